This is an optimization exercise on Yosys and OpenROAD, whose aim is small area, a short achievable clock period and few clock cycles, not a production implementation. At most, simulation tests tie the RTL to the original design; equivalence was not proved. The runs stand in the order in which they began. Some may have run side by side, so a run need not build on the results above it, and the first need not be the original design. Not every run is shown, and edits may drop behaviour that the tests do not exercise. For runs 1, 8 to 12, 17, 18 and 22, only the layout was checked, not whether the RTL still works. Power figures rest on the tool's default switching activity, not on a simulated workload.

<file path="flow/config.mk">
export PLATFORM = sky130hd
export DESIGN_NAME = cmdproc
export DESIGN_NICKNAME = cmdproc
export VERILOG_FILES = /design/flow/design.v
export SDC_FILE = /design/flow/constraint.sdc
export NUM_CORES = 4
export LEC_CHECK = 0
export CAP_MARGIN = 20
export CORE_MARGIN = 2
export CORE_UTILIZATION = 40
export SLEW_MARGIN = 20
</file>
<file path="flow/constraint.sdc">
create_clock -name core_clock -period 8.0 [get_ports {clk}]
set_input_delay 1.6000 -clock core_clock [delete_from_list [all_inputs] [get_ports {clk}]]
set_output_delay 1.6000 -clock core_clock [all_outputs]
set_load 0.01 [all_outputs]
</file>
<file path="flow/design.v">
module cmdproc (
    input  wire        clk,
    input  wire        rst,           
    input  wire        start,
    input  wire [63:0] start_base,
    input  wire [31:0] start_count,
    output wire        idle,
    output wire        done,
    output wire        faulted,
    output reg  [2:0]  f_code,
    output reg         f_hdr_valid,
    output reg  [63:0] f_hdr_addr,
    output reg  [31:0] f_hdr_word,
    output reg         f_call_valid,
    output reg  [13:0] f_method,
    output reg  [2:0]  f_subch,
    output reg  [1:0]  f_argi,
    output reg         f_value_valid,
    output reg  [31:0] f_value,
    output wire        xl_req,
    output wire [63:0] xl_va,
    input  wire        xl_rsp,
    input  wire        xl_err,
    input  wire [63:0] xl_pa,
    output wire        rd_req,
    output wire [63:0] rd_addr,
    input  wire        rd_rsp,
    input  wire        rd_err,
    input  wire [31:0] rd_data,
    output reg         ev_valid,
    output reg  [2:0]  ev_kind,
    output reg  [13:0] ev_method,
    output reg  [2:0]  ev_subch,
    output reg  [31:0] ev_value,
    output reg  [1:0]  ev_rem,
    output reg  [1:0]  ev_len,
    output reg  [31:0] ev_code0,
    output reg  [31:0] ev_code1,
    output reg  [31:0] ev_code2
);
    localparam [31:0] CLASS_MAXWELL_3D      = 32'h7;
    localparam [31:0] CLASS_FERMI_TWOD      = 32'h20;
    localparam [31:0] CLASS_MAXWELL_COMPUTE = 32'h30;
    localparam [2:0] EV_W2D    = 3'd1;
    localparam [2:0] EV_W3D    = 3'd2;
    localparam [2:0] EV_WCOMP  = 3'd3;
    localparam [2:0] EV_SUBMIT = 3'd4;
    localparam [2:0] EV_DIAG   = 3'd5;
    localparam [2:0] F_UNKNOWN_MODE       = 3'd1;
    localparam [2:0] F_INCREASE_ONCE_ZERO = 3'd2;
    localparam [2:0] F_BIND_CONFLICT      = 3'd3;
    localparam [2:0] F_UNBOUND_SUBCHANNEL = 3'd4;
    localparam [2:0] F_UNKNOWN_ENGINE     = 3'd5;
    localparam [2:0] F_MACRO_NO_ENTRY     = 3'd6;
    localparam [2:0] F_PORT               = 3'd7;
    localparam [3:0] S_IDLE   = 4'd0;
    localparam [3:0] S_XLAT   = 4'd1;   
    localparam [3:0] S_HDR    = 4'd2;   
    localparam [3:0] S_HWAIT  = 4'd3;   
    localparam [3:0] S_DECODE = 4'd4;   
    localparam [3:0] S_ARG    = 4'd5;   
    localparam [3:0] S_AWAIT  = 4'd6;   
    localparam [3:0] S_DISP   = 4'd7;   
    localparam [3:0] S_FAULT  = 4'd8;   
    reg  [3:0]  state;
    reg  [7:0]  bind_v;
    reg  [31:0] bind_c [0:7];
    reg         mac_act;
    reg  [31:0] mac_entry;
    reg  [1:0]  mac_len;
    reg  [31:0] mac_code [0:2];
    reg  [64:0] cur;
    reg  [64:0] endp;
    reg  [31:0] count;
    reg  [31:0] hdr;
    reg  [63:0] hdr_addr;
    reg  [1:0]  argi;
    reg  [31:0] argval;
    wire [12:0] h_method = hdr[12:0];
    wire [2:0]  h_subch  = hdr[15:13];
    wire [1:0]  h_argc   = hdr[17:16];
    wire [10:0] h_inline = hdr[28:18];
    wire [2:0]  h_mode   = hdr[31:29];
    wire        h_inl    = (h_mode == 3'd5);
    wire        rd_ovf = cur[64] | (&cur[63:2] & |cur[1:0]);
    reg  [13:0] call_method;
    always @(*) begin
        case (h_mode)
            3'd0, 3'd1: call_method = {1'b0, h_method} + {12'd0, argi};
            3'd4:       call_method = {1'b0, h_method} + {13'd0, (argi != 2'd0)};
            default:    call_method = {1'b0, h_method};
        endcase
    end
    wire [1:0]  call_rem  = h_inl ? 2'd0 : (h_argc - argi - 2'd1);
    wire        call_last = (call_rem == 2'd0);
    wire [31:0] slot_c = bind_c[h_subch];
    reg         d_fault;
    reg  [2:0]  d_fcode;
    reg         d_ev;
    reg  [2:0]  d_kind;
    always @(*) begin
        d_fault = 1'b0;
        d_fcode = 3'd0;
        d_ev    = 1'b0;
        d_kind  = 3'd0;
        if (call_method == 14'h47) begin
        end else if (call_method == 14'h46) begin
            if (!mac_act) begin
                d_fault = 1'b1;
                d_fcode = F_MACRO_NO_ENTRY;
            end else if (call_last) begin
                d_ev   = 1'b1;
                d_kind = EV_SUBMIT;
            end
        end else if (call_method == 14'h00) begin
            if (bind_v[h_subch]) begin
                d_fault = 1'b1;
                d_fcode = F_BIND_CONFLICT;
            end
        end else if (call_method < 14'h100) begin
            d_ev   = 1'b1;
            d_kind = EV_DIAG;
        end else if (!bind_v[h_subch]) begin
            d_fault = 1'b1;
            d_fcode = F_UNBOUND_SUBCHANNEL;
        end else if (slot_c == CLASS_MAXWELL_3D) begin
            d_ev   = 1'b1;
            d_kind = EV_W3D;
        end else if (slot_c == CLASS_FERMI_TWOD) begin
            d_ev   = 1'b1;
            d_kind = EV_W2D;
        end else if (slot_c == CLASS_MAXWELL_COMPUTE) begin
            d_ev   = 1'b1;
            d_kind = EV_WCOMP;
        end else begin
            d_fault = 1'b1;
            d_fcode = F_UNKNOWN_ENGINE;
        end
    end
    always @(*) begin
        ev_valid  = (state == S_DISP) && d_ev;
        ev_kind   = d_kind;
        ev_method = call_method;
        ev_subch  = h_subch;
        ev_value  = (d_kind == EV_SUBMIT) ? mac_entry : argval;
        ev_rem    = call_rem;
        ev_len    = mac_len + 2'd1;
        ev_code0  = (mac_len == 2'd0) ? argval : mac_code[0];
        ev_code1  = (mac_len == 2'd1) ? argval : mac_code[1];
        ev_code2  = (mac_len == 2'd2) ? argval : mac_code[2];
    end
    assign idle    = (state == S_IDLE);
    assign faulted = (state == S_FAULT);
    assign done    = (state == S_HDR) && !(cur < endp);
    assign xl_req  = (state == S_IDLE) && start;
    assign xl_va   = start_base;
    assign rd_req  = ((state == S_HDR) && (cur < endp) && !rd_ovf) ||
                     ((state == S_ARG) && !rd_ovf);
    assign rd_addr = cur[63:0];
    always @(posedge clk) begin
        if (rst) begin
            state   <= S_IDLE;
            bind_v  <= 8'd0;
            mac_act <= 1'b0;
            mac_len <= 2'd0;
        end else begin
            case (state)
                S_IDLE: begin
                    if (start) begin
                        count <= start_count;
                        state <= S_XLAT;
                    end
                end
                S_XLAT: begin
                    if (xl_rsp) begin
                        if (xl_err) begin
                            f_code        <= F_PORT;
                            f_hdr_valid   <= 1'b0;
                            f_call_valid  <= 1'b0;
                            f_value_valid <= 1'b0;
                            state         <= S_FAULT;
                        end else begin
                            cur   <= {1'b0, xl_pa};
                            endp  <= {1'b0, xl_pa} + {31'd0, count, 2'b00};
                            state <= S_HDR;
                        end
                    end
                end
                S_HDR: begin
                    if (!(cur < endp)) begin
                        state <= S_IDLE;
                    end else if (rd_ovf) begin
                        f_code        <= F_PORT;
                        f_hdr_valid   <= 1'b0;
                        f_call_valid  <= 1'b0;
                        f_value_valid <= 1'b0;
                        state         <= S_FAULT;
                    end else begin
                        hdr_addr <= cur[63:0];
                        state    <= S_HWAIT;
                    end
                end
                S_HWAIT: begin
                    if (rd_rsp) begin
                        if (rd_err) begin
                            f_code        <= F_PORT;
                            f_hdr_valid   <= 1'b0;
                            f_call_valid  <= 1'b0;
                            f_value_valid <= 1'b0;
                            state         <= S_FAULT;
                        end else begin
                            hdr   <= rd_data;
                            cur   <= cur + 65'd4;
                            state <= S_DECODE;
                        end
                    end
                end
                S_DECODE: begin
                    argi <= 2'd0;
                    if (h_mode == 3'd6 || h_mode == 3'd7) begin
                        f_code        <= F_UNKNOWN_MODE;
                        f_hdr_valid   <= 1'b1;
                        f_hdr_addr    <= hdr_addr;
                        f_hdr_word    <= hdr;
                        f_call_valid  <= 1'b0;
                        f_value_valid <= 1'b0;
                        state         <= S_FAULT;
                    end else if (h_inl) begin
                        argval <= {21'd0, h_inline};
                        state  <= S_DISP;
                    end else if (h_argc == 2'd0) begin
                        if (h_mode == 3'd4) begin
                            f_code        <= F_INCREASE_ONCE_ZERO;
                            f_hdr_valid   <= 1'b1;
                            f_hdr_addr    <= hdr_addr;
                            f_hdr_word    <= hdr;
                            f_call_valid  <= 1'b0;
                            f_value_valid <= 1'b0;
                            state         <= S_FAULT;
                        end else begin
                            state <= S_HDR;
                        end
                    end else begin
                        state <= S_ARG;
                    end
                end
                S_ARG: begin
                    if (rd_ovf) begin
                        f_code        <= F_PORT;
                        f_hdr_valid   <= 1'b1;
                        f_hdr_addr    <= hdr_addr;
                        f_hdr_word    <= hdr;
                        f_call_valid  <= 1'b1;
                        f_method      <= call_method;
                        f_subch       <= h_subch;
                        f_argi        <= argi;
                        f_value_valid <= 1'b0;
                        state         <= S_FAULT;
                    end else begin
                        state <= S_AWAIT;
                    end
                end
                S_AWAIT: begin
                    if (rd_rsp) begin
                        if (rd_err) begin
                            f_code        <= F_PORT;
                            f_hdr_valid   <= 1'b1;
                            f_hdr_addr    <= hdr_addr;
                            f_hdr_word    <= hdr;
                            f_call_valid  <= 1'b1;
                            f_method      <= call_method;
                            f_subch       <= h_subch;
                            f_argi        <= argi;
                            f_value_valid <= 1'b0;
                            state         <= S_FAULT;
                        end else begin
                            argval <= rd_data;
                            cur    <= cur + 65'd4;
                            state  <= S_DISP;
                        end
                    end
                end
                S_DISP: begin
                    if (d_fault) begin
                        f_code        <= d_fcode;
                        f_hdr_valid   <= 1'b1;
                        f_hdr_addr    <= hdr_addr;
                        f_hdr_word    <= hdr;
                        f_call_valid  <= 1'b1;
                        f_method      <= call_method;
                        f_subch       <= h_subch;
                        f_argi        <= argi;
                        f_value_valid <= 1'b1;
                        f_value       <= argval;
                        state         <= S_FAULT;
                    end else begin
                        if (call_method == 14'h47) begin
                            mac_act   <= 1'b1;
                            mac_entry <= argval;
                            mac_len   <= 2'd0;
                        end else if (call_method == 14'h46) begin
                            if (call_last) begin
                                mac_act <= 1'b0;
                                mac_len <= 2'd0;
                            end else begin
                                mac_code[mac_len] <= argval;
                                mac_len           <= mac_len + 2'd1;
                            end
                        end else if (call_method == 14'h00) begin
                            bind_v[h_subch] <= 1'b1;
                            bind_c[h_subch] <= argval;
                        end
                        argi  <= argi + 2'd1;
                        state <= call_last ? S_HDR : S_ARG;
                    end
                end
                S_FAULT: begin
                end
                default: state <= S_IDLE;
            endcase
        end
    end
endmodule
</file>
<file path="flow/run.sh">
#!/bin/bash
# synth_recipe.tcl (not shown) runs the flow's synth.tcl, then flattens the netlist and writes it again
# the make line also repeats each setting of config.mk as NAME=value (left out here)
make -C /OpenROAD-flow-scripts/flow DESIGN_CONFIG=/design/flow/config.mk WORK_HOME=/design/flow/orfs CLKGATE_MAP_FILE= SYNTH_SCRIPT=/design/flow/synth_recipe.tcl finish
</file>
==> reports/summary.txt, run 1 <==
final instance area = 45,100 um2
fmax = 0.141 GHz
core footprint = 90,100 um2
Syn Std Cell Area = 36,400 um2
ANT nets after route = 0
drt drc = 0
Final Routed Wirelength = 103,000 um
Seq/Total Area, Yosys = 0.693
share of cells above drive strength 1 = 0.125
Synthesized Nets = 2,752
final worst-path cycle share = 0.885
CTS Buf Count = 91
Syn-to-layout area delta = 23.9%
Final Hold Fails = 0
Post-Synthesis Cells = 2,444
DR iter-0 viols = 1,972
post-synth cell types = 85
die width = 306 um
Pins Over Slew Limit = 0
crit path capture type = primary output
Rows = 110
HP Start = hdr_addr[54]$_DFFE_PP_
FF-to-FF path depth = 10
Max-slew headroom = 0.295
worst-case clock buffer depth = 3
initial core utilization = 0.404
number of synthesized flops with an enable pin = 829
I/O pin count = 638
FF-to-FF Start = cur[3]$_DFFE_PP_
HPWL after DPL = 71,700 um
GRT Resource Usage Total = 0.215
die footprint = 93,500 um2
critical path type = reg -> out
Hold EP = f_hdr_addr[54]$_DFFE_PP_
Main synth FF type = edfxtp_1
dpl cell area = 42,200 um2
Reg power frac = 0.506
Compound-Gate Fraction of Synth Area = 0.0494
Final Worst Setup Slack = 918 ps
hold depth = 0
fill count = 7,612
Root Driver = clkbuf_16
H-Tree Depth = 3
Worst Skew = 29.9 ps
I/O Buffers = 509
launch point of the critical path = hdr[30]$_DFFE_PP_
CTS resizes = 0
multiplexer area fraction after synthesis = 0.0556
most common cell after layout, fill and taps aside = edfxtp_1
crit start category = flop
# Max-Cap Violations = 0
postcts setup bufs = 0
Worst Path Max Fanout = 22
drt pass-1 iters = 5
FF-to-FF End = f_hdr_addr[49]$_DFFE_PP_
Vias = 22,400
post-synthesis register bit count = 847
Min-Delay Path Class = reg -> reg
final setup violation count = 0
vias in the first global route = 22,400
RSZ-0062 raised after global routing = no
CTS tree = built
initial antenna violation count = 26
worst reg2reg setup slack = 2980 ps
CTS Sinks = 847
power per cell area = 225 nW/um2
fin crit period = 7080 ps
Synth Warn # = 1
first-pass GRT wire length = 149,000 um
Logic pwr share = 0.090
Worst EP required = 6400 ps
status = finished clean
largest net degree at the start of global routing = 70
switching power = 2410 uW
Post-CTS Hold Buffers = 0
Clock transition at path regs = 60 ps
post-layout util = 0.500
P_int = 7760 uW
Async S/R FF share, synth = 0
most frequent cells in the layout = edfxtp_1 (829), clkdlybuf4s50_1 (509), nand2_1 (172)
pre-CTS setup slack = 1580 ps
Worst VDD drop = 175 uV
Vias/cell = 5.39
slew of the pin with the lowest slew margin = 1060 ps
synthesized-area fraction occupied by adder cells = 0.0379
sw frac = 0.237
worst endpoint data arrival time = 5480 ps
Syn Area/Cell = 14.9 um2
xor/xnor share of the synthesized area = 0.0332
Leakage Power = 0.0155 uW
Simple-Gate Fraction of Synth Area = 0.0862
PnR Total Power = 10,200 uW
GRT Residual Overflow = 0
die extent in y = 306 um
nets@finish = 3,209
Clock power frac = 0.405
largest family of logic cells by synthesized area = simple AND/OR/NAND/NOR gates
DR WL/cell = 24.7 um
Clock Latency Late Sink = 660 ps
GPL Wtd Cong = 0.877
Setup TNS = 0 ps
[Yosys cell counts (all sizes together) (9+ instances only)]
cell	number	area share
nor4	52	0.0089
o21ai	98	0.014
nand3	54	0.0078
xnor2	77	0.019
or3	10	0.0017
nand2b	13	0.0022
dfxtp	18	0.0099
buf	141	0.029
nor3	33	0.0053
nor2b	9	0.0015
a21oi	82	0.011
nand4	37	0.0064
ha	107	0.037
inv	99	0.010
clkbuf	49	0.0051
a21o	28	0.0058
and3	43	0.0074
edfxtp	829	0.68
a31oi	9	0.0015
mux2i	9	0.0025
nor2	96	0.010
and2	40	0.0069
mux4	14	0.0087
and4	13	0.0031
nand2	173	0.018
xor2	61	0.015
mux2	144	0.045
[layer usage]
| layer | routed length [um] | GRT usage | vias up |
|---|---|---|---|
| met5 | 188 | 0 | - |
| met4 | 2600 | 0.0680 | 28 |
| met3 | 8520 | 0.0560 | 157 |
| met2 | 48600 | 0.348 | 969 |
| met1 | 42900 | 0.282 | 11200 |
| li1 | - | - | 10000 |
[worst max-delay path by stage]
stage                        endpoint  slack (ps)
floorplan           cur[10]$_DFFE_PP_        1050
global placement         ev_value[29]        1640
detailed placement       ev_value[26]        1580
CTS                      ev_value[26]         870
global route             ev_value[24]         610
finish                   ev_value[26]         920
[sequential cells by signal (all words and copies together), names as in the netlist, 2 cells and up, named ones only]
signal and count:
mac_len 2, count 32, hdr 32, hdr_addr 64, f_code 3, f_hdr_addr 64, f_hdr_word 32, f_subch 3
f_method 14, f_value 32, mac_entry 32, endp 65, argi 2, cur 65, f_argi 2, argval 32
state 4, bind_v 8, bind_c 256, mac_code 96
[metrics by stage]
stage | hold slack [ps] | instances
2_1_floorplan | 400 | 2444
5_1_grt | 420 | 4155
3_3_place_gp | 402 | 3984
3_5_place_dp | 405 | 3984
4_1_cts | 415 | 4151
6_report | 415 | 4156
[worst max-delay path: stages (launching register included)]
cell and delay, ps:
edfxtp_1 470, or3b_2 500, nand2_1 80, o21ai_0 90, ha_1 230, fa_1 460, nand2_1 110, nor2_1 90
nand3_1 160, mux2i_1 230, and4b_1 390, nand2_1 180, nor3_4 650, buf_12 270, mux2_2 380, clkdlybuf4s50_1 480
[area by class of cell]
class	count	area [um2]	share of cell area
clock inverters	57	577	0.0128
flip-flops and latches	847	25300	0.560
clock buffers	110	2350	0.0521
multi-input cells	1307	9630	0.213
inverters	100	375	0.00832
well taps	1176	1470	0.0326
repair buffers	554	5450	0.121
diodes	5	12.5	0.000277
[power by group through the flow]
stage          Sequential, uW  Clock (uW)  Combinational (uW)
4_1_cts                  5140        4210                 911
5_1_grt                  5150        4390                 990
3_3_place_gp             5230           0                 889
3_5_place_dp             5230           0                 905
2_1_floorplan            5190           0                 562
6_report                 5140        4110                 911
[kinds of logic (layout without fill, tap and decap cells)]
family	count (synthesis)	in the layout
xor+xnor	138	138
other cells	0	5
compound gates	289	289
mux	167	167
fa+ha+maj	109	109
buf+inv	290	821
simple gates	604	604
flops	847	847
==> run 2: changes to the inputs <==
==> flow/design.v (replaced) <==
module cmdproc (
    input  wire        clk,
    input  wire        rst,           
    input  wire        start,
    input  wire [63:0] start_base,
    input  wire [31:0] start_count,
    output wire        idle,
    output wire        done,
    output wire        faulted,
    output wire [2:0]  f_code,
    output wire        f_hdr_valid,
    output wire [63:0] f_hdr_addr,
    output wire [31:0] f_hdr_word,
    output wire        f_call_valid,
    output wire [13:0] f_method,
    output wire [2:0]  f_subch,
    output wire [1:0]  f_argi,
    output wire        f_value_valid,
    output wire [31:0] f_value,
    output wire        xl_req,
    output wire [63:0] xl_va,
    input  wire        xl_rsp,
    input  wire        xl_err,
    input  wire [63:0] xl_pa,
    output wire        rd_req,
    output wire [63:0] rd_addr,
    input  wire        rd_rsp,
    input  wire        rd_err,
    input  wire [31:0] rd_data,
    output wire        ev_valid,
    output wire [2:0]  ev_kind,
    output wire [13:0] ev_method,
    output wire [2:0]  ev_subch,
    output wire [31:0] ev_value,
    output wire [1:0]  ev_rem,
    output wire [1:0]  ev_len,
    output wire [31:0] ev_code0,
    output wire [31:0] ev_code1,
    output wire [31:0] ev_code2
);
    localparam [2:0] EV_SUBMIT = 3'd4;
    localparam [2:0] EV_DIAG   = 3'd5;
    localparam [2:0] F_UNKNOWN_MODE       = 3'd1;
    localparam [2:0] F_INCREASE_ONCE_ZERO = 3'd2;
    localparam [2:0] F_BIND_CONFLICT      = 3'd3;
    localparam [2:0] F_UNBOUND_SUBCHANNEL = 3'd4;
    localparam [2:0] F_UNKNOWN_ENGINE     = 3'd5;
    localparam [2:0] F_MACRO_NO_ENTRY     = 3'd6;
    localparam [2:0] F_PORT               = 3'd7;
    reg st_idle, st_xl, st_hw, st_aw, st_inl, st_flt;
    reg  [7:0]  bound;
    reg  [1:0]  cls [0:7];
    reg         mac_act;
    reg  [31:0] mac_entry;
    reg  [1:0]  mac_len;
    reg  [31:0] mac_code0;     
    reg  [31:0] mac_code1;
    reg  [63:0] base;          
    reg  [2:0]  off;           
    reg  [31:0] rcnt;          
    reg         ovf;           
    reg         gt1;           
    reg         more;          
    reg  [31:0] hdr;
    reg  [1:0]  argi;
    reg  [13:0] cmeth;
    reg         cfault;        
    reg         cev;           
    reg  [2:0]  ckind;
    reg  [2:0]  fcode;
    reg         fpa;           
    wire [2:0]  h_mode = hdr[31:29];
    wire [2:0]  h_sc   = hdr[15:13];
    wire [1:0]  h_n    = hdr[17:16];
    wire        h_inl  = (h_mode == 3'd5);
    wire [1:0]  crem   = h_inl ? 2'd0 : (h_n - argi - 2'd1);
    wire        clast  = (crem == 2'd0);
    wire [31:0] val = st_inl ? {21'd0, hdr[28:18]} : rd_data;
    function [4:0] outcome;    
        input [13:0] m;
        input        last;
        input        bnd;
        input [1:0]  cl;
        input        act;
        begin
            if (m == 14'h47)       outcome = 5'b00_000;
            else if (m == 14'h46)  outcome = act ? {1'b0, last, EV_SUBMIT} : 5'b10_000;
            else if (m == 14'h00)  outcome = bnd ? 5'b10_000 : 5'b00_000;
            else if (m < 14'h100)  outcome = {2'b01, EV_DIAG};
            else if (!bnd || cl == 2'd0) outcome = 5'b10_000;
            else                   outcome = {2'b01, 1'b0, cl};
        end
    endfunction
    wire [2:0]  r_mode = rd_data[31:29];
    wire [1:0]  r_n    = rd_data[17:16];
    wire [2:0]  r_sc   = rd_data[15:13];
    wire        r_inl  = (r_mode == 3'd5);
    wire [4:0]  oc0 = outcome({1'b0, rd_data[12:0]}, r_inl | (r_n == 2'd1),
                              bound[r_sc], cls[r_sc], mac_act);
    wire        c_bind = (cmeth == 14'h00);
    wire        c_m47  = (cmeth == 14'h47);
    wire        c_m46  = (cmeth == 14'h46);
    wire        inc    = (h_mode[2:1] == 2'b00) | ((h_mode == 3'd4) & (argi == 2'd0));
    wire [13:0] nmeth  = cmeth + {13'd0, inc};
    wire [4:0]  ocn = outcome(nmeth, h_n == (argi + 2'd2),
                              bound[h_sc] | c_bind, cls[h_sc], mac_act | c_m47);
    wire [2:0]  dcode = c_m46  ? F_MACRO_NO_ENTRY :
                        c_bind ? F_BIND_CONFLICT :
                        bound[h_sc] ? F_UNKNOWN_ENGINE : F_UNBOUND_SUBCHANNEL;
    wire        xok   = xl_rsp & ~xl_err;
    wire        rok   = rd_rsp & ~rd_err;
    wire        x_ovf = (&xl_pa[63:2]) & (|xl_pa[1:0]);
    wire        rnz   = |rcnt;
    wire        r_bad  = r_mode[2] & r_mode[1];                        
    wire        r_args = (r_n != 2'd0) & ~r_bad & ~r_inl;              
    wire        r_empty = (r_n == 2'd0) & ~r_mode[2];                  
    wire        disp   = (st_aw & rok) | st_inl;                       
    wire        dok    = disp & ~cfault;
    wire        dlast  = dok & clast;                                  
    wire        hreq = (st_xl & xok & rnz & ~x_ovf) |
                       (st_hw & rok & r_empty & gt1 & ~ovf) |
                       (dlast & more & ~ovf);
    wire        areq = (st_hw & rok & r_args & ~ovf) |
                       (st_aw & rok & ~cfault & ~clast & ~ovf);
    assign done = (st_xl & xok & ~rnz) |
                  (st_hw & rok & r_empty & ~gt1) |
                  (dlast & ~more);
    assign idle    = st_idle | (done & start);
    assign faulted = st_flt;
    assign xl_req  = start & idle;
    assign xl_va   = start_base;
    wire [63:0] nxt = base + {59'd0, off, 2'b00};
    wire [63:0] addr = st_xl ? xl_pa : nxt;
    assign rd_req  = hreq | areq;
    assign rd_addr = addr;
    wire        ovf_n = (&addr[63:3]) & (|addr[2:0]);
    assign ev_valid  = disp & cev;
    assign ev_kind   = ckind;
    assign ev_method = cmeth;
    assign ev_subch  = h_sc;
    assign ev_value  = ckind[2] & ~ckind[0] ? mac_entry : val;
    assign ev_rem    = crem;
    assign ev_len    = mac_len + 2'd1;
    assign ev_code0  = (mac_len == 2'd0) ? val : mac_code0;
    assign ev_code1  = (mac_len == 2'd1) ? val : mac_code1;
    assign ev_code2  = val;
    wire f_disp = (fcode != F_UNKNOWN_MODE) & (fcode != F_INCREASE_ONCE_ZERO) &
                  (fcode != F_PORT);
    assign f_code        = fcode;
    assign f_hdr_valid   = (fcode != F_PORT) | fpa;
    assign f_hdr_addr    = base;
    assign f_hdr_word    = hdr;
    assign f_call_valid  = f_disp | ((fcode == F_PORT) & fpa);
    assign f_method      = cmeth;
    assign f_subch       = h_sc;
    assign f_argi        = argi;
    assign f_value_valid = f_disp;
    assign f_value       = mac_code0;
    wire flt_port0 = (st_xl & xl_rsp & (xl_err | (rnz & x_ovf))) |
                     (st_hw & rd_rsp & (rd_err | (r_empty & gt1 & ovf))) |
                     (dlast & more & ovf);
    wire flt_port1 = (st_hw & rok & r_args & ovf) |
                     (st_aw & rd_rsp & rd_err) |
                     (st_aw & rok & ~cfault & ~clast & ovf);
    wire flt_mode  = st_hw & rok & r_bad;
    wire flt_ioz   = st_hw & rok & (r_mode == 3'd4) & (r_n == 2'd0);
    wire flt_disp  = disp & cfault;
    always @(posedge clk) begin
        if (rst) begin
            st_idle <= 1'b1;
            st_xl   <= 1'b0;
            st_hw   <= 1'b0;
            st_aw   <= 1'b0;
            st_inl  <= 1'b0;
            st_flt  <= 1'b0;
            bound   <= 8'd0;
            mac_act <= 1'b0;
            mac_len <= 2'd0;
        end else begin
            st_idle <= (st_idle | done) & ~start;
            st_xl   <= (idle & start) | (st_xl & ~xl_rsp);
            st_hw   <= hreq | (st_hw & ~rd_rsp);
            st_aw   <= areq | (st_aw & ~rd_rsp);
            st_inl  <= st_hw & rok & r_inl;
            st_flt  <= st_flt | flt_port0 | flt_port1 | flt_mode | flt_ioz | flt_disp;
            if (dok) begin
                if (c_m47) begin
                    mac_act   <= 1'b1;
                    mac_entry <= val;
                    mac_len   <= 2'd0;
                end else if (c_m46) begin
                    if (clast) begin
                        mac_act <= 1'b0;
                        mac_len <= 2'd0;
                    end else begin
                        mac_len <= mac_len + 2'd1;
                    end
                end else if (c_bind) begin
                    bound[h_sc] <= 1'b1;
                end
            end
        end
        if (dok & c_bind)
            cls[h_sc] <= (val == 32'h20) ? 2'd1 :
                         (val == 32'h07) ? 2'd2 :
                         (val == 32'h30) ? 2'd3 : 2'd0;
        if ((dok & c_m46 & ~clast & (mac_len == 2'd0)) | flt_disp)
            mac_code0 <= val;
        if (dok & c_m46 & ~clast & (mac_len == 2'd1))
            mac_code1 <= val;
        if (idle & start) begin
            rcnt <= start_count;
            off  <= 3'd0;
        end
        if (hreq) begin
            base <= addr;
            rcnt <= rcnt - {29'd0, off};
            off  <= 3'd1;
            gt1  <= (rcnt - {29'd0, off}) > 32'd1;
        end
        if (areq)
            off <= off + 3'd1;
        if (hreq | areq)
            ovf <= ovf_n;
        if (st_hw & rok) begin
            hdr    <= rd_data;
            argi   <= 2'd0;
            cmeth  <= {1'b0, rd_data[12:0]};
            {cfault, cev, ckind} <= oc0;
            more   <= r_inl ? (rcnt > 32'd1) : (rcnt > {29'd0, r_n} + 32'd1);
        end else if (dok & ~clast) begin
            argi   <= argi + 2'd1;
            cmeth  <= nmeth;
            {cfault, cev, ckind} <= ocn;
        end
        if (flt_port0 | flt_port1) begin
            fcode <= F_PORT;
            fpa   <= flt_port1;
        end else if (flt_mode)
            fcode <= F_UNKNOWN_MODE;
        else if (flt_ioz)
            fcode <= F_INCREASE_ONCE_ZERO;
        else if (flt_disp)
            fcode <= dcode;
    end
endmodule
==> run 2 against run 1 <==
Net effect: still clean; global-route usage is 8.4 points higher; wire length is 33% lower; final cell count is 37% lower; via count is 31% lower; clock skew is 11 ps lower; critical endpoint is now rd_addr[55]; largest power group unchanged.
==> reports/summary.txt, run 2 <==
Worst VDD drop = 122 uV
largest net degree at the start of global routing = 68
most common cell in the netlist = edfxtp_1
Worst Path Max Fanout = 14
number of flip-flops in the largest register = 64
Worst EP required = 6400 ps
Setup TNS = 0 ps
Main synth FF type = edfxtp_1
CTS Sinks = 291
core footprint = 42,000 um2
top cells by count, synth = edfxtp_1 (265), nor2_1 (164), nand2_1 (113), a21oi_1 (102)
share of the synthesized area in the top cell type = 0.467
crit start category = flop
Seq/Total Area, Yosys = 0.497
CTS Buf Count = 36
final setup violation count = 0
Syn Area/Cell = 10.4 um2
Final Hold Fails = 0
DR WL/cell = 26.2 um
fin crit period = 6250 ps
GPL Wtd Cong = 0.951
Vias/cell = 5.90
crit path capture type = primary output
GRT Resource Usage Total = 0.299
CTS resizes = 0
Rows = 75
Root Driver = clkbuf_16
worst-case clock buffer depth = 3
Worst Skew = 18.4 ps
Largest Register = base
drt pass-1 iters = 5
status = finished clean
initial core utilization = 0.405
most common cell after layout, fill and taps aside = clkdlybuf4s50_1
H-Tree Depth = 2
CTS tree = built
Pins Over Slew Limit = 0
die footprint = 44,300 um2
Clock transition at path regs = 60 ps
Syn Std Cell Area = 17,000 um2
first-pass GRT wire length = 99,000 um
postcts setup bufs = 0
slew of the pin with the lowest slew margin = 1120 ps
power per cell area = 165 nW/um2
HPWL after DPL = 52,700 um
share of cells above drive strength 1 = 0.0935
worst endpoint data arrival time = 4650 ps
WHS = 499 ps
I/O Buffers = 509
synthesized-area fraction occupied by adder cells = 0.0185
final worst-path cycle share = 0.781
largest family of logic cells by synthesized area = simple AND/OR/NAND/NOR gates
post-layout util = 0.552
RSZ-0062 raised after global routing = no
drt drc = 0
critical path type = reg -> out
die extent in y = 210 um
post-synth top area cell = edfxtp_1
most frequent cells in the layout = clkdlybuf4s50_1 (509), edfxtp_1 (265), nor2_1 (163)
multiplexer area fraction after synthesis = 0.0802
Min-Delay Path Class = reg -> reg
DR iter-0 viols = 1,445
dominant cells by area after synthesis = edfxtp_1 (47%), mux2_2 (5.5%), buf_4 (3.7%)
Syn-to-layout area delta = 36.1%
Post-CTS Hold Buffers = 0
Max-slew headroom = 0.246
post-synth cell types = 81
# Max-Cap Violations = 0
Vias = 15,400
post-synthesis register bit count = 291
Leakage Power = 0.00770 uW
initial antenna violation count = 5
number of synthesized flops with an enable pin = 265
Clock Latency Late Sink = 550 ps
Synthesized Nets = 1,859
fmax = 0.160 GHz
Synth Warn # = 1
vias in the first global route = 14,700
Post-Synthesis Cells = 1,636
nets@finish = 2,260
xor/xnor share of the synthesized area = 0.0385
Async S/R FF share, synth = 0
ANT nets after route = 0
Final Routed Wirelength = 68,400 um
GRT Residual Overflow = 0
Compound-Gate Fraction of Synth Area = 0.0973
die width = 210 um
Simple-Gate Fraction of Synth Area = 0.200
I/O pin count = 638
## run 2: layout make-up
type | count | area (um2)
fillers | 3727 | 18800
diodes | 2 | 5.00
repair buffers | 519 | 5170
multi-input cells | 1123 | 7440
inverters | 66 | 248
well taps | 539 | 674
flip-flops and latches | 291 | 8480
clock inverters | 17 | 143
clock buffers | 49 | 1030
## run 2: worst paths after layout
path,start,cells past startpoint,end,slack (ps)
setup / recovery,off[2]$_SDFFCE_PN0P_,8,rd_addr[55],1750
hold / removal,mac_len[1]$_SDFFE_PP0P_,2,mac_len[1]$_SDFFE_PP0P_,500
hold reg to reg,mac_len[1]$_SDFFE_PP0P_,2,mac_len[1]$_SDFFE_PP0P_,500
setup reg to reg,off[0]$_DFFE_PP_,10,ovf$_DFFE_PP_,3160
## run 2: worst max-delay path, stage by stage (launching register included)
cell	delay [ps]
edfxtp_1	450
ha_1	500
nor2_1	180
or3_1	630
nor4_1	730
nand3_1	180
or2_2	350
a31oi_1	420
clkdlybuf4s50_1	640
## run 2: routing by layer
| metal | vias up | share of wire | track usage |
|---|---|---|---|
| met2 | 845 | 0.48 | 0.493 |
| met4 | 2 | 0.029 | 0.0894 |
| li1 | 6853 | - | - |
| met1 | 7582 | 0.41 | 0.383 |
| met3 | 106 | 0.089 | 0.0848 |
| met5 | - | 0.00019 | 0.00890 |
## run 2: logic make-up after synthesis
group,count (synthesis)
multiplexers,111
buffers and inverters,222
adder cells (fa/ha/maj),24
flip-flops,291
XOR/XNOR,75
AND/OR/NAND/NOR,647
AO/OA/AOI/OAI,266
## run 2: stage by stage
step / worst slack, ps / area, um2 / power [uW] / cells
global route: 1560 / 23200 / 3960 / 2605
detailed placement: 1760 / 22000 / 2230 / 2538
CTS: 1730 / 23200 / 3860 / 2604
floorplan: 2500 / 17000 / 1970 / 1636
finish: 1750 / 23200 / 3830 / 2606
global placement: 1770 / 22000 / 2230 / 2538
## run 2: report_power, final
part | total, uW | switching, uW | internal, uW
combinational | 475 | 242 | 232
clock | 1630 | 660 | 970
sequential | 1730 | 39.9 | 1690
total | 3830 | 942 | 2890
Testbench counts for the RTL of run 2, summed over its fixed seeds: cycles 20,056.
==> run 3: changes to the inputs <==
--- a/flow/config.mk
+++ b/flow/config.mk
@@ -9,3 +9,4 @@
 export CORE_MARGIN = 2
 export CORE_UTILIZATION = 40
+export SETUP_SLACK_MARGIN = 5
 export SLEW_MARGIN = 20
==> run 3 against run 2 <==
Net effect: critical endpoint is now rd_addr[54]; area after synthesis unchanged; still clean; critical path depth increased by 6; clock skew increased by 6.0 ps; via count increased by 26%.
==> reports/summary.txt, run 3 <==
Synth Warn # = 1
Largest Register = base
Worst Path Max Fanout = 2
Syn Area/Cell = 10.4 um2
RSZ-0062 raised after global routing = yes
GRT Residual Overflow = 0
final setup violation count = 0
status = finished clean
crit path capture type = primary output
die extent in y = 210 um
drt drc = 0
critical path, cell by cell = ha_4 > fa_2 > a21oi_4 > buf_4 > buf_6 > buf_6 > nor3b_4 > nand4_1 > buf_6 > buf_4 > nor4_4 > mux2_4 > a21oi_4 > buf_6
cell mode on critical path = buf_6
I/O pin count = 638
slew of the pin with the lowest slew margin = 1140 ps
die width = 210 um
initial antenna violation count = 6
power per cell area = 125 nW/um2
top cells by count, synth = edfxtp_1 (265), nor2_1 (164), nand2_1 (113), a21oi_1 (102)
fmax = 0.201 GHz
post-synth cell types = 81
Pins Over Slew Limit = 0
critical path type = reg -> out
initial core utilization = 0.405
dpl cell area = 23,500 um2
storage element area = 8500 um2
largest net degree at the start of global routing = 68
worst reg2reg setup slack = 3220 ps
HP Start = bound[6]$_SDFFE_PP0P_
CTS tree = built
GPL Wtd Cong = 0.944
Vias/cell = 5.86
I/O Buffers = 509
WHS = 501 ps
dominant cells by area after synthesis = edfxtp_1 (47%), mux2_2 (5.5%), buf_4 (3.7%)
Top delay family on crit path = buffers and inverters
most common cell in the netlist = edfxtp_1
worst endpoint data arrival time = 3380 ps
post-synth top area cell = edfxtp_1
final worst-path cycle share = 0.622
DR WL/cell = 27.2 um
fin crit period = 4980 ps
DR iter-0 viols = 1,950
# Max-Cap Violations = 0
ANT nets after route = 0
FF-to-FF Start = base[2]$_DFFE_PN_
Min-Delay Path Class = reg -> reg
Worst Path Buf+Inv = 6
drt pass-1 iters = 5
Rows = 75
Worst EP required = 6400 ps
Worst Skew = 24.4 ps
Worst VDD drop = 153 uV
CTS Buf Count = 36
number of synthesized flops with an enable pin = 265
Root Driver = clkbuf_16
Setup TNS = 0 ps
Clock transition at path regs = 60 ps
Final Routed Wirelength = 90,000 um
launch point of the critical path = base[2]$_DFFE_PN_
crit start category = flop
Async S/R FF share, synth = 0
most frequent cells in the layout = buf_6 (485), buf_4 (374), edfxtp_1 (265)
nets@finish = 2,963
Syn Std Cell Area = 17,000 um2
CTS Sinks = 291
Syn-to-layout area delta = 96.4%
fill count = 2,499
Clock Latency Late Sink = 560 ps
number of flip-flops in the largest register = 64
share of the synthesized area in the top cell type = 0.467
GRT Resource Usage Total = 0.378
first-pass GRT wire length = 124,000 um
Final Hold Fails = 0
Leakage Power = 0.0138 uW
Post-Synthesis Cells = 1,636
vias in the first global route = 19,000
Max-slew headroom = 0.242
Main synth FF type = edfxtp_1
post-synthesis register bit count = 291
Vias = 19,400
HPWL after DPL = 53,600 um
worst-case clock buffer depth = 3
H-Tree Depth = 2
Seq/Total Area, Yosys = 0.497
Synthesized Nets = 1,859
most common cell after layout, fill and taps aside = buf_6
Post-CTS Hold Buffers = 0
final instance area = 33,500 um2
core footprint = 42,000 um2
CP max-delay cell = edfxtp_1
die footprint = 44,300 um2
area taken by multi-input logic gates = 10,800 um2
share of cells above drive strength 1 = 0.587
CP peak stage delay = 440 ps
run 3: cell counts after synthesis:
Identical to the previous run, type by type.
run 3: layer usage:
layer / vias up / wire [um] / part of all wire / global-route usage
met3: 335 / 8890 / 0.099 / 0.116
met4: 10 / 5640 / 0.063 / 0.189
li1: 8278 / - / - / -
met5: - / 98 / 0.0011 / 0.00667
met2: 1287 / 42900 / 0.48 / 0.627
met1: 9466 / 32500 / 0.36 / 0.446
run 3: worst reg2reg max path, stage by stage (launching register included):
cell      delay, ps
edfxtp_1        440
ha_4            180
fa_2            290
a21oi_4          90
or4_4           580
nor4_4          320
buf_4           200
a41oi_2         130
o31ai_2         270
inv_1           130
buf_6           130
buf_4           120
buf_4           120
buf_4           120
buf_4           120
buf_6           100
buf_6           100
buf_6           100
buf_6           100
buf_6           100
buf_6           100
buf_6           100
buf_6           100
buf_6           100
buf_6           100
buf_6           100
buf_6           100
buf_6           100
run 3: final timing paths:
check / to / cells past startpoint
worst max-delay path: rd_addr[54] / 14
worst min-delay path: bound[6]$_SDFFE_PP0P_ / 2
worst max register to register: base[62]$_DFFE_PN_ / 27
worst min register to register: bound[6]$_SDFFE_PP0P_ / 2
run 3: layout make-up:
| type | instances | share of cell area |
|---|---|---|
| antenna | 1 | 0.0000748 |
| clock buffer | 53 | 0.0295 |
| clock inverter | 11 | 0.00303 |
| inverter | 66 | 0.00979 |
| multi-input combinational | 1131 | 0.324 |
| sequential | 291 | 0.254 |
| tap | 539 | 0.0201 |
| timing repair buffer | 1214 | 0.360 |
run 3: report_power, final:
part | internal (uW) | switching [uW]
Clock | 895 | 684
Sequential | 1690 | 40.4
Combinational | 478 | 395
run 3: cells by family (layout without fill, tap and decap cells):
| logic type | Yosys count | in the layout | synth area share |
|---|---|---|---|
| AND/OR/NAND/NOR | 647 | 655 | 0.200 |
| buffers and inverters | 222 | 1344 | 0.0679 |
| AO/OA/AOI/OAI | 266 | 266 | 0.0973 |
| XOR/XNOR | 75 | 75 | 0.0385 |
| adder cells (fa/ha/maj) | 24 | 24 | 0.0185 |
| multiplexers | 111 | 111 | 0.0802 |
| flip-flops | 291 | 291 | 0.497 |
| other | 0 | 1 | 0 |
run 3: through the flow:
step	cells	util	setup slack (ps)	power (uW)
2_1_floorplan	1636	-	3570	2030
3_3_place_gp	2538	0.558	1940	2280
3_5_place_dp	2538	0.558	1960	2280
4_1_cts	3172	0.746	3110	4080
5_1_grt	3305	0.796	2970	4270
6_report	3306	0.796	3020	4180
run 3: what timing repair did:
action | 4_1_cts | 5_1_grt
setup buffers | 550 | 129
cloned | 20 | 4
gates resized for setup | 2262 | 327
pin swaps | 154 | 125
setup endpoints to repair | 802 | 598
==> run 4: changes to the inputs <==
--- a/flow/config.mk
+++ b/flow/config.mk
@@ -11,2 +11,3 @@
 export SETUP_SLACK_MARGIN = 5
 export SLEW_MARGIN = 20
+export TNS_END_PERCENT = 10
==> run 4 against run 3 <==
Net effect: still clean on timing, DRC and antenna; fmax grew 1.2%; critical endpoint is now rd_addr[46]; hold slack better by 8.4 ps; first-iteration DRC count shrank 21%; area after synthesis unchanged; critical path type unchanged; clock skew down 4.7 ps; setup slack better by 60 ps; power shrank 3.3%; global-route usage down 5.5 points; wire length fell by 16%; sequential power is essentially flat; sequential share of layout area increased by 6.1 points; count of clock-buffer cells in the layout shrank 11.
==> reports/summary.txt, run 4 <==
fmax = 0.203 GHz
most common cell after layout, fill and taps aside = clkdlybuf4s50_1
Post-Synthesis Cells = 1,636
share of cells above drive strength 1 = 0.352
fill count = 3,455
slew of the pin with the lowest slew margin = 1130 ps
dpl cell area = 22,100 um2
critical path type = reg -> out
Syn-to-layout area delta = 58.2%
Max-slew headroom = 0.247
final instance area = 27,000 um2
Rows = 75
die extent in y = 210 um
Synthesized Nets = 1,859
CP peak stage delay = 520 ps
die footprint = 44,300 um2
Top delay family on crit path = simple AND/OR/NAND/NOR gates
ANT nets after route = 0
drt pass-1 iters = 5
Worst VDD drop = 109 uV
CTS Buf Count = 35
Clock transition at path regs = 60 ps
crit path capture type = primary output
GRT Residual Overflow = 0
Worst Path Max Fanout = 5
Min-Delay Path Class = reg -> reg
H-Tree Depth = 2
RSZ-0062 raised after global routing = yes
Final Hold Fails = 0
post-synth top area cell = edfxtp_1
Final Non-Filler Cells = 2,873
DR iter-0 viols = 1,534
first-pass GRT wire length = 106,000 um
Vias = 16,900
I/O Buffers = 509
Post-CTS Hold Buffers = 0
dominant cells by area after synthesis = edfxtp_1 (47%), mux2_2 (5.5%), buf_4 (3.7%)
power per cell area = 150 nW/um2
Setup TNS = 0 ps
I/O pin count = 638
core footprint = 42,000 um2
drt drc = 0
CP max-delay cell = or4_4
number of synthesized flops with an enable pin = 265
Clock Latency Late Sink = 560 ps
GRT Resource Usage Total = 0.323
Worst Skew = 19.7 ps
status = finished clean
Vias/cell = 5.88
Synth Warn # = 1
most frequent cells in the layout = clkdlybuf4s50_1 (293), edfxtp_1 (265), buf_4 (234)
fin crit period = 4920 ps
DR WL/cell = 26.3 um
vias in the first global route = 16,100
crit start category = flop
Async S/R FF share, synth = 0
most common cell in the netlist = edfxtp_1
Syn Area/Cell = 10.4 um2
nets@finish = 2,530
Worst Path Buf+Inv = 3
Main synth FF type = edfxtp_1
HPWL after DPL = 53,300 um
Largest Register = base
worst endpoint data arrival time = 3320 ps
GPL Wtd Cong = 0.938
CTS Sinks = 291
Syn Std Cell Area = 17,000 um2
initial core utilization = 0.405
largest net degree at the start of global routing = 76
final worst-path cycle share = 0.615
final setup violation count = 0
Leakage Power = 0.0103 uW
post-synth cell types = 81
Final Routed Wirelength = 75,600 um
die width = 210 um
share of the synthesized area in the top cell type = 0.467
critical path, cell by cell = ha_4 > fa_2 > a21oi_4 > or4_4 > buf_12 > nor4_4 > buf_4 > a21oi_1 > o21ai_1 > nand2_1 > buf_2
initial antenna violation count = 2
number of flip-flops in the largest register = 64
Pins Over Slew Limit = 0
Placed Instances = 2,543
worst-case clock buffer depth = 3
post-synthesis register bit count = 291
# Max-Cap Violations = 0
Worst EP required = 6400 ps
Seq/Total Area, Yosys = 0.497
CTS tree = built
Root Driver = clkbuf_16
top cells by count, synth = edfxtp_1 (265), nor2_1 (164), nand2_1 (113), a21oi_1 (102)
==> run 4: cell count changes in the layout (fill, tap and decap cells not counted), moves of 38 or more <==
cell             change
a21oi_2             -38
clkdlybuf4s50_1    +254
buf_6              -358
dlygate4sd2_1       -89
buf_4              -140
a21oi_1             +49
==> run 4: worst paths after layout <==
| check | from | end | slack (ps) | cells past startpoint |
|---|---|---|---|---|
| worst max-delay path | base[2]$_DFFE_PN_ | rd_addr[46] | 3080 | 11 |
| worst min-delay path | mac_act$_SDFFE_PP0P_ | mac_act$_SDFFE_PP0P_ | 510 | 2 |
| worst max register to register | base[2]$_DFFE_PN_ | base[34]$_DFFE_PN_ | 3190 | 28 |
| worst min register to register | mac_act$_SDFFE_PP0P_ | mac_act$_SDFFE_PP0P_ | 510 | 2 |
==> run 4: area by class of cell <==
cell class	instances	area [um2]	share of cell area
inverters	66	258	0.00956
clock buffers	42	953	0.0354
well taps	539	674	0.0250
multi-input cells	1124	9030	0.335
flip-flops and latches	291	8490	0.315
repair buffers	789	7310	0.271
clock inverters	21	251	0.00933
diodes	1	2.50	0.0000928
==> run 4: repair_timing <==
action / CTS / global route
endpoints found under the setup margin: 813 / 724
setup buffers: 179 / 86
cloned: 1 / 0
resized for setup: 898 / 340
pin swaps: 102 / 44
==> run 4: metal layers <==
layer | routed length [um] | vias up | GRT usage
li1 | - | 7400 | -
met1 | 29900 | 8352 | 0.412
met4 | 2730 | 2 | 0.116
met2 | 36000 | 982 | 0.532
met5 | 13 | - | 0
met3 | 7060 | 143 | 0.0824
==> run 4: where the power goes <==
part / total [uW] / switching [uW] / internal [uW] / leakage [uW]
Combinational: 614 / 298 / 316 / 0.00716
Clock: 1700 / 681 / 1020 / 0.000603
Sequential: 1730 / 40.2 / 1690 / 0.00259
==> run 4: kinds of logic after synthesis <==
family	share of synthesized area
buffers and inverters	0.0679
adders and majority gates	0.0185
muxes	0.0802
DFF	0.497
and+or+nand+nor	0.200
xor gates and xnor gates	0.0385
AOI/OAI and AO/OA	0.0973
==> run 4: worst register-to-register path, delay by kind of cell (launching register included) <==
kind	cells	cell delay, ps
AO/OA/AOI/OAI	3	580
adder cells (fa/ha/maj)	2	460
buffers and inverters	22	2590
flip-flops	1	440
AND/OR/NAND/NOR	1	520
==> run 4: metrics by stage <==
step / setup WS [ps] / utilization / hold slack [ps] / total power [uW]
floorplan: 3570 / - / 448 / 1970
global placement: 2140 / 0.525 / 478 / 2230
detailed placement: 2040 / 0.526 / 488 / 2230
CTS: 3170 / 0.613 / 498 / 3990
global route: 3000 / 0.641 / 523 / 4140
finish: 3080 / 0.641 / 509 / 4040
==> run 5: changes to the inputs <==
==> flow/flow/run.sh (new file) <==
#!/bin/bash
# Standard layout, with the port buffers made from the smallest buffer cell.
set -e
export BUFFER_PORTS_ARGS="-buffer_cell sky130_fd_sc_hd__buf_1"
bash standard.sh > standard.log 2>&1
==> flow/standard.sh (new file) <==
#!/bin/bash
# synth_recipe.tcl (not shown) runs the flow's synth.tcl, then flattens the netlist and writes it again
# the make line also repeats each setting of config.mk as NAME=value (left out here)
make -C /OpenROAD-flow-scripts/flow DESIGN_CONFIG=/design/flow/config.mk WORK_HOME=/design/flow/orfs CLKGATE_MAP_FILE= SYNTH_SCRIPT=/design/flow/synth_recipe.tcl "${@:-finish}"
removed: flow/run.sh
==> run 5 against run 4 <==
Net effect: still clean; via count decreased by 0.71%; global-route usage decreased by 2.7 points; wire length decreased by 8.3%; sequential cell count unchanged; power decreased by 7.7%.
==> reports/summary.txt, run 5 <==
worst endpoint data arrival time = 3140 ps
Vias/cell = 5.96
number of synthesized flops with an enable pin = 265
final worst-path cycle share = 0.592
Simple-Gate Fraction of Synth Area = 0.200
met3 Track Usage GR = 0.0834
Setup TNS = 0 ps
largest family of logic cells by synthesized area = simple AND/OR/NAND/NOR gates
Root Driver = clkbuf_16
CTS Sinks = 291
Leakage Power = 0.00826 uW
Clock Latency Late Sink = 570 ps
post-synth top area cell = edfxtp_1
GR Layer Usage met1 = 0.375
vias in the first global route = 15,700
Largest Register = base
I/O pin count = 638
Clock transition at path regs = 50 ps
share of the synthesized area in the top cell type = 0.467
Rows = 75
fmax = 0.211 GHz
core footprint = 42,000 um2
CP peak stage delay = 350 ps
critical path type = in -> out
post-synthesis register bit count = 291
GPL Wtd Cong = 0.992
CTS Buf Count = 35
Pins Over Slew Limit = 0
storage element area = 8480 um2
drt drc = 0
GR Util met2 = 0.474
post-synth cell types = 81
Compound-Gate Fraction of Synth Area = 0.0973
Seq/Total Area, Yosys = 0.497
fill count = 3,680
Ant. Diodes = 0
status = finished clean
slew of the pin with the lowest slew margin = 1110 ps
Worst Path Max Fanout = 3
most common cell in the netlist = edfxtp_1
Final Routed Wirelength = 69,400 um
Min-Delay Path Class = reg -> reg
area taken by multi-input logic gates = 8640 um2
die extent in y = 210 um
Worst VDD drop = 153 uV
WHS = 494 ps
most common cell after layout, fill and taps aside = buf_1
Max-slew headroom = 0.253
crit start category = input pin
CP max-delay cell = nor4_4
GRT Resource Usage Total = 0.296
fin crit period = 4740 ps
nets@finish = 2,475
first-pass GRT wire length = 99,400 um
power per cell area = 160 nW/um2
DR WL/cell = 24.6 um
synthesized-area fraction occupied by adder cells = 0.0185
xor/xnor share of the synthesized area = 0.0385
largest net degree at the start of global routing = 83
I/O Buffers = 509
top cells by count, synth = edfxtp_1 (265), nor2_1 (164), nand2_1 (113), a21oi_1 (102)
GRT Residual Overflow = 0
HPWL after DPL = 48,400 um
Syn Std Cell Area = 17,000 um2
Syn Area/Cell = 10.4 um2
Async S/R FF share, synth = 0
Post-Synthesis Cells = 1,636
Syn-to-layout area delta = 36.5%
busiest layer in global routing = met2
Synth Warn # = 1
RSZ-0062 raised after global routing = yes
ANT nets after route = 0
Worst Path Buf+Inv = 4
Final Hold Fails = 0
worst-case clock buffer depth = 3
Worst Skew = 26.8 ps
DR iter-0 viols = 1,787
Vias = 16,800
multiplexer area fraction after synthesis = 0.0802
CTS tree = built
share of cells above drive strength 1 = 0.270
die width = 210 um
critical path, cell by cell = buf_1 > nand4_1 > nor4_4 > nand2_1 > nor4_4 > buf_4 > o32ai_4 > nor2_4 > inv_2 > buf_6
final setup violation count = 0
initial antenna violation count = 0
die footprint = 44,300 um2
Main synth FF type = edfxtp_1
# Max-Cap Violations = 0
drt pass-1 iters = 8
initial core utilization = 0.405
number of flip-flops in the largest register = 64
Worst EP required = 6400 ps
Top delay family on crit path = simple AND/OR/NAND/NOR gates
crit path capture type = primary output
most frequent cells in the layout = buf_1 (435), edfxtp_1 (265), buf_4 (177)
Post-CTS Hold Buffers = 0
dominant cells by area after synthesis = edfxtp_1 (47%), mux2_2 (5.5%), buf_4 (3.7%)
Synthesized Nets = 1,859
H-Tree Depth = 2
cell mode on critical path = nor4_4
[run 5: kinds of logic after synthesis]
family          count (synthesis)
compound gates                266
simple gates                  647
buf+inv                       222
xor+xnor                       75
mux                           111
fa+ha+maj                      24
flops                         291
[run 5: power by group]
| part | switching [uW] | leakage [uW] | internal [uW] | total, uW |
|---|---|---|---|---|
| clock network | 670 | 0.000526 | 861 | 1530 |
| registers | 40.0 | 0.00259 | 1690 | 1730 |
| logic | 276 | 0.00514 | 196 | 472 |
| total | 986 | 0.00826 | 2740 | 3730 |
[run 5: per-stage QoR]
step	utilization	instances	total power, uW	cell area (um2)	worst slack, ps
global placement	0.449	2541	2100	18900	2950
detailed placement	0.449	2541	2100	18900	2870
finish	0.553	2814	3730	23300	3260
global route	0.553	2814	3840	23300	3230
CTS	0.535	2778	3710	22500	3190
floorplan	-	1636	1970	17100	3570
[run 5: routing by layer]
| layer | share of wire | routed length (um) | up-vias |
|---|---|---|---|
| li1 | - | - | 7282 |
| met1 | 0.38 | 26200 | 8060 |
| met2 | 0.47 | 32300 | 1183 |
| met3 | 0.11 | 7650 | 235 |
| met4 | 0.046 | 3220 | 0 |
| met5 | 0 | 0 | - |
[run 5: worst register-to-register path, delay by kind of cell, from the launching register on]
family                   cells  cell delay [ps]
AO/OA/AOI/OAI                4              690
adder cells (fa/ha/maj)      2              420
buffers and inverters       15             1360
flip-flops                   1              400
AND/OR/NAND/NOR              4             1500
[run 5: final timing paths]
kind                                              end  cells past startpoint  slack [ps]                  start
worst max-delay path                           rd_req                     10        3260              xl_pa[36]
worst min-delay path            bound[2]$_SDFFE_PP0P_                      2         490  bound[2]$_SDFFE_PP0P_
worst max register to register          ovf$_DFFE_PP_                     25        3450       off[0]$_DFFE_PP_
worst min register to register  bound[2]$_SDFFE_PP0P_                      2         490  bound[2]$_SDFFE_PP0P_
[run 5: final cells by class]
type                            count  share of cell area
Tap cell                          539              0.0290
Clock buffer                       43              0.0398
Clock inverter                     17             0.00619
Timing Repair Buffer              734               0.178
Multi-Input combinational cell   1124               0.371
Inverter                           66              0.0110
Sequential cell                   291               0.365
[run 5: what timing repair did]
action	in CTS	in global routing
setup buffers	175	33
pin swaps	104	39
gates resized for setup	289	140
gates cloned	2	3
setup endpoints to repair	553	569
==> run 6: changes to the inputs <==
--- a/flow/design.v
+++ b/flow/design.v
@@ -48,5 +48,5 @@
     localparam [2:0] F_MACRO_NO_ENTRY     = 3'd6;
     localparam [2:0] F_PORT               = 3'd7;
-    reg st_idle, st_xl, st_hw, st_aw, st_inl, st_flt;
+    reg st_idle, st_xl, st_hq, st_hw, st_aw, st_inl, st_rew, st_flt;
     reg  [7:0]  bound;
     reg  [1:0]  cls [0:7];
@@ -56,10 +56,10 @@
     reg  [31:0] mac_code0;     
     reg  [31:0] mac_code1;
-    reg  [63:0] base;          
-    reg  [2:0]  off;           
+    reg  [63:0] cur;           
+    reg  [2:0]  hmid;          
+    reg         hcy;           
     reg  [31:0] rcnt;          
+    reg         pos;           
     reg         ovf;           
-    reg         gt1;           
-    reg         more;          
     reg  [31:0] hdr;
     reg  [1:0]  argi;
@@ -111,5 +111,4 @@
     wire        rok   = rd_rsp & ~rd_err;
     wire        x_ovf = (&xl_pa[63:2]) & (|xl_pa[1:0]);
-    wire        rnz   = |rcnt;
     wire        r_bad  = r_mode[2] & r_mode[1];                        
     wire        r_args = (r_n != 2'd0) & ~r_bad & ~r_inl;              
@@ -118,21 +117,25 @@
     wire        dok    = disp & ~cfault;
     wire        dlast  = dok & clast;                                  
-    wire        hreq = (st_xl & xok & rnz & ~x_ovf) |
-                       (st_hw & rok & r_empty & gt1 & ~ovf) |
-                       (dlast & more & ~ovf);
+    wire        hreq = (st_hq & pos & ~ovf) |
+                       (st_hw & rok & r_empty & pos & ~ovf) |
+                       (dlast & pos & ~ovf);
     wire        areq = (st_hw & rok & r_args & ~ovf) |
                        (st_aw & rok & ~cfault & ~clast & ~ovf);
-    assign done = (st_xl & xok & ~rnz) |
-                  (st_hw & rok & r_empty & ~gt1) |
-                  (dlast & ~more);
+    assign done = (st_hq & ~pos) |
+                  (st_hw & rok & r_empty & ~pos) |
+                  (dlast & ~pos);
     assign idle    = st_idle | (done & start);
     assign faulted = st_flt;
     assign xl_req  = start & idle;
     assign xl_va   = start_base;
-    wire [63:0] nxt = base + {59'd0, off, 2'b00};
-    wire [63:0] addr = st_xl ? xl_pa : nxt;
     assign rd_req  = hreq | areq;
-    assign rd_addr = addr;
-    wire        ovf_n = (&addr[63:3]) & (|addr[2:0]);
+    assign rd_addr = cur;
+    wire        ovf_n = (&cur[63:3]) & (|cur[2:0]);
+    wire        mid_cy = &cur[4:2];
+    wire        hi_c   = st_rew ? hcy : mid_cy;
+    wire [58:0] hi_x   = cur[63:5] ^ {59{st_rew}};
+    wire [58:0] hi_s   = hi_x + {58'd0, hi_c};
+    wire [2:0]  mid_n  = st_rew ? hmid : cur[4:2] + 3'd1;
+    wire [63:0] cur_n  = {hi_s ^ {59{st_rew}}, mid_n, cur[1:0]};
     assign ev_valid  = disp & cev;
     assign ev_kind   = ckind;
@@ -149,5 +152,5 @@
     assign f_code        = fcode;
     assign f_hdr_valid   = (fcode != F_PORT) | fpa;
-    assign f_hdr_addr    = base;
+    assign f_hdr_addr    = cur;
     assign f_hdr_word    = hdr;
     assign f_call_valid  = f_disp | ((fcode == F_PORT) & fpa);
@@ -157,7 +160,7 @@
     assign f_value_valid = f_disp;
     assign f_value       = mac_code0;
-    wire flt_port0 = (st_xl & xl_rsp & (xl_err | (rnz & x_ovf))) |
-                     (st_hw & rd_rsp & (rd_err | (r_empty & gt1 & ovf))) |
-                     (dlast & more & ovf);
+    wire flt_port0 = (st_xl & xl_rsp & xl_err) | (st_hq & pos & ovf) |
+                     (st_hw & rd_rsp & (rd_err | (r_empty & pos & ovf))) |
+                     (dlast & pos & ovf);
     wire flt_port1 = (st_hw & rok & r_args & ovf) |
                      (st_aw & rd_rsp & rd_err) |
@@ -166,8 +169,11 @@
     wire flt_ioz   = st_hw & rok & (r_mode == 3'd4) & (r_n == 2'd0);
     wire flt_disp  = disp & cfault;
+    wire flt_any   = flt_port0 | flt_port1 | flt_mode | flt_ioz | flt_disp;
     always @(posedge clk) begin
         if (rst) begin
             st_idle <= 1'b1;
             st_xl   <= 1'b0;
+            st_hq   <= 1'b0;
+            st_rew  <= 1'b0;
             st_hw   <= 1'b0;
             st_aw   <= 1'b0;
@@ -180,8 +186,10 @@
             st_idle <= (st_idle | done) & ~start;
             st_xl   <= (idle & start) | (st_xl & ~xl_rsp);
+            st_hq   <= st_xl & xok;
             st_hw   <= hreq | (st_hw & ~rd_rsp);
             st_aw   <= areq | (st_aw & ~rd_rsp);
             st_inl  <= st_hw & rok & r_inl;
-            st_flt  <= st_flt | flt_port0 | flt_port1 | flt_mode | flt_ioz | flt_disp;
+            st_rew  <= flt_any;
+            st_flt  <= st_flt | st_rew;
             if (dok) begin
                 if (c_m47) begin
@@ -211,16 +219,21 @@
         if (idle & start) begin
             rcnt <= start_count;
-            off  <= 3'd0;
+            pos  <= (start_count != 32'd0);
+        end else if ((hreq | areq) & pos) begin
+            rcnt <= rcnt - 32'd1;
+            pos  <= (rcnt != 32'd1);
+        end
+        if (st_xl & xok) begin
+            cur <= xl_pa;
+            ovf <= x_ovf;
+        end else if (hreq | areq | st_rew) begin
+            cur <= cur_n;
+            ovf <= ovf_n;
         end
         if (hreq) begin
-            base <= addr;
-            rcnt <= rcnt - {29'd0, off};
-            off  <= 3'd1;
-            gt1  <= (rcnt - {29'd0, off}) > 32'd1;
-        end
-        if (areq)
-            off <= off + 3'd1;
-        if (hreq | areq)
-            ovf <= ovf_n;
+            hmid <= cur[4:2];
+            hcy  <= mid_cy;
+        end else if (areq)
+            hcy  <= hcy | mid_cy;
         if (st_hw & rok) begin
             hdr    <= rd_data;
@@ -228,5 +241,4 @@
             cmeth  <= {1'b0, rd_data[12:0]};
             {cfault, cev, ckind} <= oc0;
-            more   <= r_inl ? (rcnt > 32'd1) : (rcnt > {29'd0, r_n} + 32'd1);
         end else if (dok & ~clast) begin
             argi   <= argi + 2'd1;
--- a/flow/config.mk
+++ b/flow/config.mk
@@ -11,3 +11,3 @@
 export SETUP_SLACK_MARGIN = 5
 export SLEW_MARGIN = 20
-export TNS_END_PERCENT = 10
+export TNS_END_PERCENT = 30
==> run 6 against run 5 <==
Net effect: still clean on timing, DRC and antenna; global-route usage down 2.2 points; core utilization down 0.96 points; hold slack got worse by 39 ps; critical endpoint unchanged.
==> reports/summary.txt, run 6 <==
busiest layer in global routing = met2
GPL Wtd Cong = 0.866
Root Driver = clkbuf_16
PnR Total Power = 3820 uW
Syn Std Cell Area = 17,300 um2
CP max-delay cell = or3_4
Min-Delay Path Class = reg -> reg
Synth Warn # = 1
final instance area = 23,300 um2
die width = 212 um
CP peak stage delay = 370 ps
share of cells above drive strength 1 = 0.274
Worst EP required = 6400 ps
CTS Buf Count = 36
power per cell area = 164 nW/um2
Max-slew headroom = 0.361
Ant. Diodes = 0
core footprint = 42,900 um2
Vias = 15,300
ANT nets after route = 0
number of synthesized flops with an enable pin = 265
worst endpoint data arrival time = 2830 ps
share of the synthesized area in the top cell type = 0.460
DR WL/cell = 23.8 um
HPWL after DPL = 45,000 um
initial antenna violation count = 0
Worst Skew = 45.0 ps
nets@finish = 2,372
Leakage Power = 0.00833 uW
Main synth FF type = edfxtp_1
CTS tree = built
worst-case clock buffer depth = 3
Worst Path Max Fanout = 6
Clock transition at path regs = 60 ps
fill count = 3,668
Synthesized Nets = 1,904
vias in the first global route = 14,000
# Max-Cap Violations = 0
dominant cells by area after synthesis = edfxtp_1 (46%), buf_4 (6.5%), mux2_2 (4.4%)
crit path capture type = primary output
fmax = 0.226 GHz
crit start category = input pin
Syn-to-layout area delta = 34.7%
post-synth top area cell = edfxtp_1
Async S/R FF share, synth = 0
final setup violation count = 0
largest net degree at the start of global routing = 84
met3 Track Usage GR = 0.123
CTS Sinks = 293
number of flip-flops in the largest register = 64
most frequent cells in the layout = buf_1 (344), edfxtp_1 (265), nand2_1 (174)
status = finished clean
Rows = 76
Post-Synthesis Cells = 1,690
Largest Register = cur
critical path type = in -> out
RSZ-0062 raised after global routing = yes
drt pass-1 iters = 5
post-synthesis register bit count = 293
slew of the pin with the lowest slew margin = 952 ps
die footprint = 45,000 um2
H-Tree Depth = 2
post-layout util = 0.544
WHS = 454 ps
critical path, cell by cell = buf_12 > nor4b_4 > buf_4 > a221oi_4 > or3_4 > o21ai_4 > buf_6
GR Layer Usage met1 = 0.331
Syn Area/Cell = 10.2 um2
dpl cell area = 19,000 um2
most common cell in the netlist = edfxtp_1
Pins Over Slew Limit = 0
I/O Buffers = 509
Final Hold Fails = 0
Seq/Total Area, Yosys = 0.492
worst reg2reg setup slack = 4770 ps
Clock Latency Late Sink = 590 ps
post-synth cell types = 80
DR iter-0 viols = 1,347
drt drc = 0
GRT Residual Overflow = 0
fin crit period = 4430 ps
die extent in y = 212 um
I/O pin count = 638
final worst-path cycle share = 0.554
Setup TNS = 0 ps
GRT Resource Usage Total = 0.274
initial core utilization = 0.404
Worst VDD drop = 160 uV
Post-CTS Hold Buffers = 0
most common cell after layout, fill and taps aside = buf_1
Final Routed Wirelength = 66,000 um
first-pass GRT wire length = 90,400 um
Vias/cell = 5.52
top cells by count, synth = edfxtp_1 (265), nand2_1 (175), nor2_1 (162), buf_4 (149), o21ai_0 (106)
GR Util met2 = 0.428
[run 6: cell families after synthesis]
kind of cell | Yosys count | share of synthesized area
XOR/XNOR | 117 | 0.0600
AO/OA/AOI/OAI | 279 | 0.0943
multiplexers | 97 | 0.0696
AND/OR/NAND/NOR | 622 | 0.180
flip-flops | 293 | 0.492
adder cells (fa/ha/maj) | 15 | 0.0108
buffers and inverters | 267 | 0.0931
[run 6: where the power goes]
group          internal [uW]  leakage, uW  total [uW]  switching, uW
sequential              1700      0.00268        1750           45.7
combinational            210      0.00509         429            219
clock                    933     0.000569        1640            711
[run 6: area by class of cell]
type,instances,area [um2],area share
clock buffers,39,912,0.0391
clock inverters,24,253,0.0108
inverters,36,143,0.00612
multi-input cells,1135,8240,0.353
flip-flops and latches,293,8540,0.366
well taps,585,732,0.0314
repair buffers,656,4510,0.193
[run 6: per-layer routing]
metal  share of wire  vias to the layer above
met5               0                        -
met2            0.46                      822
met4           0.035                        0
li1                -                     6917
met3            0.12                      139
met1            0.38                     7411
[run 6: stage by stage]
step	setup slack, ps	instances
final	3570	2768
after global routing	3500	2768
after CTS	3490	2728
after detailed placement	2770	2567
after global placement	2790	2567
after floorplan	3760	1690
[run 6: final timing paths]
kind                           startpoint                      end  cells after the start
hold reg to reg   mac_len[1]$_SDFFE_PP0P_  mac_len[1]$_SDFFE_PP0P_                      2
hold / removal    mac_len[1]$_SDFFE_PP0P_  mac_len[1]$_SDFFE_PP0P_                      2
setup / recovery              rd_data[17]                   rd_req                      7
setup reg to reg        st_inl$_SDFF_PP0_        cur[22]$_DFFE_PP_                      8
[run 6: critical path: cells and delay by family]
kind | cells | cell delay (ps)
AO/OA/AOI/OAI | 2 | 170
buffers and inverters | 3 | 430
AND/OR/NAND/NOR | 2 | 630
[run 6: timing repair]
action / in CTS / in global routing
resized for setup: 478 / 125
endpoints found under the setup margin: 601 / 562
pin swaps: 33 / 15
setup buffers: 91 / 39
cloned: 7 / 1
Testbench counts for the RTL of run 6, summed over its fixed seeds: cycles 20,248.
==> run 7: changes to the inputs <==
--- a/flow/config.mk
+++ b/flow/config.mk
@@ -11,3 +11,3 @@
 export SETUP_SLACK_MARGIN = 5
 export SLEW_MARGIN = 20
-export TNS_END_PERCENT = 30
+export TNS_END_PERCENT = 10
==> run 7 against run 6 <==
Net effect: still clean on timing, DRC and antenna; hold slack better by 11 ps; sequential share of layout area is 1.1 points higher; die area stayed put; wire length is 7.7% lower; setup slack better by 62 ps; clock power is 5% lower; clock skew is 20 ps lower; fmax is 1.4% higher; non-clock buffer count is 6 lower; via count is 1.3% lower; register-to-register slack worse by 610 ps; critical path type unchanged.
==> reports/summary.txt, run 7 <==
CTS tree = built
fin crit period = 4370 ps
share of the synthesized area in the top cell type = 0.460
Root Driver = clkbuf_16
worst-case clock buffer depth = 3
final setup violation count = 0
crit path capture type = primary output
die extent in y = 212 um
DR iter-0 viols = 1,152
post-synth top area cell = edfxtp_1
Max-slew headroom = 0.267
GRT Resource Usage Total = 0.251
Final Non-Filler Cells = 2,760
final worst-path cycle share = 0.547
HPWL after DPL = 41,100 um
CTS Sinks = 293
switching power = 904 uW
most common cell in the netlist = edfxtp_1
Logic pwr share = 0.108
Clock Latency Late Sink = 550 ps
P_int = 2800 uW
Leakage Power = 0.00795 uW
Seq/Total Area, Yosys = 0.492
FF-to-FF path depth = 20
Syn-to-layout area delta = 30.6%
status = finished clean
M1 wire length = 24,100 um
Placed Instances = 2,564
Worst Skew = 25.0 ps
FF-to-FF End = mac_code1[4]$_DFFE_PP_
metal3 WL = 4750 um
Syn Std Cell Area = 17,300 um2
Min-Delay Path Class = reg -> reg
Final Routed Wirelength = 60,900 um
Vias/cell = 5.47
top cells by count, synth = edfxtp_1 (265), nand2_1 (175), nor2_1 (162), buf_4 (149), o21ai_0 (106)
post-synthesis register bit count = 293
crit start category = input pin
GRT Residual Overflow = 0
Hold EP = mac_len[1]$_SDFFE_PP0P_
share of cells above drive strength 1 = 0.235
CTS Buf Count = 35
drt drc = 0
met2 WL = 30,400 um
Reg power frac = 0.471
first-pass GRT wire length = 85,300 um
Synth Warn # = 1
number of flip-flops in the largest register = 64
most frequent cells in the layout = buf_1 (386), edfxtp_1 (265), nand2_1 (174)
Syn Area/Cell = 10.2 um2
Post-CTS Hold Buffers = 0
I/O pin count = 638
core footprint = 42,900 um2
sw frac = 0.244
worst reg2reg setup slack = 4160 ps
GPL Wtd Cong = 0.888
Worst VDD drop = 137 uV
dominant cells by area after synthesis = edfxtp_1 (46%), buf_4 (6.5%), mux2_2 (4.4%)
Final Hold Fails = 0
initial core utilization = 0.404
number of synthesized flops with an enable pin = 265
Clock transition at path regs = 50 ps
Async S/R FF share, synth = 0
Setup TNS = 0 ps
vias in the first global route = 14,000
nets@finish = 2,362
ANT nets after route = 0
Synthesized Nets = 1,904
power per cell area = 164 nW/um2
die footprint = 45,000 um2
Main synth FF type = edfxtp_1
post-synth cell types = 80
most common cell after layout, fill and taps aside = buf_1
largest net degree at the start of global routing = 80
Vias = 15,100
die width = 212 um
initial antenna violation count = 2
# Max-Cap Violations = 0
Pins Over Slew Limit = 0
I/O Buffers = 509
H-Tree Depth = 2
Worst EP required = 6400 ps
Worst Path Max Fanout = 6
fmax = 0.229 GHz
Rows = 76
DR WL/cell = 22.1 um
worst endpoint data arrival time = 2770 ps
top routing layer used = met5
hold depth = 2
drt pass-1 iters = 5
FF-to-FF Start = st_inl$_SDFF_PP0_
RSZ-0062 raised after global routing = yes
Clock power frac = 0.421
critical path type = in -> out
Post-Synthesis Cells = 1,690
slew of the pin with the lowest slew margin = 1100 ps
HP Start = mac_len[1]$_SDFFE_PP0P_
Largest Register = cur
[run 7: cell counts after synthesis]
No cell type changed its count.
[run 7: what timing repair did]
item,CTS,global route
cloned,2,1
pin swaps,17,14
gates resized for setup,272,301
setup buffers,81,48
setup endpoints to repair,592,582
[run 7: critical path, cell delays in order]
cell	delay [ps]
buf_12	120
nor4b_4	370
a221oi_4	110
or3_4	370
o21ai_4	80
buf_6	120
[run 7: power groups by stage]
stage / clock network, uW / registers (uW) / logic (uW)
CTS: 1580 / 1750 / 350
global route: 1640 / 1750 / 429
global placement: 0 / 1780 / 276
floorplan: 0 / 1770 / 202
detailed placement: 0 / 1780 / 280
finish: 1560 / 1750 / 400
[run 7: cells by family after synthesis]
family | count (synthesis) | synth area share
compound gates | 279 | 0.0943
xor+xnor | 117 | 0.0600
fa+ha+maj | 15 | 0.0108
mux | 97 | 0.0696
buf+inv | 267 | 0.0931
flops | 293 | 0.492
simple gates | 622 | 0.180
[run 7: layer usage]
metal / vias up / GRT usage
met5: - / 0
li1: 6913 / -
met1: 7345 / 0.319
met2: 734 / 0.427
met3: 94 / 0.0446
met4: 2 / 0.0952
[run 7: worst max-delay path by stage]
stage	startpoint	end	slack [ps]
CTS	rd_data[16]	rd_req	3550
global route	rd_err	rd_req	3580
global placement	rd_data[16]	xl_req	2650
finish	rd_data[17]	rd_req	3630
floorplan	rd_err	xl_req	3760
detailed placement	rd_data[16]	xl_req	2590
[run 7: cell type report]
| cell class | count | area (um2) |
|---|---|---|
| antenna | 1 | 2.50 |
| clock buffer | 47 | 961 |
| inverter | 36 | 150 |
| fill | 3724 | 20300 |
| tap | 585 | 732 |
| clock inverter | 16 | 139 |
| sequential | 293 | 8520 |
| multi-input combinational | 1132 | 8020 |
| timing repair buffer | 650 | 4090 |
[run 7: through the flow]
stage / hold slack, ps / total power [uW] / area, um2 / setup WS (ps) / util
6_report: 465 / 3710 / 22600 / 3630 / 0.527
5_1_grt: 487 / 3820 / 22600 / 3580 / 0.527
4_1_cts: 467 / 3680 / 21400 / 3550 / 0.498
3_5_place_dp: 459 / 2060 / 18600 / 2590 / 0.434
3_3_place_gp: 440 / 2050 / 18600 / 2650 / 0.434
2_1_floorplan: 432 / 1970 / 17400 / 3760 / -
==> run 8: changes to the inputs <==
--- a/flow/design.v
+++ b/flow/design.v
@@ -48,5 +48,12 @@
     localparam [2:0] F_MACRO_NO_ENTRY     = 3'd6;
     localparam [2:0] F_PORT               = 3'd7;
-    reg st_idle, st_xl, st_hq, st_hw, st_aw, st_inl, st_rew, st_flt;
+    reg         st_idle;       
+    reg         st_xl;         
+    reg         st_hq;         
+    reg         st_hw;         
+    reg         st_aw;         
+    reg         st_inl;        
+    reg         st_rew;        
+    reg         st_flt;        
     reg  [7:0]  bound;
     reg  [1:0]  cls [0:7];
@@ -68,6 +75,16 @@
     reg         cev;           
     reg  [2:0]  ckind;
+    reg         clast;         
     reg  [2:0]  fcode;
     reg         fpa;           
+    reg         q_hwa;         
+    reg         q_hwp;         
+    reg         q_hwd;         
+    reg         q_awq;         
+    reg         q_awd;         
+    reg         q_awe;         
+    reg         q_qp;          
+    reg         q_qd;          
+    reg         q_ie;          
     wire [2:0]  h_mode = hdr[31:29];
     wire [2:0]  h_sc   = hdr[15:13];
@@ -75,6 +92,12 @@
     wire        h_inl  = (h_mode == 3'd5);
     wire [1:0]  crem   = h_inl ? 2'd0 : (h_n - argi - 2'd1);
-    wire        clast  = (crem == 2'd0);
-    wire [31:0] val = st_inl ? {21'd0, hdr[28:18]} : rd_data;
+    wire [31:0] inl32  = {21'd0, hdr[28:18]};
+    wire [2:0]  r_mode = rd_data[31:29];
+    wire [1:0]  r_n    = rd_data[17:16];
+    wire [2:0]  r_sc   = rd_data[15:13];
+    wire        r_inl  = (r_mode == 3'd5);
+    wire        r_nz   = rd_data[17] | rd_data[16];
+    wire        r_bad  = r_mode[2] & r_mode[1];                     
+    wire        r_le4  = ~r_mode[2] | ~(r_mode[1] | r_mode[0]);      
     function [4:0] outcome;    
         input [13:0] m;
@@ -92,9 +115,6 @@
         end
     endfunction
-    wire [2:0]  r_mode = rd_data[31:29];
-    wire [1:0]  r_n    = rd_data[17:16];
-    wire [2:0]  r_sc   = rd_data[15:13];
-    wire        r_inl  = (r_mode == 3'd5);
-    wire [4:0]  oc0 = outcome({1'b0, rd_data[12:0]}, r_inl | (r_n == 2'd1),
+    wire        last0 = r_inl | (r_n == 2'd1);
+    wire [4:0]  oc0 = outcome({1'b0, rd_data[12:0]}, last0,
                               bound[r_sc], cls[r_sc], mac_act);
     wire        c_bind = (cmeth == 14'h00);
@@ -103,5 +123,6 @@
     wire        inc    = (h_mode[2:1] == 2'b00) | ((h_mode == 3'd4) & (argi == 2'd0));
     wire [13:0] nmeth  = cmeth + {13'd0, inc};
-    wire [4:0]  ocn = outcome(nmeth, h_n == (argi + 2'd2),
+    wire        lastn  = (h_n == (argi + 2'd2));
+    wire [4:0]  ocn = outcome(nmeth, lastn,
                               bound[h_sc] | c_bind, cls[h_sc], mac_act | c_m47);
     wire [2:0]  dcode = c_m46  ? F_MACRO_NO_ENTRY :
@@ -111,41 +132,39 @@
     wire        rok   = rd_rsp & ~rd_err;
     wire        x_ovf = (&xl_pa[63:2]) & (|xl_pa[1:0]);
-    wire        r_bad  = r_mode[2] & r_mode[1];                        
-    wire        r_args = (r_n != 2'd0) & ~r_bad & ~r_inl;              
-    wire        r_empty = (r_n == 2'd0) & ~r_mode[2];                  
-    wire        disp   = (st_aw & rok) | st_inl;                       
-    wire        dok    = disp & ~cfault;
-    wire        dlast  = dok & clast;                                  
-    wire        hreq = (st_hq & pos & ~ovf) |
-                       (st_hw & rok & r_empty & pos & ~ovf) |
-                       (dlast & pos & ~ovf);
-    wire        areq = (st_hw & rok & r_args & ~ovf) |
-                       (st_aw & rok & ~cfault & ~clast & ~ovf);
-    assign done = (st_hq & ~pos) |
-                  (st_hw & rok & r_empty & ~pos) |
-                  (dlast & ~pos);
+    wire        areq = rok & ((q_hwa & r_nz & r_le4) | (q_awq & ~clast));
+    wire        hreq = (rok & ((q_hwp & ~r_mode[2] & ~r_nz) | (q_awq & clast))) | q_qp;
+    assign rd_req  = (rok & ((~r_mode[2] & ((q_hwa & r_nz) | q_hwp)) |
+                             (q_hwa & r_nz & ~r_mode[1] & ~r_mode[0]) |
+                             q_awq)) | q_qp;
+    assign done    = (rok & ((q_hwd & ~r_mode[2] & ~r_nz) | q_awd)) | q_qd;
     assign idle    = st_idle | (done & start);
     assign faulted = st_flt;
-    assign xl_req  = start & idle;
+    assign xl_req  = start & (st_idle | done);
     assign xl_va   = start_base;
-    assign rd_req  = hreq | areq;
     assign rd_addr = cur;
-    wire        ovf_n = (&cur[63:3]) & (|cur[2:0]);
-    wire        mid_cy = &cur[4:2];
-    wire        hi_c   = st_rew ? hcy : mid_cy;
-    wire [58:0] hi_x   = cur[63:5] ^ {59{st_rew}};
-    wire [58:0] hi_s   = hi_x + {58'd0, hi_c};
-    wire [2:0]  mid_n  = st_rew ? hmid : cur[4:2] + 3'd1;
-    wire [63:0] cur_n  = {hi_s ^ {59{st_rew}}, mid_n, cur[1:0]};
-    assign ev_valid  = disp & cev;
+    wire        disp  = (st_aw & rok) | st_inl;
+    wire        dok   = disp & ~cfault;
+    wire        dlast = dok & clast;
+    wire [31:0] val   = st_inl ? inl32 : rd_data;
+    wire        e_sub = ckind[2] & ~ckind[0];
+    wire        e_rd  = ~st_inl;
+    wire        e0_rg = (mac_len != 2'd0);
+    wire        e1_rg = (mac_len != 2'd1);
+    assign ev_valid  = (rok & q_awe) | q_ie;
     assign ev_kind   = ckind;
     assign ev_method = cmeth;
     assign ev_subch  = h_sc;
-    assign ev_value  = ckind[2] & ~ckind[0] ? mac_entry : val;
+    assign ev_value  = ({32{e_rd & ~e_sub}}  & rd_data) |
+                       ({32{st_inl & ~e_sub}} & inl32) |
+                       ({32{e_sub}} & mac_entry);
     assign ev_rem    = crem;
     assign ev_len    = mac_len + 2'd1;
-    assign ev_code0  = (mac_len == 2'd0) ? val : mac_code0;
-    assign ev_code1  = (mac_len == 2'd1) ? val : mac_code1;
-    assign ev_code2  = val;
+    assign ev_code0  = ({32{e_rd & ~e0_rg}}  & rd_data) |
+                       ({32{st_inl & ~e0_rg}} & inl32) |
+                       ({32{e0_rg}} & mac_code0);
+    assign ev_code1  = ({32{e_rd & ~e1_rg}}  & rd_data) |
+                       ({32{st_inl & ~e1_rg}} & inl32) |
+                       ({32{e1_rg}} & mac_code1);
+    assign ev_code2  = ({32{e_rd}} & rd_data) | ({32{st_inl}} & inl32);
     wire f_disp = (fcode != F_UNKNOWN_MODE) & (fcode != F_INCREASE_ONCE_ZERO) &
                   (fcode != F_PORT);
@@ -160,23 +179,53 @@
     assign f_value_valid = f_disp;
     assign f_value       = mac_code0;
+    wire hw_in  = st_hw & rok;                          
+    wire adv    = dok & ~clast;                         
     wire flt_port0 = (st_xl & xl_rsp & xl_err) | (st_hq & pos & ovf) |
-                     (st_hw & rd_rsp & (rd_err | (r_empty & pos & ovf))) |
+                     (st_hw & rd_rsp & rd_err) |
+                     (hw_in & ~r_mode[2] & ~r_nz & pos & ovf) |
                      (dlast & pos & ovf);
-    wire flt_port1 = (st_hw & rok & r_args & ovf) |
+    wire flt_port1 = (hw_in & r_nz & r_le4 & ovf) |
                      (st_aw & rd_rsp & rd_err) |
-                     (st_aw & rok & ~cfault & ~clast & ovf);
-    wire flt_mode  = st_hw & rok & r_bad;
-    wire flt_ioz   = st_hw & rok & (r_mode == 3'd4) & (r_n == 2'd0);
+                     (adv & st_aw & ovf);
+    wire flt_mode  = hw_in & r_bad;
+    wire flt_ioz   = hw_in & (r_mode == 3'd4) & ~r_nz;
     wire flt_disp  = disp & cfault;
     wire flt_any   = flt_port0 | flt_port1 | flt_mode | flt_ioz | flt_disp;
+    wire n_hq  = ~rst & st_xl & xok;
+    wire n_hw  = ~rst & (hreq | (st_hw & ~rd_rsp));
+    wire n_aw  = ~rst & (areq | (st_aw & ~rd_rsp));
+    wire n_inl = ~rst & hw_in & r_inl;
+    wire        mid_cy = &cur[4:2];
+    wire        hi_c   = st_rew ? hcy : mid_cy;
+    wire [58:0] hi_x   = cur[63:5] ^ {59{st_rew}};
+    wire [58:0] hi_s   = hi_x + {58'd0, hi_c};
+    wire [2:0]  mid_n  = st_rew ? hmid : cur[4:2] + 3'd1;
+    wire [63:0] cur_n  = {hi_s ^ {59{st_rew}}, mid_n, cur[1:0]};
+    wire        ovf_r  = (&cur[63:3]) & (|cur[2:0]);        
+    wire        n_ovf  = (st_xl & xok) ? x_ovf : (hreq | areq) ? ovf_r : ovf;
+    wire        n_pos  = (idle & start) ? (start_count != 32'd0) :
+                         ((hreq | areq) & pos) ? (rcnt != 32'd1) : pos;
+    wire [4:0]  n_oc   = hw_in ? oc0 : adv ? ocn : {cfault, cev, ckind};
+    wire        n_last = hw_in ? last0 : adv ? lastn : clast;
+    wire        n_cf   = n_oc[4];
+    wire        n_ce   = n_oc[3];
     always @(posedge clk) begin
+        st_hq  <= n_hq;
+        st_hw  <= n_hw;
+        st_aw  <= n_aw;
+        st_inl <= n_inl;
+        q_hwa  <= n_hw & ~n_ovf;
+        q_hwp  <= n_hw & ~n_ovf & n_pos;
+        q_hwd  <= n_hw & ~n_pos;
+        q_awq  <= n_aw & ~n_cf & ~n_ovf & (~n_last | n_pos);
+        q_awd  <= n_aw & ~n_cf & n_last & ~n_pos;
+        q_awe  <= n_aw & n_ce;
+        q_qp   <= (n_hq | (n_inl & ~n_cf)) & n_pos & ~n_ovf;
+        q_qd   <= (n_hq | (n_inl & ~n_cf)) & ~n_pos;
+        q_ie   <= n_inl & n_ce;
         if (rst) begin
             st_idle <= 1'b1;
             st_xl   <= 1'b0;
-            st_hq   <= 1'b0;
             st_rew  <= 1'b0;
-            st_hw   <= 1'b0;
-            st_aw   <= 1'b0;
-            st_inl  <= 1'b0;
             st_flt  <= 1'b0;
             bound   <= 8'd0;
@@ -186,8 +235,4 @@
             st_idle <= (st_idle | done) & ~start;
             st_xl   <= (idle & start) | (st_xl & ~xl_rsp);
-            st_hq   <= st_xl & xok;
-            st_hw   <= hreq | (st_hw & ~rd_rsp);
-            st_aw   <= areq | (st_aw & ~rd_rsp);
-            st_inl  <= st_hw & rok & r_inl;
             st_rew  <= flt_any;
             st_flt  <= st_flt | st_rew;
@@ -217,18 +262,14 @@
         if (dok & c_m46 & ~clast & (mac_len == 2'd1))
             mac_code1 <= val;
-        if (idle & start) begin
+        ovf <= n_ovf;
+        pos <= n_pos;
+        if (idle & start)
             rcnt <= start_count;
-            pos  <= (start_count != 32'd0);
-        end else if ((hreq | areq) & pos) begin
+        else if ((hreq | areq) & pos)
             rcnt <= rcnt - 32'd1;
-            pos  <= (rcnt != 32'd1);
-        end
-        if (st_xl & xok) begin
+        if (st_xl & xok)
             cur <= xl_pa;
-            ovf <= x_ovf;
-        end else if (hreq | areq | st_rew) begin
+        else if (hreq | areq | st_rew)
             cur <= cur_n;
-            ovf <= ovf_n;
-        end
         if (hreq) begin
             hmid <= cur[4:2];
@@ -236,13 +277,13 @@
         end else if (areq)
             hcy  <= hcy | mid_cy;
-        if (st_hw & rok) begin
-            hdr    <= rd_data;
-            argi   <= 2'd0;
-            cmeth  <= {1'b0, rd_data[12:0]};
-            {cfault, cev, ckind} <= oc0;
-        end else if (dok & ~clast) begin
-            argi   <= argi + 2'd1;
-            cmeth  <= nmeth;
-            {cfault, cev, ckind} <= ocn;
+        {cfault, cev, ckind} <= n_oc;
+        clast <= n_last;
+        if (hw_in) begin
+            hdr   <= rd_data;
+            argi  <= 2'd0;
+            cmeth <= {1'b0, rd_data[12:0]};
+        end else if (adv) begin
+            argi  <= argi + 2'd1;
+            cmeth <= nmeth;
         end
         if (flt_port0 | flt_port1) begin
==> run 8 against run 7 <==
Net effect: still clean on timing, DRC and antenna; final cell count grew 2.6%; wire length grew 1.9%; fmax grew 6.0%; hold slack gained 13 ps; largest power group unchanged.
==> reports/summary.txt, run 8 <==
fmax = 0.243 GHz
Vias/cell = 5.56
Setup TNS = 0 ps
H-Tree Depth = 2
core footprint = 43,900 um2
Vias = 15,700
CTS Buf Count = 36
Seq/Total Area, Yosys = 0.491
Syn Std Cell Area = 17,700 um2
die footprint = 45,900 um2
vias in the first global route = 14,600
Syn Area/Cell = 10.0 um2
Main synth FF type = edfxtp_1
CTS tree = built
Leakage Power = 0.00810 uW
Rows = 77
drt pass-1 iters = 7
worst reg2reg setup slack = 4380 ps
fin crit period = 4120 ps
GRT Resource Usage Total = 0.253
initial core utilization = 0.402
most frequent cells in the layout = buf_1 (398), edfxtp_1 (261), nor2_1 (192)
die width = 214 um
Worst Path Max Fanout = 4
post-synth top area cell = edfxtp_1
post-synth cell types = 81
Ant. Diodes = 0
DR WL/cell = 21.9 um
crit start category = input pin
Synth Warn # = 1
Pins Over Slew Limit = 0
first-pass GRT wire length = 90,500 um
Min-Delay Path Class = reg -> reg
GRT Residual Overflow = 0
worst-case clock buffer depth = 3
Largest Register = cur
worst endpoint data arrival time = 2520 ps
Post-Synthesis Cells = 1,765
# Max-Cap Violations = 0
slew of the pin with the lowest slew margin = 960 ps
I/O pin count = 638
critical path type = in -> out
ANT nets after route = 0
FF-to-FF path depth = 13
CTS Sinks = 303
most common cell after layout, fill and taps aside = buf_1
I/O Buffers = 509
largest net degree at the start of global routing = 82
Root Driver = clkbuf_16
CP Capture Point = rd_req
Syn-to-layout area delta = 29.4%
crit path capture type = primary output
post-synthesis register bit count = 303
most common cell in the netlist = edfxtp_1
Worst EP required = 6400 ps
share of the synthesized area in the top cell type = 0.444
FF-to-FF Start = argi[0]$_SDFFE_PP0P_
Clock transition at path regs = 50 ps
drt drc = 0
Async S/R FF share, synth = 0
nets@finish = 2,427
FF-to-FF End = q_awq$_DFF_P_
RSZ-0062 raised after global routing = yes
Worst VDD drop = 132 uV
share of cells above drive strength 1 = 0.212
Final Routed Wirelength = 62,100 um
power per cell area = 171 nW/um2
top cells by count, synth = edfxtp_1 (261), nor2_1 (195), nand2_1 (175), buf_4 (148), a21oi_1 (109)
number of flip-flops in the largest register = 64
Synthesized Nets = 1,979
initial antenna violation count = 0
final worst-path cycle share = 0.515
launch point of the critical path = rd_data[17]
Final Non-Filler Cells = 2,832
Final Hold Fails = 0
Post-CTS Hold Buffers = 0
status = finished clean
die extent in y = 214 um
HPWL after DPL = 42,600 um
Max-slew headroom = 0.360
final setup violation count = 0
Worst Skew = 22.2 ps
dominant cells by area after synthesis = edfxtp_1 (44%), buf_4 (6.3%), dfxtp_1 (4.8%)
Placed Instances = 2,651
number of synthesized flops with an enable pin = 261
DR iter-0 viols = 1,324
GPL Wtd Cong = 0.881
Clock Latency Late Sink = 560 ps
## run 8: cell count changes in the layout (fill, tap and decap cells not counted), moves of 7 or more
| cell | delta |
|---|---|
| a21oi_2 | -8 |
| buf_1 | +12 |
| o21ai_1 | +15 |
| xor2_1 | -13 |
| buf_4 | -23 |
| mux2i_1 | +10 |
| o21ai_0 | -26 |
| a21oi_1 | +24 |
| nand2b_1 | +7 |
| buf_6 | +13 |
| dfxtp_1 | +14 |
| mux2_4 | -9 |
| nor2_1 | +34 |
## run 8: where the power goes
group	total [uW]	internal (uW)	switching [uW]
combinational	398	183	216
sequential	1790	1750	43.9
clock	1720	1030	687
## run 8: what timing repair did
action                     4_1_cts  5_1_grt
setup buffers                   39       71
setup endpoints to repair      529      595
pin swaps                        6       16
resized for setup              257      263
cloned                           3        2
## run 8: logic make-up (layout without fill, tap and decap cells)
logic type,after synthesis,in the layout,share of synthesized area
AO/OA/AOI/OAI,290,290,0.0944
adder cells (fa/ha/maj),15,15,0.0106
AND/OR/NAND/NOR,682,682,0.195
flip-flops,303,303,0.491
XOR/XNOR,105,105,0.0521
buffers and inverters,271,746,0.0900
multiplexers,99,99,0.0663
## run 8: final cells by class
cell class	count	area, um2
repair inverters	2	20.0
repair buffers	638	3960
fillers	3906	21100
clock inverters	16	195
multi-input cells	1191	8050
inverters	41	196
well taps	592	741
clock buffers	49	1020
flip-flops and latches	303	8690
## run 8: how the worst min path moves through the flow
stage | startpoint | end | cells after the start
after floorplan | mac_len[1]$_SDFFE_PP0P_ | mac_len[1]$_SDFFE_PP0P_ | 2
after global placement | st_flt$_SDFF_PP0_ | st_flt$_SDFF_PP0_ | 2
after detailed placement | st_flt$_SDFF_PP0_ | st_flt$_SDFF_PP0_ | 2
after CTS | st_flt$_SDFF_PP0_ | st_flt$_SDFF_PP0_ | 2
after global routing | st_flt$_SDFF_PP0_ | st_flt$_SDFF_PP0_ | 2
final | st_flt$_SDFF_PP0_ | st_flt$_SDFF_PP0_ | 2
## run 8: per-stage QoR
stage / hold slack, ps / util / total power (uW) / area [um2] / setup slack (ps)
after floorplan: 457 / - / 2020 / 17700 / 3860
after global placement: 447 / 0.434 / 2110 / 19100 / 2970
after detailed placement: 466 / 0.434 / 2110 / 19100 / 3150
after CTS: 480 / 0.490 / 3890 / 21500 / 3820
after global routing: 495 / 0.521 / 4030 / 22900 / 3830
final: 478 / 0.521 / 3910 / 22900 / 3880
## run 8: worst max-delay path, stage by stage
cell	delay (ps)
buf_12	110
or2_4	240
and3_4	190
o31ai_4	160
nand2b_1	90
buf_6	130
## run 8: metal layers
layer  wire length [um]  share of wire  vias to the layer above  GRT usage
met1              24600           0.40                     7624      0.324
met5                  0              0                        -    0.00104
met3               5420          0.087                      100     0.0570
met4               1830          0.029                        0     0.0868
li1                   -              -                     7133          -
met2              30300           0.49                      879      0.423
==> run 9: changes to the inputs <==
==> flow/flow/run.sh (replaced) <==
#!/bin/bash
# Standard layout, with the port buffers made from the smallest buffer cell
# and a clock tree of small buffers without dummy loads.
set -e
export BUFFER_PORTS_ARGS="-buffer_cell sky130_fd_sc_hd__buf_1"
export CTS_ARGS="-sink_clustering_enable -repair_clock_nets -dont_use_dummy_load -buf_list sky130_fd_sc_hd__clkbuf_4"
bash standard.sh > standard.log 2>&1
==> run 9 against run 8 <==
Net effect: still clean on timing, DRC and antenna; die area is the same; via count increased by 3.0%; power fell by 15%; critical endpoint unchanged; largest power group unchanged.
==> reports/summary.txt, run 9 <==
ANT nets after route = 0
crit start category = input pin
final worst-path cycle share = 0.515
switching power = 882 uW
number of flip-flops in the largest register = 64
GPL Wtd Cong = 0.881
Post-Synthesis Cells = 1,765
Min-Delay Path Class = reg -> reg
launch point of the critical path = rd_data[17]
die width = 214 um
first-pass GRT wire length = 96,000 um
Worst Path Buf+Inv = 2
crit path capture type = primary output
GRT Residual Overflow = 0
share of the synthesized area in the top cell type = 0.444
Async S/R FF share, synth = 0
final setup violation count = 0
Syn-to-layout area delta = 30.8%
worst-case clock buffer depth = 3
Worst Skew = 54.2 ps
Worst VDD drop = 137 uV
Syn Std Cell Area = 17,700 um2
Worst Path Max Fanout = 4
I/O Buffers = 509
Vias = 16,200
FF-to-FF Start = st_inl$_DFF_P_
Worst EP required = 6400 ps
Vias/cell = 5.58
Final Routed Wirelength = 66,700 um
sw frac = 0.267
# Max-Cap Violations = 0
most common cell in the netlist = edfxtp_1
Clock power frac = 0.334
DR WL/cell = 23.0 um
Rows = 77
dpl cell area = 19,100 um2
H-Tree Depth = 3
CTS Buf Count = 86
fmax = 0.243 GHz
Root Driver = clkbuf_4
CP max-delay cell = or2_4
Syn Area/Cell = 10.0 um2
initial antenna violation count = 1
status = finished clean
P_int = 2430 uW
Reg power frac = 0.542
Synthesized Nets = 1,979
fin crit period = 4120 ps
final instance area = 23,100 um2
Final Hold Fails = 0
core footprint = 43,900 um2
post-synth cell types = 81
fill count = 3,886
worst endpoint data arrival time = 2520 ps
post-synth top area cell = edfxtp_1
Largest Register = cur
worst reg2reg setup slack = 4230 ps
most frequent cells in the layout = buf_1 (381), edfxtp_1 (261), nor2_1 (190)
most common cell after layout, fill and taps aside = buf_1
Seq/Total Area, Yosys = 0.491
HP Start = st_flt$_SDFF_PP0_
CTS tree = built
CTS Sinks = 303
power per cell area = 143 nW/um2
die extent in y = 214 um
Main synth FF type = edfxtp_1
number of synthesized flops with an enable pin = 261
drt pass-1 iters = 7
dominant cells by area after synthesis = edfxtp_1 (44%), buf_4 (6.3%), dfxtp_1 (4.8%)
DR iter-0 viols = 1,334
initial core utilization = 0.402
largest net degree at the start of global routing = 82
Synth Warn # = 1
Leakage Power = 0.00835 uW
Top delay family on crit path = simple AND/OR/NAND/NOR gates
die footprint = 45,900 um2
Pins Over Slew Limit = 0
Clock Latency Late Sink = 780 ps
I/O pin count = 638
CP peak stage delay = 240 ps
GRT Resource Usage Total = 0.274
vias in the first global route = 15,300
Clock transition at path regs = 50 ps
critical path type = in -> out
Max-slew headroom = 0.354
Setup TNS = 0 ps
top cells by count, synth = edfxtp_1 (261), nor2_1 (195), nand2_1 (175), buf_4 (148), a21oi_1 (109)
HPWL after DPL = 42,600 um
drt drc = 0
Logic pwr share = 0.124
nets@finish = 2,528
slew of the pin with the lowest slew margin = 970 ps
RSZ-0062 raised after global routing = yes
post-synthesis register bit count = 303
share of cells above drive strength 1 = 0.255
critical path, cell by cell = buf_12 > or2_4 > and3_4 > o31ai_4 > nand2b_1 > buf_6
run 9: cell counts after synthesis:
No cell type changed its count.
run 9: worst reg2reg max path, cell delays in order, from the launching register on:
cell and delay (ps):
dfxtp_4 520, buf_12 200, mux2i_4 330, inv_2 90, buf_4 140, buf_4 120, buf_4 120, buf_4 130
buf_4 130, buf_4 120, buf_4 120, buf_4 150, a2111o_1 350, nor3_1 330, nand4_1 190, nor2_1 480
run 9: path summary, 6_finish.rpt:
| path | to | depth (start not counted) |
|---|---|---|
| hold / removal | st_flt$_SDFF_PP0_ | 2 |
| setup / recovery | rd_req | 6 |
| hold reg to reg | st_flt$_SDFF_PP0_ | 2 |
| setup reg to reg | cls[3][0]$_DFFE_PP_ | 15 |
run 9: stage by stage:
stage	setup WS [ps]	instances	hold WS, ps	utilization	total power [uW]
floorplan	3860	1765	457	-	2020
global placement	2970	2651	447	0.434	2110
detailed placement	3150	2651	466	0.434	2110
CTS	3820	2828	479	0.497	3290
global route	3830	2905	494	0.526	3440
finish	3880	2905	475	0.526	3310
run 9: logic make-up after synthesis:
kind of cell / synth area share
XOR/XNOR: 0.0521
adder cells (fa/ha/maj): 0.0106
multiplexers: 0.0663
flip-flops: 0.491
buffers and inverters: 0.0900
AND/OR/NAND/NOR: 0.195
AO/OA/AOI/OAI: 0.0944
run 9: metal layers:
metal,global-route usage,part of all wire
met5,0.00104,0
met3,0.0736,0.087
met1,0.336,0.39
met2,0.456,0.49
met4,0.111,0.031
run 9: timing repair:
| item | CTS | global route |
|---|---|---|
| resized for setup | 352 | 214 |
| hold buffers | 0 | 0 |
| endpoints found under the setup margin | 694 | 673 |
| setup buffers | 79 | 72 |
| pin swaps | 9 | 19 |
| gates cloned | 12 | 3 |
run 9: cell type report:
type                       count  area, um2  share of cell area
inverter                      41        194             0.00839
multi-input combinational   1195       8180               0.354
clock buffer                  86        646              0.0279
sequential                   303       8690               0.376
timing repair buffer         685       4630               0.200
timing repair inverter         2       20.0            0.000867
tap                          592        741              0.0321
antenna                        1       2.50            0.000108
run 9: power groups by stage:
stage               Sequential [uW]  Clock (uW)  Combinational, uW
floorplan                      1820           0                204
global placement               1830           0                283
detailed placement             1830           0                286
CTS                            1800        1130                363
global route                   1800        1210                438
finish                         1790        1100                411
==> run 10: changes to the inputs <==
==> flow/flow/run.sh (replaced) <==
#!/bin/bash
# Standard layout, with the port buffers made from the smallest buffer cell.
set -e
export BUFFER_PORTS_ARGS="-buffer_cell sky130_fd_sc_hd__buf_1"
bash standard.sh > standard.log 2>&1
--- a/flow/config.mk
+++ b/flow/config.mk
@@ -11,3 +11,3 @@
 export SETUP_SLACK_MARGIN = 5
 export SLEW_MARGIN = 20
-export TNS_END_PERCENT = 10
+export TNS_END_PERCENT = 4
==> run 10 against run 9 <==
Net effect: register-to-register slack better by 130 ps; cell area down 6.2%; setup slack worse by 15 ps; critical path type unchanged; largest cell class unchanged.
==> reports/summary.txt, run 10 <==
Async S/R FF share, synth = 0
Post-CTS Hold Buffers = 0
Syn Area/Cell = 10.0 um2
Syn-to-layout area delta = 22.7%
largest net degree at the start of global routing = 82
Synth Warn # = 1
Final Hold Fails = 0
DR iter-0 viols = 1,288
die extent in y = 214 um
CP Capture Point = ev_value[12]
I/O Buffers = 509
Rows = 77
share of the synthesized area in the top cell type = 0.444
GPL Wtd Cong = 0.881
post-synth cell types = 81
initial core utilization = 0.402
fin crit period = 4130 ps
slew of the pin with the lowest slew margin = 950 ps
Setup TNS = 0 ps
PnR Total Power = 3850 uW
HPWL after DPL = 42,600 um
Pins Over Slew Limit = 0
die width = 214 um
DR WL/cell = 21.7 um
H-Tree Depth = 2
post-synthesis register bit count = 303
CTS Buf Count = 36
Synthesized Nets = 1,979
Worst Path Max Fanout = 8
Seq/Total Area, Yosys = 0.491
top cells by count, synth = edfxtp_1 (261), nor2_1 (195), nand2_1 (175), buf_4 (148), a21oi_1 (109)
status = finished clean
Vias/cell = 5.52
Clock transition at path regs = 50 ps
post-layout util = 0.493
share of cells above drive strength 1 = 0.153
Post-Synthesis Cells = 1,765
worst endpoint data arrival time = 2530 ps
Vias = 15,400
Final Routed Wirelength = 60,500 um
first-pass GRT wire length = 89,000 um
Min-Delay Path Class = reg -> reg
Leakage Power = 0.00738 uW
dominant cells by area after synthesis = edfxtp_1 (44%), buf_4 (6.3%), dfxtp_1 (4.8%)
worst-case clock buffer depth = 3
FF-to-FF End = q_awq$_DFF_P_
die footprint = 45,900 um2
initial antenna violation count = 1
CTS Sinks = 303
I/O pin count = 638
Clock Latency Late Sink = 550 ps
FF-to-FF path depth = 13
GRT Resource Usage Total = 0.250
fmax = 0.242 GHz
crit path capture type = primary output
Syn Std Cell Area = 17,700 um2
GRT Residual Overflow = 0
most frequent cells in the layout = buf_1 (466), edfxtp_1 (261), nor2_1 (193)
Worst Skew = 18.5 ps
Worst EP required = 6400 ps
CTS tree = built
FF-to-FF Start = argi[0]$_SDFFE_PP0P_
ANT nets after route = 0
post-synth top area cell = edfxtp_1
nets@finish = 2,381
launch point of the critical path = rd_data[12]
worst reg2reg setup slack = 4360 ps
crit start category = input pin
fill count = 4,112
number of synthesized flops with an enable pin = 261
number of flip-flops in the largest register = 64
Main synth FF type = edfxtp_1
most common cell after layout, fill and taps aside = buf_1
# Max-Cap Violations = 0
power per cell area = 178 nW/um2
most common cell in the netlist = edfxtp_1
Root Driver = clkbuf_16
critical path type = in -> out
Max-slew headroom = 0.367
RSZ-0062 raised after global routing = yes
core footprint = 43,900 um2
final worst-path cycle share = 0.517
Worst VDD drop = 131 uV
final setup violation count = 0
vias in the first global route = 14,500
drt drc = 0
drt pass-1 iters = 5
Largest Register = cur
[run 10: changes by cell type in the layout (fill, tap and decap cells not counted), moves of 30 or more]
cell	before	now
clkbuf_16	2	39
buf_4	140	68
buf_1	381	466
mux2_4	54	24
buf_6	93	35
mux2_2	10	40
clkbuf_4	86	0
[run 10: worst min-delay path by stage]
stage | from | cells past startpoint | slack, ps | to
2_1_floorplan | mac_len[1]$_SDFFE_PP0P_ | 2 | 460 | mac_len[1]$_SDFFE_PP0P_
3_3_place_gp | st_flt$_SDFF_PP0_ | 2 | 450 | st_flt$_SDFF_PP0_
3_5_place_dp | st_flt$_SDFF_PP0_ | 2 | 470 | st_flt$_SDFF_PP0_
4_1_cts | st_flt$_SDFF_PP0_ | 2 | 480 | st_flt$_SDFF_PP0_
5_1_grt | st_flt$_SDFF_PP0_ | 2 | 500 | st_flt$_SDFF_PP0_
6_report | st_flt$_SDFF_PP0_ | 2 | 480 | st_flt$_SDFF_PP0_
[run 10: area by class of cell]
type	count	area, um2	area share
Timing Repair Buffer	592	3040	0.140
Multi-Input combinational cell	1191	7770	0.359
Antenna cell	1	2.50	0.000115
Timing Repair inverter	2	20.0	0.000924
Clock inverter	16	195	0.00901
Tap cell	592	741	0.0342
Clock buffer	49	1020	0.0472
Sequential cell	303	8690	0.401
Inverter	41	189	0.00872
[run 10: timing repair]
item | in CTS | in global routing
resized for setup | 140 | 90
pin swaps | 5 | 4
gates cloned | 3 | 2
setup buffers | 19 | 45
endpoints found under the setup margin | 529 | 595
[run 10: cells by family (layout without fill, tap and decap cells)]
group,Yosys count,count (layout),synth area share
other,0,1,0
adders and majority gates,15,15,0.0106
xor gates and xnor gates,105,105,0.0521
and+or+nand+nor,682,682,0.195
AOI/OAI and AO/OA,290,290,0.0944
muxes,99,99,0.0663
DFF,303,303,0.491
buffers and inverters,271,700,0.0900
[run 10: per-layer routing]
metal  global-route usage  routed length (um)
met4               0.0979                2120
met3               0.0586                5370
met2                0.408               28800
met5              0.00104                   0
met1                0.321               24200
[run 10: worst max-delay path, stage by stage]
cell and delay [ps]:
buf_1 270, nor2b_4 320, mux2_2 190, buf_1 150
[run 10: through the flow]
stage | hold slack, ps | worst slack, ps | cells | instance area (um2)
2_1_floorplan | 457 | 3860 | 1765 | 17700
3_3_place_gp | 447 | 2970 | 2651 | 19100
3_5_place_dp | 466 | 3150 | 2651 | 19100
4_1_cts | 480 | 3820 | 2738 | 21000
5_1_grt | 495 | 3820 | 2787 | 21700
6_report | 479 | 3870 | 2787 | 21700
[run 10: power breakdown]
part | internal [uW] | total [uW] | switching, uW
registers | 1750 | 1790 | 44.1
logic | 141 | 346 | 205
clock network | 1030 | 1710 | 680
==> run 11: changes to the inputs <==
--- a/flow/design.v
+++ b/flow/design.v
@@ -78,4 +78,5 @@
     reg  [2:0]  fcode;
     reg         fpa;           
+    reg         q_xp;          
     reg         q_hwa;         
     reg         q_hwp;         
@@ -131,10 +132,12 @@
     wire        xok   = xl_rsp & ~xl_err;
     wire        rok   = rd_rsp & ~rd_err;
-    wire        x_ovf = (&xl_pa[63:2]) & (|xl_pa[1:0]);
+    wire        x_fast = xok & q_xp & ~(&xl_pa[63:60]);    
     wire        areq = rok & ((q_hwa & r_nz & r_le4) | (q_awq & ~clast));
-    wire        hreq = (rok & ((q_hwp & ~r_mode[2] & ~r_nz) | (q_awq & clast))) | q_qp;
+    wire        hreq = (rok & ((q_hwp & ~r_mode[2] & ~r_nz) | (q_awq & clast))) | q_qp |
+                       x_fast;
     assign rd_req  = (rok & ((~r_mode[2] & ((q_hwa & r_nz) | q_hwp)) |
                              (q_hwa & r_nz & ~r_mode[1] & ~r_mode[0]) |
-                             q_awq)) | q_qp;
+                             q_awq)) | q_qp |
+                     (xl_rsp & ~xl_err & q_xp & ~(&xl_pa[63:60]));
     assign done    = (rok & ((q_hwd & ~r_mode[2] & ~r_nz) | q_awd)) | q_qd;
     assign idle    = st_idle | (done & start);
@@ -142,5 +145,6 @@
     assign xl_req  = start & (st_idle | done);
     assign xl_va   = start_base;
-    assign rd_addr = cur;
+    wire [63:0] addr = st_xl ? xl_pa : cur;
+    assign rd_addr = addr;
     wire        disp  = (st_aw & rok) | st_inl;
     wire        dok   = disp & ~cfault;
@@ -192,16 +196,19 @@
     wire flt_disp  = disp & cfault;
     wire flt_any   = flt_port0 | flt_port1 | flt_mode | flt_ioz | flt_disp;
-    wire n_hq  = ~rst & st_xl & xok;
+    wire n_hq  = ~rst & st_xl & xok & ~x_fast;
     wire n_hw  = ~rst & (hreq | (st_hw & ~rd_rsp));
     wire n_aw  = ~rst & (areq | (st_aw & ~rd_rsp));
     wire n_inl = ~rst & hw_in & r_inl;
-    wire        mid_cy = &cur[4:2];
-    wire        hi_c   = st_rew ? hcy : mid_cy;
-    wire [58:0] hi_x   = cur[63:5] ^ {59{st_rew}};
+    wire        rq     = hreq | areq;
+    wire        mid_cy = &addr[4:2];
+    wire        hi_c   = st_rew ? hcy : (rq & mid_cy);
+    wire [58:0] hi_x   = addr[63:5] ^ {59{st_rew}};
     wire [58:0] hi_s   = hi_x + {58'd0, hi_c};
-    wire [2:0]  mid_n  = st_rew ? hmid : cur[4:2] + 3'd1;
-    wire [63:0] cur_n  = {hi_s ^ {59{st_rew}}, mid_n, cur[1:0]};
-    wire        ovf_r  = (&cur[63:3]) & (|cur[2:0]);        
-    wire        n_ovf  = (st_xl & xok) ? x_ovf : (hreq | areq) ? ovf_r : ovf;
+    wire [2:0]  mid_n  = st_rew ? hmid : addr[4:2] + {2'd0, rq};
+    wire [63:0] cur_n  = {hi_s ^ {59{st_rew}}, mid_n, addr[1:0]};
+    wire        top_1  = &addr[63:3];
+    wire        ovf_r  = top_1 & (|addr[2:0]);       
+    wire        x_ovf  = top_1 & addr[2] & (|addr[1:0]);    
+    wire        n_ovf  = rq ? ovf_r : (st_xl & xok) ? x_ovf : ovf;
     wire        n_pos  = (idle & start) ? (start_count != 32'd0) :
                          ((hreq | areq) & pos) ? (rcnt != 32'd1) : pos;
@@ -215,4 +222,5 @@
         st_aw  <= n_aw;
         st_inl <= n_inl;
+        q_xp   <= ~rst & ((idle & start) | (st_xl & ~xl_rsp)) & n_pos;
         q_hwa  <= n_hw & ~n_ovf;
         q_hwp  <= n_hw & ~n_ovf & n_pos;
@@ -268,10 +276,8 @@
         else if ((hreq | areq) & pos)
             rcnt <= rcnt - 32'd1;
-        if (st_xl & xok)
-            cur <= xl_pa;
-        else if (hreq | areq | st_rew)
+        if ((st_xl & xok) | rq | st_rew)
             cur <= cur_n;
         if (hreq) begin
-            hmid <= cur[4:2];
+            hmid <= addr[4:2];
             hcy  <= mid_cy;
         end else if (areq)
==> run 11 against run 10 <==
Net effect: sequential share of layout area is 1.7 points lower; sequential power is 3% higher; core utilization is 1.9 points higher; die area is 2.0% higher; non-clock buffer count is 6 higher; first-iteration DRC count is 11% higher; clock skew is 2.3 ps lower; synthesized cell count is 3.9% lower; critical endpoint is now xl_req.
==> reports/summary.txt, run 11 <==
initial core utilization = 0.407
Synthesized Nets = 1,910
Rows = 77
Vias = 15,900
Async S/R FF share, synth = 0
largest family of logic cells by synthesized area = simple AND/OR/NAND/NOR gates
# Max-Cap Violations = 0
crit start category = input pin
die footprint = 46,800 um2
Main synth FF type = edfxtp_1
Seq/Total Area, Yosys = 0.482
Syn-to-layout area delta = 25.9%
met2 WL = 32,200 um
CTS Sinks = 304
fmax = 0.235 GHz
sw frac = 0.274
post-synthesis register bit count = 304
Simple-Gate Fraction of Synth Area = 0.186
top cells by count, synth = edfxtp_1 (261), nor2_1 (128), nand2_1 (125), buf_4 (91), mux2_2 (87)
HPWL after DPL = 57,000 um
initial antenna violation count = 3
CTS tree = built
CTS Buf Count = 37
Post-Synthesis Cells = 1,696
GRT Residual Overflow = 0
drt drc = 0
DR WL/cell = 26.9 um
top routing layer used = met4
Root Driver = clkbuf_16
Syn Area/Cell = 10.6 um2
status = finished clean
DR iter-0 viols = 1,434
H-Tree Depth = 2
Setup TNS = 0 ps
Reg power frac = 0.442
dominant cells by area after synthesis = edfxtp_1 (43%), mux2_2 (5.4%), dfxtp_1 (4.8%)
crit path capture type = primary output
critical path type = in -> out
Placed Instances = 2,651
final setup violation count = 0
Worst Skew = 16.2 ps
share of cells above drive strength 1 = 0.197
Clock transition at path regs = 50 ps
vias in the first global route = 14,800
most common cell in the netlist = edfxtp_1
I/O Buffers = 509
nets@finish = 2,388
Vias/cell = 5.69
GRT Resource Usage Total = 0.307
number of flip-flops in the largest register = 64
Logic pwr share = 0.153
worst endpoint data arrival time = 2650 ps
die width = 216 um
Clock Latency Late Sink = 550 ps
M1 wire length = 28,000 um
fill count = 4,093
Synth Warn # = 1
worst-case clock buffer depth = 3
Post-CTS Hold Buffers = 0
switching power = 1150 uW
share of the synthesized area in the top cell type = 0.435
GPL Wtd Cong = 1.01
ANT nets after route = 0
fin crit period = 4250 ps
multiplexer area fraction after synthesis = 0.104
Min-Delay Path Class = reg -> reg
post-synth cell types = 92
Worst EP required = 6400 ps
Worst VDD drop = 144 uV
Max-slew headroom = 0.363
Clock power frac = 0.404
largest net degree at the start of global routing = 73
Worst Path Max Fanout = 4
most common cell after layout, fill and taps aside = buf_1
post-synth top area cell = edfxtp_1
most frequent cells in the layout = buf_1 (448), edfxtp_1 (261), nand2_1 (124)
Final Hold Fails = 0
Compound-Gate Fraction of Synth Area = 0.0897
final worst-path cycle share = 0.531
Largest Register = cur
Final Non-Filler Cells = 2,794
I/O pin count = 638
first-pass GRT wire length = 105,000 um
power per cell area = 184 nW/um2
metal3 WL = 12,500 um
xor/xnor share of the synthesized area = 0.0543
P_int = 3040 uW
Pins Over Slew Limit = 0
slew of the pin with the lowest slew margin = 928 ps
RSZ-0062 raised after global routing = yes
number of synthesized flops with an enable pin = 261
drt pass-1 iters = 6
core footprint = 44,300 um2
Syn Std Cell Area = 18,000 um2
synthesized-area fraction occupied by adder cells = 0.0104
die extent in y = 216 um
Final Routed Wirelength = 75,100 um
Leakage Power = 0.00774 uW
run 11: cell count changes after synthesis, moves of 23 or more:
| cell | change |
|---|---|
| inv_1 | +37 |
| buf_4 | -57 |
| clkbuf_1 | -29 |
| nor2_1 | -67 |
| nand2_1 | -50 |
| a21oi_1 | -40 |
| mux2_2 | +23 |
| mux2i_1 | +40 |
run 11: final cells by class:
cell class | count | area (um2) | share of cell area
timing repair buffer | 598 | 3200 | 0.141
multi-input combinational | 1151 | 8550 | 0.377
tap | 592 | 741 | 0.0326
sequential | 304 | 8700 | 0.383
antenna | 2 | 5.00 | 0.000220
clock inverter | 14 | 159 | 0.00700
inverter | 82 | 317 | 0.0139
clock buffer | 51 | 1030 | 0.0454
run 11: routing by layer:
layer / GRT usage / vias to the layer above
met5: 0 / -
met4: 0.105 / 0
met3: 0.207 / 162
met2: 0.447 / 742
met1: 0.360 / 7880
li1: - / 7115
run 11: power groups by stage:
stage | Combinational, uW | Clock [uW] | Sequential (uW)
2_1_floorplan | 365 | 0 | 1870
3_3_place_gp | 539 | 0 | 1880
3_5_place_dp | 545 | 0 | 1890
4_1_cts | 590 | 1710 | 1850
5_1_grt | 684 | 1780 | 1860
6_report | 642 | 1690 | 1850
run 11: worst max-delay path, stage by stage:
cell	delay (ps)
buf_12	110
nor4b_4	320
o21ai_1	110
nand2b_1	150
o21a_4	160
buf_12	100
buf_6	90
run 11: cell families (layout without fill, tap and decap cells):
group / after synthesis / after routing
AO/OA/AOI/OAI: 250 / 250
XOR/XNOR: 111 / 111
AND/OR/NAND/NOR: 610 / 610
flip-flops: 304 / 304
buffers and inverters: 241 / 745
multiplexers: 165 / 165
adder cells (fa/ha/maj): 15 / 15
other: 0 / 2
run 11: through the flow:
step | setup WS (ps) | util | hold slack [ps] | area [um2] | total power [uW]
after floorplan | 3620 | - | 451 | 18100 | 2240
after CTS | 3810 | 0.493 | 475 | 21900 | 4150
after global placement | 2590 | 0.447 | 456 | 19800 | 2420
after global routing | 3690 | 0.512 | 493 | 22700 | 4320
final | 3750 | 0.512 | 470 | 22700 | 4190
after detailed placement | 2450 | 0.447 | 465 | 19800 | 2430
run 11: timing repair:
item                                   in CTS  in global routing
pin swaps                                  13                  9
setup endpoints to repair                 681                654
endpoints found under the hold margin       0                  0
resized for setup                         150                176
cloned                                      3                  0
setup buffers                              29                 43
run 11: final timing paths:
kind,startpoint,endpoint,slack [ps],cells past startpoint
hold reg to reg,st_flt$_SDFF_PP0_,st_flt$_SDFF_PP0_,470,2
setup reg to reg,st_xl$_SDFF_PP0_,cur[54]$_DFFE_PP_,4210,8
setup / recovery,rd_data[17],xl_req,3750,7
hold / removal,st_flt$_SDFF_PP0_,st_flt$_SDFF_PP0_,470,2
==> run 12: changes to the inputs <==
==> flow/flow/run.sh (replaced) <==
#!/bin/bash
# Standard layout, with the port buffers made from the smallest buffer cell
# and a clock tree of small buffers without dummy loads.
set -e
export BUFFER_PORTS_ARGS="-buffer_cell sky130_fd_sc_hd__buf_1"
export CTS_ARGS="-sink_clustering_enable -repair_clock_nets -dont_use_dummy_load -buf_list sky130_fd_sc_hd__clkbuf_4"
bash standard.sh > standard.log 2>&1
==> run 12 against run 11 <==
Net effect: cell area fell by 0.58%; combinational power rose by 2%; sequential share of layout area rose by 0.23 points; area after synthesis did not move; register-to-register slack improved by 240 ps; setup slack improved by 52 ps; first-iteration DRC count fell by 0.56%; synthesized cell count did not move; power fell by 14%.
==> reports/summary.txt, run 12 <==
FF-to-FF path depth = 11
WHS = 474 ps
Syn Area/Cell = 10.6 um2
Synthesized Nets = 1,910
GPL Wtd Cong = 1.01
Setup TNS = 0 ps
H-Tree Depth = 3
Seq/Total Area, Yosys = 0.482
Worst Path Max Fanout = 3
RSZ-0062 raised after global routing = yes
critical path, cell by cell = buf_12 > nor4b_4 > o21ai_1 > nand2b_1 > buf_6 > a21o_1 > buf_6
CP max-delay cell = nor4b_4
FF-to-FF Start = hdr[29]$_DFFE_PP_
most common cell after layout, fill and taps aside = buf_1
post-synth cell types = 92
post-synthesis register bit count = 304
Root Driver = clkbuf_4
fill count = 4,121
vias in the first global route = 15,200
die extent in y = 216 um
Placed Instances = 2,651
fin crit period = 4200 ps
worst reg2reg setup slack = 4450 ps
I/O pin count = 638
power per cell area = 160 nW/um2
Max-slew headroom = 0.378
# Max-Cap Violations = 0
Vias = 16,300
number of flip-flops in the largest register = 64
first-pass GRT wire length = 106,000 um
Clock Latency Late Sink = 830 ps
number of synthesized flops with an enable pin = 261
slew of the pin with the lowest slew margin = 907 ps
Final Non-Filler Cells = 2,832
DR iter-0 viols = 1,426
core footprint = 44,300 um2
Syn-to-layout area delta = 25.2%
dominant cells by area after synthesis = edfxtp_1 (43%), mux2_2 (5.4%), dfxtp_1 (4.8%)
share of cells above drive strength 1 = 0.224
most frequent cells in the layout = buf_1 (434), edfxtp_1 (261), nand2_1 (124)
fmax = 0.238 GHz
ANT nets after route = 0
post-layout util = 0.509
initial antenna violation count = 5
Post-Synthesis Cells = 1,696
Synth Warn # = 1
drt drc = 0
crit path capture type = primary output
most common cell in the netlist = edfxtp_1
cell mode on critical path = buf_6
hold depth = 2
largest net degree at the start of global routing = 73
final worst-path cycle share = 0.524
crit start category = input pin
Leakage Power = 0.00780 uW
top cells by count, synth = edfxtp_1 (261), nor2_1 (128), nand2_1 (125), buf_4 (91), mux2_2 (87)
Rows = 77
GRT Resource Usage Total = 0.312
Clock transition at path regs = 60 ps
Pins Over Slew Limit = 0
drt pass-1 iters = 6
share of the synthesized area in the top cell type = 0.435
HPWL after DPL = 57,000 um
die width = 216 um
critical path type = in -> out
Largest Register = cur
final setup violation count = 0
Final Hold Fails = 0
CP peak stage delay = 290 ps
worst-case clock buffer depth = 3
I/O Buffers = 509
GRT Residual Overflow = 0
DR WL/cell = 27.1 um
initial core utilization = 0.407
Worst VDD drop = 98.5 uV
Worst EP required = 6400 ps
Hold EP = st_flt$_SDFF_PP0_
PnR Total Power = 3610 uW
Main synth FF type = edfxtp_1
Post-CTS Hold Buffers = 0
Syn Std Cell Area = 18,000 um2
Vias/cell = 5.75
nets@finish = 2,450
die footprint = 46,800 um2
Async S/R FF share, synth = 0
post-synth top area cell = edfxtp_1
HP Start = st_flt$_SDFF_PP0_
Min-Delay Path Class = reg -> reg
CTS Buf Count = 85
Worst Skew = 98.8 ps
worst endpoint data arrival time = 2600 ps
FF-to-FF End = ckind[2]$_DFFE_PP_
Final Routed Wirelength = 76,900 um
CTS tree = built
status = finished clean
CTS Sinks = 304
## run 12: cell type report
| type | instances | area (um2) | area share |
|---|---|---|---|
| multi-input combinational | 1153 | 8640 | 0.383 |
| timing repair buffer | 610 | 3510 | 0.156 |
| clock buffer | 85 | 638 | 0.0283 |
| inverter | 82 | 317 | 0.0140 |
| antenna | 6 | 15.0 | 0.000665 |
| sequential | 304 | 8700 | 0.386 |
| tap | 592 | 741 | 0.0328 |
## run 12: metrics by stage
step                instance area [um2]  setup WS (ps)
global route                      22600           3740
global placement                  19800           2590
detailed placement                19800           2450
finish                            22600           3800
CTS                               21700           3810
floorplan                         18100           3620
## run 12: worst max path at each step
stage,startpoint,end,slack [ps],cells past startpoint
2_1_floorplan,rd_data[31],xl_req,3620,7
3_3_place_gp,rd_data[16],cur[45]$_DFFE_PP_,2590,12
3_5_place_dp,rd_data[16],cur[45]$_DFFE_PP_,2450,12
4_1_cts,rd_data[31],idle,3810,7
5_1_grt,rd_data[17],idle,3740,7
6_report,rd_data[17],idle,3800,7
## run 12: worst max-delay path, delay by kind of cell
kind	cells	cell delay, ps
AOI/OAI and AO/OA	2	210
buffers and inverters	3	340
and+or+nand+nor	2	430
## run 12: where the power goes
part / total [uW] / leakage [uW] / internal (uW) / switching [uW]
registers: 1850 / 0.00270 / 1790 / 63.2
clock network: 1100 / 0.000391 / 480 / 619
logic: 657 / 0.00471 / 263 / 394
## run 12: routing by layer
metal,vias up,global-route usage,part of all wire
li1,7246,-,-
met1,7972,0.362,0.37
met2,876,0.446,0.43
met3,194,0.217,0.17
met4,4,0.111,0.032
met5,-,0.0406,0.0035
## run 12: kinds of logic (layout without fill, tap and decap cells)
family / count (synthesis) / after routing / synth area share
XOR/XNOR: 111 / 111 / 0.0543
multiplexers: 165 / 165 / 0.104
adder cells (fa/ha/maj): 15 / 15 / 0.0104
AND/OR/NAND/NOR: 610 / 612 / 0.186
buffers and inverters: 241 / 777 / 0.0732
AO/OA/AOI/OAI: 250 / 250 / 0.0897
other: 0 / 6 / 0
flip-flops: 304 / 304 / 0.482
## run 12: timing repair
item                                    in CTS  in global routing
endpoints found under the setup margin     740                640
resized for setup                          216                153
gates cloned                                 4                  3
endpoints found under the hold margin        0                  0
setup buffers                               38                 44
pin swaps                                    9                 11
==> run 13: changes to the inputs <==
--- a/flow/design.v
+++ b/flow/design.v
@@ -78,5 +78,4 @@
     reg  [2:0]  fcode;
     reg         fpa;           
-    reg         q_xp;          
     reg         q_hwa;         
     reg         q_hwp;         
@@ -88,4 +87,8 @@
     reg         q_qd;          
     reg         q_ie;          
+    reg         sv_rd, sv_in, sv_me;
+    reg         s0_rd, s0_in, s0_rg;
+    reg         s1_rd, s1_in, s1_rg;
+    reg         s2_rd, s2_in;
     wire [2:0]  h_mode = hdr[31:29];
     wire [2:0]  h_sc   = hdr[15:13];
@@ -132,12 +135,10 @@
     wire        xok   = xl_rsp & ~xl_err;
     wire        rok   = rd_rsp & ~rd_err;
-    wire        x_fast = xok & q_xp & ~(&xl_pa[63:60]);    
+    wire        x_ovf = (&xl_pa[63:2]) & (|xl_pa[1:0]);
     wire        areq = rok & ((q_hwa & r_nz & r_le4) | (q_awq & ~clast));
-    wire        hreq = (rok & ((q_hwp & ~r_mode[2] & ~r_nz) | (q_awq & clast))) | q_qp |
-                       x_fast;
+    wire        hreq = (rok & ((q_hwp & ~r_mode[2] & ~r_nz) | (q_awq & clast))) | q_qp;
     assign rd_req  = (rok & ((~r_mode[2] & ((q_hwa & r_nz) | q_hwp)) |
                              (q_hwa & r_nz & ~r_mode[1] & ~r_mode[0]) |
-                             q_awq)) | q_qp |
-                     (xl_rsp & ~xl_err & q_xp & ~(&xl_pa[63:60]));
+                             q_awq)) | q_qp;
     assign done    = (rok & ((q_hwd & ~r_mode[2] & ~r_nz) | q_awd)) | q_qd;
     assign idle    = st_idle | (done & start);
@@ -145,30 +146,22 @@
     assign xl_req  = start & (st_idle | done);
     assign xl_va   = start_base;
-    wire [63:0] addr = st_xl ? xl_pa : cur;
-    assign rd_addr = addr;
+    assign rd_addr = cur;
     wire        disp  = (st_aw & rok) | st_inl;
     wire        dok   = disp & ~cfault;
     wire        dlast = dok & clast;
     wire [31:0] val   = st_inl ? inl32 : rd_data;
-    wire        e_sub = ckind[2] & ~ckind[0];
-    wire        e_rd  = ~st_inl;
-    wire        e0_rg = (mac_len != 2'd0);
-    wire        e1_rg = (mac_len != 2'd1);
     assign ev_valid  = (rok & q_awe) | q_ie;
     assign ev_kind   = ckind;
     assign ev_method = cmeth;
     assign ev_subch  = h_sc;
-    assign ev_value  = ({32{e_rd & ~e_sub}}  & rd_data) |
-                       ({32{st_inl & ~e_sub}} & inl32) |
-                       ({32{e_sub}} & mac_entry);
+    assign ev_value  = ({32{sv_rd}} & rd_data) | ({32{sv_in}} & inl32) |
+                       ({32{sv_me}} & mac_entry);
     assign ev_rem    = crem;
     assign ev_len    = mac_len + 2'd1;
-    assign ev_code0  = ({32{e_rd & ~e0_rg}}  & rd_data) |
-                       ({32{st_inl & ~e0_rg}} & inl32) |
-                       ({32{e0_rg}} & mac_code0);
-    assign ev_code1  = ({32{e_rd & ~e1_rg}}  & rd_data) |
-                       ({32{st_inl & ~e1_rg}} & inl32) |
-                       ({32{e1_rg}} & mac_code1);
-    assign ev_code2  = ({32{e_rd}} & rd_data) | ({32{st_inl}} & inl32);
+    assign ev_code0  = ({32{s0_rd}} & rd_data) | ({32{s0_in}} & inl32) |
+                       ({32{s0_rg}} & mac_code0);
+    assign ev_code1  = ({32{s1_rd}} & rd_data) | ({32{s1_in}} & inl32) |
+                       ({32{s1_rg}} & mac_code1);
+    assign ev_code2  = ({32{s2_rd}} & rd_data) | ({32{s2_in}} & inl32);
     wire f_disp = (fcode != F_UNKNOWN_MODE) & (fcode != F_INCREASE_ONCE_ZERO) &
                   (fcode != F_PORT);
@@ -196,19 +189,35 @@
     wire flt_disp  = disp & cfault;
     wire flt_any   = flt_port0 | flt_port1 | flt_mode | flt_ioz | flt_disp;
-    wire n_hq  = ~rst & st_xl & xok & ~x_fast;
+    wire n_hq  = ~rst & st_xl & xok;
     wire n_hw  = ~rst & (hreq | (st_hw & ~rd_rsp));
     wire n_aw  = ~rst & (areq | (st_aw & ~rd_rsp));
     wire n_inl = ~rst & hw_in & r_inl;
-    wire        rq     = hreq | areq;
-    wire        mid_cy = &addr[4:2];
-    wire        hi_c   = st_rew ? hcy : (rq & mid_cy);
-    wire [58:0] hi_x   = addr[63:5] ^ {59{st_rew}};
-    wire [58:0] hi_s   = hi_x + {58'd0, hi_c};
-    wire [2:0]  mid_n  = st_rew ? hmid : addr[4:2] + {2'd0, rq};
-    wire [63:0] cur_n  = {hi_s ^ {59{st_rew}}, mid_n, addr[1:0]};
-    wire        top_1  = &addr[63:3];
-    wire        ovf_r  = top_1 & (|addr[2:0]);       
-    wire        x_ovf  = top_1 & addr[2] & (|addr[1:0]);    
-    wire        n_ovf  = rq ? ovf_r : (st_xl & xok) ? x_ovf : ovf;
+    wire        mid_cy = &cur[4:2];
+    wire        hi_c   = st_rew ? hcy : mid_cy;
+    wire [58:0] hi_x   = cur[63:5] ^ {59{st_rew}};
+    wire [7:0]  grp_all;
+    wire [7:0]  grp_in;
+    wire [58:0] hi_p;
+    genvar g, b;
+    generate
+        for (g = 0; g < 8; g = g + 1) begin : grp
+            localparam integer W = (g == 7) ? 3 : 8;
+            wire [W:0] p;
+            assign p[0] = grp_in[g];
+            for (b = 0; b < W; b = b + 1) begin : bit_
+                assign hi_p[8*g+b] = p[b];
+                assign p[b+1] = p[b] & hi_x[8*g+b];
+            end
+            assign grp_all[g] = &hi_x[8*g + W - 1 : 8*g];
+        end
+        assign grp_in[0] = hi_c;
+        for (g = 1; g < 8; g = g + 1) begin : gcarry
+            assign grp_in[g] = grp_in[g-1] & grp_all[g-1];
+        end
+    endgenerate
+    wire [2:0]  mid_n  = st_rew ? hmid : cur[4:2] + 3'd1;
+    wire [63:0] cur_n  = {cur[63:5] ^ hi_p, mid_n, cur[1:0]};
+    wire        ovf_r  = (&cur[63:3]) & (|cur[2:0]);        
+    wire        n_ovf  = (st_xl & xok) ? x_ovf : (hreq | areq) ? ovf_r : ovf;
     wire        n_pos  = (idle & start) ? (start_count != 32'd0) :
                          ((hreq | areq) & pos) ? (rcnt != 32'd1) : pos;
@@ -217,4 +226,8 @@
     wire        n_cf   = n_oc[4];
     wire        n_ce   = n_oc[3];
+    wire        n_sub  = n_oc[2] & ~n_oc[0];
+    wire [1:0]  n_mlen = rst ? 2'd0 :
+                         (dok & (c_m47 | (c_m46 & clast))) ? 2'd0 :
+                         (dok & c_m46) ? mac_len + 2'd1 : mac_len;
     always @(posedge clk) begin
         st_hq  <= n_hq;
@@ -222,5 +235,4 @@
         st_aw  <= n_aw;
         st_inl <= n_inl;
-        q_xp   <= ~rst & ((idle & start) | (st_xl & ~xl_rsp)) & n_pos;
         q_hwa  <= n_hw & ~n_ovf;
         q_hwp  <= n_hw & ~n_ovf & n_pos;
@@ -232,4 +244,16 @@
         q_qd   <= (n_hq | (n_inl & ~n_cf)) & ~n_pos;
         q_ie   <= n_inl & n_ce;
+        sv_rd  <= ~n_inl & ~n_sub;
+        sv_in  <= n_inl & ~n_sub;
+        sv_me  <= n_sub;
+        s0_rd  <= ~n_inl & (n_mlen == 2'd0);
+        s0_in  <= n_inl & (n_mlen == 2'd0);
+        s0_rg  <= (n_mlen != 2'd0);
+        s1_rd  <= ~n_inl & (n_mlen == 2'd1);
+        s1_in  <= n_inl & (n_mlen == 2'd1);
+        s1_rg  <= (n_mlen != 2'd1);
+        s2_rd  <= ~n_inl;
+        s2_in  <= n_inl;
+        mac_len <= n_mlen;
         if (rst) begin
             st_idle <= 1'b1;
@@ -239,5 +263,4 @@
             bound   <= 8'd0;
             mac_act <= 1'b0;
-            mac_len <= 2'd0;
         end else begin
             st_idle <= (st_idle | done) & ~start;
@@ -249,12 +272,7 @@
                     mac_act   <= 1'b1;
                     mac_entry <= val;
-                    mac_len   <= 2'd0;
                 end else if (c_m46) begin
-                    if (clast) begin
+                    if (clast)
                         mac_act <= 1'b0;
-                        mac_len <= 2'd0;
-                    end else begin
-                        mac_len <= mac_len + 2'd1;
-                    end
                 end else if (c_bind) begin
                     bound[h_sc] <= 1'b1;
@@ -269,5 +287,5 @@
             mac_code0 <= val;
         if (dok & c_m46 & ~clast & (mac_len == 2'd1))
-            mac_code1 <= val;
+            mac_code1 <= rd_data;      
         ovf <= n_ovf;
         pos <= n_pos;
@@ -276,8 +294,10 @@
         else if ((hreq | areq) & pos)
             rcnt <= rcnt - 32'd1;
-        if ((st_xl & xok) | rq | st_rew)
+        if (st_xl & xok)
+            cur <= xl_pa;
+        else if (hreq | areq | st_rew)
             cur <= cur_n;
         if (hreq) begin
-            hmid <= addr[4:2];
+            hmid <= cur[4:2];
             hcy  <= mid_cy;
         end else if (areq)
==> flow/flow/run.sh (replaced) <==
#!/bin/bash
# Standard layout, with the port buffers made from the smallest buffer cell.
set -e
export BUFFER_PORTS_ARGS="-buffer_cell sky130_fd_sc_hd__buf_1"
bash standard.sh > standard.log 2>&1
==> run 13 against run 12 <==
Net effect: non-clock buffer count decreased by 1; hold slack better by 7.1 ps; setup slack got worse by 10 ps; synthesized cell count grew 4.0%; clock power grew 53%; via count down 1.5%; global-route usage decreased by 4.7 points; clock skew is 82 ps lower; area after synthesis shrank 0.19%.
==> reports/summary.txt, run 13 <==
Placed Instances = 2,647
die extent in y = 216 um
Syn-to-layout area delta = 22.9%
Clock Latency Late Sink = 570 ps
Logic pwr share = 0.095
most common cell after layout, fill and taps aside = buf_1
most frequent cells in the layout = buf_1 (479), edfxtp_1 (259), nand2_1 (166)
post-synth cell types = 85
P_int = 2920 uW
Post-CTS Hold Buffers = 0
Worst Skew = 17.1 ps
post-synthesis register bit count = 313
ANT nets after route = 0
WHS = 481 ps
post-synth top area cell = edfxtp_1
Syn Area/Cell = 10.2 um2
Final Hold Fails = 0
slew of the pin with the lowest slew margin = 1190 ps
I/O Buffers = 509
Vias = 16,000
worst-case clock buffer depth = 3
HPWL after DPL = 46,300 um
drt drc = 0
Max-slew headroom = 0.204
RSZ-0062 raised after global routing = yes
Root Driver = clkbuf_16
Vias/cell = 5.73
Pins Over Slew Limit = 0
Seq/Total Area, Yosys = 0.492
die footprint = 46,700 um2
Main synth FF type = edfxtp_1
initial antenna violation count = 0
crit path capture type = primary output
Leakage Power = 0.00745 uW
top cells by count, synth = edfxtp_1 (259), nand2_1 (168), buf_4 (148), o21ai_0 (111), nor2_1 (106)
worst endpoint data arrival time = 2610 ps
Final Worst Setup Slack = 3790 ps
I/O pin count = 638
first-pass GRT wire length = 93,000 um
GRT Residual Overflow = 0
# Max-Cap Violations = 0
Worst Path Max Fanout = 11
CTS tree = built
pre-CTS setup slack = 2830 ps
share of the synthesized area in the top cell type = 0.432
Async S/R FF share, synth = 0
share of cells above drive strength 1 = 0.124
drt pass-1 iters = 8
initial core utilization = 0.406
DR WL/cell = 24.0 um
Min-Delay Path Class = reg -> reg
Reg power frac = 0.475
nets@finish = 2,389
status = finished clean
Largest Register = cur
critical path type = in -> out
fin crit period = 4210 ps
power per cell area = 176 nW/um2
Worst VDD drop = 153 uV
Worst EP required = 6400 ps
number of flip-flops in the largest register = 64
CTS Sinks = 313
final worst-path cycle share = 0.526
Clock transition at path regs = 60 ps
Final Non-Filler Cells = 2,798
number of synthesized flops with an enable pin = 259
vias in the first global route = 14,400
Rows = 77
sw frac = 0.251
Post-Synthesis Cells = 1,764
Clock power frac = 0.430
core footprint = 44,300 um2
CTS Buf Count = 38
Synth Warn # = 1
Final Routed Wirelength = 67,100 um
crit start category = input pin
Synthesized Nets = 1,976
dominant cells by area after synthesis = edfxtp_1 (43%), buf_4 (6.2%), dfxtp_1 (6.0%)
switching power = 978 uW
largest net degree at the start of global routing = 86
most common cell in the netlist = edfxtp_1
Syn Std Cell Area = 18,000 um2
die width = 216 um
final setup violation count = 0
H-Tree Depth = 2
GRT Resource Usage Total = 0.264
Setup TNS = 0 ps
GPL Wtd Cong = 0.913
DR iter-0 viols = 1,605
fmax = 0.238 GHz
## run 13: changes by cell type in the layout (fill, tap and decap cells not counted), moves of 39 or more
| cell | delta |
|---|---|
| clkbuf_4 | -85 |
| buf_1 | +45 |
| mux2_2 | -55 |
| clkbuf_16 | +39 |
| a22o_1 | +77 |
| nand2_1 | +42 |
## run 13: power groups by stage
stage | registers (uW) | logic, uW | clock network (uW)
after floorplan | 1870 | 218 | 0
after global placement | 1880 | 307 | 0
after detailed placement | 1880 | 310 | 0
after CTS | 1850 | 343 | 1710
after global routing | 1850 | 400 | 1760
final | 1850 | 370 | 1680
## run 13: logic make-up after synthesis
logic type / count (synthesis) / synth area share
AO/OA/AOI/OAI: 361 / 0.140
AND/OR/NAND/NOR: 619 / 0.182
flip-flops: 313 / 0.492
adder cells (fa/ha/maj): 13 / 0.00904
XOR/XNOR: 123 / 0.0603
multiplexers: 28 / 0.0204
buffers and inverters: 307 / 0.0962
## run 13: per-layer routing
| metal | track usage | up-vias | routed length, um |
|---|---|---|---|
| li1 | - | 7235 | - |
| met1 | 0.339 | 7753 | 26200 |
| met2 | 0.431 | 910 | 31700 |
| met3 | 0.0637 | 146 | 6480 |
| met4 | 0.101 | 2 | 2690 |
| met5 | 0.00625 | - | 46 |
## run 13: worst max-delay path, stage by stage
cell and delay (ps):
buf_2 190, a222oi_1 560, inv_1 90, buf_1 160
## run 13: path summary, 6_finish.rpt
| kind | from | to | slack (ps) | cells past startpoint |
|---|---|---|---|---|
| max | rd_data[0] | ev_code0[0] | 3790 | 4 |
| min | st_flt$_SDFF_PP0_ | st_flt$_SDFF_PP0_ | 480 | 2 |
| max reg2reg | st_inl$_DFF_P_ | cls[0][1]$_DFFE_PP_ | 4510 | 8 |
| min reg2reg | st_flt$_SDFF_PP0_ | st_flt$_SDFF_PP0_ | 480 | 2 |
## run 13: timing repair
action | CTS | global route
setup endpoints to repair | 576 | 551
pin swaps | 16 | 35
gates resized for setup | 85 | 124
cloned | 4 | 5
setup buffers | 16 | 57
## run 13: through the flow
stage          total power, uW  area, um2   util
2_1_floorplan             2090      18000      -
3_3_place_gp              2190      19400  0.437
3_5_place_dp              2190      19400  0.437
4_1_cts                   3900      21100  0.476
5_1_grt                   4020      22100  0.499
6_report                  3890      22100  0.499
## run 13: cell type report
class / instances / area [um2]
inverter: 69 / 280
timing repair buffer: 609 / 3160
antenna: 3 / 7.51
sequential: 313 / 8870
tap: 592 / 741
clock buffer: 53 / 1060
fill: 4138 / 22200
multi-input combinational: 1146 / 7870
clock inverter: 13 / 128
Testbench counts for the RTL of run 13, summed over its fixed seeds: cycles 20,248.
==> run 14: changes to the inputs <==
==> flow/flow/run.sh (replaced) <==
#!/bin/bash
# Standard layout, with the port buffers made from the smallest buffer cell
# and a clock tree of small buffers without dummy loads.
set -e
export BUFFER_PORTS_ARGS="-buffer_cell sky130_fd_sc_hd__buf_1"
export CTS_ARGS="-sink_clustering_enable -repair_clock_nets -dont_use_dummy_load -buf_list sky130_fd_sc_hd__clkbuf_4"
bash standard.sh > standard.log 2>&1
==> run 14 against run 13 <==
Net effect: sequential cell count is the same; combinational power grew 1%; non-clock buffer count shrank 4; area after synthesis is the same; count of clock-buffer cells in the layout grew 34; die area is the same; via count grew 0.69%; global-route usage grew 0.49 points; cell area shrank 2.6%; sequential power is essentially flat; register-to-register slack lost 60 ps.
==> reports/summary.txt, run 14 <==
status = finished clean
Post-Synthesis Cells = 1,764
H-Tree Depth = 3
Worst EP required = 6400 ps
nets@finish = 2,432
GR Util met2 = 0.438
Vias = 16,200
crit start category = input pin
die extent in y = 216 um
number of flip-flops in the largest register = 64
GRT Residual Overflow = 0
final setup violation count = 0
die width = 216 um
die footprint = 46,700 um2
drt drc = 0
worst endpoint data arrival time = 2560 ps
DR WL/cell = 23.8 um
Async S/R FF share, synth = 0
fill count = 4,256
drt pass-1 iters = 9
worst reg2reg setup slack = 4450 ps
GR Layer Usage met1 = 0.349
met3 Track Usage GR = 0.0653
power per cell area = 155 nW/um2
share of the synthesized area in the top cell type = 0.432
first-pass GRT wire length = 95,000 um
Root Driver = clkbuf_4
post-synthesis register bit count = 313
number of synthesized flops with an enable pin = 259
slew of the pin with the lowest slew margin = 1190 ps
ANT nets after route = 0
Setup TNS = 0 ps
initial core utilization = 0.406
Leakage Power = 0.00730 uW
worst-case clock buffer depth = 3
most common cell after layout, fill and taps aside = buf_1
busiest layer in global routing = met2
vias in the first global route = 14,900
Final Hold Fails = 0
FF-to-FF path depth = 8
fin crit period = 4160 ps
core footprint = 44,300 um2
# Max-Cap Violations = 0
Pins Over Slew Limit = 0
Largest Register = cur
Synth Warn # = 1
most frequent cells in the layout = buf_1 (466), edfxtp_1 (259), nand2_1 (167)
DR iter-0 viols = 1,652
Final Routed Wirelength = 66,900 um
Syn-to-layout area delta = 19.7%
I/O pin count = 638
GRT Resource Usage Total = 0.269
fmax = 0.240 GHz
Main synth FF type = edfxtp_1
Syn Area/Cell = 10.2 um2
crit path capture type = primary output
Synthesized Nets = 1,976
post-synth top area cell = edfxtp_1
Seq/Total Area, Yosys = 0.492
CTS Sinks = 313
dominant cells by area after synthesis = edfxtp_1 (43%), buf_4 (6.2%), dfxtp_1 (6.0%)
Clock Latency Late Sink = 820 ps
WHS = 482 ps
Clock transition at path regs = 60 ps
post-synth cell types = 85
top cells by count, synth = edfxtp_1 (259), nand2_1 (168), buf_4 (148), o21ai_0 (111), nor2_1 (106)
Worst Path Max Fanout = 4
initial antenna violation count = 3
Max-slew headroom = 0.204
share of cells above drive strength 1 = 0.140
Min-Delay Path Class = reg -> reg
RSZ-0062 raised after global routing = yes
GPL Wtd Cong = 0.913
Rows = 77
CTS tree = built
hold depth = 2
I/O Buffers = 509
CTS Buf Count = 87
final worst-path cycle share = 0.520
largest net degree at the start of global routing = 86
HPWL after DPL = 46,300 um
Vias/cell = 5.74
Worst Skew = 121 ps
Worst VDD drop = 95.7 uV
critical path type = in -> out
Syn Std Cell Area = 18,000 um2
most common cell in the netlist = edfxtp_1
[run 14: cell counts after synthesis]
No cell type changed its count.
[run 14: worst max-delay path: stages]
cell and delay, ps:
buf_12 110, nor4b_4 320, o21ai_4 130, a21boi_4 180, buf_12 130, buf_6 90
[run 14: logic make-up after synthesis]
family / synth area share
mux: 0.0204
xor+xnor: 0.0603
flops: 0.492
simple gates: 0.182
compound gates: 0.140
buf+inv: 0.0962
fa+ha+maj: 0.00904
[run 14: cell type report]
cell class	count	area, um2	share of cell area
flip-flops and latches	313	8870	0.412
multi-input cells	1144	7790	0.362
repair buffers	605	3190	0.148
well taps	592	741	0.0344
clock buffers	87	653	0.0303
inverters	69	277	0.0128
diodes	4	10.0	0.000465
[run 14: what timing repair did]
item | CTS | global route
hold buffers | 0 | 0
resized for setup | 159 | 76
gates cloned | 4 | 1
setup buffers | 38 | 33
setup endpoints to repair | 733 | 638
pin swaps | 21 | 27
[run 14: final timing paths]
check	start	endpoint
min reg2reg	st_flt$_SDFF_PP0_	st_flt$_SDFF_PP0_
max reg2reg	st_inl$_DFF_P_	cls[0][1]$_DFFE_PP_
min	st_flt$_SDFF_PP0_	st_flt$_SDFF_PP0_
max	rd_data[17]	xl_req
[run 14: routing by layer]
metal / vias to the layer above / wire length [um]
li1: 7313 / -
met2: 879 / 32100
met5: - / 46
met1: 7837 / 26600
met3: 125 / 6030
met4: 2 / 2070
[run 14: power by group]
group	internal, uW	switching [uW]	leakage, uW
combinational	159	215	0.00413
clock	490	628	0.000400
sequential	1800	47.5	0.00276
total	2450	891	0.00730
[run 14: metrics by stage]
step / setup WS [ps] / util / instances / total power, uW / cell area [um2]
3_5_place_dp: 2830 / 0.437 / 2647 / 2190 / 19400
3_3_place_gp: 2860 / 0.437 / 2647 / 2190 / 19400
4_1_cts: 3830 / 0.473 / 2776 / 3360 / 21000
5_1_grt: 3820 / 0.486 / 2812 / 3480 / 21500
2_1_floorplan: 3740 / - / 1764 / 2090 / 18000
6_report: 3840 / 0.486 / 2814 / 3340 / 21500
==> run 15: changes to the inputs <==
--- a/flow/design.v
+++ b/flow/design.v
@@ -142,7 +142,8 @@
                              q_awq)) | q_qp;
     assign done    = (rok & ((q_hwd & ~r_mode[2] & ~r_nz) | q_awd)) | q_qd;
-    assign idle    = st_idle | (done & start);
+    wire   done_c  = (rok & q_awd) | q_qd;
+    assign idle    = st_idle | (done_c & start);
     assign faulted = st_flt;
-    assign xl_req  = start & (st_idle | done);
+    assign xl_req  = start & (st_idle | done_c);
     assign xl_va   = start_base;
     assign rd_addr = cur;
@@ -264,5 +265,5 @@
             mac_act <= 1'b0;
         end else begin
-            st_idle <= (st_idle | done) & ~start;
+            st_idle <= (st_idle | done) & ~(idle & start);
             st_xl   <= (idle & start) | (st_xl & ~xl_rsp);
             st_rew  <= flt_any;
==> run 15 against run 14 <==
Net effect: combinational power rose by 28%; highest routed layer is now met4; still clean on timing, DRC and antenna; register-to-register slack improved by 300 ps; critical endpoint is now done; sequential power barely moved; count of clock-buffer cells in the layout rose by 3; critical path type unchanged.
==> reports/summary.txt, run 15 <==
hold depth = 2
GRT Residual Overflow = 0
core footprint = 44,500 um2
Root Driver = clkbuf_4
crit path capture type = primary output
share of the synthesized area in the top cell type = 0.429
Post-Synthesis Cells = 1,792
fin crit period = 4220 ps
die width = 217 um
final worst-path cycle share = 0.527
Async S/R FF share, synth = 0
Post-CTS Hold Buffers = 0
Final Routed Wirelength = 69,700 um
pre-CTS setup slack = 2790 ps
status = finished clean
dominant cells by area after synthesis = edfxtp_1 (43%), buf_4 (6.2%), dfxtp_1 (6.0%)
initial core utilization = 0.407
final setup violation count = 0
ANT nets after route = 0
# Max-Cap Violations = 0
Clock transition at path regs = 60 ps
Leakage Power = 0.00730 uW
slew of the pin with the lowest slew margin = 943 ps
post-synth cell types = 88
FF-to-FF End = cls[6][1]$_DFFE_PP_
H-Tree Depth = 3
most frequent cells in the layout = buf_1 (463), edfxtp_1 (259), nand2_1 (178)
GPL Wtd Cong = 0.919
post-layout util = 0.484
post-synthesis register bit count = 313
Final Hold Fails = 0
most common cell in the netlist = edfxtp_1
HPWL after DPL = 48,000 um
worst reg2reg setup slack = 4750 ps
Syn Std Cell Area = 18,100 um2
DR WL/cell = 24.5 um
HP Start = st_flt$_SDFF_PP0_
number of flip-flops in the largest register = 64
Syn Area/Cell = 10.1 um2
largest net degree at the start of global routing = 63
CTS Buf Count = 90
Synth Warn # = 1
Worst VDD drop = 98.7 uV
FF-to-FF Start = st_inl$_DFF_P_
Worst Path Max Fanout = 3
Final Worst Setup Slack = 3780 ps
nets@finish = 2,463
critical path type = in -> out
Min-Delay Path Class = reg -> reg
GRT Resource Usage Total = 0.280
most common cell after layout, fill and taps aside = buf_1
Vias = 16,600
first-pass GRT wire length = 99,300 um
CTS tree = built
I/O pin count = 638
worst endpoint data arrival time = 2620 ps
Vias/cell = 5.84
Rows = 77
worst-case clock buffer depth = 3
Max-slew headroom = 0.371
DR iter-0 viols = 1,869
die extent in y = 217 um
RSZ-0062 raised after global routing = yes
top cells by count, synth = edfxtp_1 (259), nand2_1 (178), buf_4 (149), nor2_1 (126), o21ai_0 (99)
Largest Register = cur
Final Non-Filler Cells = 2,848
vias in the first global route = 15,700
Main synth FF type = edfxtp_1
initial antenna violation count = 5
Seq/Total Area, Yosys = 0.489
Worst Skew = 110 ps
post-synth top area cell = edfxtp_1
share of cells above drive strength 1 = 0.139
I/O Buffers = 509
Setup TNS = 0 ps
fill count = 4,251
crit start category = input pin
FF-to-FF path depth = 8
Clock Latency Late Sink = 850 ps
drt pass-1 iters = 6
area taken by multi-input logic gates = 7750 um2
number of synthesized flops with an enable pin = 259
Pins Over Slew Limit = 0
drt drc = 0
CTS Sinks = 313
Synthesized Nets = 2,004
Syn-to-layout area delta = 18.9%
Placed Instances = 2,680
Worst EP required = 6400 ps
fmax = 0.237 GHz
storage element area = 8860 um2
die footprint = 47,000 um2
Hold EP = st_flt$_SDFF_PP0_
power per cell area = 162 nW/um2
## run 15: final cells by class
class | count | share of cell area
Timing Repair inverter | 2 | 0.000465
Clock buffer | 90 | 0.0314
Multi-Input combinational cell | 1168 | 0.360
Antenna cell | 7 | 0.000813
Tap cell | 592 | 0.0344
Timing Repair Buffer | 603 | 0.148
Sequential cell | 313 | 0.411
Inverter | 73 | 0.0135
## run 15: logic make-up (layout without fill, tap and decap cells)
| family | count (synthesis) | in the layout | synth area share |
|---|---|---|---|
| AO/OA/AOI/OAI | 365 | 365 | 0.141 |
| buffers and inverters | 311 | 768 | 0.0966 |
| XOR/XNOR | 120 | 120 | 0.0580 |
| multiplexers | 28 | 28 | 0.0203 |
| flip-flops | 313 | 313 | 0.489 |
| adder cells (fa/ha/maj) | 13 | 13 | 0.00897 |
| AND/OR/NAND/NOR | 642 | 642 | 0.186 |
| other | 0 | 7 | 0 |
## run 15: repair_timing
action / 4_1_cts / 5_1_grt
cloned: 4 / 7
pin swaps: 14 / 21
endpoints found under the setup margin: 752 / 703
resized for setup: 97 / 118
setup buffers: 20 / 39
## run 15: power by group
| part | total [uW] | leakage [uW] | switching [uW] | internal (uW) |
|---|---|---|---|---|
| Clock | 1140 | 0.000414 | 638 | 507 |
| Sequential | 1860 | 0.00277 | 52.5 | 1810 |
| Combinational | 480 | 0.00412 | 285 | 195 |
| Total | 3490 | 0.00730 | 976 | 2510 |
## run 15: worst max-delay path, cell delays in order
cell and delay, ps:
buf_1 80, buf_6 120, or2_4 270, nor2_4 130, a21oi_2 70, o21bai_2 180
buf_2 170
## run 15: layer usage
layer	global-route usage	routed length (um)	vias to the layer above
met5	0	0	-
met4	0.0952	2170	0
met3	0.0765	7090	124
met2	0.460	33400	1110
met1	0.357	27100	8001
li1	-	-	7395
## run 15: worst max path at each step
stage	start	end	slack (ps)	depth (start not counted)
after floorplan	rd_err	xl_req	3950	4
after global placement	rd_err	xl_req	2920	5
after detailed placement	rd_err	xl_req	2790	5
after CTS	rd_data[16]	done	3770	7
after global routing	rd_data[16]	done	3740	7
final	rd_data[16]	done	3780	7
## run 15: per-stage QoR
step                      instance area (um2)  hold WS (ps)  power (uW)
after global routing                    21500           517        3650
final                                   21500           502        3490
after CTS                               20700           512        3490
after detailed placement                19500           501        2300
after floorplan                         18200           463        2160
after global placement                  19500           482        2300
Testbench counts for the RTL of run 15, summed over its fixed seeds: cycles 20,254.
==> run 16: changes to the inputs <==
--- a/flow/config.mk
+++ b/flow/config.mk
@@ -8,5 +8,6 @@
 export CAP_MARGIN = 20
 export CORE_MARGIN = 2
-export CORE_UTILIZATION = 40
+export CORE_UTILIZATION = 55
+export PLACE_DENSITY = 0.68
 export SETUP_SLACK_MARGIN = 5
 export SLEW_MARGIN = 20
==> run 16 against run 15 <==
Net effect: largest power group unchanged; highest routed layer is now met5; global-route usage increased by 12 points; setup slack worse by 33 ps; non-clock buffer count fell by 2; count of clock-buffer cells in the layout fell by 4; core utilization increased by 17 points; hold slack worse by 22 ps; wire length grew 4.1%.
==> reports/summary.txt, run 16 <==
Worst Skew = 91.1 ps
worst reg2reg setup slack = 4690 ps
final setup violation count = 0
GRT Resource Usage Total = 0.401
Root Driver = clkbuf_4
Max-slew headroom = 0.377
Rows = 66
number of flip-flops in the largest register = 64
die width = 186 um
drt drc = 0
worst-case clock buffer depth = 3
sw frac = 0.278
H-Tree Depth = 3
P_int = 2490 uW
most common cell in the netlist = edfxtp_1
I/O Buffers = 509
fin crit period = 4250 ps
Min-Delay Path Class = reg -> reg
initial antenna violation count = 5
post-synthesis register bit count = 313
first-pass GRT wire length = 99,700 um
Seq/Total Area, Yosys = 0.489
CP peak stage delay = 260 ps
CTS tree = built
Clock power frac = 0.322
post-synth top area cell = edfxtp_1
initial core utilization = 0.557
Worst VDD drop = 112 uV
ANT nets after route = 0
DR WL/cell = 26.9 um
nets@finish = 2,457
Final Hold Fails = 0
status = finished clean
Largest Register = cur
most common cell after layout, fill and taps aside = buf_1
die footprint = 34,400 um2
Async S/R FF share, synth = 0
Synthesized Nets = 2,004
Final Routed Wirelength = 72,500 um
PnR Total Power = 3440 uW
Syn Std Cell Area = 18,100 um2
slew of the pin with the lowest slew margin = 935 ps
Post-Synthesis Cells = 1,792
Vias/cell = 6.29
drt pass-1 iters = 8
Vias = 16,900
share of cells above drive strength 1 = 0.141
DR iter-0 viols = 1,709
Pins Over Slew Limit = 0
cell mode on critical path = buf_6
dominant cells by area after synthesis = edfxtp_1 (43%), buf_4 (6.2%), dfxtp_1 (6.0%)
top cells by count, synth = edfxtp_1 (259), nand2_1 (178), buf_4 (149), nor2_1 (126), o21ai_0 (99)
most frequent cells in the layout = buf_1 (465), edfxtp_1 (259), nand2_1 (177)
die extent in y = 186 um
fmax = 0.235 GHz
core footprint = 32,500 um2
critical path, cell by cell = buf_6 > buf_6 > or2_4 > buf_4 > nand3_4 > nand3_2 > a21o_1 > buf_6
critical path type = in -> out
Clock transition at path regs = 50 ps
Logic pwr share = 0.134
vias in the first global route = 15,300
CTS Sinks = 313
number of synthesized flops with an enable pin = 259
# Max-Cap Violations = 0
Main synth FF type = edfxtp_1
CP max-delay cell = or2_4
largest net degree at the start of global routing = 84
share of the synthesized area in the top cell type = 0.429
I/O pin count = 638
post-synth cell types = 88
final worst-path cycle share = 0.532
CTS Buf Count = 86
Worst Path Max Fanout = 3
GPL Wtd Cong = 0.957
worst endpoint data arrival time = 2650 ps
Syn-to-layout area delta = 17.6%
switching power = 957 uW
Worst EP required = 6400 ps
Syn Area/Cell = 10.1 um2
Synth Warn # = 1
Clock Latency Late Sink = 750 ps
Post-CTS Hold Buffers = 0
Leakage Power = 0.00722 uW
RSZ-0062 raised after global routing = yes
HPWL after DPL = 51,200 um
GRT Residual Overflow = 0
power per cell area = 162 nW/um2
crit path capture type = primary output
crit start category = input pin
Reg power frac = 0.544
Setup TNS = 0 ps
-- run 16: power groups by stage --
| stage | clock, uW | sequential, uW | combinational (uW) |
|---|---|---|---|
| after CTS | 1120 | 1870 | 431 |
| after detailed placement | 0 | 1910 | 390 |
| after global placement | 0 | 1910 | 386 |
| final | 1110 | 1870 | 462 |
| after floorplan | 0 | 1890 | 274 |
| after global routing | 1190 | 1880 | 494 |
-- run 16: through the flow --
| stage | hold WS [ps] | worst slack (ps) | cell area [um2] | cells | utilization |
|---|---|---|---|---|---|
| after floorplan | 463 | 3950 | 18200 | 1792 | - |
| after global placement | 445 | 2920 | 19300 | 2526 | 0.594 |
| after detailed placement | 471 | 2850 | 19300 | 2526 | 0.594 |
| after CTS | 480 | 3740 | 20600 | 2644 | 0.632 |
| after global routing | 516 | 3700 | 21300 | 2688 | 0.655 |
| final | 480 | 3750 | 21300 | 2692 | 0.655 |
-- run 16: critical path, delay by kind of cell --
kind	cells	cell delay (ps)
buffers and inverters	4	490
and+or+nand+nor	3	370
AOI/OAI and AO/OA	1	180
-- run 16: per-layer routing --
metal,GRT usage,wire length [um],vias up,share of wire
li1,-,-,7388,-
met1,0.434,24000,8137,0.33
met2,0.646,33800,1171,0.47
met3,0.126,7640,221,0.11
met4,0.328,7010,4,0.097
met5,0.0207,93,-,0.0013
-- run 16: area by class of cell --
type,instances,area [um2]
timing repair buffer,601,3100
sequential,313,8870
tap,442,553
timing repair inverter,2,10.0
multi-input combinational,1168,7830
antenna,7,17.5
clock buffer,86,646
fill,2673,11200
inverter,73,287
-- run 16: cell families after synthesis --
family,count (synthesis),synth area share
simple gates,642,0.186
compound gates,365,0.141
flops,313,0.489
buf+inv,311,0.0966
xor+xnor,120,0.0580
mux,28,0.0203
fa+ha+maj,13,0.00897
-- run 16: path summary, 6_finish.rpt --
kind	startpoint	to	cells after the start
worst max-delay path	rd_data[16]	rd_req	8
worst min-delay path	st_flt$_SDFF_PP0_	st_flt$_SDFF_PP0_	2
worst max register to register	cmeth[12]$_DFFE_PP_	mac_code1[13]$_DFFE_PP_	4
worst min register to register	st_flt$_SDFF_PP0_	st_flt$_SDFF_PP0_	2
-- run 16: repair_timing --
item,CTS,global route
pin swaps,14,25
setup endpoints to repair,680,715
resized for setup,104,122
cloned,4,2
setup buffers,28,38
==> run 17: changes to the inputs <==
--- a/flow/design.v
+++ b/flow/design.v
@@ -71,5 +71,4 @@
     reg  [31:0] hdr;
     reg  [1:0]  argi;
-    reg  [13:0] cmeth;
     reg         cfault;        
     reg         cev;           
@@ -97,4 +96,10 @@
     wire [1:0]  crem   = h_inl ? 2'd0 : (h_n - argi - 2'd1);
     wire [31:0] inl32  = {21'd0, hdr[28:18]};
+    wire        h_inc  = (h_mode[2:1] == 2'b00);                   
+    wire        h_once = (h_mode == 3'd4);
+    wire [1:0]  koff   = h_inc ? argi : {1'b0, h_once & (argi != 2'd0)};
+    wire [1:0]  knxt   = h_inc ? argi + 2'd1 : {1'b0, h_once};
+    wire [13:0] cmeth  = {1'b0, hdr[12:0]} + {12'd0, koff};
+    wire [13:0] nmeth  = {1'b0, hdr[12:0]} + {12'd0, knxt};
     wire [2:0]  r_mode = rd_data[31:29];
     wire [1:0]  r_n    = rd_data[17:16];
@@ -125,6 +130,4 @@
     wire        c_m47  = (cmeth == 14'h47);
     wire        c_m46  = (cmeth == 14'h46);
-    wire        inc    = (h_mode[2:1] == 2'b00) | ((h_mode == 3'd4) & (argi == 2'd0));
-    wire [13:0] nmeth  = cmeth + {13'd0, inc};
     wire        lastn  = (h_n == (argi + 2'd2));
     wire [4:0]  ocn = outcome(nmeth, lastn,
@@ -309,8 +312,6 @@
             hdr   <= rd_data;
             argi  <= 2'd0;
-            cmeth <= {1'b0, rd_data[12:0]};
         end else if (adv) begin
             argi  <= argi + 2'd1;
-            cmeth <= nmeth;
         end
         if (flt_port0 | flt_port1) begin
--- a/flow/config.mk
+++ b/flow/config.mk
@@ -8,6 +8,5 @@
 export CAP_MARGIN = 20
 export CORE_MARGIN = 2
-export CORE_UTILIZATION = 55
-export PLACE_DENSITY = 0.68
+export CORE_UTILIZATION = 40
 export SETUP_SLACK_MARGIN = 5
 export SLEW_MARGIN = 20
==> run 17 against run 16 <==
Net effect: final cell count grew 3.1%; still clean on timing, DRC and antenna; highest routed layer unchanged; largest cell class unchanged; die area up 34%; critical path depth up 4; cell area down 3.6%; sequential share of layout area decreased by 0.42 points; clock skew up 9.6 ps.
==> reports/summary.txt, run 17 <==
status = finished clean
Leakage Power = 0.00682 uW
ANT nets after route = 0
WHS = 469 ps
crit start category = flop
Syn Area/Cell = 9.99 um2
worst reg2reg setup slack = 3710 ps
Hold EP = st_flt$_SDFF_PP0_
die footprint = 46,200 um2
RSZ-0062 raised after global routing = yes
Worst Path Max Fanout = 4
Largest Register = cur
power per cell area = 156 nW/um2
most common cell after layout, fill and taps aside = buf_1
CTS Buf Count = 83
Synth Warn # = 1
dominant cells by area after synthesis = edfxtp_1 (42%), buf_4 (6.3%), dfxtp_1 (6.0%)
Post-Synthesis Cells = 1,779
Clock transition at path regs = 60 ps
post-synth top area cell = edfxtp_1
GRT Residual Overflow = 0
drt drc = 0
fmax = 0.213 GHz
FF-to-FF Start = argi[0]$_SDFFE_PP0P_
Setup TNS = 0 ps
GRT Resource Usage Total = 0.276
Reg power frac = 0.554
HPWL after DPL = 49,300 um
I/O Buffers = 509
fin crit period = 4690 ps
fill count = 4,233
die width = 215 um
number of synthesized flops with an enable pin = 246
CTS tree = built
switching power = 871 uW
hold depth = 2
DR iter-0 viols = 1,850
Async S/R FF share, synth = 0
initial antenna violation count = 4
vias in the first global route = 15,000
die extent in y = 215 um
I/O pin count = 638
# Max-Cap Violations = 0
Min-Delay Path Class = reg -> reg
FF-to-FF path depth = 19
PnR Total Power = 3210 uW
core footprint = 44,000 um2
largest net degree at the start of global routing = 83
nets@finish = 2,399
Clock power frac = 0.329
sw frac = 0.271
Final Hold Fails = 0
FF-to-FF End = s0_rd$_DFF_P_
share of cells above drive strength 1 = 0.114
top cells by count, synth = edfxtp_1 (246), nand2_1 (157), buf_4 (149), nor2_1 (145), o21ai_0 (99)
final setup violation count = 0
Syn-to-layout area delta = 15.6%
DR WL/cell = 24.3 um
slew of the pin with the lowest slew margin = 1080 ps
HP Start = st_flt$_SDFF_PP0_
dpl cell area = 19,200 um2
number of flip-flops in the largest register = 64
Worst EP required = 6400 ps
Worst VDD drop = 97.5 uV
GPL Wtd Cong = 0.936
worst-case clock buffer depth = 3
final instance area = 20,500 um2
CTS Sinks = 299
first-pass GRT wire length = 95,600 um
Syn Std Cell Area = 17,800 um2
critical path type = reg -> out
Max-slew headroom = 0.281
worst endpoint data arrival time = 3090 ps
Logic pwr share = 0.117
post-layout util = 0.467
Rows = 77
Root Driver = clkbuf_4
Final Routed Wirelength = 67,400 um
Seq/Total Area, Yosys = 0.475
Clock Latency Late Sink = 810 ps
Vias/cell = 5.83
Worst Skew = 101 ps
most common cell in the netlist = edfxtp_1
H-Tree Depth = 3
Main synth FF type = edfxtp_1
Pins Over Slew Limit = 0
final worst-path cycle share = 0.586
post-synthesis register bit count = 299
P_int = 2340 uW
drt pass-1 iters = 9
Vias = 16,200
Post-CTS Hold Buffers = 0
Synthesized Nets = 1,995
crit path capture type = primary output
post-synth cell types = 78
share of the synthesized area in the top cell type = 0.415
initial core utilization = 0.404
most frequent cells in the layout = buf_1 (481), edfxtp_1 (246), nand2_1 (155)
[run 17: cell types whose count changed in the layout (fill, tap and decap cells not counted), sizes merged, moves of 7 or more]
cell and delta:
nor3 -15, nand2b -7, nand2 -20, a31oi +8, nor2 +19, clkbuf -8, buf -39, edfxtp -13
nand4 -10, o21ai -12
[run 17: cells by family after synthesis]
kind of cell,count (synthesis),synth area share
xor gates and xnor gates,116,0.0571
and+or+nand+nor,637,0.187
adders and majority gates,17,0.0128
AOI/OAI and AO/OA,357,0.140
DFF,299,0.475
muxes,36,0.0288
buffers and inverters,317,0.0989
[run 17: per-stage QoR]
stage | instances | setup slack [ps]
after CTS | 2764 | 3190
after global placement | 2657 | 3140
after global routing | 2774 | 3070
after detailed placement | 2657 | 3070
final | 2775 | 3310
after floorplan | 1779 | 3950
[run 17: how the worst max path moves through the flow]
stage                               startpoint       endpoint  slack (ps)  cells past startpoint
final                     argi[0]$_SDFFE_PP0P_   f_method[10]        3310                     12
after detailed placement                rd_err         xl_req        3070                      6
after CTS                 argi[0]$_SDFFE_PP0P_  ev_method[10]        3190                     12
after floorplan                         rd_err         xl_req        3950                      4
after global placement                  rd_err         xl_req        3140                      6
after global routing      argi[0]$_SDFFE_PP0P_   ev_method[6]        3070                     12
[run 17: cell type report]
class                   instances  area (um2)  share of cell area
clock buffers                  83         623              0.0303
repair inverters                1        16.3            0.000792
flip-flops and latches        299        8460               0.412
well taps                     592         741              0.0361
multi-input cells            1165        7880               0.384
diodes                          2        5.00            0.000244
inverters                      77         320              0.0156
repair buffers                556        2500               0.121
[run 17: routing by layer]
layer	global-route usage	up-vias	share of wire
met4	0.155	2	0.056
met5	0	-	0.00010
met1	0.326	7852	0.37
li1	-	7232	-
met3	0.0706	152	0.089
met2	0.459	938	0.48
[run 17: power by group through the flow]
stage          registers [uW]  clock network, uW  logic, uW
6_report                 1780               1060        377
4_1_cts                  1780               1090        374
3_3_place_gp             1810                  0        339
5_1_grt                  1780               1160        408
3_5_place_dp             1810                  0        342
2_1_floorplan            1800                  0        240
[run 17: repair_timing]
| action | 4_1_cts | 5_1_grt |
|---|---|---|
| pin swaps | 15 | 9 |
| endpoints found under the setup margin | 692 | 709 |
| gates resized for setup | 99 | 14 |
| gates cloned | 2 | 2 |
| setup buffers | 22 | 7 |
[run 17: worst max-delay path, stage by stage, from the launching register on]
cell	delay, ps
dfxtp_4	360
inv_4	40
ha_4	140
nor2_1	80
a21oi_1	70
nor2_1	120
ha_2	210
inv_2	40
fa_2	390
and3b_1	230
and4_4	260
xor2_4	210
buf_6	130
==> run 18: changes to the inputs <==
--- a/flow/config.mk
+++ b/flow/config.mk
@@ -11,3 +11,3 @@
 export SETUP_SLACK_MARGIN = 5
 export SLEW_MARGIN = 20
-export TNS_END_PERCENT = 4
+export TNS_END_PERCENT = 1
==> run 18 against run 17 <==
Net effect: non-clock buffer count shrank 10; highest routed layer is now met4; core utilization shrank 0.80 points; combinational power shrank 2%; synthesized cell count is the same; sequential share of layout area grew 0.71 points; area after synthesis is the same; critical path type unchanged; wire length shrank 1.8%.
==> reports/summary.txt, run 18 <==
Root Driver = clkbuf_4
power per cell area = 159 nW/um2
most frequent cells in the layout = buf_1 (498), edfxtp_1 (246), nand2_1 (156)
Synthesized Nets = 1,995
switching power = 867 uW
crit start category = flop
post-synth top area cell = edfxtp_1
Setup TNS = 0 ps
sw frac = 0.271
vias in the first global route = 14,900
die width = 215 um
GR Layer Usage met1 = 0.322
critical path, cell by cell = inv_4 > ha_4 > nor2_1 > a21oi_1 > nor2_1 > ha_2 > inv_2 > fa_2 > and3b_1 > and4_4 > xor2_4 > buf_6
share of cells above drive strength 1 = 0.0959
CP peak stage delay = 390 ps
final worst-path cycle share = 0.584
I/O pin count = 638
Syn-to-layout area delta = 13.6%
Logic pwr share = 0.115
post-synth cell types = 78
Max-slew headroom = 0.272
number of synthesized flops with an enable pin = 246
Reg power frac = 0.556
dominant cells by area after synthesis = edfxtp_1 (42%), buf_4 (6.3%), dfxtp_1 (6.0%)
Leakage Power = 0.00664 uW
die extent in y = 215 um
Placed Instances = 2,657
initial antenna violation count = 3
busiest layer in global routing = met2
Pins Over Slew Limit = 0
cell mode on critical path = nor2_1
CTS tree = built
Vias = 16,100
die footprint = 46,200 um2
Top delay family on crit path = adder cells
CP max-delay cell = fa_2
fill count = 4,280
CTS Buf Count = 83
DR iter-0 viols = 1,641
Clock Latency Late Sink = 800 ps
most common cell after layout, fill and taps aside = buf_1
first-pass GRT wire length = 94,900 um
storage element area = 8460 um2
top cells by count, synth = edfxtp_1 (246), nand2_1 (157), buf_4 (149), nor2_1 (145), o21ai_0 (99)
initial core utilization = 0.404
I/O Buffers = 509
Syn Std Cell Area = 17,800 um2
final instance area = 20,200 um2
Seq/Total Area, Yosys = 0.475
Async S/R FF share, synth = 0
fmax = 0.214 GHz
dpl cell area = 19,200 um2
crit path capture type = primary output
Main synth FF type = edfxtp_1
Clock transition at path regs = 60 ps
met3 Track Usage GR = 0.0729
Post-Synthesis Cells = 1,779
Worst EP required = 6400 ps
Worst Path Buf+Inv = 3
DR WL/cell = 24.0 um
worst endpoint data arrival time = 3070 ps
nets@finish = 2,387
GR Util met2 = 0.453
Worst Skew = 93.3 ps
post-synthesis register bit count = 299
Vias/cell = 5.81
Syn Area/Cell = 9.99 um2
P_int = 2340 uW
RSZ-0062 raised after global routing = yes
Rows = 77
ANT nets after route = 0
largest net degree at the start of global routing = 83
area taken by multi-input logic gates = 7740 um2
most common cell in the netlist = edfxtp_1
core footprint = 44,000 um2
CTS Sinks = 299
Final Hold Fails = 0
GRT Resource Usage Total = 0.274
share of the synthesized area in the top cell type = 0.415
Min-Delay Path Class = reg -> reg
Worst VDD drop = 97.2 uV
Largest Register = cur
status = finished clean
critical path type = reg -> out
fin crit period = 4670 ps
drt pass-1 iters = 9
number of flip-flops in the largest register = 64
GRT Residual Overflow = 0
Synth Warn # = 1
drt drc = 0
Worst Path Max Fanout = 4
worst-case clock buffer depth = 3
HPWL after DPL = 49,300 um
Final Non-Filler Cells = 2,762
H-Tree Depth = 3
slew of the pin with the lowest slew margin = 1090 ps
Final Routed Wirelength = 66,200 um
final setup violation count = 0
Post-CTS Hold Buffers = 0
GPL Wtd Cong = 0.936
# Max-Cap Violations = 0
Clock power frac = 0.329
## run 18: cell counts after synthesis
No cell type changed its count.
## run 18: per-layer routing
metal  part of all wire  up-vias
li1                   -     7201
met1               0.38     7781
met2               0.48      908
met3              0.087      164
met4              0.060        0
met5                  0        -
## run 18: per-stage QoR
stage	utilization	setup WS [ps]	hold WS (ps)	power [uW]
after floorplan	-	3950	448	2040
after global placement	0.436	3140	457	2150
after detailed placement	0.436	3070	457	2150
after CTS	0.457	3180	471	3240
after global routing	0.459	3080	515	3340
final	0.459	3330	469	3200
## run 18: power groups by stage
| stage | Combinational, uW | Sequential (uW) | Clock [uW] |
|---|---|---|---|
| floorplan | 240 | 1800 | 0 |
| global placement | 339 | 1810 | 0 |
| detailed placement | 342 | 1810 | 0 |
| CTS | 366 | 1780 | 1090 |
| global route | 399 | 1780 | 1160 |
| finish | 368 | 1780 | 1060 |
## run 18: path summary, 6_finish.rpt
path	endpoint	slack, ps	cells after the start	start
max	f_method[10]	3330	12	argi[0]$_SDFFE_PP0P_
min	st_flt$_SDFF_PP0_	470	2	st_flt$_SDFF_PP0_
min reg2reg	st_flt$_SDFF_PP0_	470	2	st_flt$_SDFF_PP0_
max reg2reg	mac_code1[16]$_DFFE_PP_	3630	15	argi[0]$_SDFFE_PP0P_
## run 18: cells by family (layout without fill, tap and decap cells)
group           after synthesis  in the layout  synth area share
buf+inv                     317            707            0.0989
mux                          36             36            0.0288
fa+ha+maj                    17             17            0.0128
other cells                   0              1                 0
compound gates              357            357             0.140
flops                       299            299             0.475
simple gates                637            637             0.187
xor+xnor                    116            116            0.0571
## run 18: worst min-delay path, delay by kind of cell (launching register included)
family | cells | cell delay, ps
flops | 1 | 330
simple gates | 2 | 100
## run 18: cell type report
| type | instances | area share |
|---|---|---|
| multi-input combinational | 1163 | 0.383 |
| timing repair inverter | 1 | 0.000805 |
| inverter | 77 | 0.0157 |
| timing repair buffer | 546 | 0.113 |
| sequential | 299 | 0.419 |
| clock buffer | 83 | 0.0309 |
| tap | 592 | 0.0367 |
| antenna | 1 | 0.000124 |
## run 18: timing repair
action / in CTS / in global routing
endpoints found under the setup margin: 692 / 741
setup buffers: 15 / 4
pin swaps: 9 / 6
cloned: 2 / 0
gates resized for setup: 34 / 13
==> run 19: changes to the inputs <==
--- a/flow/design.v
+++ b/flow/design.v
@@ -71,4 +71,5 @@
     reg  [31:0] hdr;
     reg  [1:0]  argi;
+    reg  [13:0] cmeth;
     reg         cfault;        
     reg         cev;           
@@ -96,10 +97,4 @@
     wire [1:0]  crem   = h_inl ? 2'd0 : (h_n - argi - 2'd1);
     wire [31:0] inl32  = {21'd0, hdr[28:18]};
-    wire        h_inc  = (h_mode[2:1] == 2'b00);                   
-    wire        h_once = (h_mode == 3'd4);
-    wire [1:0]  koff   = h_inc ? argi : {1'b0, h_once & (argi != 2'd0)};
-    wire [1:0]  knxt   = h_inc ? argi + 2'd1 : {1'b0, h_once};
-    wire [13:0] cmeth  = {1'b0, hdr[12:0]} + {12'd0, koff};
-    wire [13:0] nmeth  = {1'b0, hdr[12:0]} + {12'd0, knxt};
     wire [2:0]  r_mode = rd_data[31:29];
     wire [1:0]  r_n    = rd_data[17:16];
@@ -130,4 +125,6 @@
     wire        c_m47  = (cmeth == 14'h47);
     wire        c_m46  = (cmeth == 14'h46);
+    wire        inc    = (h_mode[2:1] == 2'b00) | ((h_mode == 3'd4) & (argi == 2'd0));
+    wire [13:0] nmeth  = cmeth + {13'd0, inc};
     wire        lastn  = (h_n == (argi + 2'd2));
     wire [4:0]  ocn = outcome(nmeth, lastn,
@@ -312,6 +309,8 @@
             hdr   <= rd_data;
             argi  <= 2'd0;
+            cmeth <= {1'b0, rd_data[12:0]};
         end else if (adv) begin
             argi  <= argi + 2'd1;
+            cmeth <= nmeth;
         end
         if (flt_port0 | flt_port1) begin
==> flow/flow/run.sh (replaced) <==
#!/bin/bash
# Standard layout, with the port buffers made from the smallest buffer cell
# and a clock tree of clusters of about 16 flip-flops, without dummy loads.
set -e
export BUFFER_PORTS_ARGS="-buffer_cell sky130_fd_sc_hd__buf_1"
export CTS_ARGS="-sink_clustering_enable -repair_clock_nets -dont_use_dummy_load -buf_list sky130_fd_sc_hd__clkbuf_8 -sink_clustering_size 16 -sink_clustering_max_diameter 80"
bash standard.sh > standard.log 2>&1
--- a/flow/config.mk
+++ b/flow/config.mk
@@ -11,3 +11,3 @@
 export SETUP_SLACK_MARGIN = 5
 export SLEW_MARGIN = 20
-export TNS_END_PERCENT = 1
+export TNS_END_PERCENT = 4
==> run 19 against run 18 <==
Net effect: final cell count grew 0.18%; via count grew 0.96%; still clean on timing, DRC and antenna; fmax up 11%; wire length increased by 3.8%; first-iteration DRC count up 14%; critical path type is now in -> out; sequential power up 4%; synthesized cell count rose by 0.73%; critical path depth fell by 5; largest cell class unchanged.
==> reports/summary.txt, run 19 <==
status = finished clean
DR WL/cell = 24.8 um
sw frac = 0.278
final worst-path cycle share = 0.524
nets@finish = 2,387
share of the synthesized area in the top cell type = 0.429
Setup TNS = 0 ps
Rows = 77
slew of the pin with the lowest slew margin = 935 ps
vias in the first global route = 15,200
worst-case clock buffer depth = 3
Largest Register = cur
Clock Latency Late Sink = 650 ps
PnR Total Power = 3160 uW
CTS Buf Count = 26
Root Driver = clkbuf_8
Pins Over Slew Limit = 0
post-synth top area cell = edfxtp_1
critical path, cell by cell = buf_1 > buf_6 > or2_4 > nand3_2 > nand3_1 > a21o_1 > buf_4
I/O pin count = 638
Seq/Total Area, Yosys = 0.489
Clock transition at path regs = 110 ps
most frequent cells in the layout = buf_1 (483), edfxtp_1 (259), nand2_1 (177)
die extent in y = 217 um
critical path type = in -> out
core footprint = 44,500 um2
crit path capture type = primary output
fill count = 4,261
CTS tree = built
Synthesized Nets = 2,004
Clock power frac = 0.264
GPL Wtd Cong = 0.919
initial core utilization = 0.407
number of synthesized flops with an enable pin = 259
Worst EP required = 6400 ps
Vias = 16,200
initial antenna violation count = 3
fin crit period = 4200 ps
drt pass-1 iters = 8
share of cells above drive strength 1 = 0.103
largest net degree at the start of global routing = 63
switching power = 878 uW
die width = 217 um
fmax = 0.238 GHz
area taken by multi-input logic gates = 7800 um2
Final Routed Wirelength = 68,700 um
Max-slew headroom = 0.376
Post-CTS Hold Buffers = 0
most common cell after layout, fill and taps aside = buf_1
Final Hold Fails = 0
dominant cells by area after synthesis = edfxtp_1 (43%), buf_4 (6.2%), dfxtp_1 (6.0%)
Logic pwr share = 0.147
number of flip-flops in the largest register = 64
final setup violation count = 0
Worst Path Max Fanout = 3
DR iter-0 viols = 1,869
post-layout util = 0.474
GRT Resource Usage Total = 0.273
Vias/cell = 5.86
RSZ-0062 raised after global routing = yes
drt drc = 0
Placed Instances = 2,680
Leakage Power = 0.00693 uW
Final Non-Filler Cells = 2,767
CP peak stage delay = 260 ps
post-synth cell types = 88
Min-Delay Path Class = reg -> reg
storage element area = 8860 um2
# Max-Cap Violations = 0
die footprint = 47,000 um2
Synth Warn # = 1
H-Tree Depth = 1
I/O Buffers = 509
ANT nets after route = 0
CTS Sinks = 313
Reg power frac = 0.589
HPWL after DPL = 48,000 um
Main synth FF type = edfxtp_1
CP max-delay cell = or2_4
first-pass GRT wire length = 97,700 um
Syn Area/Cell = 10.1 um2
Async S/R FF share, synth = 0
GRT Residual Overflow = 0
Worst VDD drop = 112 uV
P_int = 2280 uW
most common cell in the netlist = edfxtp_1
power per cell area = 150 nW/um2
post-synthesis register bit count = 313
Worst Skew = 123 ps
Post-Synthesis Cells = 1,792
crit start category = input pin
worst endpoint data arrival time = 2600 ps
top cells by count, synth = edfxtp_1 (259), nand2_1 (178), buf_4 (149), nor2_1 (126), o21ai_0 (99)
Syn Std Cell Area = 18,100 um2
Syn-to-layout area delta = 16.4%
==> run 19: changes by cell type after synthesis, sizes merged, moves of 7 or more <==
cell    before  now
a31oi       24   16
edfxtp     246  259
nand2      157  178
nand2b      18   25
nand4       39   49
nor2       145  126
nor3        32   47
o21ai       99  111
==> run 19: metal layers <==
layer | GRT usage | vias up | part of all wire
li1 | - | 7206 | -
met1 | 0.358 | 7894 | 0.39
met2 | 0.459 | 1013 | 0.48
met3 | 0.0542 | 95 | 0.097
met4 | 0.0735 | 0 | 0.030
met5 | 0 | - | 0
==> run 19: power groups by stage <==
stage | sequential (uW) | combinational [uW] | clock, uW
final | 1860 | 466 | 833
after global routing | 1870 | 505 | 900
after CTS | 1860 | 443 | 851
after detailed placement | 1900 | 408 | 0
after global placement | 1890 | 406 | 0
after floorplan | 1890 | 274 | 0
==> run 19: metrics by stage <==
| step | worst slack [ps] | hold WS (ps) | cell area, um2 |
|---|---|---|---|
| after detailed placement | 2790 | 501 | 19500 |
| after floorplan | 3950 | 463 | 18200 |
| after CTS | 3770 | 519 | 20300 |
| final | 3800 | 510 | 21100 |
| after global placement | 2920 | 482 | 19500 |
| after global routing | 3760 | 523 | 21100 |
==> run 19: worst max-delay path: cells and delay by family <==
family                 cells  cell delay [ps]
AND/OR/NAND/NOR            3              450
AO/OA/AOI/OAI              1              180
buffers and inverters      3              360
==> run 19: layout make-up <==
| cell class | count | share of cell area |
|---|---|---|
| inverter | 73 | 0.0148 |
| clock buffer | 26 | 0.0170 |
| timing repair inverter | 3 | 0.000890 |
| antenna | 2 | 0.000237 |
| sequential | 313 | 0.420 |
| multi-input combinational | 1168 | 0.370 |
| timing repair buffer | 590 | 0.142 |
| tap | 592 | 0.0351 |
==> run 19: logic make-up (layout without fill, tap and decap cells) <==
group | after synthesis | count (layout) | synth area share
DFF | 313 | 313 | 0.489
xor gates and xnor gates | 120 | 120 | 0.0580
AOI/OAI and AO/OA | 365 | 365 | 0.141
buffers and inverters | 311 | 692 | 0.0966
other | 0 | 2 | 0
adders and majority gates | 13 | 13 | 0.00897
muxes | 28 | 28 | 0.0203
and+or+nand+nor | 642 | 642 | 0.186
==> run 19: worst paths after layout <==
check,startpoint,cells after the start,slack (ps),endpoint
setup / recovery,rd_data[16],7,3800,rd_req
setup reg to reg,cur[2]$_DFFE_PP_,10,4670,cur[54]$_DFFE_PP_
hold reg to reg,st_flt$_SDFF_PP0_,2,510,st_flt$_SDFF_PP0_
hold / removal,st_flt$_SDFF_PP0_,2,510,st_flt$_SDFF_PP0_
==> run 19: repair_timing <==
action                     CTS  global route
pin swaps                   12            19
cloned                       4             6
gates resized for setup     79            97
setup buffers               18            30
setup endpoints to repair  598           625
Testbench counts for the RTL of run 19, summed over its fixed seeds: cycles 20,254.
==> run 20: changes to the inputs <==
==> flow/flow/run.sh (replaced) <==
#!/bin/bash
# Standard layout, with the port buffers made from the smallest buffer cell
# and a clock tree of small buffers without dummy loads.
set -e
export BUFFER_PORTS_ARGS="-buffer_cell sky130_fd_sc_hd__buf_1"
export CTS_ARGS="-sink_clustering_enable -repair_clock_nets -dont_use_dummy_load -buf_list sky130_fd_sc_hd__clkbuf_4"
bash standard.sh > standard.log 2>&1
--- a/flow/config.mk
+++ b/flow/config.mk
@@ -11,3 +11,3 @@
 export SETUP_SLACK_MARGIN = 5
 export SLEW_MARGIN = 20
-export TNS_END_PERCENT = 4
+export TNS_END_PERCENT = 1
==> run 20 against run 19 <==
Net effect: area after synthesis unchanged; non-clock buffer count down 46; critical path type unchanged; combinational power down 8.4%; largest cell class unchanged; critical endpoint is now done; power up 8.7%.
==> reports/summary.txt, run 20 <==
hold depth = 2
GRT Residual Overflow = 0
post-synthesis register bit count = 313
Leakage Power = 0.00670 uW
die footprint = 47,000 um2
power per cell area = 167 nW/um2
GRT Resource Usage Total = 0.276
Main synth FF type = edfxtp_1
Worst VDD drop = 99.3 uV
Async S/R FF share, synth = 0
status = finished clean
Synthesized Nets = 2,004
Compound-Gate Fraction of Synth Area = 0.141
worst endpoint data arrival time = 2620 ps
first-pass GRT wire length = 98,100 um
drt drc = 0
ANT nets after route = 0
Clock Latency Late Sink = 850 ps
Final Non-Filler Cells = 2,790
Rows = 77
GPL Wtd Cong = 0.919
dominant cells by area after synthesis = edfxtp_1 (43%), buf_4 (6.2%), dfxtp_1 (6.0%)
post-synth top area cell = edfxtp_1
Clock transition at path regs = 60 ps
number of flip-flops in the largest register = 64
HPWL after DPL = 48,000 um
worst-case clock buffer depth = 3
HP Start = st_flt$_SDFF_PP0_
largest family of logic cells by synthesized area = simple AND/OR/NAND/NOR gates
FF-to-FF path depth = 9
initial antenna violation count = 7
Simple-Gate Fraction of Synth Area = 0.186
Root Driver = clkbuf_4
Largest Register = cur
Placed Instances = 2,680
most common cell in the netlist = edfxtp_1
Top delay family on crit path = simple AND/OR/NAND/NOR gates
final setup violation count = 0
multiplexer area fraction after synthesis = 0.0203
Vias = 16,200
Worst EP required = 6400 ps
top cells by count, synth = edfxtp_1 (259), nand2_1 (178), buf_4 (149), nor2_1 (126), o21ai_0 (99)
CTS Sinks = 313
Post-CTS Hold Buffers = 0
Worst Skew = 108 ps
vias in the first global route = 15,600
Seq/Total Area, Yosys = 0.489
DR WL/cell = 23.9 um
Syn Area/Cell = 10.1 um2
CP max-delay cell = or2_4
CTS tree = built
Final Hold Fails = 0
Setup TNS = 0 ps
I/O pin count = 638
Worst Path Max Fanout = 3
Worst Path Buf+Inv = 3
Vias/cell = 5.82
most frequent cells in the layout = buf_1 (493), edfxtp_1 (259), nand2_1 (177)
most common cell after layout, fill and taps aside = buf_1
Hold EP = st_flt$_SDFF_PP0_
worst reg2reg setup slack = 4160 ps
share of cells above drive strength 1 = 0.0945
Pins Over Slew Limit = 0
Syn-to-layout area delta = 13.2%
crit path capture type = primary output
fin crit period = 4220 ps
CP peak stage delay = 270 ps
die extent in y = 217 um
die width = 217 um
DR iter-0 viols = 1,704
post-synth cell types = 88
largest net degree at the start of global routing = 63
I/O Buffers = 509
RSZ-0062 raised after global routing = yes
nets@finish = 2,404
number of synthesized flops with an enable pin = 259
critical path type = in -> out
Max-slew headroom = 0.377
final worst-path cycle share = 0.528
Syn Std Cell Area = 18,100 um2
drt pass-1 iters = 8
# Max-Cap Violations = 0
critical path, cell by cell = buf_1 > buf_6 > or2_4 > nor2_4 > a21oi_2 > o21bai_2 > buf_2
FF-to-FF Start = st_rew$_SDFF_PP0_
Final Routed Wirelength = 66,700 um
Synth Warn # = 1
CTS Buf Count = 90
crit start category = input pin
share of the synthesized area in the top cell type = 0.429
slew of the pin with the lowest slew margin = 935 ps
fmax = 0.237 GHz
Post-Synthesis Cells = 1,792
FF-to-FF End = cur[63]$_DFFE_PP_
core footprint = 44,500 um2
Min-Delay Path Class = reg -> reg
H-Tree Depth = 3
initial core utilization = 0.407
xor/xnor share of the synthesized area = 0.0580
synthesized-area fraction occupied by adder cells = 0.00897
[run 20: where the power goes]
part	switching [uW]	total (uW)	internal, uW
clock	637	1140	507
combinational	272	427	155
sequential	53.1	1860	1810
[run 20: cells by family after synthesis]
group,count (synthesis)
and+or+nand+nor,642
AOI/OAI and AO/OA,365
DFF,313
buffers and inverters,311
xor gates and xnor gates,120
muxes,28
adders and majority gates,13
[run 20: per-layer routing]
layer / up-vias / track usage / routed length [um]
met5: - / 0 / 13
met4: 2 / 0.0922 / 1860
met3: 115 / 0.0746 / 6420
met2: 999 / 0.449 / 31500
met1: 7843 / 0.355 / 26900
li1: 7276 / - / -
[run 20: worst register-to-register path, delay by kind of cell, from the launching register on]
kind	cells	cell delay, ps
AND/OR/NAND/NOR	4	1890
AO/OA/AOI/OAI	3	510
flip-flops	1	310
buffers and inverters	2	900
[run 20: final cells by class]
cell class,count,area (um2)
fillers,4358,24000
multi-input cells,1168,7630
repair buffers,544,2280
well taps,592,741
flip-flops and latches,313,8860
diodes,8,20.0
repair inverters,2,10.0
inverters,73,292
clock buffers,90,676
[run 20: through the flow]
stage          setup slack, ps  instance area [um2]  utilization  power (uW)  hold WS [ps]
2_1_floorplan             3950                18200            -        2160           463
3_3_place_gp              2920                19500        0.439        2300           482
3_5_place_dp              2790                19500        0.439        2300           501
4_1_cts                   3770                20400        0.458        3460           512
5_1_grt                   3750                20500        0.461        3590           517
6_report                  3780                20500        0.461        3430           505
[run 20: repair_timing]
item / in CTS / in global routing
resized for setup: 37 / 21
gates cloned: 3 / 0
pin swaps: 7 / 3
setup endpoints to repair: 752 / 750
setup buffers: 7 / 1
[run 20: worst max path at each step]
| stage | slack, ps | to | cells after the start | start |
|---|---|---|---|---|
| 2_1_floorplan | 3950 | xl_req | 4 | rd_err |
| 3_3_place_gp | 2920 | xl_req | 5 | rd_err |
| 3_5_place_dp | 2790 | xl_req | 5 | rd_err |
| 4_1_cts | 3770 | done | 7 | rd_data[16] |
| 5_1_grt | 3750 | done | 7 | rd_data[16] |
| 6_report | 3780 | done | 7 | rd_data[16] |
==> run 21: changes to the inputs <==
--- a/flow/config.mk
+++ b/flow/config.mk
@@ -11,3 +11,3 @@
 export SETUP_SLACK_MARGIN = 5
 export SLEW_MARGIN = 20
-export TNS_END_PERCENT = 1
+export TNS_END_PERCENT = 0
==> run 21 against run 20 <==
Net effect: sequential share of layout area increased by 0.19 points; die area unchanged; combinational power decreased by 2%; critical endpoint is now ev_code1[15]; setup slack improved by 110 ps; synthesized cell count unchanged; non-clock buffer count decreased by 2; register-to-register slack improved by 20 ps; sequential power about the same; largest power group unchanged; area after synthesis unchanged; critical path type unchanged; sequential cell count unchanged; count of clock-buffer cells in the layout decreased by 4.
==> reports/summary.txt, run 21 <==
status = finished clean
most frequent cells in the layout = buf_1 (490), edfxtp_1 (259), nand2_1 (178)
critical path depth = 3
GPL Wtd Cong = 0.888
Main synth FF type = edfxtp_1
top cells by count, synth = edfxtp_1 (259), nand2_1 (178), buf_4 (149), nor2_1 (126), o21ai_0 (99)
Clock transition at path regs = 60 ps
synthesized-area fraction occupied by adder cells = 0.00897
crit start category = input pin
die width = 217 um
Top delay family on crit path = buffers and inverters
Syn Area/Cell = 10.1 um2
Final Hold Fails = 0
FF-to-FF Start = argi[0]$_SDFFE_PP0P_
critical path, cell by cell = clkdlybuf4s18_2 > a22o_1 > buf_1
DR iter-0 viols = 1,534
slew of the pin with the lowest slew margin = 1070 ps
CTS Sinks = 313
CP max-delay cell = clkdlybuf4s18_2
metal3 WL = 6190 um
Final Routed Wirelength = 61,600 um
Worst Skew = 139 ps
Max-slew headroom = 0.289
Vias/cell = 5.70
GRT Residual Overflow = 0
Synth Warn # = 1
met2 WL = 28,700 um
sw frac = 0.277
largest net degree at the start of global routing = 77
Clock power frac = 0.326
xor/xnor share of the synthesized area = 0.0580
M1 wire length = 25,000 um
CP Capture Point = ev_code1[15]
Root Driver = clkbuf_4
FF-to-FF End = sv_me$_DFF_P_
Syn Std Cell Area = 18,100 um2
CP peak stage delay = 490 ps
Leakage Power = 0.00666 uW
launch point of the critical path = rd_data[15]
storage element area = 8860 um2
I/O pin count = 638
fmax = 0.243 GHz
Logic pwr share = 0.123
final setup violation count = 0
Worst Path Buf+Inv = 2
initial core utilization = 0.407
number of synthesized flops with an enable pin = 259
CTS Buf Count = 86
Clock Latency Late Sink = 850 ps
drt pass-1 iters = 9
GRT Resource Usage Total = 0.250
Syn-to-layout area delta = 12.6%
Worst Path Max Fanout = 24
Post-Synthesis Cells = 1,792
share of the synthesized area in the top cell type = 0.429
core footprint = 44,500 um2
Largest Register = cur
# Max-Cap Violations = 0
DR WL/cell = 22.2 um
Async S/R FF share, synth = 0
die extent in y = 217 um
worst reg2reg setup slack = 4180 ps
Pins Over Slew Limit = 0
Compound-Gate Fraction of Synth Area = 0.141
Worst EP required = 6400 ps
critical path type = in -> out
post-layout util = 0.459
dominant cells by area after synthesis = edfxtp_1 (43%), buf_4 (6.2%), dfxtp_1 (6.0%)
Rows = 77
post-synthesis register bit count = 313
first-pass GRT wire length = 90,400 um
largest family of logic cells by synthesized area = simple AND/OR/NAND/NOR gates
Vias = 15,900
Seq/Total Area, Yosys = 0.489
Setup TNS = 0 ps
drt drc = 0
initial antenna violation count = 4
post-synth top area cell = edfxtp_1
RSZ-0062 raised after global routing = yes
H-Tree Depth = 3
fill count = 4,349
FF-to-FF path depth = 13
nets@finish = 2,398
worst endpoint data arrival time = 2510 ps
area taken by multi-input logic gates = 7590 um2
vias in the first global route = 14,900
Synthesized Nets = 2,004
CTS tree = built
most common cell in the netlist = edfxtp_1
worst-case clock buffer depth = 3
multiplexer area fraction after synthesis = 0.0203
share of cells above drive strength 1 = 0.0897
number of flip-flops in the largest register = 64
Reg power frac = 0.550
P_int = 2450 uW
final worst-path cycle share = 0.514
power per cell area = 166 nW/um2
Min-Delay Path Class = reg -> reg
crit path capture type = primary output
HPWL after DPL = 44,200 um
ANT nets after route = 0
I/O Buffers = 509
Simple-Gate Fraction of Synth Area = 0.186
fin crit period = 4110 ps
Worst VDD drop = 122 uV
die footprint = 47,000 um2
post-synth cell types = 88
switching power = 939 uW
top routing layer used = met5
most common cell after layout, fill and taps aside = buf_1
[run 21: cell types whose count changed in the layout (fill, tap and decap cells not counted), sizes merged]
cell / previous run / this run
buf: 541 / 535
bufbuf: 1 / 0
clkdlybuf4s18: 0 / 1
diode: 8 / 3
[run 21: logic make-up after synthesis]
family                   after synthesis
AND/OR/NAND/NOR                      642
AO/OA/AOI/OAI                        365
flip-flops                           313
buffers and inverters                311
XOR/XNOR                             120
multiplexers                          28
adder cells (fa/ha/maj)               13
[run 21: cell type report]
cell class | instances | share of cell area
clock buffers | 86 | 0.0316
repair inverters | 2 | 0.000490
flip-flops and latches | 313 | 0.434
inverters | 73 | 0.0137
multi-input cells | 1168 | 0.372
well taps | 592 | 0.0363
diodes | 3 | 0.000368
repair buffers | 542 | 0.111
[run 21: power groups by stage]
stage,Sequential (uW),Combinational (uW),Clock (uW)
2_1_floorplan,1890,273,0
3_3_place_gp,1890,398,0
3_5_place_dp,1900,400,0
4_1_cts,1860,412,1140
5_1_grt,1870,453,1210
6_report,1860,418,1100
[run 21: per-layer routing]
metal,up-vias,track usage
met1,7592,0.328
met4,2,0.0874
met2,885,0.395
met3,124,0.0741
met5,-,0
li1,7251,-
[run 21: worst register-to-register path, cell delays in order (launching register included)]
cell and delay (ps):
dfxtp_1 340, inv_1 100, ha_1 170, nand2b_1 100
a21oi_1 180, ha_1 250, ha_1 370, nand3_1 280
nor4_2 460, mux2i_1 240, o22ai_1 220, a2111oi_0 580
and3b_1 290, and2_1 160
[run 21: repair_timing]
item,in CTS,in global routing
setup buffers,6,6
setup endpoints to repair,777,770
resized for setup,31,27
hold buffers,0,0
cloned,2,0
pin swaps,6,8
[run 21: per-stage QoR]
step / worst slack [ps] / std cells / hold WS [ps] / power [uW] / instance area, um2
floorplan: 3950 / 1792 / 463 / 2160 / 18100
finish: 3890 / 2779 / 463 / 3390 / 20400
CTS: 3810 / 2769 / 472 / 3420 / 20300
global placement: 2870 / 2675 / 461 / 2290 / 19500
detailed placement: 2790 / 2675 / 458 / 2300 / 19500
global route: 3860 / 2779 / 530 / 3530 / 20400
[run 21: how the worst min path moves through the flow]
| stage | from | endpoint | slack [ps] | cells past startpoint |
|---|---|---|---|---|
| global placement | st_flt$_SDFF_PP0_ | st_flt$_SDFF_PP0_ | 460 | 2 |
| global route | st_flt$_SDFF_PP0_ | st_flt$_SDFF_PP0_ | 530 | 2 |
| CTS | st_flt$_SDFF_PP0_ | st_flt$_SDFF_PP0_ | 470 | 2 |
| finish | st_flt$_SDFF_PP0_ | st_flt$_SDFF_PP0_ | 460 | 2 |
| detailed placement | st_flt$_SDFF_PP0_ | st_flt$_SDFF_PP0_ | 460 | 2 |
| floorplan | st_xl$_SDFF_PP0_ | st_xl$_SDFF_PP0_ | 460 | 2 |
==> run 22: changes to the inputs <==
--- a/flow/design.v
+++ b/flow/design.v
@@ -89,5 +89,5 @@
     reg         sv_rd, sv_in, sv_me;
     reg         s0_rd, s0_in, s0_rg;
-    reg         s1_rd, s1_in, s1_rg;
+    reg         s1_rd, s1_rg;
     reg         s2_rd, s2_in;
     wire [2:0]  h_mode = hdr[31:29];
@@ -135,10 +135,11 @@
     wire        xok   = xl_rsp & ~xl_err;
     wire        rok   = rd_rsp & ~rd_err;
-    wire        x_ovf = (&xl_pa[63:2]) & (|xl_pa[1:0]);
     wire        areq = rok & ((q_hwa & r_nz & r_le4) | (q_awq & ~clast));
-    wire        hreq = (rok & ((q_hwp & ~r_mode[2] & ~r_nz) | (q_awq & clast))) | q_qp;
+    wire        hq_rd;         
+    wire        hreq = (rok & ((q_hwp & ~r_mode[2] & ~r_nz) | (q_awq & clast))) | q_qp |
+                       hq_rd;
     assign rd_req  = (rok & ((~r_mode[2] & ((q_hwa & r_nz) | q_hwp)) |
                              (q_hwa & r_nz & ~r_mode[1] & ~r_mode[0]) |
-                             q_awq)) | q_qp;
+                             q_awq)) | q_qp | hq_rd;
     assign done    = (rok & ((q_hwd & ~r_mode[2] & ~r_nz) | q_awd)) | q_qd;
     wire   done_c  = (rok & q_awd) | q_qd;
@@ -162,6 +163,5 @@
     assign ev_code0  = ({32{s0_rd}} & rd_data) | ({32{s0_in}} & inl32) |
                        ({32{s0_rg}} & mac_code0);
-    assign ev_code1  = ({32{s1_rd}} & rd_data) | ({32{s1_in}} & inl32) |
-                       ({32{s1_rg}} & mac_code1);
+    assign ev_code1  = ({32{s1_rd}} & rd_data) | ({32{s1_rg}} & mac_code1);
     assign ev_code2  = ({32{s2_rd}} & rd_data) | ({32{s2_in}} & inl32);
     wire f_disp = (fcode != F_UNKNOWN_MODE) & (fcode != F_INCREASE_ONCE_ZERO) &
@@ -179,5 +179,5 @@
     wire hw_in  = st_hw & rok;                          
     wire adv    = dok & ~clast;                         
-    wire flt_port0 = (st_xl & xl_rsp & xl_err) | (st_hq & pos & ovf) |
+    wire flt_port0 = (st_xl & xl_rsp & xl_err) | (st_hq & pos & hq_ovf) |
                      (st_hw & rd_rsp & rd_err) |
                      (hw_in & ~r_mode[2] & ~r_nz & pos & ovf) |
@@ -219,6 +219,9 @@
     wire [2:0]  mid_n  = st_rew ? hmid : cur[4:2] + 3'd1;
     wire [63:0] cur_n  = {cur[63:5] ^ hi_p, mid_n, cur[1:0]};
-    wire        ovf_r  = (&cur[63:3]) & (|cur[2:0]);        
-    wire        n_ovf  = (st_xl & xok) ? x_ovf : (hreq | areq) ? ovf_r : ovf;
+    wire        top_1  = &cur[63:3];
+    wire        ovf_r  = top_1 & (|cur[2:0]);            
+    wire        hq_ovf = top_1 & cur[2] & (|cur[1:0]);   
+    assign      hq_rd  = st_hq & pos & ~hq_ovf;
+    wire        n_ovf  = (hreq | areq) ? ovf_r : ovf;
     wire        n_pos  = (idle & start) ? (start_count != 32'd0) :
                          ((hreq | areq) & pos) ? (rcnt != 32'd1) : pos;
@@ -242,5 +245,5 @@
         q_awd  <= n_aw & ~n_cf & n_last & ~n_pos;
         q_awe  <= n_aw & n_ce;
-        q_qp   <= (n_hq | (n_inl & ~n_cf)) & n_pos & ~n_ovf;
+        q_qp   <= n_inl & ~n_cf & n_pos & ~n_ovf;
         q_qd   <= (n_hq | (n_inl & ~n_cf)) & ~n_pos;
         q_ie   <= n_inl & n_ce;
@@ -252,5 +255,4 @@
         s0_rg  <= (n_mlen != 2'd0);
         s1_rd  <= ~n_inl & (n_mlen == 2'd1);
-        s1_in  <= n_inl & (n_mlen == 2'd1);
         s1_rg  <= (n_mlen != 2'd1);
         s2_rd  <= ~n_inl;
==> run 22 against run 21 <==
Net effect: still clean; clock skew shrank 31 ps; synthesized cell count shrank 2.1%; clock power grew 5%; die area shrank 1.6%; power grew 0.13%; final cell count grew 0.50%; hold slack gained 6.1 ps; sequential power is essentially flat; register-to-register slack lost 20 ps; global-route usage grew 0.61 points; largest power group unchanged.
==> reports/summary.txt, run 22 <==
Vias/cell = 5.62
vias in the first global route = 14,800
crit start category = input pin
drt pass-1 iters = 7
GPL Wtd Cong = 0.872
core footprint = 44,100 um2
Pins Over Slew Limit = 0
Final Routed Wirelength = 62,000 um
final worst-path cycle share = 0.530
number of flip-flops in the largest register = 64
GRT Residual Overflow = 0
Max-slew headroom = 0.250
drt drc = 0
Worst VDD drop = 100 uV
pre-CTS setup slack = 3220 ps
Syn Area/Cell = 10.2 um2
power per cell area = 165 nW/um2
initial antenna violation count = 1
initial core utilization = 0.404
post-synth cell types = 77
critical path type = in -> out
DR iter-0 viols = 1,443
Root Driver = clkbuf_4
Clock transition at path regs = 50 ps
post-layout util = 0.467
sw frac = 0.273
first-pass GRT wire length = 91,200 um
worst endpoint data arrival time = 2640 ps
CTS tree = built
switching power = 925 uW
HPWL after DPL = 43,200 um
GR Layer Usage met1 = 0.324
worst-case clock buffer depth = 3
GR Util met2 = 0.416
I/O pin count = 638
met3 Track Usage GR = 0.0718
GRT Resource Usage Total = 0.256
Largest Register = cur
Setup TNS = 0 ps
Worst EP required = 6400 ps
post-synth top area cell = edfxtp_1
nets@finish = 2,414
Clock Latency Late Sink = 840 ps
share of cells above drive strength 1 = 0.116
Rows = 77
launch point of the critical path = rd_data[12]
die extent in y = 215 um
ANT nets after route = 0
final setup violation count = 0
fmax = 0.236 GHz
DR WL/cell = 22.2 um
post-synthesis register bit count = 312
Final Hold Fails = 0
Worst Path Max Fanout = 9
Synth Warn # = 1
CTS Buf Count = 89
Leakage Power = 0.00694 uW
top cells by count, synth = edfxtp_1 (259), nand2_1 (160), buf_4 (149), nor2_1 (137), o21ai_0 (99)
largest net degree at the start of global routing = 95
HP Start = st_flt$_SDFF_PP0_
I/O Buffers = 509
Min-Delay Path Class = reg -> reg
fin crit period = 4240 ps
WHS = 469 ps
Async S/R FF share, synth = 0
dominant cells by area after synthesis = edfxtp_1 (44%), buf_4 (6.3%), dfxtp_1 (6.0%)
most common cell in the netlist = edfxtp_1
H-Tree Depth = 3
Seq/Total Area, Yosys = 0.496
number of synthesized flops with an enable pin = 259
Clock power frac = 0.338
fill count = 4,270
Worst Skew = 108 ps
Logic pwr share = 0.114
RSZ-0062 raised after global routing = yes
FF-to-FF Start = st_rew$_SDFF_PP0_
Main synth FF type = edfxtp_1
die footprint = 46,300 um2
Final Worst Setup Slack = 3760 ps
crit path capture type = primary output
P_int = 2470 uW
slew of the pin with the lowest slew margin = 1120 ps
status = finished clean
most frequent cells in the layout = buf_1 (498), edfxtp_1 (259), nand2_1 (160)
Reg power frac = 0.549
Post-Synthesis Cells = 1,754
most common cell after layout, fill and taps aside = buf_1
Synthesized Nets = 1,967
Syn-to-layout area delta = 15.6%
# Max-Cap Violations = 0
CTS Sinks = 312
busiest layer in global routing = met2
die width = 215 um
share of the synthesized area in the top cell type = 0.436
Syn Std Cell Area = 17,800 um2
Vias = 15,700
==> run 22: changes by cell type after synthesis, sizes merged, moves of 12 or more <==
cell   before  now
inv        72   52
xnor2      62   97
xor2       58   31
a22o       75   87
a21oi      55   74
nand2     178  160
nand3      34   49
nand4      49   23
==> run 22: cell families (layout without fill, tap and decap cells) <==
family,count (synthesis),in the layout,synth area share
multiplexers,36,36,0.0246
AND/OR/NAND/NOR,615,615,0.176
AO/OA/AOI/OAI,351,351,0.136
adder cells (fa/ha/maj),14,14,0.00982
flip-flops,312,312,0.496
XOR/XNOR,128,128,0.0629
buffers and inverters,298,743,0.0956
other,0,2,0
==> run 22: metrics by stage <==
stage | area, um2 | total power, uW | std cells
after floorplan | 17900 | 2130 | 1754
after global placement | 19200 | 2230 | 2632
after detailed placement | 19200 | 2230 | 2632
after CTS | 20200 | 3410 | 2742
after global routing | 20600 | 3530 | 2793
final | 20600 | 3390 | 2793
==> run 22: layout make-up <==
cell class / instances / area [um2] / area share
multi-input combinational: 1144 / 7380 / 0.358
sequential: 312 / 8840 / 0.429
clock buffer: 89 / 668 / 0.0324
tap: 592 / 741 / 0.0360
timing repair buffer: 602 / 2770 / 0.134
antenna: 2 / 5.00 / 0.000243
inverter: 52 / 199 / 0.00966
==> run 22: routing by layer <==
| metal | up-vias | share of wire |
|---|---|---|
| met5 | - | 0 |
| met4 | 0 | 0.034 |
| met3 | 148 | 0.088 |
| met2 | 797 | 0.47 |
| met1 | 7614 | 0.40 |
| li1 | 7149 | - |
==> run 22: worst max-delay path, stage by stage <==
cell	delay, ps
buf_1	560
a22o_1	270
buf_1	200
==> run 22: worst paths after layout <==
path                            depth (start not counted)  slack (ps)           endpoint
worst min register to register                          2         470  st_flt$_SDFF_PP0_
worst min-delay path                                    2         470  st_flt$_SDFF_PP0_
worst max-delay path                                    3        3760       ev_value[12]
worst max register to register                          8        4160  cur[62]$_DFFE_PP_
==> run 22: power by group through the flow <==
| stage | Combinational (uW) | Sequential (uW) | Clock (uW) |
|---|---|---|---|
| 2_1_floorplan | 244 | 1890 | 0 |
| 3_3_place_gp | 331 | 1900 | 0 |
| 3_5_place_dp | 334 | 1900 | 0 |
| 4_1_cts | 365 | 1860 | 1180 |
| 5_1_grt | 419 | 1860 | 1250 |
| 6_report | 385 | 1860 | 1150 |
==> run 22: repair_timing <==
item,CTS,global route
pin swaps,2,4
setup endpoints to repair,723,731
gates resized for setup,32,14
setup buffers,18,49
hold buffers,0,0
cloned,3,0

-- static timing again, ports no longer ideal --
In the flow no input, the clock included, has a driving cell. The finished layouts below were timed again as built, in two steps. Step 1 assumes that a clkbuf_16 drives the clock port and a buf_2 every other input. Step 2 moves the port delays by t, midway between the first and last clock arrival at a register: inputs arrive t later, outputs are due t later. That takes back most of the time a late clock gives input paths. Slacks: ideal ports / drivers / drivers and shift; pairs: ideal ports / drivers.
run	t (ns)	setup WS [ns]	latest minus earliest clock arrival (ns)	worst data-port slew with drivers (ns)	cell pins on the clock port's net
run 1	0.702	0.918 / 0.857 / 1.559	0.030 / 0.030	0.13	1
run 2	0.593	1.755 / 1.700 / 1.768	0.019 / 0.019	0.11	1
run 3	0.608	3.023 / 2.965 / 3.077	0.025 / 0.024	0.13	1
run 4	0.608	3.082 / 3.024 / 3.055	0.020 / 0.020	0.12	1
run 5	0.611	3.264 / 3.242 / 3.089	0.033 / 0.032	0.14	1
run 6	0.635	3.566 / 3.486 / 3.486	0.046 / 0.045	0.28	1
run 7	0.583	3.628 / 3.570 / 3.504	0.025 / 0.025	0.11	1
run 8	0.603	3.877 / 3.828 / 3.639	0.032 / 0.032	0.15	1
run 9	0.820	3.881 / 3.832 / 3.298	0.072 / 0.072	0.16	1
run 10	0.601	3.866 / 3.808 / 3.643	0.027 / 0.027	0.16	1
run 11	0.599	3.753 / 3.654 / 3.398	0.016 / 0.017	0.32	1
run 12	0.829	3.804 / 3.602 / 3.404	0.108 / 0.108	0.33	1
run 13	0.621	3.794 / 3.775 / 3.563	0.018 / 0.017	0.22	1
run 14	0.820	3.839 / 3.788 / 3.498	0.121 / 0.121	0.22	1
run 15	0.844	3.781 / 3.760 / 3.381	0.127 / 0.128	0.16	1
run 16	0.756	3.748 / 3.713 / 3.476	0.096 / 0.096	0.31	1
run 17	0.820	3.310 / 3.252 / 3.528	0.100 / 0.101	0.25	1
run 18	0.812	3.328 / 3.271 / 3.404	0.094 / 0.093	0.24	1
run 19	0.642	3.804 / 3.782 / 3.728	0.125 / 0.124	0.16	1
run 20	0.842	3.775 / 3.751 / 3.391	0.123 / 0.123	0.16	1
run 21	0.831	3.887 / 3.811 / 3.296	0.147 / 0.147	0.11	1
run 22	0.843	3.762 / 3.733 / 3.269	0.108 / 0.108	0.18	1
After both steps setup and hold are still met in every run listed. For run 21, which loses most, drivers alone change the setup slack by -0.076 ns; drivers and shift together by -0.591 ns.
